This design comes from an exercise in tuning for small area, a short achievable clock period and few clock cycles per item on the open sky130 flow, not from production work.
At most, simulation tests tie the RTL to the original design; equivalence was not proved.
The runs stand in the order in which they began. Some may have run side by side, so a run need not build on the results above it, and the first need not be the original design.
Some runs may be left out. An edit can pass the tests and still lose a function that they never use.
No functional check of the RTL was part of runs 2, 10, 11, 18, 26 and 31 to 33.

==> design.v <==
module securec_core (
    input  wire       clk,
    input  wire       rst,       
    input  wire       we,        
    input  wire [4:0] addr,      
    input  wire [7:0] wdata,     
    output reg  [7:0] rdata,     
    output reg        trig       
);
    localparam [3:0] ST_IDLE     = 4'd0;
    localparam [3:0] ST_EXP_CHK  = 4'd1;
    localparam [3:0] ST_EXP_HEAD = 4'd2;
    localparam [3:0] ST_EXP_MUL  = 4'd3;
    localparam [3:0] ST_EXP_SQR  = 4'd4;
    localparam [3:0] ST_EXP_SHR  = 4'd5;
    localparam [3:0] ST_CMPA     = 4'd6;
    localparam [3:0] ST_CMPB     = 4'd7;
    localparam [3:0] ST_FIN      = 4'd8;
    localparam [7:0] FMSG = 8'hA0;
    localparam [7:0] FEXP = 8'h05;
    localparam [7:0] FMOD = 8'hDD;
    localparam [7:0] TAG_EXP = 8'h72;   
    localparam [7:0] TAG_CMP = 8'h70;   
    localparam [1:0] EC_MODZERO = 2'd1;
    localparam [1:0] EC_ILLCMD  = 2'd2;
    reg [3:0] st;
    reg [1:0] opr;
    reg       done;
    reg       err;
    reg [1:0] ecode;
    reg [7:0] result;
    reg [7:0] rtag;
    reg [7:0] ibuf [0:9];
    reg [7:0] res;
    reg [7:0] base;
    reg [7:0] exp_r;
    reg [7:0] mod_r;
    reg [3:0] idx;
    reg [7:0] acc;
    reg       flag;
    wire busy = (st != ST_IDLE);
    function [7:0] ref_byte;
        input [2:0] i;
        begin
            case (i)
                3'd0: ref_byte = 8'h69;   
                3'd1: ref_byte = 8'h6E;   
                3'd2: ref_byte = 8'h66;   
                3'd3: ref_byte = 8'h69;   
                3'd4: ref_byte = 8'h6E;   
                3'd5: ref_byte = 8'h65;   
                3'd6: ref_byte = 8'h6F;   
                default: ref_byte = 8'h6E;   
            endcase
        end
    endfunction
    wire [7:0]  mul_a   = (st == ST_EXP_MUL) ? res : base;
    wire [15:0] prod    = {8'd0, mul_a} * {8'd0, base};
    wire [15:0] prod_md = prod % {8'd0, mod_r};
    wire [7:0] cmp_att = ibuf[idx];
    wire [7:0] cmp_ref = ref_byte(idx[2:0]);
    wire cmd_write = we && (addr == 5'h00);
    always @(posedge clk) begin
        if (we && !busy && addr[4] && (addr[3:0] <= 4'd9))
            ibuf[addr[3:0]] <= wdata[7:0];
    end
    always @(posedge clk) begin
        if (rst) begin
            st    <= ST_IDLE;
            trig  <= 1'b0;
            done  <= 1'b0;
            err   <= 1'b0;
            ecode <= 2'd0;
        end else begin
            case (st)
                ST_IDLE: begin
                    if (cmd_write) begin
                        done  <= 1'b0;
                        err   <= 1'b0;
                        ecode <= 2'd0;
                        if (wdata[7:2] != 6'd0) begin
                            err   <= 1'b1;
                            ecode <= EC_ILLCMD;
                        end else begin
                            opr  <= wdata[1:0];
                            trig <= 1'b1;
                            case (wdata[1:0])
                                2'b00: begin
                                    res   <= 8'd1;
                                    base  <= FMSG;
                                    exp_r <= FEXP;
                                    mod_r <= FMOD;
                                    st    <= ST_EXP_CHK;
                                end
                                2'b01: begin
                                    res   <= 8'd1;
                                    base  <= ibuf[0];
                                    exp_r <= ibuf[1];
                                    mod_r <= ibuf[2];
                                    st    <= ST_EXP_CHK;
                                end
                                2'b10: begin
                                    idx  <= 4'd0;
                                    flag <= 1'b1;
                                    st   <= ST_CMPA;
                                end
                                default: begin
                                    idx <= 4'd0;
                                    acc <= 8'd0;
                                    st  <= ST_CMPB;
                                end
                            endcase
                        end
                    end
                end
                ST_EXP_CHK: begin
                    if (mod_r == 8'd0) begin
                        err   <= 1'b1;
                        ecode <= EC_MODZERO;
                        trig  <= 1'b0;
                        st    <= ST_IDLE;
                    end else begin
                        st <= ST_EXP_HEAD;
                    end
                end
                ST_EXP_HEAD: begin
                    if (exp_r == 8'd0)
                        st <= ST_FIN;
                    else if (exp_r[0])
                        st <= ST_EXP_MUL;
                    else
                        st <= ST_EXP_SQR;
                end
                ST_EXP_MUL: begin
                    res <= prod_md[7:0];
                    st  <= ST_EXP_SQR;
                end
                ST_EXP_SQR: begin
                    base <= prod_md[7:0];
                    st   <= ST_EXP_SHR;
                end
                ST_EXP_SHR: begin
                    exp_r <= {1'b0, exp_r[7:1]};
                    st    <= ST_EXP_HEAD;
                end
                ST_CMPA: begin
                    if (idx == 4'd8) begin
                        st <= ST_FIN;
                    end else if (cmp_att != cmp_ref) begin
                        flag <= 1'b0;
                        st   <= ST_FIN;
                    end else begin
                        idx <= idx + 4'd1;
                    end
                end
                ST_CMPB: begin
                    if (idx == 4'd8) begin
                        st <= ST_FIN;
                    end else begin
                        acc <= acc | (cmp_att ^ cmp_ref);
                        idx <= idx + 4'd1;
                    end
                end
                ST_FIN: begin
                    case (opr)
                        2'b00, 2'b01: begin
                            result <= res;
                            rtag   <= TAG_EXP;
                        end
                        2'b10: begin
                            result <= {7'd0, flag};
                            rtag   <= TAG_CMP;
                        end
                        default: begin
                            result <= acc;
                            rtag   <= TAG_CMP;
                        end
                    endcase
                    done <= 1'b1;
                    trig <= 1'b0;
                    st   <= ST_IDLE;
                end
                default: begin
                    st   <= ST_IDLE;
                    trig <= 1'b0;
                end
            endcase
        end
    end
    always @(*) begin
        case (addr)
            5'h01:   rdata = {3'd0, ecode, err, done, busy};
            5'h02:   rdata = result;
            5'h03:   rdata = rtag;
            default: rdata = 8'h00;
        endcase
    end
endmodule
==> run.sh <==
#!/bin/bash
# synth_recipe.tcl (not shown) runs the flow's synth.tcl, then flattens the netlist and writes it again
# the make line also repeats each setting of config.mk as NAME=value (left out here)
make -C /OpenROAD-flow-scripts/flow DESIGN_CONFIG=/design/flow/config.mk WORK_HOME=/design/flow/orfs CLKGATE_MAP_FILE= SYNTH_SCRIPT=/design/flow/synth_recipe.tcl finish
==> config.mk <==
export PLATFORM = sky130hd
export DESIGN_NAME = securec_core
export DESIGN_NICKNAME = securec_core
export VERILOG_FILES = /design/flow/design.v
export SDC_FILE = /design/flow/constraint.sdc
export NUM_CORES = 4
export LEC_CHECK = 0
export CAP_MARGIN = 20
export CORE_MARGIN = 2
export CORE_UTILIZATION = 40
export SLEW_MARGIN = 20
==> constraint.sdc <==
create_clock -name core_clock -period 38.0 [get_ports {clk}]
set_input_delay 7.6000 -clock core_clock [delete_from_list [all_inputs] [get_ports {clk}]]
set_output_delay 7.6000 -clock core_clock [all_outputs]
set_load 0.01 [all_outputs]
==> impl_metrics.tcl, run 1 <==
set metrics [dict create \
    status "finished clean" \
    r2r_slack_ns 2.60 \
    ctsHoldBuffers 0 \
    path_max_fanout 15 \
    min_path_type "flop to flop" \
    gp_congestion 0.880 \
    num_vias 12100 \
    grt_pass1_wl_mm 61.7 \
    cpMostUsedCell "o21a_1" \
    dp_hpwl_mm 29.9 \
    clock_sinks 165 \
    syn_area_um2 15200 \
    viasPerCell 5.69 \
    initial_core_util_pct 40.5 \
    antenna_cells 0 \
    critical_path.max_stage_delay_ns 0.54 \
    coreArea_um2 37500 \
    grt_usage_pct 19.7 \
    clk_pin_slew_ns 0.07 \
    dp_cells 2080 \
    avgSynthCellArea_um2 9.76 \
    crit_family "compound AO/OA/AOI/OAI gates" \
    cp.arrival_ns 35.65 \
    grt_max_degree 25 \
    max-slew-margin-rel_pct 27.6 \
    gr-total-overflow 0 \
    ys_types 98 \
    clk_path_buf_depth 2 \
    crit_slowest_cell "fa_1" \
    drt_wl_total_mm 38.6 \
    synth_ff_type "edfxtp_1" \
    cp-start-kind "flop" \
    chipHeight_um 199 \
    end_kind "flop" \
    drtPass1Iterations 5 \
    cts_tree "done" \
    max_clock_freq_ghz 0.0283 \
    synthArstFlopShare_pct 0 \
    seq_area_frac_synth_pct 31.8 \
    crit_type "flop to flop" \
    nets 1801 \
    worstPathRequired_ns 38.26 \
    synth-seq-cells 165 \
    maxCapViolCount 0 \
    finalCritPeriodShare_pct 93.1 \
    grt_pass1_vias 11700 \
    fin_cells 2129 \
    die_x_um 199 \
    rows 71 \
    antenna_found_initial 0 \
    drtIter0Drc 870 \
    synth_top_cell_by_area "edfxtp_1" \
    yosysWarnings 1 \
    area_delta_synth_final_pct 12.2 \
    drive_gt1_share_pct 12.5 \
    cts.htree.levels 4 \
    synthTopCellsByArea "edfxtp_1 (30%), ha_1 (12%), fa_1 (4.9%), mux4_2 (3.6%), nor2_1 (3.2%)" \
    cts_made_buffers 17 \
    synth.top_cell.area_share_pct 30.1 \
    worst-path-buf-inv 9 \
    slew_violations 0 \
    postRouteAntennaNets 0 \
    drc 0 \
    port_buffers 24 \
    worst_slew_pin_slew_ns 1.08 \
    fin_worst_skew_ns 0.0112 \
    hold_violations 0 \
    cts_root_buf "clkbuf_16" \
    synthCells 1555 \
    wire_per_inst_um 18.1 \
    dieArea_um2 39500 \
    synth-edff-count 152 \
    period_needed_ns 35.40 \
    ios 25 \
    worstSkewPairLatency_ns 0.43 \
    setup_viol 0 \
]
## path summary, 6_finish.rpt
check / startpoint / end / cells after the start
hold reg to reg: done / done / 1
setup / recovery: st[2] / res[2] / 162
setup reg to reg: st[2] / res[2] / 162
hold / removal: done / done / 1
## what timing repair did
item,in CTS,in global routing
gates resized for setup,5,48
pin swaps,0,4
setup buffers,0,16
setup endpoints to repair,16,16
cloned,0,1
## metal layers
layer	GRT usage, %	wire (um)	vias up
met5	0	0	-
met4	4.84	598	0
met3	1.87	1570	50
met2	33.7	18700	301
met1	26.9	17700	5859
li1	-	-	5901
## cells in the final DEF (no fill, tap or decap), types with 9 or more instances in the layout
cell,count
edfxtp_1,152
ha_1,143
nor2_1,127
nand2_1,99
inv_1,95
a21oi_1,84
o21a_1,63
nor3_1,60
o21ai_0,58
nor2b_1,57
fa_1,37
xnor2_1,36
a21o_1,33
buf_4,33
nand2b_1,30
nand3_1,27
xor2_1,25
o31ai_1,25
mux2_2,25
mux4_2,24
clkdlybuf4s50_1,24
mux2i_1,23
clkbuf_16,17
conb_1,16
o211ai_1,14
nand4_1,14
and3_1,13
or3_1,12
a211oi_1,12
dfxtp_1,12
a31oi_1,11
o21ai_1,10
a22o_1,10
or2_2,9
nor4_1,9
## registers in the layout, summed over array words and instances (netlist names), 2 cells and up, named ones only
name and count:
exp_r 8, base 8, mod_r 8, st 4, res 8, result 8
opr 2, idx 4, acc 8, ecode 2, ibuf 96
## cells by family after synthesis
family | synth area share, %
simple gates | 17.4
compound gates | 19.2
fa+ha+maj | 16.7
flops | 31.8
buf+inv | 3.61
mux | 7.71
xor+xnor | 3.52
other cells | 0.0247
## synthesized netlist by cell type, types with 25 or more instances
| cell | count |
|---|---|
| inv_1 | 95 |
| edfxtp_1 | 152 |
| a21oi_1 | 87 |
| nor3_1 | 64 |
| clkbuf_1 | 30 |
| fa_1 | 37 |
| nand2_1 | 102 |
| o31ai_1 | 27 |
| nand3_1 | 27 |
| xor2_1 | 25 |
| nand2b_1 | 30 |
| mux2_2 | 25 |
| o21a_1 | 64 |
| ha_1 | 143 |
| xnor2_1 | 36 |
| nor2_1 | 129 |
| nor2b_1 | 57 |
| mux2i_1 | 28 |
| a21o_1 | 33 |
| o21ai_0 | 59 |
## stage by stage
| step | utilization, % | worst slack [ns] | hold WS, ns | TNS [ns] | area, um2 |
|---|---|---|---|---|---|
| 2_1_floorplan | - | 3.39 | 0.423 | 0 | 15200 |
| 3_3_place_gp | 42.9 | 0.425 | 0.435 | 0 | 16100 |
| 3_5_place_dp | 42.9 | -0.149 | 0.452 | -1.07 | 16100 |
| 4_1_cts | 44.5 | 0.0251 | 0.470 | 0 | 16700 |
| 5_1_grt | 45.4 | -0.0564 | 0.501 | -0.179 | 17000 |
| 6_report | 45.4 | 2.60 | 0.475 | 0 | 17000 |
## layout make-up
| cell class | instances | area, um2 |
|---|---|---|
| clock buffers | 18 | 429 |
| clock inverters | 14 | 188 |
| fillers | 3582 | 20500 |
| inverters | 97 | 364 |
| multi-input cells | 1267 | 10100 |
| flip-flops and latches | 165 | 4830 |
| well taps | 511 | 639 |
| repair buffers | 57 | 488 |
## worst reg2reg max path: cells and delay by family, from the launching register on
family          cells  cell delay (ns)
xor+xnor            1             0.16
fa+ha+maj          21             7.36
compound gates     89            17.66
buf+inv             9             1.18
flops               1             0.43
simple gates       38             7.24
mux                 4             1.13
Testbench counts, summed over its fixed seeds: cycles 32,939, cmds 1,280.
Power of run 1 is left out: the tool's default activity adds up to more than one toggle a clock period on the data nets, which glitch-free logic cannot reach.
==> run 2: changes to the inputs <==
==> design.v (replaced) <==
module securec_core (
    input  wire       clk,
    input  wire       rst,       
    input  wire       we,        
    input  wire [4:0] addr,      
    input  wire [7:0] wdata,     
    output reg  [7:0] rdata,     
    output reg        trig       
);
    localparam [1:0] ST_FIN  = 2'd0;    
    localparam [1:0] ST_MZ   = 2'd1;    
    localparam [1:0] ST_SQR  = 2'd2;    
    localparam [1:0] ST_MUL  = 2'd3;    
    reg [1:0] st;
    reg       done;
    reg       err_mz;
    reg       err_ill;
    reg [7:0] res;        
    reg       tag_exp;    
    reg [7:0] ib0, ib1, ib2, ib3, ib4, ib5, ib6, ib7;
    function [7:0] modmul;
        input [7:0] a;
        input [7:0] b;
        input [7:0] n;
        reg [15:0] p;
        reg [8:0]  r;
        reg [9:0]  t;
        integer    i;
        begin
            p = a * b;
            r = {1'b0, p[15:8]};
            for (i = 7; i >= 0; i = i - 1) begin
                r = {r[7:0], p[i]};
                t = {1'b0, r} - {2'b00, n};
                if (!t[9]) r = t[8:0];
            end
            modmul = r[7:0];
        end
    endfunction
    wire       cmd_write = we && (addr == 5'h00) && !trig;
    wire [7:0] mul_a     = cmd_write ? 8'd1 : ((st == ST_SQR) ? ib0 : res);
    wire [7:0] mm        = modmul(mul_a, ib0, ib2);
    wire [7:0] cmp_or = (ib0 ^ 8'h69) | (ib1 ^ 8'h6E) | (ib2 ^ 8'h66) | (ib3 ^ 8'h69) |
                        (ib4 ^ 8'h6E) | (ib5 ^ 8'h65) | (ib6 ^ 8'h6F) | (ib7 ^ 8'h6E);
    wire ib_write = we && !trig && (addr[4:3] == 2'b10);
    wire [7:0] e_shr = {1'b0, ib1[7:1]};
    always @(posedge clk) begin
        if (ib_write) begin
            case (addr[2:0])
                3'd0: ib0 <= wdata;
                3'd1: ib1 <= wdata;
                3'd2: ib2 <= wdata;
                3'd3: ib3 <= wdata;
                3'd4: ib4 <= wdata;
                3'd5: ib5 <= wdata;
                3'd6: ib6 <= wdata;
                default: ib7 <= wdata;
            endcase
        end else if (cmd_write && wdata == 8'h01) begin
            ib0 <= mm;
            ib1 <= e_shr;
        end else if (trig && st == ST_SQR) begin
            ib0 <= mm;
            if (!ib1[0]) ib1 <= e_shr;
        end else if (trig && st == ST_MUL) begin
            ib1 <= e_shr;
        end
    end
    always @(posedge clk) begin
        if (rst) begin
            trig    <= 1'b0;
            done    <= 1'b0;
            err_mz  <= 1'b0;
            err_ill <= 1'b0;
        end else if (!trig) begin
            if (cmd_write) begin
                done    <= 1'b0;
                err_mz  <= 1'b0;
                err_ill <= 1'b0;
                if (wdata[7:2] != 6'd0) begin
                    err_ill <= 1'b1;
                end else begin
                    trig    <= 1'b1;
                    tag_exp <= !wdata[1];
                    st      <= ST_FIN;
                    case (wdata[1:0])
                        2'b00: res <= 8'h3E;
                        2'b01: begin
                            if (ib2 == 8'd0)
                                st <= ST_MZ;
                            else if (e_shr != 8'd0)
                                st <= ST_SQR;
                            res <= ib1[0] ? mm : 8'd1;
                        end
                        2'b10: res <= {7'd0, cmp_or == 8'd0};
                        default: res <= cmp_or;
                    endcase
                end
            end
        end else begin
            case (st)
                ST_FIN: begin
                    trig <= 1'b0;
                    done <= 1'b1;
                end
                ST_MZ: begin
                    trig   <= 1'b0;
                    err_mz <= 1'b1;
                end
                ST_SQR: begin
                    if (ib1[0]) st <= ST_MUL;
                end
                default: begin
                    res <= mm;
                    if (e_shr == 8'd0) begin
                        trig <= 1'b0;
                        done <= 1'b1;
                    end else begin
                        st <= ST_SQR;
                    end
                end
            endcase
        end
    end
    always @(*) begin
        case (addr)
            5'h01:   rdata = {3'd0, err_ill, err_mz, err_ill | err_mz, done, trig};
            5'h02:   rdata = res;
            5'h03:   rdata = {6'b011100, tag_exp, 1'b0};
            default: rdata = 8'h00;
        endcase
    end
endmodule
==> run 2 against run 1 <==
Effect of this change:
- still clean
- via count fell by 40%
- synthesized area fell by 40%
- sequential cell count fell by 86
- critical path depth fell by 62
- synthesized cell count fell by 37%
- worst setup slack improved by 2.8 ns
- sequential share of layout area fell by 4.9 points
- global-route usage fell by 1.1 points
- wire length fell by 43%
- core utilization fell by 1.2 points
- die area fell by 39%
- register-to-register slack improved by 10 ns
- critical path type is now input pin to flop
==> impl_metrics.tcl, run 2 <==
set metrics [dict create \
    grt-busiest-layer "met2" \
    port_buffers 24 \
    slew_violations 0 \
    worst_slew_pin_slew_ns 0.937 \
    end_kind "flop" \
    cts_root_buf "clkbuf_16" \
    synth_top_cell_by_area "edfxtp_1" \
    ys_types 75 \
    cts_setup_buffers 0 \
    num_vias 7222 \
    drtIter0Drc 433 \
    drc 0 \
    synthCells 982 \
    worstPathRequired_ns 38.04 \
    cts_tree "done" \
    ios 25 \
    synthTopCellsByArea "edfxtp_1 (25%), ha_1 (14%), fa_1 (9.7%), and2_1 (4.3%), inv_1 (4.1%)" \
    worstSkewPairLatency_ns 0.33 \
    antenna_cells 0 \
    use_met2_pct 31.3 \
    synth-edff-count 75 \
    use_met1_pct 26.1 \
    seq_area_frac_synth_pct 25.6 \
    drt_wl_total_mm 22.1 \
    initial_core_util_pct 40.4 \
    synthArstFlopShare_pct 0 \
    synth-seq-cells 79 \
    layout_commonest_cell "ha_1" \
    dieArea_um2 24000 \
    clk_pin_slew_ns 0.06 \
    chipHeight_um 155 \
    syn_area_um2 9090 \
    grt_pass1_vias 6998 \
    crit_type "input pin to flop" \
    cts.htree.levels 3 \
    finalCritPeriodShare_pct 85.7 \
    multiInputGateArea_um2 6280 \
    gr-total-overflow 0 \
    timing.rr.start "st[0]" \
    drtPass1Iterations 5 \
    critical_path.max_stage_delay_ns 0.71 \
    coreArea_um2 22500 \
    grt_pass1_wl_mm 36.2 \
    avgSynthCellArea_um2 9.26 \
    final_cell_mix "ha_1 (105), inv_1 (99), nor2_1 (83)" \
    clk_path_buf_depth 2 \
    nets 1163 \
    path_max_fanout 11 \
    post_cts_resized 0 \
    synth_commonest_cells "ha_1 (105), inv_1 (99), nor2_1 (83)" \
    fillerInstances 2171 \
    cp.arrival_ns 32.62 \
    max-slew-margin-rel_pct 37.1 \
    antenna_found_initial 0 \
    rsz0062_at_grt "false" \
    viasPerCell 5.61 \
    dpl_cell_area_um2 9620 \
    clock_sinks 79 \
    setup_viol 0 \
    hold_start "done" \
    setup.worst_path.start "addr[2]" \
    setup_tns_ns 0 \
    worst-path-buf-inv 8 \
    yosysWarnings 1 \
    wire_per_inst_um 17.2 \
    stdcell_area_um2 9940 \
    max_clock_freq_ghz 0.0307 \
    grt_usage_pct 18.6 \
    hold_violations 0 \
    gp_congestion 0.870 \
    min_path_type "flop to flop" \
    area_delta_synth_final_pct 9.34 \
    synth_ff_type "edfxtp_1" \
    dp_hpwl_mm 17.5 \
    crit_slowest_cell "a2111oi_0" \
    synth.top_cell.area_share_pct 24.8 \
    postRouteAntennaNets 0 \
    use_met3_pct 1.54 \
    rows 55 \
    register_area_um2 2330 \
    die_x_um 155 \
    cp-start-kind "input pin" \
    maxCapViolCount 0 \
    grt_max_degree 21 \
    status "finished clean" \
    cts_made_buffers 9 \
    period_needed_ns 32.58 \
    crit_family "compound AO/OA/AOI/OAI gates" \
    synth.most_common_cell "ha_1" \
    ctsHoldBuffers 0 \
    fin_worst_skew_ns 0.00480 \
    drive_gt1_share_pct 7.09 \
]
==> run 2: changes by cell type in the layout (fill, tap and decap cells not counted), moves of 29 or more <==
cell,delta
edfxtp_1,-77
a21oi_1,-29
o21a_1,-50
nor2b_1,-40
and2_1,+56
nand2_1,-35
nor2_1,-44
nor3_1,-45
ha_1,-38
==> run 2: routing by layer <==
layer,share of wire [%],up-vias
met2,48,152
met1,47,3491
met4,1.4,0
met3,3.6,33
met5,0,-
li1,-,3546
==> run 2: tightest hold or removal path: stages (launching register included) <==
cell and delay, ns:
dfxtp_1 0.31, nand2_1 0.05, a21oi_1 0.05
==> run 2: kinds of logic (layout without fill, tap and decap cells) <==
logic type / after synthesis / after routing / share of synthesized area (%)
and+or+nand+nor: 308 / 308 / 17.3
AOI/OAI and AO/OA: 220 / 220 / 16.4
adders and majority gates: 149 / 149 / 24.1
buffers and inverters: 124 / 144 / 5.34
DFF: 79 / 79 / 25.6
muxes: 59 / 59 / 7.02
xor gates and xnor gates: 43 / 43 / 4.14
==> run 2: path summary, 6_finish.rpt <==
path	endpoint	slack, ns	depth (start not counted)
min reg2reg	done	0.46	2
max reg2reg	ib0[1]	12.70	100
min	done	0.46	2
max	ib0[1]	5.42	100
==> run 2: layout make-up <==
cell class	instances	share of cell area [%]
Clock buffer	9	2.26
Clock inverter	6	0.944
Inverter	99	3.74
Multi-Input combinational cell	779	63.2
Sequential cell	79	23.5
Tap cell	285	3.59
Timing Repair Buffer	30	2.84
==> run 2: stage by stage <==
step           utilization (%)  instances  hold slack, ns  worst slack [ns]
3_3_place_gp              42.7       1271           0.446              5.52
6_report                  44.2       1287           0.456              5.42
2_1_floorplan                -        982           0.426              8.21
4_1_cts                   44.1       1286           0.457              5.17
3_5_place_dp              42.7       1271           0.449              4.88
5_1_grt                   44.2       1287           0.519              3.56
Power of run 2 is left out for the same reason.
==> run 3: changes to the inputs <==
--- a/design.v
+++ b/design.v
@@ -23,22 +23,28 @@
         input [7:0] b;
         input [7:0] n;
         reg [15:0] p;
-        reg [8:0]  r;
-        reg [9:0]  t;
+        reg [9:0]  x;
+        reg [10:0] t1, t2, t3;
+        reg [9:0]  n3;
         integer    i;
         begin
-            p = a * b;
-            r = {1'b0, p[15:8]};
-            for (i = 7; i >= 0; i = i - 1) begin
-                r = {r[7:0], p[i]};
-                t = {1'b0, r} - {2'b00, n};
-                if (!t[9]) r = t[8:0];
+            p  = a * b;
+            n3 = {2'b00, n} + {1'b0, n, 1'b0};
+            x  = {2'b00, p[15:8]};
+            for (i = 3; i >= 0; i = i - 1) begin
+                x  = {x[7:0], p[2*i+1], p[2*i]};
+                t1 = {1'b0, x} - {3'b000, n};
+                t2 = {1'b0, x} - {2'b00, n, 1'b0};
+                t3 = {1'b0, x} - {1'b0, n3};
+                if (!t3[10])      x = t3[9:0];
+                else if (!t2[10]) x = t2[9:0];
+                else if (!t1[10]) x = t1[9:0];
             end
-            modmul = r[7:0];
+            modmul = x[7:0];
         end
     endfunction
     wire       cmd_write = we && (addr == 5'h00) && !trig;
-    wire [7:0] mul_a     = cmd_write ? 8'd1 : ((st == ST_SQR) ? ib0 : res);
+    wire [7:0] mul_a     = !trig ? 8'd1 : ((st == ST_SQR) ? ib0 : res);
     wire [7:0] mm        = modmul(mul_a, ib0, ib2);
     wire [7:0] cmp_or = (ib0 ^ 8'h69) | (ib1 ^ 8'h6E) | (ib2 ^ 8'h66) | (ib3 ^ 8'h69) |
                         (ib4 ^ 8'h6E) | (ib5 ^ 8'h65) | (ib6 ^ 8'h6F) | (ib7 ^ 8'h6E);
==> run 3 against run 2 <==
Effect of this change:
- still clean on timing, DRC and antenna
- clock skew rose by 0.0015 ns
- global-route usage grew 1.4 points
- die area grew 18%
- register-to-register slack better by 8.9 ns
- first-iteration DRC count is 61% higher
- synthesized area is 18% higher
- final cell count up 22%
- clock-buffer cell count is the same
- core utilization down 0.16 points
- synthesized cell count is 22% higher
- non-clock buffer count grew 4
- via count rose by 24%
==> impl_metrics.tcl, run 3 <==
set metrics [dict create \
    yosysWarnings 1 \
    initial_core_util_pct 40.3 \
    final_cell_mix "ha_1 (155), inv_1 (108), a21oi_1 (87)" \
    synth_commonest_cells "ha_1 (155), inv_1 (108), a21oi_1 (87)" \
    worstSkewPairLatency_ns 0.33 \
    rows 60 \
    status "finished clean" \
    nets 1442 \
    post_cts_resized 0 \
    drtIter0Drc 695 \
    dieArea_um2 28200 \
    worstPathRequired_ns 30.40 \
    viasPerCell 5.71 \
    coreArea_um2 26700 \
    synth.top_cell.area_share_pct 20.9 \
    chipHeight_um 168 \
    max_clock_freq_ghz 0.0587 \
    maxCapViolCount 0 \
    cts_tree "done" \
    hold_violations 0 \
    clk_pin_slew_ns 0.06 \
    critical_path.max_stage_delay_ns 0.70 \
    synthArstFlopShare_pct 0 \
    min_path_type "flop to flop" \
    slew_violations 0 \
    fin_worst_skew_ns 0.00631 \
    area_delta_synth_final_pct 9.15 \
    max-slew-margin-rel_pct 33.7 \
    drtPass1Iterations 5 \
    synth_top_cell_by_area "edfxtp_1" \
    finalCritPeriodShare_pct 44.8 \
    dp_hpwl_mm 22.4 \
    drive_gt1_share_pct 4.65 \
    register_area_um2 2330 \
    setup_viol 0 \
    period_needed_ns 17.03 \
    synthCells 1202 \
    path_max_fanout 13 \
    worstPathCellList "clkdlybuf4s50_1, nor2b_1, o21ai_0, a21oi_1, clkdlybuf4s50_1" \
    layout_commonest_cell "ha_1" \
    num_vias 8947 \
    clock_sinks 79 \
    end_kind "output pin" \
    rsz0062_at_grt "false" \
    grt_pass1_vias 8591 \
    ys_types 78 \
    gp_congestion 0.846 \
    clk_path_buf_depth 2 \
    cts.htree.levels 3 \
    cp.arrival_ns 9.43 \
    crit_slowest_cell "clkdlybuf4s50_1" \
    setup_tns_ns 0 \
    antenna_cells 0 \
    postRouteAntennaNets 0 \
    synthTopCellsByArea "edfxtp_1 (21%), ha_1 (18%), fa_1 (9.1%), a21oi_1 (4.1%), inv_1 (3.8%)" \
    stdcell_area_um2 11700 \
    worst_slew_pin_slew_ns 0.982 \
    ios 25 \
    cp-start-kind "input pin" \
    syn_area_um2 10800 \
    cpMostUsedCell "clkdlybuf4s50_1" \
    multiInputGateArea_um2 7940 \
    dpl_cell_area_um2 11400 \
    wire_per_inst_um 18.0 \
    fillerInstances 2596 \
    worst-path-buf-inv 2 \
    synth.most_common_cell "ha_1" \
    seq_area_frac_synth_pct 21.7 \
    cts_root_buf "clkbuf_16" \
    gr-total-overflow 0 \
    die_x_um 168 \
    avgSynthCellArea_um2 8.94 \
    grt_usage_pct 20.0 \
    grt_pass1_wl_mm 45.1 \
    cts_setup_buffers 0 \
    drc 0 \
    drt_wl_total_mm 28.2 \
    crit_family "buffers and inverters" \
    port_buffers 24 \
    cts_made_buffers 9 \
    ctsHoldBuffers 0 \
    synth_ff_type "edfxtp_1" \
    grt_max_degree 43 \
    synth-seq-cells 79 \
    crit_type "input pin to output pin" \
    antenna_found_initial 0 \
    synth-edff-count 75 \
]
==> run 3: routing by layer <==
layer | global-route usage, % | vias to the layer above | routed length (um)
li1 | - | 4392 | -
met1 | 28.3 | 4331 | 13600
met2 | 33.8 | 198 | 13200
met3 | 1.97 | 26 | 1060
met4 | 3.25 | 0 | 376
met5 | 0 | - | 0
==> run 3: path summary, 6_finish.rpt <==
check                           slack [ns]  cells after the start     from  endpoint
worst max-delay path                 20.97                      5  addr[0]  rdata[2]
worst max register to register       21.60                     60    st[0]    res[2]
worst min register to register        0.49                      2     done      done
worst min-delay path                  0.49                      2     done      done
==> run 3: layout make-up <==
type | instances | area share, %
well taps | 341 | 3.64
clock buffers | 9 | 1.92
flip-flops and latches | 79 | 19.9
clock inverters | 6 | 0.800
inverters | 108 | 3.45
multi-input cells | 990 | 67.6
repair buffers | 34 | 2.69
==> run 3: metrics by stage <==
step	utilization [%]	instances	hold WS [ns]	setup WS [ns]
after global placement	42.8	1552	0.478	20.98
after global routing	44.0	1567	0.523	20.12
after floorplan	-	1202	0.444	21.98
after detailed placement	42.8	1552	0.477	20.97
final	44.0	1567	0.491	20.97
after CTS	44.0	1567	0.491	20.96
==> run 3: tightest hold or removal path, stage by stage (launching register included) <==
cell     delay (ns)
dfxtp_1        0.32
o21ai_0        0.07
a21oi_1        0.06
==> run 3: kinds of logic (layout without fill, tap and decap cells) <==
logic type / count (synthesis) / count (layout) / synth area share (%)
AO/OA/AOI/OAI: 331 / 331 / 20.6
buffers and inverters: 133 / 157 / 4.73
flip-flops: 79 / 79 / 21.7
XOR/XNOR: 65 / 65 / 5.30
adder cells (fa/ha/maj): 204 / 204 / 27.2
AND/OR/NAND/NOR: 363 / 363 / 17.9
multiplexers: 27 / 27 / 2.62
Testbench counts for the RTL of run 3, summed over its fixed seeds: cycles 16,370, cmds 1,280.
Power of run 3 is not shown: the default activity estimate is doubtful for this run.
==> run 4: changes to the inputs <==
--- a/design.v
+++ b/design.v
@@ -17,6 +17,7 @@
     reg       err_ill;
     reg [7:0] res;        
     reg       tag_exp;    
+    reg       one;        
     reg [7:0] ib0, ib1, ib2, ib3, ib4, ib5, ib6, ib7;
     function [7:0] modmul;
         input [7:0] a;
@@ -44,7 +45,7 @@
         end
     endfunction
     wire       cmd_write = we && (addr == 5'h00) && !trig;
-    wire [7:0] mul_a     = !trig ? 8'd1 : ((st == ST_SQR) ? ib0 : res);
+    wire [7:0] mul_a     = !trig ? 8'd1 : (st[0] ? res : ib0);
     wire [7:0] mm        = modmul(mul_a, ib0, ib2);
     wire [7:0] cmp_or = (ib0 ^ 8'h69) | (ib1 ^ 8'h6E) | (ib2 ^ 8'h66) | (ib3 ^ 8'h69) |
                         (ib4 ^ 8'h6E) | (ib5 ^ 8'h65) | (ib6 ^ 8'h6F) | (ib7 ^ 8'h6E);
@@ -67,7 +68,7 @@
             ib1 <= e_shr;
         end else if (trig && st == ST_SQR) begin
             ib0 <= mm;
-            if (!ib1[0]) ib1 <= e_shr;
+            if (!ib1[0] || one) ib1 <= e_shr;
         end else if (trig && st == ST_MUL) begin
             ib1 <= e_shr;
         end
@@ -97,6 +98,7 @@
                             else if (e_shr != 8'd0)
                                 st <= ST_SQR;
                             res <= ib1[0] ? mm : 8'd1;
+                            one <= !ib1[0];
                         end
                         2'b10: res <= {7'd0, cmp_or == 8'd0};
                         default: res <= cmp_or;
@@ -114,7 +116,18 @@
                     err_mz <= 1'b1;
                 end
                 ST_SQR: begin
-                    if (ib1[0]) st <= ST_MUL;
+                    if (ib1[0]) begin
+                        if (one) begin
+                            res <= mm;
+                            one <= 1'b0;
+                            if (e_shr == 8'd0) begin
+                                trig <= 1'b0;
+                                done <= 1'b1;
+                            end
+                        end else begin
+                            st <= ST_MUL;
+                        end
+                    end
                 end
                 default: begin
                     res <= mm;
==> run 4 against run 3 <==
Effect of this change:
- critical path depth is the same
- register-to-register slack worse by 0.44 ns
- still clean
- synthesized cell count grew 3.5%
- wire length is 3.0% higher
- first-iteration DRC count rose by 6.6%
- highest routed layer unchanged
- final cell count rose by 2.4%
- cell area is 0.37% higher
- clock-buffer cell count stayed put
- die area increased by 1.5%
- sequential share of layout area rose by 0.18 points
- worst setup slack worse by 0.12 ns
==> impl_metrics.tcl, run 4 <==
set metrics [dict create \
    grt_max_degree 27 \
    syn_area_um2 10900 \
    postRouteAntennaNets 0 \
    antenna_found_initial 0 \
    synthArstFlopShare_pct 0 \
    wire_per_inst_um 18.1 \
    crit_end "rdata[2]" \
    hold_violations 0 \
    fillerInstances 2629 \
    ios 25 \
    antenna_cells 0 \
    worst_slew_pin_slew_ns 1.03 \
    synth_ff_type "edfxtp_1" \
    end_kind "output pin" \
    setup_tns_ns 0 \
    cts_made_buffers 9 \
    synth.most_common_cell "ha_1" \
    rows 60 \
    finalCritPeriodShare_pct 45.1 \
    min_path_type "flop to flop" \
    period_needed_ns 17.16 \
    synth_commonest_cells "ha_1 (149), inv_1 (106), nand2_1 (98)" \
    synth-seq-cells 80 \
    maxCapViolCount 0 \
    drtIter0Drc 741 \
    area_delta_synth_final_pct 7.85 \
    holdWs_ns 0.543 \
    grt_pass1_wl_mm 47.0 \
    cts_tree "done" \
    ctsHoldBuffers 0 \
    synth.top_cell.area_share_pct 20.9 \
    stdcell_area_um2 11800 \
    max_clock_freq_ghz 0.0583 \
    drive_gt1_share_pct 4.99 \
    drt_wl_total_mm 29.1 \
    path_max_fanout 13 \
    final_cell_mix "ha_1 (149), inv_1 (106), nand2_1 (98)" \
    cts.htree.levels 3 \
    avgSynthCellArea_um2 8.78 \
    drc 0 \
    r2r-end "ib0[7]" \
    viasPerCell 5.73 \
    coreArea_um2 26900 \
    cts_setup_buffers 0 \
    cp-start-kind "input pin" \
    post_cts_resized 0 \
    dp_hpwl_mm 23.4 \
    gp_congestion 0.877 \
    worstPathRequired_ns 30.40 \
    gr-total-overflow 0 \
    setup_viol 0 \
    dpl_cell_area_um2 11500 \
    nets 1472 \
    register_area_um2 2360 \
    setup.worst_path.start "addr[0]" \
    seq_area_frac_synth_pct 21.6 \
    cts_root_buf "clkbuf_16" \
    synth-edff-count 76 \
    fin_util_pct 43.8 \
    max-slew-margin-rel_pct 31.3 \
    multiInputGateArea_um2 8000 \
    dieArea_um2 28600 \
    die_x_um 169 \
    layout_commonest_cell "ha_1" \
    synthCells 1244 \
    rsz0062_at_grt "false" \
    num_vias 9190 \
    status "finished clean" \
    synthTopCellsByArea "edfxtp_1 (21%), ha_1 (17%), fa_1 (9.0%), a21oi_1 (4.0%), inv_1 (3.6%)" \
    clk_path_buf_depth 2 \
    clk_pin_slew_ns 0.06 \
    cp.arrival_ns 9.56 \
    synth_top_cell_by_area "edfxtp_1" \
    chipHeight_um 169 \
    worstSkewPairLatency_ns 0.33 \
    fin_worst_skew_ns 0.00739 \
    timing.rr.start "trig" \
    r2r_slack_ns 21.16 \
    crit_type "input pin to output pin" \
    ys_types 91 \
    grt_usage_pct 20.6 \
    reg2reg_depth 60 \
    initial_core_util_pct 40.6 \
    slew_violations 0 \
    drtPass1Iterations 7 \
    yosysWarnings 1 \
    port_buffers 24 \
    grt_pass1_vias 8817 \
    clock_sinks 80 \
]
[run 4: layout make-up]
| cell class | count | area share, % |
|---|---|---|
| inverter | 108 | 3.44 |
| timing repair buffer | 34 | 2.68 |
| clock buffer | 9 | 1.91 |
| clock inverter | 7 | 0.393 |
| tap | 341 | 3.62 |
| sequential | 80 | 20.1 |
| multi-input combinational | 1025 | 67.9 |
[run 4: metal layers]
metal  GRT usage [%]  wire [um]
met5               0          0
met3            1.87       1090
met2            33.6      13300
met1            29.1      13800
met4            6.43        816
[run 4: worst max-delay path: stages]
cell and delay, ns:
clkdlybuf4s50_1 0.68, nor2b_1 0.40, o21ai_0 0.15, a21oi_1 0.16, clkdlybuf4s50_1 0.56
[run 4: worst min path at each step]
stage / start / endpoint / slack, ns / cells past startpoint
floorplan: err_mz / err_mz / 0.47 / 2
global placement: err_ill / err_ill / 0.53 / 2
detailed placement: err_mz / err_mz / 0.52 / 2
CTS: err_ill / err_ill / 0.53 / 2
global route: err_ill / err_ill / 0.58 / 2
finish: err_ill / err_ill / 0.54 / 2
[run 4: per-stage QoR]
step	worst slack, ns	cells
2_1_floorplan	21.98	1244
3_3_place_gp	20.89	1588
3_5_place_dp	20.83	1588
4_1_cts	20.85	1604
5_1_grt	20.11	1604
6_report	20.84	1604
[run 4: kinds of logic after synthesis]
family,after synthesis,share of synthesized area (%)
AND/OR/NAND/NOR,398,18.4
XOR/XNOR,61,4.96
flip-flops,80,21.6
adder cells (fa/ha/maj),198,26.1
multiplexers,23,2.21
buffers and inverters,139,5.14
AO/OA/AOI/OAI,345,21.6
Testbench counts for the RTL of run 4, summed over its fixed seeds: cycles 16,084, cmds 1,280.
Power of run 4 is not shown: the default activity estimate is doubtful for this run.
==> run 5: changes to the inputs <==
==> flow/run.sh (new file) <==
#!/bin/bash
# Standard layout, with plain buffers (not the delay buffer buffer_ports
# picks by default) on the input and output ports.
set -euo pipefail
bash standard.sh "BUFFER_PORTS_ARGS=-buffer_cell sky130_fd_sc_hd__buf_2" finish > standard.log 2>&1
==> standard.sh (new file) <==
#!/bin/bash
# synth_recipe.tcl (not shown) runs the flow's synth.tcl, then flattens the netlist and writes it again
# the make line also repeats each setting of config.mk as NAME=value (left out here)
make -C /OpenROAD-flow-scripts/flow DESIGN_CONFIG=/design/flow/config.mk WORK_HOME=/design/flow/orfs CLKGATE_MAP_FILE= SYNTH_SCRIPT=/design/flow/synth_recipe.tcl "${@:-finish}"
removed: run.sh
==> run 5 against run 4 <==
Effect of this change:
- clock-buffer cell count stayed put
- clock skew is 0.0017 ns lower
- synthesized cell count stayed put
- first-iteration DRC count is 6.1% higher
- critical path type unchanged
- largest cell class unchanged
==> impl_metrics.tcl, run 5 <==
set metrics [dict create \
    clock_sinks 80 \
    coreArea_um2 26900 \
    post_cts_resized 0 \
    worstPathRequired_ns 30.40 \
    synth_top_cell_by_area "edfxtp_1" \
    drc 0 \
    grt_usage_pct 20.7 \
    wire_per_inst_um 18.4 \
    rows 60 \
    reg2reg_depth 60 \
    cp-start-kind "input pin" \
    dp_hpwl_mm 23.6 \
    syn_area_um2 10900 \
    fillerInstances 2650 \
    synth_ff_type "edfxtp_1" \
    r2r_slack_ns 21.89 \
    synthCells 1244 \
    fin_worst_skew_ns 0.00566 \
    num_vias 9149 \
    synth_commonest_cells "ha_1 (149), inv_1 (106), nand2_1 (98)" \
    status "finished clean" \
    ctsHoldBuffers 0 \
    ios 25 \
    grt_pass1_vias 8757 \
    drtPass1Iterations 8 \
    initial_core_util_pct 40.6 \
    cts.htree.levels 3 \
    synth.top_cell.area_share_pct 20.9 \
    synth.most_common_cell "ha_1" \
    cp.arrival_ns 8.60 \
    worst_slew_pin_slew_ns 0.962 \
    rsz0062_at_grt "false" \
    end_kind "output pin" \
    area_delta_synth_final_pct 7.09 \
    synth-edff-count 76 \
    worst-path-buf-inv 2 \
    gp_congestion 0.912 \
    worstSkewPairLatency_ns 0.34 \
    maxCapViolCount 0 \
    max_clock_freq_ghz 0.0617 \
    crit_cells 5 \
    gr-total-overflow 0 \
    dieArea_um2 28600 \
    hold_path_depth 2 \
    worstPathCellList "buf_2, nor2b_1, o21ai_0, a21oi_1, buf_2" \
    max-slew-margin-rel_pct 35.6 \
    seq_area_frac_synth_pct 21.6 \
    clk_pin_slew_ns 0.06 \
    yosysWarnings 1 \
    cpMostUsedCell "buf_2" \
    grt_max_degree 27 \
    crit_type "input pin to output pin" \
    path_max_fanout 13 \
    register_area_um2 2360 \
    setup_tns_ns 0 \
    synthArstFlopShare_pct 0 \
    min_path_type "flop to flop" \
    crit_family "simple AND/OR/NAND/NOR gates" \
    crit_slowest_cell "nor2b_1" \
    final_cell_mix "ha_1 (149), inv_1 (106), nand2_1 (98)" \
    nets 1469 \
    finalCritPeriodShare_pct 42.6 \
    drive_gt1_share_pct 6.90 \
    slew_violations 0 \
    cts_tree "done" \
    antenna_found_initial 0 \
    critical_path.max_stage_delay_ns 0.35 \
    cts_setup_buffers 0 \
    ys_types 91 \
    period_needed_ns 16.20 \
    hold_violations 0 \
    postRouteAntennaNets 0 \
    synthTopCellsByArea "edfxtp_1 (21%), ha_1 (17%), fa_1 (9.0%), a21oi_1 (4.0%), inv_1 (3.6%)" \
    drtIter0Drc 786 \
    setup_viol 0 \
    antenna_cells 0 \
    synth-seq-cells 80 \
    cts_root_buf "clkbuf_16" \
    cts_made_buffers 9 \
    port_buffers 24 \
    viasPerCell 5.71 \
    drt_wl_total_mm 29.5 \
    chipHeight_um 169 \
    layout_commonest_cell "ha_1" \
    grt_pass1_wl_mm 47.0 \
    die_x_um 169 \
    clk_path_buf_depth 2 \
    multiInputGateArea_um2 8000 \
    avgSynthCellArea_um2 8.78 \
]
## run 5: changes by cell type in the layout (fill, tap and decap cells not counted), sizes merged
cell	before	now
buf	10	31
clkdlybuf4s50	24	0
inv	109	111
bufinv	0	2
clkinv	5	2
clkinvlp	1	0
## run 5: final timing paths
check,startpoint,to
hold reg to reg,err_ill,err_ill
setup reg to reg,trig,ib0[7]
hold / removal,err_ill,err_ill
setup / recovery,addr[0],rdata[2]
## run 5: metal layers
metal  vias up  GRT usage, %  share of wire (%)
met1      4339          29.4                 47
met2       241          34.4                 47
li1       4529             -                  -
met3        40          1.59                4.1
met4         0          4.65                1.9
met5         -             0                  0
## run 5: layout make-up
type | count | area share [%]
clock inverter | 7 | 0.877
sequential | 80 | 20.2
inverter | 108 | 3.47
tap | 341 | 3.65
multi-input combinational | 1025 | 68.4
clock buffer | 9 | 1.93
timing repair buffer | 31 | 1.48
## run 5: worst reg2reg max path, delay by kind of cell, from the launching register on
| family | cells | cell delay, ns |
|---|---|---|
| xor gates and xnor gates | 1 | 0.34 |
| buffers and inverters | 7 | 0.91 |
| muxes | 3 | 1.35 |
| AOI/OAI and AO/OA | 27 | 6.52 |
| and+or+nand+nor | 13 | 2.61 |
| DFF | 1 | 0.31 |
| adders and majority gates | 9 | 3.76 |
## run 5: cells by family (layout without fill, tap and decap cells)
| kind of cell | after synthesis | after routing | share of synthesized area (%) |
|---|---|---|---|
| AND/OR/NAND/NOR | 398 | 398 | 18.4 |
| AO/OA/AOI/OAI | 345 | 345 | 21.6 |
| adder cells (fa/ha/maj) | 198 | 198 | 26.1 |
| buffers and inverters | 139 | 155 | 5.14 |
| flip-flops | 80 | 80 | 21.6 |
| XOR/XNOR | 61 | 61 | 4.96 |
| multiplexers | 23 | 23 | 2.21 |
## run 5: through the flow
stage	util (%)	area (um2)	setup WS, ns	hold slack (ns)	std cells
2_1_floorplan	-	10900	21.98	0.473	1244
3_3_place_gp	42.3	11400	21.81	0.538	1585
3_5_place_dp	42.3	11400	21.81	0.530	1585
4_1_cts	43.5	11700	21.81	0.544	1601
5_1_grt	43.5	11700	20.65	0.565	1601
6_report	43.5	11700	21.80	0.544	1601
Power of run 5 is not shown: the default activity estimate is doubtful for this run.
==> run 6: changes to the inputs <==
==> flow/run.sh (replaced) <==
#!/bin/bash
# Standard layout, with plain buffers (not the delay buffer buffer_ports
# picks by default) on the input and output ports, and timing repair aimed
# below the clock period.
set -euo pipefail
bash standard.sh "BUFFER_PORTS_ARGS=-buffer_cell sky130_fd_sc_hd__buf_2" SETUP_SLACK_MARGIN=23 finish > standard.log 2>&1
==> run 6 against run 5 <==
Effect of this change:
- worst setup slack improved by 0.21 ns
- sequential cell count unchanged
- critical path depth shrank 1
- fmax grew 1.3%
- critical path type unchanged
- highest routed layer unchanged
==> impl_metrics.tcl, run 6 <==
set metrics [dict create \
    status "finished clean" \
    clk_pin_slew_ns 0.07 \
    finalCritPeriodShare_pct 42.1 \
    drive_gt1_share_pct 12.9 \
    cp.arrival_ns 8.39 \
    rows 60 \
    seq_area_frac_synth_pct 21.6 \
    synth.top_cell.area_share_pct 20.9 \
    worstPathRequired_ns 30.40 \
    cts.htree.levels 3 \
    antenna_found_initial 0 \
    synthCells 1244 \
    synthTopCellsByArea "edfxtp_1 (21%), ha_1 (17%), fa_1 (9.0%), a21oi_1 (4.0%), inv_1 (3.6%)" \
    register_area_um2 2360 \
    min_path_type "flop to flop" \
    path_max_fanout 7 \
    crit_slowest_cell "or3_4" \
    end_kind "output pin" \
    yosysWarnings 1 \
    port_buffers 24 \
    synth_ff_type "edfxtp_1" \
    num_vias 9343 \
    final_cell_mix "ha_1 (149), inv_1 (105), nand2_1 (96)" \
    grt_pass1_wl_mm 48.6 \
    worstSkewPairLatency_ns 0.33 \
    die_x_um 169 \
    drtIter0Drc 776 \
    drc 0 \
    crit_type "input pin to output pin" \
    layout_commonest_cell "ha_1" \
    clk_path_buf_depth 2 \
    critical_path.max_stage_delay_ns 0.44 \
    gp_congestion 0.899 \
    syn_area_um2 10900 \
    dp_hpwl_mm 23.9 \
    antenna_cells 0 \
    max-slew-margin-rel_pct 32.9 \
    setup_tns_ns 0 \
    cp-start-kind "input pin" \
    hold_violations 0 \
    grt_usage_pct 21.3 \
    chipHeight_um 169 \
    nets 1500 \
    synthArstFlopShare_pct 0 \
    grt_pass1_vias 9109 \
    maxCapViolCount 0 \
    cts_made_buffers 9 \
    gr-total-overflow 0 \
    fin_worst_skew_ns 0.00918 \
    drtPass1Iterations 5 \
    initial_core_util_pct 40.6 \
    cts_tree "done" \
    dieArea_um2 28600 \
    worst_slew_pin_slew_ns 1.00 \
    synth-seq-cells 80 \
    synth_top_cell_by_area "edfxtp_1" \
    max_clock_freq_ghz 0.0625 \
    rsz0062_at_grt "true" \
    drt_wl_total_mm 30.7 \
    wire_per_inst_um 18.8 \
    ctsHoldBuffers 0 \
    postRouteAntennaNets 0 \
    period_needed_ns 15.99 \
    ios 25 \
    worstPathCellList "buf_8, or3_4, nor3_4, buf_2" \
    synth.most_common_cell "ha_1" \
    multiInputGateArea_um2 8300 \
    viasPerCell 5.72 \
    coreArea_um2 26900 \
    setup_viol 0 \
    fillerInstances 2620 \
    area_delta_synth_final_pct 12.1 \
    avgSynthCellArea_um2 8.78 \
    synth_commonest_cells "ha_1 (149), inv_1 (106), nand2_1 (98)" \
    ys_types 91 \
    synth-edff-count 76 \
    cts_root_buf "clkbuf_16" \
    grt_max_degree 26 \
    clock_sinks 80 \
    slew_violations 0 \
]
run 6: cell counts after synthesis:
Identical to the previous run, type by type.
run 6: through the flow:
step                      hold slack, ns  instance area (um2)  util, %  worst slack [ns]  cells
after floorplan                    0.473                11000        -             22.07   1244
after global routing               0.578                12200     45.5             21.96   1632
after CTS                          0.553                11900     44.2             22.02   1613
final                              0.565                12200     45.5             22.01   1632
after global placement             0.527                11400     42.5             21.83   1587
after detailed placement           0.541                11400     42.5             21.81   1587
run 6: cell families (layout without fill, tap and decap cells):
family	Yosys count	after routing	synth area share (%)
AO/OA/AOI/OAI	345	345	21.6
multiplexers	23	23	2.21
buffers and inverters	139	186	5.14
AND/OR/NAND/NOR	398	398	18.4
XOR/XNOR	61	61	4.96
adder cells (fa/ha/maj)	198	198	26.1
flip-flops	80	80	21.6
run 6: layer usage:
| metal | vias up | global-route usage, % | wire [um] |
|---|---|---|---|
| met5 | - | 0 | 0 |
| met4 | 0 | 4.61 | 562 |
| met3 | 44 | 1.77 | 1370 |
| met2 | 236 | 35.8 | 14500 |
| met1 | 4460 | 30.0 | 14200 |
| li1 | 4603 | - | - |
run 6: layout make-up:
cell class                 instances  share of cell area (%)
clock buffer                       9                    1.84
clock inverter                     7                   0.644
inverter                         108                    3.34
multi-input combinational       1025                    67.8
sequential                        80                    19.3
tap                              341                    3.49
timing repair buffer              62                    3.54
run 6: worst paths after layout:
check | start | endpoint | slack, ns | cells after the start
max | addr[4] | rdata[7] | 22.01 | 4
min | err_mz | err_mz | 0.56 | 2
max reg2reg | st[0] | res[6] | 23.62 | 57
min reg2reg | err_mz | err_mz | 0.56 | 2
run 6: critical path: cells and delay by family:
kind / cells / cell delay [ns]
buffers and inverters: 2 / 0.23
AND/OR/NAND/NOR: 2 / 0.55
run 6: timing repair:
action / CTS / global route
resized for setup: 23 / 49
setup buffers: 10 / 19
pin swaps: 8 / 10
setup endpoints to repair: 24 / 24
Power of run 6 is not shown: the default activity estimate is doubtful for this run.
==> run 7: changes to the inputs <==
==> flow/run.sh (replaced) <==
#!/bin/bash
# Standard layout, with plain buffers (not the delay buffer buffer_ports
# picks by default) on the input and output ports, and timing repair aimed
# below the clock period.
set -euo pipefail
bash standard.sh "BUFFER_PORTS_ARGS=-buffer_cell sky130_fd_sc_hd__buf_2" SETUP_SLACK_MARGIN=22 finish > standard.log 2>&1
==> run 7 against run 6 <==
Effect of this change:
- sequential share of layout area increased by 0.45 points
- first-iteration DRC count grew 9.3%
- wire length decreased by 2.1%
- clock-buffer cell count is the same
- synthesized cell count is the same
- non-clock buffer count down 16
- sequential cell count unchanged
- fmax is 0.14% lower
- still clean on timing, DRC and antenna
==> impl_metrics.tcl, run 7 <==
set metrics [dict create \
    seq_area_frac_synth_pct 21.6 \
    critical_path.max_stage_delay_ns 0.44 \
    ys_types 91 \
    drtPass1Iterations 6 \
    cts_made_buffers 9 \
    synth_commonest_cells "ha_1 (149), inv_1 (106), nand2_1 (98)" \
    synth-edff-count 76 \
    synth_ff_type "edfxtp_1" \
    worst_slew_pin_slew_ns 0.949 \
    die_x_um 169 \
    antenna_cells 0 \
    drtIter0Drc 848 \
    clock_sinks 80 \
    chipHeight_um 169 \
    dieArea_um2 28600 \
    nets 1484 \
    drc 0 \
    finalCritPeriodShare_pct 42.1 \
    fin_worst_skew_ns 0.00594 \
    path_max_fanout 7 \
    initial_core_util_pct 40.6 \
    synthArstFlopShare_pct 0 \
    cts.htree.levels 3 \
    period_needed_ns 16.01 \
    crit_type "input pin to output pin" \
    cts_tree "done" \
    setup_viol 0 \
    port_buffers 24 \
    worst-path-buf-inv 2 \
    status "finished clean" \
    grt_pass1_vias 8895 \
    grt_usage_pct 20.7 \
    hold_violations 0 \
    viasPerCell 5.80 \
    drt_wl_total_mm 30.1 \
    worstPathRequired_ns 30.40 \
    synth_top_cell_by_area "edfxtp_1" \
    cp.arrival_ns 8.41 \
    setup_slack_ns 21.99 \
    crit_slowest_cell "or3_4" \
    setup_tns_ns 0 \
    clk_path_buf_depth 2 \
    max-slew-margin-rel_pct 36.6 \
    gp_congestion 0.922 \
    final_cell_mix "ha_1 (149), inv_1 (106), nand2_1 (97)" \
    worstSkewPairLatency_ns 0.34 \
    coreArea_um2 26900 \
    max_clock_freq_ghz 0.0625 \
    dp_hpwl_mm 23.8 \
    wire_per_inst_um 18.6 \
    pre_cts_ws_ns 21.78 \
    slew_violations 0 \
    layout_commonest_cell "ha_1" \
    crit_family "simple AND/OR/NAND/NOR gates" \
    maxCapViolCount 0 \
    rows 60 \
    synth.most_common_cell "ha_1" \
    cp-start-kind "input pin" \
    ctsHoldBuffers 0 \
    gr-total-overflow 0 \
    synthTopCellsByArea "edfxtp_1 (21%), ha_1 (17%), fa_1 (9.0%), a21oi_1 (4.0%), inv_1 (3.6%)" \
    grt_pass1_wl_mm 47.2 \
    drive_gt1_share_pct 9.88 \
    end_kind "output pin" \
    synth.top_cell.area_share_pct 20.9 \
    area_delta_synth_final_pct 9.52 \
    synth-seq-cells 80 \
    avgSynthCellArea_um2 8.78 \
    antenna_found_initial 0 \
    min_path_type "flop to flop" \
    cts_root_buf "clkbuf_16" \
    syn_area_um2 10900 \
    worstPathCellList "buf_8, or3_4, a21oi_2, buf_2" \
    grt_max_degree 26 \
    clk_pin_slew_ns 0.07 \
    num_vias 9371 \
    yosysWarnings 1 \
    postRouteAntennaNets 0 \
    synthCells 1244 \
    rsz0062_at_grt "true" \
    ios 25 \
]
[run 7: cell count changes in the layout (fill, tap and decap cells not counted), moves of 3 or more]
cell | before | now
nor2_1 | 75 | 79
o31ai_1 | 3 | 6
o21ai_1 | 11 | 5
a21oi_1 | 79 | 82
buf_4 | 40 | 22
o21ai_0 | 52 | 59
[run 7: final timing paths]
| kind | startpoint | end | slack, ns | cells past startpoint |
|---|---|---|---|---|
| max | addr[3] | rdata[4] | 21.99 | 4 |
| min | done | done | 0.54 | 2 |
| max reg2reg | trig | res[4] | 22.91 | 59 |
| min reg2reg | done | done | 0.54 | 2 |
[run 7: area by class of cell]
type                            instances  area, um2
Timing Repair Buffer                   46        325
Inverter                              108        405
Tap cell                              341        427
Clock buffer                            9        225
Clock inverter                          7       87.6
Fill cell                            2635      14900
Multi-Input combinational cell       1025       8130
Sequential cell                        80       2360
[run 7: metal layers]
| layer | vias to the layer above | wire length, um | track usage (%) |
|---|---|---|---|
| li1 | 4577 | - | - |
| met3 | 53 | 1100 | 1.00 |
| met2 | 264 | 14000 | 34.8 |
| met5 | - | 0 | 0 |
| met4 | 0 | 650 | 5.20 |
| met1 | 4477 | 14300 | 29.3 |
[run 7: what timing repair did]
item / in CTS / in global routing
resized for setup: 3 / 34
endpoints found under the setup margin: 6 / 22
setup buffers: 1 / 13
pin swaps: 3 / 5
[run 7: stage by stage]
step	std cells	cell area [um2]	utilization (%)	hold WS, ns
2_1_floorplan	1244	10900	-	0.473
3_3_place_gp	1586	11400	42.3	0.520
3_5_place_dp	1586	11400	42.3	0.516
4_1_cts	1603	11700	43.6	0.536
5_1_grt	1616	12000	44.5	0.566
6_report	1616	12000	44.5	0.543
[run 7: worst register-to-register path, delay by kind of cell, from the launching register on]
family	cells	cell delay, ns
compound gates	25	6.16
fa+ha+maj	9	3.62
simple gates	16	2.49
mux	3	1.34
flops	1	0.31
buf+inv	6	0.89
[run 7: cells by family after synthesis]
kind of cell	after synthesis	synth area share (%)
and+or+nand+nor	398	18.4
AOI/OAI and AO/OA	345	21.6
buffers and inverters	139	5.14
DFF	80	21.6
xor gates and xnor gates	61	4.96
muxes	23	2.21
adders and majority gates	198	26.1
Power of run 7 is not shown: the default activity estimate is doubtful for this run.
==> run 8: changes to the inputs <==
==> flow/run.sh (replaced) <==
#!/bin/bash
# Standard layout, with plain buffers (not the delay buffer buffer_ports
# picks by default) on the input and output ports.
set -euo pipefail
bash standard.sh "BUFFER_PORTS_ARGS=-buffer_cell sky130_fd_sc_hd__buf_2"  finish > standard.log 2>&1
--- a/config.mk
+++ b/config.mk
@@ -5,6 +5,7 @@
 export SDC_FILE = /design/flow/constraint.sdc
 export NUM_CORES = 4
 export LEC_CHECK = 0
+export ABC_AREA = 1
 export CAP_MARGIN = 20
 export CORE_MARGIN = 2
 export CORE_UTILIZATION = 40
==> run 8 against run 7 <==
Effect of this change:
- still clean
- die area down 1.8%
- cell area fell by 3.8%
- sequential cell count stayed put
- critical endpoint is now rdata[5]
- highest routed layer unchanged
==> impl_metrics.tcl, run 8 <==
set metrics [dict create \
    status "finished clean" \
    cp.arrival_ns 8.80 \
    synth_mux_area_share_pct 0.0933 \
    drc 0 \
    port_buffers 24 \
    finalCritPeriodShare_pct 43.1 \
    hold_path_depth 2 \
    syn_area_um2 10700 \
    min_path_type "flop to flop" \
    synth_compound_area_share_pct 12.6 \
    postRouteAntennaNets 0 \
    rsz0062_at_grt "false" \
    final_cell_mix "nand2_1 (302), inv_1 (222), ha_1 (149)" \
    worst-path-buf-inv 5 \
    max-slew-margin-rel_pct 29.2 \
    synth.most_common_cell "nand2_1" \
    yosys.area_share.adder_pct 26.5 \
    synth_top_cell_by_area "edfxtp_1" \
    synth_comb_area_leader "adder cells" \
    holdWs_ns 0.518 \
    maxCapViolCount 0 \
    synthArstFlopShare_pct 0 \
    fin_worst_skew_ns 0.00818 \
    crit_type "input pin to output pin" \
    reg2reg_depth 66 \
    ys_types 49 \
    drtIter0Drc 596 \
    cts_tree "done" \
    grt_pass1_wl_mm 44.5 \
    grt_max_degree 20 \
    setup.worst_path.start "addr[2]" \
    clk_pin_slew_ns 0.06 \
    chipHeight_um 168 \
    synthCells 1428 \
    worstPathRequired_ns 30.40 \
    worstPathCellList "buf_2, nor2_1, inv_1, nor2_1, inv_1, nor2_1, inv_1, o21ai_0, buf_2" \
    cts_made_buffers 9 \
    end_kind "output pin" \
    avgSynthCellArea_um2 7.51 \
    timing.rr.start "trig" \
    drt_wl_total_mm 27.3 \
    grt_usage_pct 19.5 \
    cts.htree.levels 3 \
    synth.top_cell.area_share_pct 21.3 \
    crit_end "rdata[5]" \
    gr-total-overflow 0 \
    setup_tns_ns 0 \
    synth_ff_type "edfxtp_1" \
    wire_per_inst_um 15.2 \
    gp_congestion 0.869 \
    crit_cells 9 \
    cts_root_buf "clkbuf_16" \
    critical_path.max_stage_delay_ns 0.29 \
    grt_pass1_vias 8840 \
    drive_gt1_share_pct 6.37 \
    dp_hpwl_mm 22.4 \
    yosys.area_share.simple_pct 24.6 \
    drtPass1Iterations 5 \
    synth_commonest_cells "nand2_1 (302), inv_1 (222), ha_1 (149)" \
    r2r_slack_ns 22.59 \
    layout_commonest_cell "nand2_1" \
    synthTopCellsByArea "edfxtp_1 (21%), ha_1 (17%), nand2_1 (11%), fa_1 (9.1%), inv_1 (7.8%)" \
    nets 1669 \
    synth-edff-count 76 \
    clock_sinks 80 \
    post_cts_resized 0 \
    antenna_cells 0 \
    slew_violations 0 \
    clk_path_buf_depth 2 \
    num_vias 9286 \
    seq_area_frac_synth_pct 22.0 \
    cts_setup_buffers 0 \
    ios 25 \
    dieArea_um2 28100 \
    worst_slew_pin_slew_ns 1.06 \
    r2r-end "ib0[5]" \
    path_max_fanout 6 \
    die_x_um 168 \
    initial_core_util_pct 40.9 \
    crit_slowest_cell "nor2_1" \
    synth-xor-area-share_pct 5.47 \
    cp-start-kind "input pin" \
    area_delta_synth_final_pct 7.27 \
    viasPerCell 5.17 \
    coreArea_um2 26200 \
    ctsHoldBuffers 0 \
    yosysWarnings 1 \
    antenna_found_initial 0 \
    setup_viol 0 \
    max_clock_freq_ghz 0.0610 \
    synth-seq-cells 80 \
    crit_family "buffers and inverters" \
    worstSkewPairLatency_ns 0.34 \
    rows 59 \
    hold_violations 0 \
    period_needed_ns 16.40 \
]
==> run 8: cell types whose count changed after synthesis, moves of 22 or more <==
cell	change
a21o_1	-28
a21oi_1	+34
and2_1	-53
inv_1	+116
nand2_1	+204
nand2b_1	-23
nand3_1	+53
nor2_1	+50
nor2b_1	-22
==> run 8: final cells by class <==
cell class	instances	area (um2)
Tap cell	335	419
Multi-Input combinational cell	1109	7440
Inverter	227	853
Fill cell	2611	14700
Timing Repair Buffer	28	150
Sequential cell	80	2360
Clock buffer	10	229
Clock inverter	6	50.0
==> run 8: worst min-delay path, cell delays in order, from the launching register on <==
cell	delay (ns)
dfxtp_1	0.32
nor2_1	0.11
nor3_1	0.05
==> run 8: layer usage <==
layer / track usage [%] / share of wire [%]
met1: 26.7 / 48
met2: 32.9 / 46
met3: 1.47 / 2.8
met4: 6.20 / 2.9
met5: 0 / 0
==> run 8: worst min-delay path by stage <==
stage / slack, ns / from / endpoint
after floorplan: 0.46 / err_mz / err_mz
after global placement: 0.50 / err_mz / err_mz
after detailed placement: 0.51 / err_mz / err_mz
after CTS: 0.52 / err_mz / err_mz
after global routing: 0.56 / err_ill / err_ill
final: 0.52 / err_ill / err_ill
==> run 8: through the flow <==
stage	std cells	utilization (%)	cell area [um2]	setup slack (ns)
2_1_floorplan	1428	-	10700	21.93
3_3_place_gp	1779	42.8	11200	21.66
3_5_place_dp	1779	42.8	11200	21.62
4_1_cts	1795	43.9	11500	21.62
5_1_grt	1795	43.9	11500	21.12
6_report	1795	43.9	11500	21.60
==> run 8: cells by family after synthesis <==
| group | Yosys count |
|---|---|
| xor+xnor | 67 |
| mux | 1 |
| simple gates | 602 |
| compound gates | 241 |
| flops | 80 |
| fa+ha+maj | 198 |
| buf+inv | 239 |
Power of run 8 is not shown: the default activity estimate is doubtful for this run.
==> run 9: changes to the inputs <==
==> flow/run.sh (replaced) <==
#!/bin/bash
# Standard layout, with plain buffers (not the delay buffer buffer_ports
# picks by default) on the input and output ports.
set -euo pipefail
bash standard.sh "BUFFER_PORTS_ARGS=-buffer_cell sky130_fd_sc_hd__buf_2" SETUP_SLACK_MARGIN=22 finish > standard.log 2>&1
==> run 9 against run 8 <==
Effect of this change:
- synthesized area unchanged
- clock skew up 0.0016 ns
- wire length rose by 0.41%
- sequential share of layout area fell by 0.13 points
- first-iteration DRC count is 0.34% lower
- die area unchanged
- via count increased by 0.32%
- largest cell class unchanged
==> impl_metrics.tcl, run 9 <==
set metrics [dict create \
    cts_tree "done" \
    end_kind "output pin" \
    period_needed_ns 16.08 \
    synth.top_cell.area_share_pct 21.3 \
    synthCells 1428 \
    synthArstFlopShare_pct 0 \
    cp-start-kind "input pin" \
    synth_ff_type "edfxtp_1" \
    seq_area_frac_synth_pct 22.0 \
    ctsHoldBuffers 0 \
    dp_hpwl_mm 22.4 \
    synth_commonest_cells "nand2_1 (302), inv_1 (222), ha_1 (149)" \
    clock_sinks 80 \
    drc 0 \
    fin_worst_skew_ns 0.00973 \
    crit_type "input pin to output pin" \
    wire_per_inst_um 15.3 \
    max-slew-margin-rel_pct 33.2 \
    maxCapViolCount 0 \
    grt_max_degree 20 \
    nets 1671 \
    viasPerCell 5.18 \
    setup_tns_ns 0 \
    finalCritPeriodShare_pct 42.3 \
    rsz0062_at_grt "true" \
    worst_slew_pin_slew_ns 0.995 \
    r2r_slack_ns 23.47 \
    antenna_cells 0 \
    synth.most_common_cell "nand2_1" \
    r2r-end "res[4]" \
    chipHeight_um 168 \
    grt_usage_pct 19.6 \
    cts_root_buf "clkbuf_16" \
    worstPathCellList "buf_8, nor2_4, inv_2, nor2_4, inv_2, nor2_4, inv_2, o21ai_2, buf_2" \
    layout_commonest_cell "nand2_1" \
    critical_path.max_stage_delay_ns 0.15 \
    postRouteAntennaNets 0 \
    port_buffers 24 \
    coreArea_um2 26200 \
    crit_slowest_cell "nor2_4" \
    fillerInstances 2611 \
    final_cell_mix "nand2_1 (302), inv_1 (218), ha_1 (149)" \
    crit_end "rdata[5]" \
    drive_gt1_share_pct 7.46 \
    rows 59 \
    status "finished clean" \
    reg2reg_depth 68 \
    clk_pin_slew_ns 0.06 \
    cts_made_buffers 9 \
    ios 25 \
    ys_types 49 \
    min_path_type "flop to flop" \
    synth-seq-cells 80 \
    num_vias 9316 \
    setup.worst_path.start "addr[3]" \
    drtPass1Iterations 5 \
    clk_path_buf_depth 2 \
    max_clock_freq_ghz 0.0622 \
    antenna_found_initial 0 \
    gp_congestion 0.869 \
    hold_violations 0 \
    cp.arrival_ns 8.48 \
    path_max_fanout 5 \
    synth-edff-count 76 \
    gr-total-overflow 0 \
    drtIter0Drc 594 \
    setup_viol 0 \
    initial_core_util_pct 40.9 \
    synthTopCellsByArea "edfxtp_1 (21%), ha_1 (17%), nand2_1 (11%), fa_1 (9.1%), inv_1 (7.8%)" \
    syn_area_um2 10700 \
    worstSkewPairLatency_ns 0.34 \
    slew_violations 0 \
    cts.htree.levels 3 \
    grt_pass1_wl_mm 44.6 \
    timing.rr.start "trig" \
    dieArea_um2 28100 \
    yosysWarnings 1 \
    synth_top_cell_by_area "edfxtp_1" \
    avgSynthCellArea_um2 7.51 \
    die_x_um 168 \
    drt_wl_total_mm 27.4 \
    area_delta_synth_final_pct 8.00 \
    grt_pass1_vias 8848 \
    worstPathRequired_ns 30.40 \
]
[run 9: cell counts after synthesis]
No cell type changed its count.
[run 9: worst max-delay path: cells and delay by family]
family,cells,cell delay (ns)
buffers and inverters,5,0.44
and+or+nand+nor,3,0.32
AOI/OAI and AO/OA,1,0.13
[run 9: routing by layer]
layer | GRT usage, % | wire (um) | part of all wire, % | vias to the layer above
li1 | - | - | - | 4786
met1 | 26.7 | 13300 | 49 | 4318
met2 | 33.0 | 12600 | 46 | 165
met3 | 1.47 | 720 | 2.6 | 47
met4 | 6.20 | 820 | 3.0 | 0
met5 | 0 | 0 | 0 | -
[run 9: worst min path at each step]
| stage | cells after the start | endpoint | slack (ns) | from |
|---|---|---|---|---|
| after floorplan | 2 | err_mz | 0.46 | err_mz |
| after global placement | 2 | err_mz | 0.50 | err_mz |
| after detailed placement | 2 | err_mz | 0.51 | err_mz |
| after CTS | 2 | err_mz | 0.52 | err_mz |
| after global routing | 2 | err_ill | 0.56 | err_ill |
| final | 2 | err_ill | 0.52 | err_ill |
[run 9: cells by family (layout without fill, tap and decap cells)]
logic type      Yosys count  in the layout  synth area share [%]
flops                    80             80                  22.0
xor+xnor                 67             67                  5.47
mux                       1              1                0.0934
fa+ha+maj               198            198                  26.5
buf+inv                 239            273                  8.60
compound gates          241            241                  12.6
simple gates            602            602                  24.6
[run 9: through the flow]
step / cell area, um2 / std cells / utilization [%] / setup slack [ns] / hold WS, ns
CTS: 11500 / 1796 / 44.0 / 21.87 / 0.524
finish: 11600 / 1797 / 44.2 / 21.92 / 0.522
floorplan: 10700 / 1428 / - / 21.93 / 0.461
detailed placement: 11200 / 1779 / 42.8 / 21.62 / 0.507
global placement: 11200 / 1779 / 42.8 / 21.66 / 0.502
global route: 11600 / 1797 / 44.2 / 21.84 / 0.564
[run 9: cell type report]
class / count / area, um2 / area share [%]
well taps: 335 / 419 / 3.62
multi-input cells: 1109 / 7480 / 64.6
repair buffers: 30 / 185 / 1.60
inverters: 227 / 853 / 7.37
clock buffers: 10 / 229 / 1.98
flip-flops and latches: 80 / 2360 / 20.4
clock inverters: 6 / 50.0 / 0.432
[run 9: repair_timing]
action,in CTS,in global routing
setup buffers,1,1
gates resized for setup,13,14
pin swaps,5,6
endpoints found under the hold margin,0,0
endpoints found under the setup margin,8,24
Power of run 9 is not shown: the default activity estimate is doubtful for this run.
==> run 10: changes to the inputs <==
--- a/design.v
+++ b/design.v
@@ -19,24 +19,178 @@
     reg       tag_exp;    
     reg       one;        
     reg [7:0] ib0, ib1, ib2, ib3, ib4, ib5, ib6, ib7;
+    function [16:0] add16;
+        input [15:0] x;
+        input [15:0] y;
+        reg [15:0] g, p, G, P;
+        begin
+            g = x & y;
+            p = x ^ y;
+            G = g; P = p;
+            G[1] = G[1] | (P[1] & G[0]); P[1] = P[1] & P[0];
+            G[3] = G[3] | (P[3] & G[2]); P[3] = P[3] & P[2];
+            G[5] = G[5] | (P[5] & G[4]); P[5] = P[5] & P[4];
+            G[7] = G[7] | (P[7] & G[6]); P[7] = P[7] & P[6];
+            G[9] = G[9] | (P[9] & G[8]); P[9] = P[9] & P[8];
+            G[11] = G[11] | (P[11] & G[10]); P[11] = P[11] & P[10];
+            G[13] = G[13] | (P[13] & G[12]); P[13] = P[13] & P[12];
+            G[15] = G[15] | (P[15] & G[14]); P[15] = P[15] & P[14];
+            G[2] = G[2] | (P[2] & G[1]); P[2] = P[2] & P[1];
+            G[3] = G[3] | (P[3] & G[1]); P[3] = P[3] & P[1];
+            G[6] = G[6] | (P[6] & G[5]); P[6] = P[6] & P[5];
+            G[7] = G[7] | (P[7] & G[5]); P[7] = P[7] & P[5];
+            G[10] = G[10] | (P[10] & G[9]); P[10] = P[10] & P[9];
+            G[11] = G[11] | (P[11] & G[9]); P[11] = P[11] & P[9];
+            G[14] = G[14] | (P[14] & G[13]); P[14] = P[14] & P[13];
+            G[15] = G[15] | (P[15] & G[13]); P[15] = P[15] & P[13];
+            G[4] = G[4] | (P[4] & G[3]); P[4] = P[4] & P[3];
+            G[5] = G[5] | (P[5] & G[3]); P[5] = P[5] & P[3];
+            G[6] = G[6] | (P[6] & G[3]); P[6] = P[6] & P[3];
+            G[7] = G[7] | (P[7] & G[3]); P[7] = P[7] & P[3];
+            G[12] = G[12] | (P[12] & G[11]); P[12] = P[12] & P[11];
+            G[13] = G[13] | (P[13] & G[11]); P[13] = P[13] & P[11];
+            G[14] = G[14] | (P[14] & G[11]); P[14] = P[14] & P[11];
+            G[15] = G[15] | (P[15] & G[11]); P[15] = P[15] & P[11];
+            G[8] = G[8] | (P[8] & G[7]); P[8] = P[8] & P[7];
+            G[9] = G[9] | (P[9] & G[7]); P[9] = P[9] & P[7];
+            G[10] = G[10] | (P[10] & G[7]); P[10] = P[10] & P[7];
+            G[11] = G[11] | (P[11] & G[7]); P[11] = P[11] & P[7];
+            G[12] = G[12] | (P[12] & G[7]); P[12] = P[12] & P[7];
+            G[13] = G[13] | (P[13] & G[7]); P[13] = P[13] & P[7];
+            G[14] = G[14] | (P[14] & G[7]); P[14] = P[14] & P[7];
+            G[15] = G[15] | (P[15] & G[7]); P[15] = P[15] & P[7];
+            add16[0] = p[0];
+            add16[15:1] = p[15:1] ^ G[14:0];
+            add16[16] = G[15];
+        end
+    endfunction
+    function [10:0] sub10;
+        input [9:0] x;
+        input [9:0] y;
+        reg [9:0] g, p, G, P;
+        begin
+            g = x & ~y;
+            p = ~(x ^ y);
+            G = g; P = p;
+            G[0] = g[0] | p[0];
+            G[1] = G[1] | (P[1] & G[0]); P[1] = P[1] & P[0];
+            G[3] = G[3] | (P[3] & G[2]); P[3] = P[3] & P[2];
+            G[5] = G[5] | (P[5] & G[4]); P[5] = P[5] & P[4];
+            G[7] = G[7] | (P[7] & G[6]); P[7] = P[7] & P[6];
+            G[9] = G[9] | (P[9] & G[8]); P[9] = P[9] & P[8];
+            G[2] = G[2] | (P[2] & G[1]); P[2] = P[2] & P[1];
+            G[3] = G[3] | (P[3] & G[1]); P[3] = P[3] & P[1];
+            G[6] = G[6] | (P[6] & G[5]); P[6] = P[6] & P[5];
+            G[7] = G[7] | (P[7] & G[5]); P[7] = P[7] & P[5];
+            G[4] = G[4] | (P[4] & G[3]); P[4] = P[4] & P[3];
+            G[5] = G[5] | (P[5] & G[3]); P[5] = P[5] & P[3];
+            G[6] = G[6] | (P[6] & G[3]); P[6] = P[6] & P[3];
+            G[7] = G[7] | (P[7] & G[3]); P[7] = P[7] & P[3];
+            G[8] = G[8] | (P[8] & G[7]); P[8] = P[8] & P[7];
+            G[9] = G[9] | (P[9] & G[7]); P[9] = P[9] & P[7];
+            sub10[0] = ~p[0];
+            sub10[9:1] = p[9:1] ^ G[8:0];
+            sub10[10] = ~G[9];
+        end
+    endfunction
+    function [15:0] mul8;
+        input [7:0] a;
+        input [7:0] b;
+        reg [15:0] s, c;
+        reg w1, w2, w3, w4, w5, w6, w7, w8, w9, w10, w11, w12, w13, w14, w15, w16, w17, w18, w19, w20, w21, w22, w23, w24, w25, w26, w27, w28, w29, w30, w31, w32, w33, w34, w35, w36, w37, w38, w39, w40, w41, w42, w43, w44, w45, w46, w47, w48, w49, w50, w51, w52, w53, w54, w55, w56, w57, w58, w59, w60, w61, w62, w63, w64, w65, w66, w67, w68, w69, w70, w71, w72, w73, w74, w75, w76, w77, w78, w79, w80, w81, w82, w83, w84;
+        begin
+            w1 = (a[0] & b[6]) ^ (a[1] & b[5]); w2 = (a[0] & b[6]) & (a[1] & b[5]);
+            w3 = (a[0] & b[7]) ^ (a[1] & b[6]) ^ (a[2] & b[5]); w4 = ((a[0] & b[7]) & (a[1] & b[6])) | ((a[0] & b[7]) & (a[2] & b[5])) | ((a[1] & b[6]) & (a[2] & b[5]));
+            w5 = (a[3] & b[4]) ^ (a[4] & b[3]); w6 = (a[3] & b[4]) & (a[4] & b[3]);
+            w7 = (a[1] & b[7]) ^ (a[2] & b[6]) ^ (a[3] & b[5]); w8 = ((a[1] & b[7]) & (a[2] & b[6])) | ((a[1] & b[7]) & (a[3] & b[5])) | ((a[2] & b[6]) & (a[3] & b[5]));
+            w9 = (a[4] & b[4]) ^ (a[5] & b[3]); w10 = (a[4] & b[4]) & (a[5] & b[3]);
+            w11 = (a[2] & b[7]) ^ (a[3] & b[6]) ^ (a[4] & b[5]); w12 = ((a[2] & b[7]) & (a[3] & b[6])) | ((a[2] & b[7]) & (a[4] & b[5])) | ((a[3] & b[6]) & (a[4] & b[5]));
+            w13 = (a[0] & b[4]) ^ (a[1] & b[3]); w14 = (a[0] & b[4]) & (a[1] & b[3]);
+            w15 = (a[0] & b[5]) ^ (a[1] & b[4]) ^ (a[2] & b[3]); w16 = ((a[0] & b[5]) & (a[1] & b[4])) | ((a[0] & b[5]) & (a[2] & b[3])) | ((a[1] & b[4]) & (a[2] & b[3]));
+            w17 = (a[3] & b[2]) ^ (a[4] & b[1]); w18 = (a[3] & b[2]) & (a[4] & b[1]);
+            w19 = (a[2] & b[4]) ^ (a[3] & b[3]) ^ (a[4] & b[2]); w20 = ((a[2] & b[4]) & (a[3] & b[3])) | ((a[2] & b[4]) & (a[4] & b[2])) | ((a[3] & b[3]) & (a[4] & b[2]));
+            w21 = (a[5] & b[1]) ^ (a[6] & b[0]) ^ w1; w22 = ((a[5] & b[1]) & (a[6] & b[0])) | ((a[5] & b[1]) & w1) | ((a[6] & b[0]) & w1);
+            w23 = (a[5] & b[2]) ^ (a[6] & b[1]) ^ (a[7] & b[0]); w24 = ((a[5] & b[2]) & (a[6] & b[1])) | ((a[5] & b[2]) & (a[7] & b[0])) | ((a[6] & b[1]) & (a[7] & b[0]));
+            w25 = w2 ^ w3 ^ w5; w26 = (w2 & w3) | (w2 & w5) | (w3 & w5);
+            w27 = (a[6] & b[2]) ^ (a[7] & b[1]) ^ w4; w28 = ((a[6] & b[2]) & (a[7] & b[1])) | ((a[6] & b[2]) & w4) | ((a[7] & b[1]) & w4);
+            w29 = w6 ^ w7 ^ w9; w30 = (w6 & w7) | (w6 & w9) | (w7 & w9);
+            w31 = (a[5] & b[4]) ^ (a[6] & b[3]) ^ (a[7] & b[2]); w32 = ((a[5] & b[4]) & (a[6] & b[3])) | ((a[5] & b[4]) & (a[7] & b[2])) | ((a[6] & b[3]) & (a[7] & b[2]));
+            w33 = w8 ^ w10 ^ w11; w34 = (w8 & w10) | (w8 & w11) | (w10 & w11);
+            w35 = (a[3] & b[7]) ^ (a[4] & b[6]) ^ (a[5] & b[5]); w36 = ((a[3] & b[7]) & (a[4] & b[6])) | ((a[3] & b[7]) & (a[5] & b[5])) | ((a[4] & b[6]) & (a[5] & b[5]));
+            w37 = (a[6] & b[4]) ^ (a[7] & b[3]) ^ w12; w38 = ((a[6] & b[4]) & (a[7] & b[3])) | ((a[6] & b[4]) & w12) | ((a[7] & b[3]) & w12);
+            w39 = (a[4] & b[7]) ^ (a[5] & b[6]) ^ (a[6] & b[5]); w40 = ((a[4] & b[7]) & (a[5] & b[6])) | ((a[4] & b[7]) & (a[6] & b[5])) | ((a[5] & b[6]) & (a[6] & b[5]));
+            w41 = (a[0] & b[3]) ^ (a[1] & b[2]); w42 = (a[0] & b[3]) & (a[1] & b[2]);
+            w43 = (a[2] & b[2]) ^ (a[3] & b[1]) ^ (a[4] & b[0]); w44 = ((a[2] & b[2]) & (a[3] & b[1])) | ((a[2] & b[2]) & (a[4] & b[0])) | ((a[3] & b[1]) & (a[4] & b[0]));
+            w45 = (a[5] & b[0]) ^ w14 ^ w15; w46 = ((a[5] & b[0]) & w14) | ((a[5] & b[0]) & w15) | (w14 & w15);
+            w47 = w16 ^ w18 ^ w19; w48 = (w16 & w18) | (w16 & w19) | (w18 & w19);
+            w49 = w20 ^ w22 ^ w23; w50 = (w20 & w22) | (w20 & w23) | (w22 & w23);
+            w51 = w24 ^ w26 ^ w27; w52 = (w24 & w26) | (w24 & w27) | (w26 & w27);
+            w53 = w28 ^ w30 ^ w31; w54 = (w28 & w30) | (w28 & w31) | (w30 & w31);
+            w55 = w32 ^ w34 ^ w35; w56 = (w32 & w34) | (w32 & w35) | (w34 & w35);
+            w57 = (a[7] & b[4]) ^ w36 ^ w38; w58 = ((a[7] & b[4]) & w36) | ((a[7] & b[4]) & w38) | (w36 & w38);
+            w59 = (a[5] & b[7]) ^ (a[6] & b[6]) ^ (a[7] & b[5]); w60 = ((a[5] & b[7]) & (a[6] & b[6])) | ((a[5] & b[7]) & (a[7] & b[5])) | ((a[6] & b[6]) & (a[7] & b[5]));
+            w61 = (a[0] & b[2]) ^ (a[1] & b[1]); w62 = (a[0] & b[2]) & (a[1] & b[1]);
+            w63 = (a[2] & b[1]) ^ (a[3] & b[0]) ^ w41; w64 = ((a[2] & b[1]) & (a[3] & b[0])) | ((a[2] & b[1]) & w41) | ((a[3] & b[0]) & w41);
+            w65 = w13 ^ w42 ^ w43; w66 = (w13 & w42) | (w13 & w43) | (w42 & w43);
+            w67 = w17 ^ w44 ^ w45; w68 = (w17 & w44) | (w17 & w45) | (w44 & w45);
+            w69 = w21 ^ w46 ^ w47; w70 = (w21 & w46) | (w21 & w47) | (w46 & w47);
+            w71 = w25 ^ w48 ^ w49; w72 = (w25 & w48) | (w25 & w49) | (w48 & w49);
+            w73 = w29 ^ w50 ^ w51; w74 = (w29 & w50) | (w29 & w51) | (w50 & w51);
+            w75 = w33 ^ w52 ^ w53; w76 = (w33 & w52) | (w33 & w53) | (w52 & w53);
+            w77 = w37 ^ w54 ^ w55; w78 = (w37 & w54) | (w37 & w55) | (w54 & w55);
+            w79 = w39 ^ w56 ^ w57; w80 = (w39 & w56) | (w39 & w57) | (w56 & w57);
+            w81 = w40 ^ w58 ^ w59; w82 = (w40 & w58) | (w40 & w59) | (w58 & w59);
+            w83 = (a[6] & b[7]) ^ (a[7] & b[6]) ^ w60; w84 = ((a[6] & b[7]) & (a[7] & b[6])) | ((a[6] & b[7]) & w60) | ((a[7] & b[6]) & w60);
+            s = 16'd0; c = 16'd0;
+            s[0] = (a[0] & b[0]);
+            s[1] = (a[0] & b[1]);
+            c[1] = (a[1] & b[0]);
+            s[2] = (a[2] & b[0]);
+            c[2] = w61;
+            s[3] = w62;
+            c[3] = w63;
+            s[4] = w64;
+            c[4] = w65;
+            s[5] = w66;
+            c[5] = w67;
+            s[6] = w68;
+            c[6] = w69;
+            s[7] = w70;
+            c[7] = w71;
+            s[8] = w72;
+            c[8] = w73;
+            s[9] = w74;
+            c[9] = w75;
+            s[10] = w76;
+            c[10] = w77;
+            s[11] = w78;
+            c[11] = w79;
+            s[12] = w80;
+            c[12] = w81;
+            s[13] = w82;
+            c[13] = w83;
+            s[14] = (a[7] & b[7]);
+            c[14] = w84;
+            mul8 = add16(s, c);
+        end
+    endfunction
     function [7:0] modmul;
         input [7:0] a;
         input [7:0] b;
         input [7:0] n;
         reg [15:0] p;
-        reg [9:0]  x;
+        reg [9:0]  x, n3;
         reg [10:0] t1, t2, t3;
-        reg [9:0]  n3;
         integer    i;
         begin
-            p  = a * b;
+            p  = mul8(a, b);
             n3 = {2'b00, n} + {1'b0, n, 1'b0};
             x  = {2'b00, p[15:8]};
             for (i = 3; i >= 0; i = i - 1) begin
                 x  = {x[7:0], p[2*i+1], p[2*i]};
-                t1 = {1'b0, x} - {3'b000, n};
-                t2 = {1'b0, x} - {2'b00, n, 1'b0};
-                t3 = {1'b0, x} - {1'b0, n3};
+                t1 = sub10(x, {2'b00, n});
+                t2 = sub10(x, {1'b0, n, 1'b0});
+                t3 = sub10(x, n3);
                 if (!t3[10])      x = t3[9:0];
                 else if (!t2[10]) x = t2[9:0];
                 else if (!t1[10]) x = t1[9:0];
==> flow/run.sh (replaced) <==
#!/bin/bash
# The standard layout (standard.sh), with two changes of setting:
# - plain buffers (buf_2) on the input and output ports, not the delay
#   buffer that buffer_ports picks by default;
# - timing repair aimed at a setup slack of 22 ns, so that it works on the
#   paths of the period the design reaches, not only on the clock period.
# The make output goes to standard.log; ORFS's own logs are under orfs/logs.
set -euo pipefail
bash standard.sh "BUFFER_PORTS_ARGS=-buffer_cell sky130_fd_sc_hd__buf_2" SETUP_SLACK_MARGIN=22 finish > standard.log 2>&1
==> run 10 against run 9 <==
Effect of this change:
- clock-buffer cell count is the same
- register-to-register slack improved by 0.02 ns
- worst setup slack improved by 0.016 ns
- global-route usage decreased by 0.12 points
- via count shrank 14%
- still clean on timing, DRC and antenna
- sequential share of layout area grew 1.5 points
- sequential cell count did not move
- non-clock buffer count grew 6
- clock skew grew 0.0011 ns
- synthesized area fell by 8.3%
==> impl_metrics.tcl, run 10 <==
set metrics [dict create \
    status "finished clean" \
    ctsHoldBuffers 0 \
    avgSynthCellArea_um2 8.28 \
    num_vias 8010 \
    cts_tree "done" \
    setup_tns_ns 0 \
    critical_path.max_stage_delay_ns 0.15 \
    end_kind "output pin" \
    slew_violations 0 \
    fin_util_pct 44.5 \
    synth.most_common_cell "nand2_1" \
    synth-seq-cells 80 \
    ys_types 52 \
    use_met2_pct 31.3 \
    fin_cells 1553 \
    cts.htree.levels 3 \
    gp_congestion 0.858 \
    crit_slowest_cell "o221ai_2" \
    synthCells 1187 \
    initial_core_util_pct 40.6 \
    seq_area_frac_synth_pct 24.0 \
    synth_top_cell_by_area "edfxtp_1" \
    max-slew-margin-rel_pct 45.8 \
    cpMostUsedCell "nor2_4" \
    synth_ff_type "edfxtp_1" \
    ios 25 \
    grt_max_degree 17 \
    viasPerCell 5.16 \
    rows 57 \
    synthTopCellsByArea "edfxtp_1 (23%), ha_1 (16%), fa_1 (14%), nand2_1 (9.1%), inv_1 (6.4%)" \
    die_x_um 161 \
    postRouteAntennaNets 0 \
    rsz0062_at_grt "true" \
    setup_slack_ns 21.93 \
    cp.arrival_ns 8.47 \
    yosysWarnings 1 \
    gr-total-overflow 0 \
    chipHeight_um 161 \
    crit_type "input pin to output pin" \
    use_met3_pct 1.73 \
    path_max_fanout 3 \
    dp_hpwl_mm 20.0 \
    drive_gt1_share_pct 10.4 \
    syn_area_um2 9830 \
    setup_viol 0 \
    cts_root_buf "clkbuf_16" \
    finalCritPeriodShare_pct 42.3 \
    synthArstFlopShare_pct 0 \
    cp-start-kind "input pin" \
    drt_wl_total_mm 24.9 \
    dp_cells 1534 \
    cts_made_buffers 9 \
    clock_sinks 80 \
    period_needed_ns 16.07 \
    clk_path_buf_depth 2 \
    use_met1_pct 27.9 \
    synth.top_cell.area_share_pct 23.2 \
    antenna_cells 0 \
    wire_per_inst_um 16.0 \
    worst_slew_pin_slew_ns 0.810 \
    synth-edff-count 76 \
    clk_pin_slew_ns 0.07 \
    maxCapViolCount 0 \
    worstSkewPairLatency_ns 0.33 \
    drc 0 \
    synth_commonest_cells "nand2_1 (239), inv_1 (167), ha_1 (126)" \
    drtPass1Iterations 8 \
    grt_usage_pct 19.4 \
    drtIter0Drc 596 \
    worstPathRequired_ns 30.40 \
    min_path_type "flop to flop" \
    dieArea_um2 25900 \
    final_cell_mix "nand2_1 (237), inv_1 (160), ha_1 (126)" \
    antenna_found_initial 0 \
    worstPathCellList "buf_8, nor2_4, inv_2, nor2_4, inv_4, buf_4, o221ai_2, buf_2" \
    grt_pass1_wl_mm 40.0 \
    coreArea_um2 24200 \
    fin_worst_skew_ns 0.0109 \
    max_clock_freq_ghz 0.0622 \
    grt_pass1_vias 7643 \
    nets 1437 \
    hold_violations 0 \
    grt-busiest-layer "met2" \
    pre_cts_ws_ns 21.73 \
    port_buffers 24 \
    layout_commonest_cell "nand2_1" \
    area_delta_synth_final_pct 9.84 \
]
## run 10: changes by cell type in the layout (fill, tap and decap cells not counted), moves of 6 or more
cell and change:
a21oi_1 -36, nand3_1 -19, nor2_1 -35, o21ai_0 -18, ha_1 -23, xor2_1 -13, nand2_4 +7, inv_1 -58
fa_1 +22, nand3_2 -10, nor2_2 -6, nand2_1 -65
## run 10: worst paths after layout
| path | startpoint | to | slack [ns] | depth (start not counted) |
|---|---|---|---|---|
| max | addr[2] | rdata[1] | 21.93 | 8 |
| min | done | done | 0.50 | 2 |
| min reg2reg | done | done | 0.50 | 2 |
| max reg2reg | trig | ib0[7] | 23.49 | 68 |
## run 10: cell type report
type | instances | area [um2]
sequential | 80 | 2360
clock buffer | 10 | 229
clock inverter | 6 | 75.1
timing repair buffer | 36 | 233
multi-input combinational | 921 | 6820
fill | 2427 | 13400
tap | 324 | 405
inverter | 176 | 672
## run 10: cells by family (layout without fill, tap and decap cells)
family,after synthesis,count (layout),share of synthesized area [%]
mux,1,1,0.115
flops,80,80,24.0
buf+inv,186,228,7.30
compound gates,198,198,11.5
xor+xnor,49,49,4.36
simple gates,476,476,22.2
fa+ha+maj,197,197,30.5
## run 10: stage by stage
step / cell area [um2] / hold slack (ns)
floorplan: 9830 / 0.433
global placement: 10400 / 0.472
detailed placement: 10400 / 0.481
CTS: 10800 / 0.493
global route: 10800 / 0.524
finish: 10800 / 0.501
## run 10: critical path, delay by kind of cell
kind	cells	cell delay, ns
buffers and inverters	5	0.49
and+or+nand+nor	2	0.22
AOI/OAI and AO/OA	1	0.15
## run 10: routing by layer
| layer | vias to the layer above | wire (um) |
|---|---|---|
| li1 | 4038 | - |
| met1 | 3756 | 12100 |
| met2 | 178 | 11200 |
| met3 | 38 | 771 |
| met4 | 0 | 744 |
| met5 | - | 0 |
## run 10: what timing repair did
action / 4_1_cts / 5_1_grt
setup endpoints to repair: 8 / 24
gates resized for setup: 18 / 16
pin swaps: 6 / 4
setup buffers: 2 / 1
Power of run 10 is not shown: the default activity estimate is doubtful for this run.
==> run 11: changes to the inputs <==
--- a/config.mk
+++ b/config.mk
@@ -8,5 +8,5 @@
 export ABC_AREA = 1
 export CAP_MARGIN = 20
 export CORE_MARGIN = 2
-export CORE_UTILIZATION = 40
+export CORE_UTILIZATION = 60
 export SLEW_MARGIN = 20
==> run 11 against run 10 <==
Effect of this change:
- critical path type unchanged
- highest routed layer unchanged
- fmax decreased by 0.29%
- worst hold slack got worse by 0.0093 ns
- wire length increased by 2.1%
- cell area decreased by 1.8%
- non-clock buffer count decreased by 6
- die area decreased by 33%
- final cell count decreased by 7.3%
- largest cell class unchanged
==> impl_metrics.tcl, run 11 <==
set metrics [dict create \
    setup_tns_ns 0 \
    cp.arrival_ns 8.51 \
    clk_path_buf_depth 2 \
    setup_viol 0 \
    antenna_cells 0 \
    register_area_um2 2360 \
    status "finished clean" \
    rsz0062_at_grt "true" \
    ios 25 \
    synth_top_cell_by_area "edfxtp_1" \
    drtPass1Iterations 5 \
    synth.top_cell.area_share_pct 23.2 \
    layout_commonest_cell "nand2_1" \
    drive_gt1_share_pct 9.65 \
    dieArea_um2 17400 \
    slew_violations 0 \
    nets 1431 \
    synth-edff-count 76 \
    min_path_type "flop to flop" \
    synthTopCellsByArea "edfxtp_1 (23%), ha_1 (16%), fa_1 (14%), nand2_1 (9.1%), inv_1 (6.4%)" \
    dp_hpwl_mm 20.2 \
    drc 0 \
    worstPathRequired_ns 30.40 \
    initial_core_util_pct 61.7 \
    multiInputGateArea_um2 6820 \
    synth_ff_type "edfxtp_1" \
    cpMostUsedCell "inv_2" \
    pre_cts_ws_ns 21.64 \
    syn_area_um2 9830 \
    final_cell_mix "nand2_1 (238), inv_1 (160), ha_1 (126)" \
    yosysWarnings 1 \
    port_buffers 24 \
    cts_made_buffers 9 \
    synthCells 1187 \
    period_needed_ns 16.11 \
    crit_slowest_cell "buf_2" \
    cts.htree.levels 3 \
    critical_path.max_stage_delay_ns 0.17 \
    clk_pin_slew_ns 0.06 \
    cts_root_buf "clkbuf_16" \
    grt_pass1_wl_mm 41.5 \
    synth_commonest_cells "nand2_1 (239), inv_1 (167), ha_1 (126)" \
    grt_pass1_vias 7958 \
    clock_sinks 80 \
    crit_type "input pin to output pin" \
    finalCritPeriodShare_pct 42.4 \
    dp_cells 1420 \
    chipHeight_um 132 \
    cts_tree "done" \
    maxCapViolCount 0 \
    coreArea_um2 15900 \
    antenna_found_initial 0 \
    gr-total-overflow 0 \
    area_delta_synth_final_pct 7.81 \
    grt_max_degree 17 \
    wire_per_inst_um 17.6 \
    worst_slew_pin_slew_ns 1.02 \
    avgSynthCellArea_um2 8.28 \
    end_kind "output pin" \
    worstPathCellList "buf_2, inv_2, nor2_2, inv_2, nor2_4, inv_2, o221ai_2, buf_2" \
    grt_usage_pct 30.1 \
    synthArstFlopShare_pct 0 \
    postRouteAntennaNets 0 \
    fillerInstances 1425 \
    drt_wl_total_mm 25.4 \
    seq_area_frac_synth_pct 24.0 \
    max_clock_freq_ghz 0.0621 \
    max-slew-margin-rel_pct 31.3 \
    die_x_um 132 \
    drtIter0Drc 805 \
    viasPerCell 5.76 \
    synth-seq-cells 80 \
    fin_worst_skew_ns 0.00666 \
    setup_slack_ns 21.89 \
    path_max_fanout 6 \
    r2r_slack_ns 23.46 \
    num_vias 8295 \
    ys_types 52 \
    fin_cells 1439 \
    rows 46 \
    worstSkewPairLatency_ns 0.34 \
    cp-start-kind "input pin" \
    hold_violations 0 \
    synth.most_common_cell "nand2_1" \
    gp_congestion 0.919 \
]
## run 11: cell counts after synthesis
No cell type changed its count.
## run 11: per-layer routing
| metal | global-route usage, % | routed length [um] | vias up | share of wire (%) |
|---|---|---|---|---|
| met5 | 0 | 0 | - | 0 |
| met4 | 6.28 | 412 | 0 | 1.6 |
| met3 | 4.11 | 1620 | 39 | 6.4 |
| met2 | 47.4 | 11600 | 268 | 46 |
| met1 | 44.6 | 11700 | 3956 | 46 |
| li1 | - | - | 4032 | - |
## run 11: worst max-delay path, delay by kind of cell
| family | cells | cell delay (ns) |
|---|---|---|
| AND/OR/NAND/NOR | 2 | 0.23 |
| AO/OA/AOI/OAI | 1 | 0.16 |
| buffers and inverters | 5 | 0.53 |
## run 11: final timing paths
kind                start        to  cells after the start
setup reg to reg     trig    res[0]                     69
hold reg to reg    err_mz    err_mz                      2
hold / removal     err_mz    err_mz                      2
setup / recovery  addr[0]  rdata[1]                      8
## run 11: kinds of logic (layout without fill, tap and decap cells)
kind of cell / count (synthesis) / in the layout / share of synthesized area, %
simple gates: 476 / 476 / 22.2
xor+xnor: 49 / 49 / 4.36
fa+ha+maj: 197 / 197 / 30.5
mux: 1 / 1 / 0.115
flops: 80 / 80 / 24.0
compound gates: 198 / 198 / 11.5
buf+inv: 186 / 222 / 7.30
## run 11: per-stage QoR
step                hold WS (ns)  area [um2]  utilization (%)
floorplan                  0.433        9830                -
global placement           0.484       10200             64.0
detailed placement         0.478       10200             64.0
CTS                        0.489       10600             66.3
global route               0.505       10600             66.5
finish                     0.491       10600             66.5
## run 11: final cells by class
| cell class | instances | area share, % |
|---|---|---|
| clock inverters | 7 | 0.649 |
| inverters | 176 | 6.34 |
| well taps | 216 | 2.55 |
| multi-input cells | 921 | 64.3 |
| flip-flops and latches | 80 | 22.3 |
| clock buffers | 9 | 2.12 |
| repair buffers | 30 | 1.77 |
## run 11: timing repair
| item | in CTS | in global routing |
|---|---|---|
| hold buffers | 0 | 0 |
| pin swaps | 6 | 5 |
| setup buffers | 3 | 0 |
| endpoints found under the setup margin | 8 | 8 |
| gates resized for setup | 17 | 13 |
Power of run 11 is not shown: the default activity estimate is doubtful for this run.
==> run 12: changes to the inputs <==
--- a/design.v
+++ b/design.v
@@ -205,6 +205,7 @@
                         (ib4 ^ 8'h6E) | (ib5 ^ 8'h65) | (ib6 ^ 8'h6F) | (ib7 ^ 8'h6E);
     wire ib_write = we && !trig && (addr[4:3] == 2'b10);
     wire [7:0] e_shr = {1'b0, ib1[7:1]};
+    wire       b01   = (ib0[7:1] == 7'd0);    
     always @(posedge clk) begin
         if (ib_write) begin
             case (addr[2:0])
@@ -270,7 +271,11 @@
                     err_mz <= 1'b1;
                 end
                 ST_SQR: begin
-                    if (ib1[0]) begin
+                    if (b01) begin
+                        if (one || !ib0[0]) res <= ib0;
+                        trig <= 1'b0;
+                        done <= 1'b1;
+                    end else if (ib1[0]) begin
                         if (one) begin
                             res <= mm;
                             one <= 1'b0;
@@ -285,7 +290,7 @@
                 end
                 default: begin
                     res <= mm;
-                    if (e_shr == 8'd0) begin
+                    if (e_shr == 8'd0 || b01) begin
                         trig <= 1'b0;
                         done <= 1'b1;
                     end else begin
--- a/config.mk
+++ b/config.mk
@@ -8,5 +8,5 @@
 export ABC_AREA = 1
 export CAP_MARGIN = 20
 export CORE_MARGIN = 2
-export CORE_UTILIZATION = 60
+export CORE_UTILIZATION = 40
 export SLEW_MARGIN = 20
==> run 12 against run 11 <==
Effect of this change:
- fmax rose by 0.77%
- die area rose by 52%
- first-iteration DRC count fell by 12%
- sequential cell count stayed put
- cell area is 4.1% higher
- critical path depth decreased by 1
- largest cell class unchanged
- sequential share of layout area down 0.88 points
- global-route usage down 10 points
- non-clock buffer count is 10 higher
- clock skew increased by 0.0063 ns
- wire length grew 1.8%
- still clean
- clock-buffer cell count up 1
==> impl_metrics.tcl, run 12 <==
set metrics [dict create \
    end_kind "output pin" \
    worst_slew_pin_slew_ns 0.850 \
    setup_viol 0 \
    crit_type "input pin to output pin" \
    min_path_type "flop to flop" \
    max-slew-margin-rel_pct 43.1 \
    crit_family "simple AND/OR/NAND/NOR gates" \
    layout_commonest_cell "nand2_1" \
    synth.most_common_cell "nand2_1" \
    period_needed_ns 15.99 \
    seq_area_frac_synth_pct 23.5 \
    grt_pass1_vias 7931 \
    synth.top_cell.area_share_pct 22.7 \
    viasPerCell 5.15 \
    yosysWarnings 1 \
    wire_per_inst_um 16.2 \
    critical_path.max_stage_delay_ns 0.17 \
    cp.arrival_ns 8.39 \
    synthArstFlopShare_pct 0 \
    dieArea_um2 26400 \
    grt_max_degree 21 \
    register_area_um2 2360 \
    multiInputGateArea_um2 6950 \
    worst-path-buf-inv 2 \
    die_x_um 163 \
    slew_violations 0 \
    maxCapViolCount 0 \
    fillerInstances 2515 \
    antenna_found_initial 0 \
    cp-start-kind "input pin" \
    synth_ff_type "edfxtp_1" \
    setup_tns_ns 0 \
    rows 58 \
    chipHeight_um 163 \
    clk_pin_slew_ns 0.07 \
    clk_path_buf_depth 2 \
    ctsHoldBuffers 0 \
    hold_path_depth 2 \
    syn_area_um2 10100 \
    synth-seq-cells 80 \
    cts_root_buf "clkbuf_16" \
    drive_gt1_share_pct 11.1 \
    hold_start "err_ill" \
    max_clock_freq_ghz 0.0625 \
    finalCritPeriodShare_pct 42.1 \
    num_vias 8227 \
    postRouteAntennaNets 0 \
    grt_pass1_wl_mm 41.5 \
    final_cell_mix "nand2_1 (225), inv_1 (182), ha_1 (126)" \
    initial_core_util_pct 40.3 \
    drtIter0Drc 706 \
    dp_hpwl_mm 20.6 \
    grt_usage_pct 20.0 \
    nets 1475 \
    cpMostUsedCell "nor2_4" \
    holdPathEnd "err_ill" \
    ys_types 52 \
    coreArea_um2 25000 \
    worstPathRequired_ns 30.40 \
    synth_top_cell_by_area "edfxtp_1" \
    synthCells 1223 \
    drc 0 \
    cts.htree.levels 3 \
    fin_worst_skew_ns 0.0130 \
    gr-total-overflow 0 \
    synthTopCellsByArea "edfxtp_1 (23%), ha_1 (16%), fa_1 (14%), nand2_1 (8.5%), inv_1 (6.9%)" \
    r2r_slack_ns 23.39 \
    r2r-end "res[2]" \
    timing.rr.start "trig" \
    crit_slowest_cell "nor2_4" \
    synth_commonest_cells "nand2_1 (229), inv_1 (186), ha_1 (126)" \
    cts_tree "done" \
    clock_sinks 80 \
    avgSynthCellArea_um2 8.22 \
    hold_violations 0 \
    area_delta_synth_final_pct 9.77 \
    cts_made_buffers 9 \
    port_buffers 24 \
    path_max_fanout 4 \
    worstPathCellList "buf_8, nor2_4, nand2_4, nor2_4, nand2_2, o21ai_1, buf_2" \
    worstSkewPairLatency_ns 0.33 \
    rsz0062_at_grt "true" \
    synth-edff-count 76 \
    drt_wl_total_mm 25.8 \
    gp_congestion 0.877 \
    ios 25 \
    status "finished clean" \
    drtPass1Iterations 5 \
    antenna_cells 0 \
    reg2reg_depth 72 \
]
run 12: cell types whose count changed after synthesis, moves of 4 or more:
cell,delta
nand3_1,-22
inv_1,+19
nor2_1,+13
nand2_2,+12
nand2_1,-10
a211oi_1,+6
or2_2,-6
nand4_1,+5
xnor2_1,+5
nor3_1,+4
o21ai_0,+4
run 12: cells by family (layout without fill, tap and decap cells):
family / after synthesis / in the layout / synth area share [%]
buffers and inverters: 208 / 252 / 8.09
multiplexers: 1 / 1 / 0.0995
AO/OA/AOI/OAI: 206 / 206 / 11.9
flip-flops: 80 / 80 / 23.5
XOR/XNOR: 55 / 55 / 4.79
AND/OR/NAND/NOR: 476 / 476 / 21.8
adder cells (fa/ha/maj): 197 / 197 / 29.8
run 12: layout make-up:
type	instances	share of cell area, %
clock buffer	10	2.07
clock inverter	6	0.680
inverter	196	6.69
multi-input combinational	935	63.0
sequential	80	21.4
tap	330	3.74
timing repair buffer	40	2.44
run 12: through the flow:
step	hold WS [ns]	cell area, um2	setup slack, ns	instances	utilization, %
3_5_place_dp	0.489	10600	21.81	1574	42.4
4_1_cts	0.510	10900	22.00	1591	43.8
3_3_place_gp	0.492	10600	21.86	1574	42.4
2_1_floorplan	0.461	10100	22.09	1223	-
5_1_grt	0.562	11000	21.96	1597	44.2
6_report	0.513	11000	22.01	1597	44.2
run 12: routing by layer:
layer | wire (um) | vias to the layer above | global-route usage, %
met5 | 0 | - | 0
met4 | 450 | 0 | 4.91
met3 | 889 | 36 | 1.55
met2 | 12400 | 168 | 33.9
met1 | 12100 | 3899 | 28.0
li1 | - | 4124 | -
run 12: timing repair:
action	4_1_cts	5_1_grt
setup buffers	1	6
pin swaps	5	9
gates resized for setup	15	20
endpoints found under the setup margin	6	24
run 12: worst min-delay path, stage by stage (launching register included):
cell and delay [ns]:
dfxtp_1 0.32, nor2_1 0.10, nor3b_1 0.05
run 12: worst max path at each step:
| stage | from | to | slack (ns) | depth (start not counted) |
|---|---|---|---|---|
| 6_report | addr[2] | rdata[4] | 22.01 | 7 |
| 5_1_grt | addr[2] | rdata[3] | 21.96 | 7 |
| 4_1_cts | addr[2] | rdata[3] | 22.00 | 7 |
| 3_5_place_dp | addr[2] | rdata[3] | 21.81 | 7 |
| 3_3_place_gp | addr[2] | rdata[3] | 21.86 | 7 |
| 2_1_floorplan | addr[3] | rdata[3] | 22.09 | 5 |
Testbench counts for the RTL of run 12, summed over its fixed seeds: cycles 15,360, cmds 1,280.
Power of run 12 is not shown: the default activity estimate is doubtful for this run.
==> run 13: changes to the inputs <==
--- a/design.v
+++ b/design.v
@@ -25,7 +25,7 @@
         reg [15:0] g, p, G, P;
         begin
             g = x & y;
-            p = x ^ y;
+            p = x | y;
             G = g; P = p;
             G[1] = G[1] | (P[1] & G[0]); P[1] = P[1] & P[0];
             G[3] = G[3] | (P[3] & G[2]); P[3] = P[3] & P[2];
@@ -59,40 +59,11 @@
             G[13] = G[13] | (P[13] & G[7]); P[13] = P[13] & P[7];
             G[14] = G[14] | (P[14] & G[7]); P[14] = P[14] & P[7];
             G[15] = G[15] | (P[15] & G[7]); P[15] = P[15] & P[7];
-            add16[0] = p[0];
-            add16[15:1] = p[15:1] ^ G[14:0];
+            add16[0] = x[0] ^ y[0];
+            add16[15:1] = (x[15:1] ^ G[14:0]) ^ y[15:1];
             add16[16] = G[15];
         end
     endfunction
-    function [10:0] sub10;
-        input [9:0] x;
-        input [9:0] y;
-        reg [9:0] g, p, G, P;
-        begin
-            g = x & ~y;
-            p = ~(x ^ y);
-            G = g; P = p;
-            G[0] = g[0] | p[0];
-            G[1] = G[1] | (P[1] & G[0]); P[1] = P[1] & P[0];
-            G[3] = G[3] | (P[3] & G[2]); P[3] = P[3] & P[2];
-            G[5] = G[5] | (P[5] & G[4]); P[5] = P[5] & P[4];
-            G[7] = G[7] | (P[7] & G[6]); P[7] = P[7] & P[6];
-            G[9] = G[9] | (P[9] & G[8]); P[9] = P[9] & P[8];
-            G[2] = G[2] | (P[2] & G[1]); P[2] = P[2] & P[1];
-            G[3] = G[3] | (P[3] & G[1]); P[3] = P[3] & P[1];
-            G[6] = G[6] | (P[6] & G[5]); P[6] = P[6] & P[5];
-            G[7] = G[7] | (P[7] & G[5]); P[7] = P[7] & P[5];
-            G[4] = G[4] | (P[4] & G[3]); P[4] = P[4] & P[3];
-            G[5] = G[5] | (P[5] & G[3]); P[5] = P[5] & P[3];
-            G[6] = G[6] | (P[6] & G[3]); P[6] = P[6] & P[3];
-            G[7] = G[7] | (P[7] & G[3]); P[7] = P[7] & P[3];
-            G[8] = G[8] | (P[8] & G[7]); P[8] = P[8] & P[7];
-            G[9] = G[9] | (P[9] & G[7]); P[9] = P[9] & P[7];
-            sub10[0] = ~p[0];
-            sub10[9:1] = p[9:1] ^ G[8:0];
-            sub10[10] = ~G[9];
-        end
-    endfunction
     function [15:0] mul8;
         input [7:0] a;
         input [7:0] b;
@@ -174,6 +145,33 @@
             mul8 = add16(s, c);
         end
     endfunction
+    function [9:0] sub9;
+        input [8:0] x;
+        input [8:0] y;
+        reg [8:0] g, p, G, P;
+        begin
+            g = x & y;
+            p = x | y;
+            G = g; P = p;
+            G[0] = g[0] | p[0];
+            G[1] = G[1] | (P[1] & G[0]); P[1] = P[1] & P[0];
+            G[3] = G[3] | (P[3] & G[2]); P[3] = P[3] & P[2];
+            G[5] = G[5] | (P[5] & G[4]); P[5] = P[5] & P[4];
+            G[7] = G[7] | (P[7] & G[6]); P[7] = P[7] & P[6];
+            G[2] = G[2] | (P[2] & G[1]); P[2] = P[2] & P[1];
+            G[3] = G[3] | (P[3] & G[1]); P[3] = P[3] & P[1];
+            G[6] = G[6] | (P[6] & G[5]); P[6] = P[6] & P[5];
+            G[7] = G[7] | (P[7] & G[5]); P[7] = P[7] & P[5];
+            G[4] = G[4] | (P[4] & G[3]); P[4] = P[4] & P[3];
+            G[5] = G[5] | (P[5] & G[3]); P[5] = P[5] & P[3];
+            G[6] = G[6] | (P[6] & G[3]); P[6] = P[6] & P[3];
+            G[7] = G[7] | (P[7] & G[3]); P[7] = P[7] & P[3];
+            G[8] = G[8] | (P[8] & G[7]); P[8] = P[8] & P[7];
+            sub9[0] = ~(x[0] ^ y[0]);
+            sub9[8:1] = (x[8:1] ^ G[7:0]) ^ y[8:1];
+            sub9[9] = ~G[8];
+        end
+    endfunction
     function [7:0] modmul;
         input [7:0] a;
         input [7:0] b;
@@ -181,20 +179,35 @@
         reg [15:0] p;
         reg [9:0]  x, n3;
         reg [10:0] t1, t2, t3;
-        integer    i;
+        reg [9:0]  u;
         begin
             p  = mul8(a, b);
             n3 = {2'b00, n} + {1'b0, n, 1'b0};
             x  = {2'b00, p[15:8]};
-            for (i = 3; i >= 0; i = i - 1) begin
-                x  = {x[7:0], p[2*i+1], p[2*i]};
-                t1 = sub10(x, {2'b00, n});
-                t2 = sub10(x, {1'b0, n, 1'b0});
-                t3 = sub10(x, n3);
-                if (!t3[10])      x = t3[9:0];
-                else if (!t2[10]) x = t2[9:0];
-                else if (!t1[10]) x = t1[9:0];
-            end
+            u  = {1'b0, x[7:0], p[7]};
+            t1[9:0] = sub9(u[8:0], ~{1'b0, n});
+            x  = t1[9] ? u : {1'b0, t1[8:0]};
+            u  = {1'b0, x[7:0], p[6]};
+            t1[9:0] = sub9(u[8:0], ~{1'b0, n});
+            x  = t1[9] ? u : {1'b0, t1[8:0]};
+            u  = {1'b0, x[7:0], p[5]};
+            t1[9:0] = sub9(u[8:0], ~{1'b0, n});
+            x  = t1[9] ? u : {1'b0, t1[8:0]};
+            u  = {1'b0, x[7:0], p[4]};
+            t1[9:0] = sub9(u[8:0], ~{1'b0, n});
+            x  = t1[9] ? u : {1'b0, t1[8:0]};
+            u  = {1'b0, x[7:0], p[3]};
+            t1[9:0] = sub9(u[8:0], ~{1'b0, n});
+            x  = t1[9] ? u : {1'b0, t1[8:0]};
+            u  = {1'b0, x[7:0], p[2]};
+            t1[9:0] = sub9(u[8:0], ~{1'b0, n});
+            x  = t1[9] ? u : {1'b0, t1[8:0]};
+            u  = {1'b0, x[7:0], p[1]};
+            t1[9:0] = sub9(u[8:0], ~{1'b0, n});
+            x  = t1[9] ? u : {1'b0, t1[8:0]};
+            u  = {1'b0, x[7:0], p[0]};
+            t1[9:0] = sub9(u[8:0], ~{1'b0, n});
+            x  = t1[9] ? u : {1'b0, t1[8:0]};
             modmul = x[7:0];
         end
     endfunction
==> run 13 against run 12 <==
Effect of this change:
- still clean
- synthesized cell count increased by 15%
- non-clock buffer count decreased by 6
- die area decreased by 6.2%
- core utilization decreased by 0.34 points
- worst setup slack got worse by 0.15 ns
- global-route usage increased by 0.44 points
==> impl_metrics.tcl, run 13 <==
set metrics [dict create \
    status "finished clean" \
    final_cell_mix "nand2_1 (428), inv_1 (241), nand3_1 (150)" \
    ios 25 \
    clk_path_buf_depth 2 \
    ctsHoldBuffers 0 \
    layout_commonest_cell "nand2_1" \
    end_kind "output pin" \
    initial_core_util_pct 40.4 \
    synthArstFlopShare_pct 0 \
    synth_ff_type "edfxtp_1" \
    crit_type "input pin to output pin" \
    synthCells 1412 \
    clk_pin_slew_ns 0.06 \
    coreArea_um2 23300 \
    maxCapViolCount 0 \
    port_buffers 24 \
    grt_max_degree 22 \
    gp_congestion 0.869 \
    worstSkewPairLatency_ns 0.34 \
    multiInputGateArea_um2 5960 \
    yosysWarnings 1 \
    antenna_cells 0 \
    setup_tns_ns 0 \
    synth-seq-cells 80 \
    grt_pass1_wl_mm 40.9 \
    postRouteAntennaNets 0 \
    area_delta_synth_final_pct 8.67 \
    max_clock_freq_ghz 0.0620 \
    finalCritPeriodShare_pct 42.5 \
    grt_pass1_vias 8487 \
    synth.most_common_cell "nand2_1" \
    cts.htree.levels 3 \
    avgSynthCellArea_um2 6.67 \
    grt_usage_pct 20.5 \
    nets 1512 \
    max-slew-margin-rel_pct 42.1 \
    drc 0 \
    period_needed_ns 16.14 \
    slew_violations 0 \
    antenna_found_initial 0 \
    synth-edff-count 76 \
    synth.top_cell.area_share_pct 24.2 \
    rows 56 \
    viasPerCell 4.98 \
    synthTopCellsByArea "edfxtp_1 (24%), nand2_1 (17%), fa_1 (11%), inv_1 (9.7%), nand3_1 (8.0%)" \
    syn_area_um2 9420 \
    wire_per_inst_um 13.8 \
    setup_viol 0 \
    cts_root_buf "clkbuf_16" \
    cts_made_buffers 9 \
    die_x_um 157 \
    drive_gt1_share_pct 10.7 \
    hold_violations 0 \
    fillerInstances 2468 \
    seq_area_frac_synth_pct 25.1 \
    drt_wl_total_mm 24.2 \
    dp_hpwl_mm 19.4 \
    worst_slew_pin_slew_ns 0.860 \
    fin_worst_skew_ns 0.00525 \
    cp.arrival_ns 8.54 \
    synth_top_cell_by_area "edfxtp_1" \
    ys_types 51 \
    worstPathRequired_ns 30.40 \
    chipHeight_um 157 \
    rsz0062_at_grt "true" \
    synth_commonest_cells "nand2_1 (431), inv_1 (244), nand3_1 (150)" \
    register_area_um2 2360 \
    min_path_type "flop to flop" \
    num_vias 8729 \
    drtIter0Drc 530 \
    path_max_fanout 3 \
    drtPass1Iterations 5 \
    cp-start-kind "input pin" \
    gr-total-overflow 0 \
    clock_sinks 80 \
    cts_tree "done" \
    dieArea_um2 24800 \
]
==> run 13: cell types whose count changed after synthesis, sizes merged, moves of 22 or more <==
| cell | before | now |
|---|---|---|
| nand3 | 50 | 166 |
| ha | 126 | 16 |
| a21oi | 92 | 39 |
| o21ai | 63 | 41 |
| inv | 191 | 255 |
| nor2 | 120 | 146 |
| nand2 | 254 | 468 |
==> run 13: logic make-up (layout without fill, tap and decap cells) <==
kind of cell / count (synthesis) / count (layout) / share of synthesized area, %
fa+ha+maj: 66 / 66 / 12.7
compound gates: 97 / 97 / 6.02
flops: 80 / 80 / 25.1
simple gates: 853 / 853 / 41.2
buf+inv: 286 / 308 / 12.1
xor+xnor: 30 / 30 / 2.79
==> run 13: layer usage <==
| metal | wire [um] | vias to the layer above | track usage (%) |
|---|---|---|---|
| li1 | - | 4505 | - |
| met1 | 11200 | 4034 | 26.5 |
| met2 | 11800 | 153 | 36.6 |
| met3 | 699 | 37 | 2.06 |
| met4 | 452 | 0 | 4.85 |
| met5 | 0 | - | 0 |
==> run 13: worst paths after layout <==
| check | from | endpoint | slack, ns | cells past startpoint |
|---|---|---|---|---|
| max | addr[3] | rdata[1] | 21.86 | 9 |
| min | done | done | 0.48 | 2 |
| max reg2reg | trig | res[5] | 23.53 | 90 |
| min reg2reg | done | done | 0.48 | 2 |
==> run 13: final cells by class <==
type | instances | share of cell area (%)
multi-input cells | 1046 | 58.2
flip-flops and latches | 80 | 23.1
inverters | 259 | 9.49
well taps | 319 | 3.90
clock buffers | 9 | 2.20
repair buffers | 34 | 2.04
clock inverters | 6 | 1.06
==> run 13: metrics by stage <==
stage / utilization [%] / instances / hold WS, ns / instance area (um2) / worst slack, ns
final: 43.9 / 1753 / 0.479 / 10200 / 21.86
after global routing: 43.9 / 1753 / 0.511 / 10200 / 21.77
after CTS: 43.7 / 1751 / 0.479 / 10200 / 21.82
after detailed placement: 42.1 / 1735 / 0.469 / 9820 / 21.66
after global placement: 42.1 / 1734 / 0.472 / 9820 / 21.63
after floorplan: - / 1412 / 0.433 / 9430 / 22.02
==> run 13: what timing repair did <==
| item | CTS | global route |
|---|---|---|
| gates resized for setup | 11 | 9 |
| endpoints found under the setup margin | 8 | 24 |
| pin swaps | 5 | 5 |
| hold endpoints to repair | 0 | 0 |
| setup buffers | 1 | 2 |
| gates cloned | 0 | 0 |
==> run 13: critical path: stages <==
cell and delay, ns:
buf_6 0.09, nor2_2 0.08, inv_1 0.05, nor2_2 0.11, inv_2 0.09, nor2_4 0.16
inv_2 0.05, o211ai_1 0.15, buf_2 0.15
Testbench counts for the RTL of run 13, summed over its fixed seeds: cycles 15,360, cmds 1,280.
Power of run 13 is not shown: the default activity estimate is doubtful for this run.
==> run 14: changes to the inputs <==
--- a/config.mk
+++ b/config.mk
@@ -9,4 +9,5 @@
 export CAP_MARGIN = 20
 export CORE_MARGIN = 2
 export CORE_UTILIZATION = 40
+export CTS_BUF_LIST = sky130_fd_sc_hd__clkbuf_8
 export SLEW_MARGIN = 20
==> run 14 against run 13 <==
Effect of this change:
- critical path depth stayed put
- core utilization decreased by 0.43 points
- fmax about the same
- largest cell class unchanged
- still clean on timing, DRC and antenna
- critical path type unchanged
- worst setup slack worse by 0.00070 ns
- synthesized area is the same
- clock skew barely moved
- synthesized cell count unchanged
- global-route usage did not move
- register-to-register slack is essentially flat
==> impl_metrics.tcl, run 14 <==
set metrics [dict create \
    status "finished clean" \
    nets 1512 \
    dp_hpwl_mm 19.4 \
    synthTopCellsByArea "edfxtp_1 (24%), nand2_1 (17%), fa_1 (11%), inv_1 (9.7%), nand3_1 (8.0%)" \
    synth.most_common_cell "nand2_1" \
    crit_slowest_cell "nor2_4" \
    path_max_fanout 3 \
    antenna_found_initial 0 \
    clk_pin_slew_ns 0.08 \
    seq_area_frac_synth_pct 25.1 \
    setup_tns_ns 0 \
    coreArea_um2 23300 \
    grt_max_degree 22 \
    cts_tree "done" \
    worst_slew_pin_slew_ns 0.869 \
    chipHeight_um 157 \
    drtPass1Iterations 5 \
    slew_violations 0 \
    maxCapViolCount 0 \
    avgSynthCellArea_um2 6.67 \
    drc 0 \
    min_path_type "flop to flop" \
    clock_sinks 80 \
    grt_usage_pct 20.5 \
    cp-start-kind "input pin" \
    worstPathRequired_ns 30.40 \
    critical_path.max_stage_delay_ns 0.16 \
    num_vias 8722 \
    layout_commonest_cell "nand2_1" \
    finalCritPeriodShare_pct 42.5 \
    antenna_cells 0 \
    synthArstFlopShare_pct 0 \
    port_buffers 24 \
    postRouteAntennaNets 0 \
    drive_gt1_share_pct 10.7 \
    rsz0062_at_grt "true" \
    wire_per_inst_um 13.8 \
    max-slew-margin-rel_pct 41.5 \
    synth-seq-cells 80 \
    syn_area_um2 9420 \
    grt_pass1_vias 8473 \
    viasPerCell 4.98 \
    period_needed_ns 16.14 \
    fin_worst_skew_ns 0.00539 \
    synthCells 1412 \
    synth_top_cell_by_area "edfxtp_1" \
    cts_made_buffers 9 \
    hold_violations 0 \
    initial_core_util_pct 40.4 \
    clk_path_buf_depth 2 \
    synth_commonest_cells "nand2_1 (431), inv_1 (244), nand3_1 (150)" \
    cts.htree.levels 3 \
    setup_viol 0 \
    grt_pass1_wl_mm 40.8 \
    die_x_um 157 \
    final_cell_mix "nand2_1 (428), inv_1 (241), nand3_1 (150)" \
    cts_root_buf "clkbuf_8" \
    drtIter0Drc 566 \
    dieArea_um2 24800 \
    ios 25 \
    cp.arrival_ns 8.54 \
    max_clock_freq_ghz 0.0620 \
    gr-total-overflow 0 \
    drt_wl_total_mm 24.1 \
    worstSkewPairLatency_ns 0.36 \
    rows 56 \
    ys_types 51 \
    yosysWarnings 1 \
    gp_congestion 0.869 \
    synth-edff-count 76 \
    crit_type "input pin to output pin" \
    fillerInstances 2483 \
    ctsHoldBuffers 0 \
    area_delta_synth_final_pct 7.60 \
    end_kind "output pin" \
    worstPathCellList "buf_6, nor2_2, inv_1, nor2_2, inv_2, nor2_4, inv_2, o211ai_1, buf_2" \
    synth.top_cell.area_share_pct 24.2 \
    synth_ff_type "edfxtp_1" \
]
[run 14: cell counts after synthesis]
Identical to the previous run, type by type.
[run 14: what timing repair did]
action / 4_1_cts / 5_1_grt
hold endpoints to repair: 0 / 0
gates resized for setup: 11 / 9
setup endpoints to repair: 8 / 24
setup buffers: 1 / 2
pin swaps: 5 / 5
[run 14: area by class of cell]
type,instances,area (um2),share of cell area [%]
clock buffer,9,124,1.22
clock inverter,6,109,1.07
inverter,259,972,9.59
multi-input combinational,1046,5960,58.8
sequential,80,2360,23.3
tap,319,399,3.94
timing repair buffer,34,209,2.06
[run 14: metal layers]
layer | global-route usage [%] | share of wire (%)
met4 | 4.46 | 1.6
met2 | 36.7 | 49
met1 | 26.5 | 45
met5 | 0 | 0
met3 | 2.31 | 3.7
[run 14: critical path: cells and delay by family]
| kind | cells | cell delay [ns] |
|---|---|---|
| simple gates | 3 | 0.35 |
| buf+inv | 5 | 0.43 |
| compound gates | 1 | 0.15 |
[run 14: cell families (layout without fill, tap and decap cells)]
kind of cell | after synthesis | in the layout | share of synthesized area [%]
AO/OA/AOI/OAI | 97 | 97 | 6.02
XOR/XNOR | 30 | 30 | 2.79
adder cells (fa/ha/maj) | 66 | 66 | 12.7
buffers and inverters | 286 | 308 | 12.1
flip-flops | 80 | 80 | 25.1
AND/OR/NAND/NOR | 853 | 853 | 41.2
[run 14: path summary, 6_finish.rpt]
check                              from  endpoint  slack [ns]  cells after the start
worst max register to register     trig    res[5]       23.54                     90
worst max-delay path            addr[3]  rdata[1]       21.86                      9
worst min-delay path               done      done        0.48                      2
worst min register to register     done      done        0.48                      2
[run 14: through the flow]
| step | hold slack, ns | utilization [%] | instances | instance area, um2 | setup slack, ns |
|---|---|---|---|---|---|
| after floorplan | 0.433 | - | 1412 | 9430 | 22.02 |
| after global placement | 0.472 | 42.1 | 1734 | 9820 | 21.63 |
| after detailed placement | 0.469 | 42.1 | 1735 | 9820 | 21.66 |
| after CTS | 0.482 | 43.3 | 1751 | 10100 | 21.82 |
| after global routing | 0.514 | 43.5 | 1753 | 10100 | 21.77 |
| final | 0.479 | 43.5 | 1753 | 10100 | 21.86 |
Power of run 14 is not shown: the default activity estimate is doubtful for this run.
==> run 15: changes to the inputs <==
--- a/config.mk
+++ b/config.mk
@@ -9,5 +9,5 @@
 export CAP_MARGIN = 20
 export CORE_MARGIN = 2
 export CORE_UTILIZATION = 40
-export CTS_BUF_LIST = sky130_fd_sc_hd__clkbuf_8
+export CTS_BUF_LIST = sky130_fd_sc_hd__clkbuf_4 sky130_fd_sc_hd__clkbuf_8
 export SLEW_MARGIN = 20
==> run 15 against run 14 <==
Effect of this change:
- still clean
- synthesized cell count unchanged
- die area is the same
- non-clock buffer count unchanged
- clock skew did not move
- via count stayed put
- largest cell class unchanged
==> impl_metrics.tcl, run 15 <==
set metrics [dict create \
    die_x_um 157 \
    postRouteAntennaNets 0 \
    worst_slew_pin_slew_ns 0.869 \
    setup_slack_ns 21.86 \
    fin_util_pct 43.5 \
    maxCapViolCount 0 \
    avgSynthCellArea_um2 6.67 \
    yosysWarnings 1 \
    cts.htree.levels 3 \
    end_kind "output pin" \
    synth.top_cell.area_share_pct 24.2 \
    pre_cts_ws_ns 21.66 \
    max_clock_freq_ghz 0.0620 \
    final_cell_mix "nand2_1 (428), inv_1 (241), nand3_1 (150)" \
    wire_per_inst_um 13.8 \
    rows 56 \
    clk_pin_slew_ns 0.08 \
    synth-seq-cells 80 \
    drc 0 \
    min_path_type "flop to flop" \
    synthCells 1412 \
    max-slew-margin-rel_pct 41.5 \
    drive_gt1_share_pct 10.7 \
    hold_start "done" \
    grt_usage_pct 20.5 \
    num_vias 8722 \
    port_buffers 24 \
    path_max_fanout 3 \
    viasPerCell 4.98 \
    initial_core_util_pct 40.4 \
    grt_max_degree 22 \
    drtPass1Iterations 5 \
    grt_pass1_wl_mm 40.8 \
    nets 1512 \
    coreArea_um2 23300 \
    fillerInstances 2483 \
    status "finished clean" \
    cts_made_buffers 9 \
    grt_pass1_vias 8473 \
    synth_commonest_cells "nand2_1 (431), inv_1 (244), nand3_1 (150)" \
    holdWs_ns 0.479 \
    area_delta_synth_final_pct 7.60 \
    setup.worst_path.start "addr[3]" \
    seq_area_frac_synth_pct 25.1 \
    crit_type "input pin to output pin" \
    dp_hpwl_mm 19.4 \
    rsz0062_at_grt "true" \
    antenna_cells 0 \
    clock_sinks 80 \
    gr-total-overflow 0 \
    cts_root_buf "clkbuf_8" \
    antenna_found_initial 0 \
    ios 25 \
    synth-edff-count 76 \
    synthArstFlopShare_pct 0 \
    clk_path_buf_depth 2 \
    dieArea_um2 24800 \
    gp_congestion 0.869 \
    finalCritPeriodShare_pct 42.5 \
    hold_violations 0 \
    cp-start-kind "input pin" \
    worstPathRequired_ns 30.40 \
    slew_violations 0 \
    setup_viol 0 \
    ctsHoldBuffers 0 \
    timing.rr.start "trig" \
    cts_tree "done" \
    layout_commonest_cell "nand2_1" \
    worstSkewPairLatency_ns 0.36 \
    chipHeight_um 157 \
    syn_area_um2 9420 \
    ys_types 51 \
    synthTopCellsByArea "edfxtp_1 (24%), nand2_1 (17%), fa_1 (11%), inv_1 (9.7%), nand3_1 (8.0%)" \
    cp.arrival_ns 8.54 \
    synth.most_common_cell "nand2_1" \
    fin_worst_skew_ns 0.00539 \
    drtIter0Drc 566 \
    synth_ff_type "edfxtp_1" \
    setup_tns_ns 0 \
    period_needed_ns 16.14 \
    synth_top_cell_by_area "edfxtp_1" \
    drt_wl_total_mm 24.1 \
]
-- run 15: cell counts in the layout (fill, tap and decap cells not counted) --
Identical to the previous run, type by type.
-- run 15: routing by layer --
| layer | wire length, um | global-route usage [%] | share of wire (%) |
|---|---|---|---|
| met4 | 392 | 4.46 | 1.6 |
| met2 | 11900 | 36.7 | 49 |
| met3 | 895 | 2.31 | 3.7 |
| met5 | 0 | 0 | 0 |
| met1 | 11000 | 26.5 | 45 |
-- run 15: what timing repair did --
action,4_1_cts,5_1_grt
setup endpoints to repair,8,24
setup buffers,1,2
endpoints found under the hold margin,0,0
pin swaps,5,5
gates resized for setup,11,9
-- run 15: kinds of logic (layout without fill, tap and decap cells) --
kind of cell / Yosys count / after routing / synth area share, %
AOI/OAI and AO/OA: 97 / 97 / 6.02
adders and majority gates: 66 / 66 / 12.7
DFF: 80 / 80 / 25.1
xor gates and xnor gates: 30 / 30 / 2.79
buffers and inverters: 286 / 308 / 12.1
and+or+nand+nor: 853 / 853 / 41.2
-- run 15: worst max-delay path, cell delays in order --
cell	delay (ns)
buf_6	0.09
nor2_2	0.08
inv_1	0.05
nor2_2	0.11
inv_2	0.09
nor2_4	0.16
inv_2	0.05
o211ai_1	0.15
buf_2	0.15
-- run 15: area by class of cell --
class	instances	area [um2]	area share [%]
clock buffer	9	124	1.22
tap	319	399	3.94
clock inverter	6	109	1.07
timing repair buffer	34	209	2.06
sequential	80	2360	23.3
inverter	259	972	9.59
multi-input combinational	1046	5960	58.8
-- run 15: worst paths after layout --
path / end / slack, ns / cells past startpoint
hold reg to reg: done / 0.48 / 2
hold / removal: done / 0.48 / 2
setup / recovery: rdata[1] / 21.86 / 9
setup reg to reg: res[5] / 23.54 / 90
-- run 15: stage by stage --
| step | cell area, um2 | cells |
|---|---|---|
| 4_1_cts | 10100 | 1751 |
| 5_1_grt | 10100 | 1753 |
| 3_3_place_gp | 9820 | 1734 |
| 3_5_place_dp | 9820 | 1735 |
| 6_report | 10100 | 1753 |
| 2_1_floorplan | 9430 | 1412 |
Power of run 15 is not shown: the default activity estimate is doubtful for this run.
==> run 16: changes to the inputs <==
--- a/config.mk
+++ b/config.mk
@@ -9,5 +9,7 @@
 export CAP_MARGIN = 20
 export CORE_MARGIN = 2
 export CORE_UTILIZATION = 40
-export CTS_BUF_LIST = sky130_fd_sc_hd__clkbuf_4 sky130_fd_sc_hd__clkbuf_8
+export CTS_BUF_LIST = sky130_fd_sc_hd__clkbuf_8
+export CTS_CLUSTER_DIAMETER = 100
+export CTS_CLUSTER_SIZE = 30
 export SLEW_MARGIN = 20
==> run 16 against run 15 <==
Effect of this change:
- still clean on timing, DRC and antenna
- critical path depth unchanged
- sequential cell count did not move
- register-to-register slack about the same
- die area is the same
- synthesized area stayed put
- wire length stayed put
- clock skew unchanged
- critical endpoint unchanged
==> impl_metrics.tcl, run 16 <==
set metrics [dict create \
    coreArea_um2 23300 \
    crit_type "input pin to output pin" \
    cts_root_buf "clkbuf_8" \
    r2r-end "res[5]" \
    cp.arrival_ns 8.54 \
    dieArea_um2 24800 \
    fin_worst_skew_ns 0.00539 \
    dp_hpwl_mm 19.4 \
    dp_cells 1735 \
    clk_pin_slew_ns 0.08 \
    max_clock_freq_ghz 0.0620 \
    postRouteAntennaNets 0 \
    ctsHoldBuffers 0 \
    synth-edff-count 76 \
    path_max_fanout 3 \
    clk_path_buf_depth 2 \
    timing.rr.start "trig" \
    syn_area_um2 9420 \
    slew_violations 0 \
    worstSkewPairLatency_ns 0.36 \
    finalCritPeriodShare_pct 42.5 \
    worstPathRequired_ns 30.40 \
    rsz0062_at_grt "true" \
    fillerInstances 2483 \
    antenna_cells 0 \
    grt_pass1_vias 8473 \
    yosysWarnings 1 \
    cts.htree.levels 3 \
    max-slew-margin-rel_pct 41.5 \
    synth-seq-cells 80 \
    antenna_found_initial 0 \
    final_cell_mix "nand2_1 (428), inv_1 (241), nand3_1 (150)" \
    synth_top_cell_by_area "edfxtp_1" \
    drtIter0Drc 566 \
    viasPerCell 4.98 \
    synth_commonest_cells "nand2_1 (431), inv_1 (244), nand3_1 (150)" \
    layout_commonest_cell "nand2_1" \
    end_kind "output pin" \
    seq_area_frac_synth_pct 25.1 \
    drt_wl_total_mm 24.1 \
    drive_gt1_share_pct 10.7 \
    synth.top_cell.area_share_pct 24.2 \
    reg2reg_depth 90 \
    die_x_um 157 \
    r2r_slack_ns 23.54 \
    cts_made_buffers 9 \
    synthCells 1412 \
    gp_congestion 0.869 \
    synthTopCellsByArea "edfxtp_1 (24%), nand2_1 (17%), fa_1 (11%), inv_1 (9.7%), nand3_1 (8.0%)" \
    register_area_um2 2360 \
    synthArstFlopShare_pct 0 \
    min_path_type "flop to flop" \
    ios 25 \
    grt_max_degree 22 \
    synth_ff_type "edfxtp_1" \
    port_buffers 24 \
    setup.worst_path.start "addr[3]" \
    worst_slew_pin_slew_ns 0.869 \
    ys_types 51 \
    avgSynthCellArea_um2 6.67 \
    chipHeight_um 157 \
    area_delta_synth_final_pct 7.60 \
    drc 0 \
    synth.most_common_cell "nand2_1" \
    period_needed_ns 16.14 \
    gr-total-overflow 0 \
    wire_per_inst_um 13.8 \
    clock_sinks 80 \
    cp-start-kind "input pin" \
    grt_usage_pct 20.5 \
    grt_pass1_wl_mm 40.8 \
    rows 56 \
    nets 1512 \
    fin_cells 1753 \
    num_vias 8722 \
    hold_violations 0 \
    setup_tns_ns 0 \
    maxCapViolCount 0 \
    setup_viol 0 \
    crit_end "rdata[1]" \
    cts_tree "done" \
    drtPass1Iterations 5 \
    status "finished clean" \
    multiInputGateArea_um2 5960 \
    initial_core_util_pct 40.4 \
]
run 16: per-stage QoR:
stage | instance area, um2 | util (%) | setup slack (ns) | hold slack (ns)
2_1_floorplan | 9430 | - | 22.02 | 0.433
3_3_place_gp | 9820 | 42.1 | 21.63 | 0.472
3_5_place_dp | 9820 | 42.1 | 21.66 | 0.469
4_1_cts | 10100 | 43.3 | 21.82 | 0.482
5_1_grt | 10100 | 43.5 | 21.77 | 0.514
6_report | 10100 | 43.5 | 21.86 | 0.479
run 16: logic make-up after synthesis:
family | share of synthesized area, %
compound gates | 6.02
simple gates | 41.2
buf+inv | 12.1
fa+ha+maj | 12.7
flops | 25.1
xor+xnor | 2.79
run 16: layout make-up:
| cell class | instances | share of cell area (%) |
|---|---|---|
| timing repair buffer | 34 | 2.06 |
| tap | 319 | 3.94 |
| clock buffer | 9 | 1.22 |
| clock inverter | 6 | 1.07 |
| inverter | 259 | 9.59 |
| multi-input combinational | 1046 | 58.8 |
| sequential | 80 | 23.3 |
run 16: repair_timing:
| item | in CTS | in global routing |
|---|---|---|
| pin swaps | 5 | 5 |
| gates cloned | 0 | 0 |
| resized for setup | 11 | 9 |
| setup buffers | 1 | 2 |
| endpoints found under the setup margin | 8 | 24 |
run 16: worst max-delay path, cell delays in order:
cell and delay, ns:
buf_6 0.09, nor2_2 0.08, inv_1 0.05, nor2_2 0.11
inv_2 0.09, nor2_4 0.16, inv_2 0.05, o211ai_1 0.15
buf_2 0.15
run 16: metal layers:
layer  global-route usage, %  share of wire [%]  vias up
met4                    4.46                1.6        0
met1                    26.5                 45     4020
li1                        -                  -     4501
met2                    36.7                 49      172
met5                       0                  0        -
met3                    2.31                3.7       29
run 16: how the worst min path moves through the flow:
stage           start      to  slack [ns]  depth (start not counted)
2_1_floorplan  err_mz  err_mz        0.43                          2
3_3_place_gp     done    done        0.47                          2
3_5_place_dp     done    done        0.47                          2
4_1_cts          done    done        0.48                          2
5_1_grt          done    done        0.51                          2
6_report         done    done        0.48                          2
Power of run 16 is not shown: the default activity estimate is doubtful for this run.
==> run 17: changes to the inputs <==
--- a/config.mk
+++ b/config.mk
@@ -11,5 +11,5 @@
 export CORE_UTILIZATION = 40
 export CTS_BUF_LIST = sky130_fd_sc_hd__clkbuf_8
 export CTS_CLUSTER_DIAMETER = 100
-export CTS_CLUSTER_SIZE = 30
+export CTS_CLUSTER_SIZE = 50
 export SLEW_MARGIN = 20
==> run 17 against run 16 <==
Effect of this change:
- still clean
- final cell count unchanged
- core utilization unchanged
- synthesized area unchanged
- critical path type unchanged
==> impl_metrics.tcl, run 17 <==
set metrics [dict create \
    clock_sinks 80 \
    synth.most_common_cell "nand2_1" \
    setup_tns_ns 0 \
    grt_pass1_vias 8473 \
    ys_types 51 \
    worstPathRequired_ns 30.40 \
    coreArea_um2 23300 \
    drc 0 \
    wire_per_inst_um 13.8 \
    cp.arrival_ns 8.54 \
    clk_pin_slew_ns 0.08 \
    cts.htree.levels 3 \
    synth_commonest_cells "nand2_1 (431), inv_1 (244), nand3_1 (150)" \
    dp_cells 1735 \
    clk_path_buf_depth 2 \
    antenna_found_initial 0 \
    antenna_cells 0 \
    dieArea_um2 24800 \
    status "finished clean" \
    synthArstFlopShare_pct 0 \
    port_buffers 24 \
    grt_usage_pct 20.5 \
    cp-start-kind "input pin" \
    rows 56 \
    layout_commonest_cell "nand2_1" \
    slew_violations 0 \
    min_path_type "flop to flop" \
    cts_tree "done" \
    die_x_um 157 \
    setup_viol 0 \
    grt_max_degree 22 \
    seq_area_frac_synth_pct 25.1 \
    path_max_fanout 3 \
    holdWs_ns 0.479 \
    gp_congestion 0.869 \
    syn_area_um2 9420 \
    r2r_slack_ns 23.54 \
    max_clock_freq_ghz 0.0620 \
    ios 25 \
    grt_pass1_wl_mm 40.8 \
    fin_cells 1753 \
    rsz0062_at_grt "true" \
    worst_slew_pin_slew_ns 0.869 \
    area_delta_synth_final_pct 7.60 \
    initial_core_util_pct 40.4 \
    maxCapViolCount 0 \
    synth-edff-count 76 \
    synthTopCellsByArea "edfxtp_1 (24%), nand2_1 (17%), fa_1 (11%), inv_1 (9.7%), nand3_1 (8.0%)" \
    drive_gt1_share_pct 10.7 \
    synth_top_cell_by_area "edfxtp_1" \
    drtPass1Iterations 5 \
    hold_path_depth 2 \
    end_kind "output pin" \
    max-slew-margin-rel_pct 41.5 \
    cts_root_buf "clkbuf_8" \
    cts_made_buffers 9 \
    yosysWarnings 1 \
    synth.top_cell.area_share_pct 24.2 \
    worstSkewPairLatency_ns 0.36 \
    chipHeight_um 157 \
    period_needed_ns 16.14 \
    fin_worst_skew_ns 0.00539 \
    finalCritPeriodShare_pct 42.5 \
    r2r-end "res[5]" \
    drtIter0Drc 566 \
    timing.rr.start "trig" \
    ctsHoldBuffers 0 \
    postRouteAntennaNets 0 \
    final_cell_mix "nand2_1 (428), inv_1 (241), nand3_1 (150)" \
    crit_type "input pin to output pin" \
    avgSynthCellArea_um2 6.67 \
    drt_wl_total_mm 24.1 \
    num_vias 8722 \
    hold_start "done" \
    gr-total-overflow 0 \
    synthCells 1412 \
    holdPathEnd "done" \
    hold_violations 0 \
    dp_hpwl_mm 19.4 \
    synth-seq-cells 80 \
    viasPerCell 4.98 \
    synth_ff_type "edfxtp_1" \
    nets 1512 \
    reg2reg_depth 90 \
]
-- run 17: routing by layer --
layer | global-route usage (%) | vias up | wire, um
met5 | 0 | - | 0
met4 | 4.46 | 0 | 392
met3 | 2.31 | 29 | 895
met2 | 36.7 | 172 | 11900
met1 | 26.5 | 4020 | 11000
li1 | - | 4501 | -
-- run 17: kinds of logic after synthesis --
group,Yosys count,share of synthesized area (%)
XOR/XNOR,30,2.79
AO/OA/AOI/OAI,97,6.02
flip-flops,80,25.1
buffers and inverters,286,12.1
adder cells (fa/ha/maj),66,12.7
AND/OR/NAND/NOR,853,41.2
-- run 17: layout make-up --
cell class / instances / area [um2]
inverter: 259 / 972
fill: 2483 / 13200
sequential: 80 / 2360
clock inverter: 6 / 109
multi-input combinational: 1046 / 5960
timing repair buffer: 34 / 209
clock buffer: 9 / 124
tap: 319 / 399
-- run 17: worst max-delay path: stages --
cell and delay (ns):
buf_6 0.09, nor2_2 0.08, inv_1 0.05, nor2_2 0.11, inv_2 0.09, nor2_4 0.16, inv_2 0.05, o211ai_1 0.15
buf_2 0.15
-- run 17: through the flow --
stage / instance area [um2] / setup WS, ns / utilization (%)
final: 10100 / 21.86 / 43.5
after global routing: 10100 / 21.77 / 43.5
after CTS: 10100 / 21.82 / 43.3
after detailed placement: 9820 / 21.66 / 42.1
after global placement: 9820 / 21.63 / 42.1
after floorplan: 9430 / 22.02 / -
-- run 17: how the worst max path moves through the flow --
stage | cells after the start | endpoint | from
final | 9 | rdata[1] | addr[3]
after global routing | 9 | rdata[1] | addr[3]
after CTS | 9 | rdata[1] | addr[2]
after detailed placement | 9 | rdata[1] | addr[2]
after global placement | 9 | rdata[1] | addr[2]
after floorplan | 7 | rdata[0] | addr[3]
-- run 17: timing repair --
item                       4_1_cts  5_1_grt
cloned                           0        0
pin swaps                        5        5
resized for setup               11        9
setup endpoints to repair        8       24
setup buffers                    1        2
Power of run 17 is not shown: the default activity estimate is doubtful for this run.
==> run 18: changes to the inputs <==
--- a/design.v
+++ b/design.v
@@ -219,6 +219,7 @@
     wire ib_write = we && !trig && (addr[4:3] == 2'b10);
     wire [7:0] e_shr = {1'b0, ib1[7:1]};
     wire       b01   = (ib0[7:1] == 7'd0);    
+    wire       idem  = (mm == ib0);           
     always @(posedge clk) begin
         if (ib_write) begin
             case (addr[2:0])
@@ -236,7 +237,10 @@
             ib1 <= e_shr;
         end else if (trig && st == ST_SQR) begin
             ib0 <= mm;
-            if (!ib1[0] || one) ib1 <= e_shr;
+            if (idem)
+                ib1 <= 8'd1;    
+            else if (!ib1[0] || one)
+                ib1 <= e_shr;
         end else if (trig && st == ST_MUL) begin
             ib1 <= e_shr;
         end
@@ -285,9 +289,17 @@
                 end
                 ST_SQR: begin
                     if (b01) begin
-                        if (one || !ib0[0]) res <= ib0;
+                        if (one || !ib0[0]) res <= mm;
                         trig <= 1'b0;
                         done <= 1'b1;
+                    end else if (idem) begin
+                        if (one) begin
+                            res  <= mm;
+                            trig <= 1'b0;
+                            done <= 1'b1;
+                        end else begin
+                            st <= ST_MUL;
+                        end
                     end else if (ib1[0]) begin
                         if (one) begin
                             res <= mm;
--- a/config.mk
+++ b/config.mk
@@ -10,6 +10,4 @@
 export CORE_MARGIN = 2
 export CORE_UTILIZATION = 40
 export CTS_BUF_LIST = sky130_fd_sc_hd__clkbuf_8
-export CTS_CLUSTER_DIAMETER = 100
-export CTS_CLUSTER_SIZE = 50
 export SLEW_MARGIN = 20
==> run 18 against run 17 <==
Effect of this change:
- still clean on timing, DRC and antenna
- clock-buffer cell count is the same
- synthesized area is 1.9% higher
- synthesized cell count rose by 2.9%
- global-route usage increased by 0.46 points
- sequential cell count did not move
- non-clock buffer count is 19 higher
- via count is 5.8% higher
- worst setup slack better by 0.14 ns
- critical endpoint is now rdata[6]
==> impl_metrics.tcl, run 18 <==
set metrics [dict create \
    synth_comb_area_leader "simple AND/OR/NAND/NOR gates" \
    syn_area_um2 9600 \
    hold_violations 0 \
    grt_usage_pct 20.9 \
    max_clock_freq_ghz 0.0625 \
    maxCapViolCount 0 \
    period_needed_ns 16.00 \
    setup_viol 0 \
    nets 1565 \
    avgSynthCellArea_um2 6.61 \
    cts_made_buffers 9 \
    worstSkewPairLatency_ns 0.37 \
    synth_top_cell_by_area "edfxtp_1" \
    setup_tns_ns 0 \
    synth.most_common_cell "nand2_1" \
    gr-total-overflow 0 \
    end_kind "output pin" \
    final_cell_mix "nand2_1 (436), inv_1 (218), nand3_1 (180)" \
    layout_commonest_cell "nand2_1" \
    synthTopCellsByArea "edfxtp_1 (24%), nand2_1 (17%), fa_1 (10%), nand3_1 (9.5%), inv_1 (8.8%)" \
    viasPerCell 5.10 \
    ys_types 49 \
    yosys.area_share.simple_pct 41.1 \
    cp-start-kind "input pin" \
    clock_sinks 80 \
    synth-edff-count 76 \
    synth-seq-cells 80 \
    fin_util_pct 44.8 \
    grt_pass1_vias 8835 \
    dieArea_um2 25300 \
    cts_root_buf "clkbuf_8" \
    cts_tree "done" \
    initial_core_util_pct 40.8 \
    cp.arrival_ns 8.40 \
    rsz0062_at_grt "true" \
    drtPass1Iterations 6 \
    min_path_type "flop to flop" \
    grt_max_degree 21 \
    clk_path_buf_depth 2 \
    yosysWarnings 1 \
    yosys.area_share.adder_pct 12.2 \
    synth_compound_area_share_pct 6.88 \
    synth_commonest_cells "nand2_1 (442), inv_1 (226), nand3_1 (183)" \
    postRouteAntennaNets 0 \
    chipHeight_um 159 \
    synth_mux_area_share_pct 0 \
    drive_gt1_share_pct 12.3 \
    port_buffers 24 \
    clk_pin_slew_ns 0.08 \
    slew_violations 0 \
    status "finished clean" \
    fillerInstances 2477 \
    path_max_fanout 5 \
    max-slew-margin-rel_pct 47.9 \
    finalCritPeriodShare_pct 42.1 \
    worst_slew_pin_slew_ns 0.779 \
    crit_type "input pin to output pin" \
    area_delta_synth_final_pct 9.75 \
    antenna_found_initial 2 \
    fin_worst_skew_ns 0.00929 \
    drtIter0Drc 706 \
    num_vias 9231 \
    drt_wl_total_mm 26.4 \
    worstPathRequired_ns 30.40 \
    synth-xor-area-share_pct 3.37 \
    ios 25 \
    ctsHoldBuffers 0 \
    synth.top_cell.area_share_pct 23.8 \
    seq_area_frac_synth_pct 24.6 \
    synth_ff_type "edfxtp_1" \
    cts.htree.levels 3 \
    gp_congestion 0.876 \
    rows 56 \
    wire_per_inst_um 14.6 \
    synthArstFlopShare_pct 0 \
    die_x_um 159 \
    drc 0 \
    dp_hpwl_mm 20.6 \
    synthCells 1453 \
    coreArea_um2 23500 \
    grt_pass1_wl_mm 43.3 \
]
run 18: changes by cell type in the layout (fill, tap and decap cells not counted), moves of 5 or more:
cell / before / now
buf_2: 23 / 18
buf_4: 9 / 28
inv_1: 241 / 218
inv_2: 14 / 23
nand2_1: 428 / 436
nand3_1: 150 / 180
nand3b_1: 5 / 11
nand4_1: 36 / 23
nor3_1: 8 / 14
o21ai_0: 24 / 32
xor2_1: 16 / 25
run 18: timing repair:
action                     4_1_cts  5_1_grt
hold endpoints to repair         0        0
pin swaps                        5       18
gates resized for setup         17       40
setup buffers                    1       18
setup endpoints to repair       16       52
run 18: kinds of logic (layout without fill, tap and decap cells):
family / after synthesis / in the layout
flops: 80 / 80
other cells: 0 / 1
compound gates: 111 / 111
buf+inv: 279 / 316
simple gates: 881 / 881
xor+xnor: 37 / 37
fa+ha+maj: 65 / 65
run 18: worst paths after layout:
check,start,to,slack [ns],cells past startpoint
worst max-delay path,addr[3],rdata[6],22.00,7
worst min-delay path,done,done,0.47,2
worst max register to register,st[0],ib1[2],23.31,92
worst min register to register,done,done,0.47,2
run 18: final cells by class:
type                       count  area [um2]  area share [%]
tap                          319         399            3.79
antenna                        1        2.50          0.0237
timing repair buffer          53         392            3.72
sequential                    80        2370            22.5
clock buffer                   9         124            1.18
inverter                     247         931            8.83
multi-input combinational   1094        6240            59.2
clock inverter                 7        85.1           0.807
run 18: critical path, stage by stage:
cell and delay [ns]:
buf_8 0.10, nor2_4 0.11, nand2_4 0.08, nor2_4 0.18
inv_2 0.07, o21ai_1 0.12, buf_2 0.14
run 18: metrics by stage:
| step | setup WS (ns) | std cells | area, um2 | hold slack, ns |
|---|---|---|---|---|
| global route | 21.94 | 1809 | 10500 | 0.486 |
| floorplan | 22.03 | 1453 | 9600 | 0.434 |
| global placement | 21.73 | 1774 | 9990 | 0.446 |
| detailed placement | 21.71 | 1774 | 9990 | 0.462 |
| finish | 22.00 | 1810 | 10500 | 0.473 |
| CTS | 21.98 | 1791 | 10300 | 0.474 |
run 18: layer usage:
| layer | share of wire (%) | wire (um) | track usage [%] | up-vias |
|---|---|---|---|---|
| met5 | 0 | 0 | 0 | - |
| met4 | 1.8 | 480 | 5.70 | 0 |
| met3 | 3.9 | 1030 | 2.24 | 40 |
| met2 | 49 | 12900 | 36.6 | 215 |
| met1 | 46 | 12000 | 27.7 | 4277 |
| li1 | - | - | - | 4699 |
Power of run 18 is not shown: the default activity estimate is doubtful for this run.
==> run 19: changes to the inputs <==
--- a/design.v
+++ b/design.v
@@ -219,7 +219,6 @@
     wire ib_write = we && !trig && (addr[4:3] == 2'b10);
     wire [7:0] e_shr = {1'b0, ib1[7:1]};
     wire       b01   = (ib0[7:1] == 7'd0);    
-    wire       idem  = (mm == ib0);           
     always @(posedge clk) begin
         if (ib_write) begin
             case (addr[2:0])
@@ -237,10 +236,7 @@
             ib1 <= e_shr;
         end else if (trig && st == ST_SQR) begin
             ib0 <= mm;
-            if (idem)
-                ib1 <= 8'd1;    
-            else if (!ib1[0] || one)
-                ib1 <= e_shr;
+            if (!ib1[0] || one) ib1 <= e_shr;
         end else if (trig && st == ST_MUL) begin
             ib1 <= e_shr;
         end
@@ -289,17 +285,9 @@
                 end
                 ST_SQR: begin
                     if (b01) begin
-                        if (one || !ib0[0]) res <= mm;
+                        if (one || !ib0[0]) res <= ib0;
                         trig <= 1'b0;
                         done <= 1'b1;
-                    end else if (idem) begin
-                        if (one) begin
-                            res  <= mm;
-                            trig <= 1'b0;
-                            done <= 1'b1;
-                        end else begin
-                            st <= ST_MUL;
-                        end
                     end else if (ib1[0]) begin
                         if (one) begin
                             res <= mm;
==> flow/run.sh (replaced) <==
#!/bin/bash
# The standard layout (standard.sh), with these changes of setting:
# - plain buffers (buf_2) on the input and output ports, not the delay
#   buffer that buffer_ports picks by default;
# - timing repair aimed at a setup slack of 22 ns, so that it works on the
#   paths of the period the design reaches, not only on the clock period;
# - clock tree from clkbuf_8 buffers, without dummy loads.
# The make output goes to standard.log; ORFS's own logs are under orfs/logs.
set -euo pipefail
bash standard.sh "BUFFER_PORTS_ARGS=-buffer_cell sky130_fd_sc_hd__buf_2" SETUP_SLACK_MARGIN=22 \
  "CTS_ARGS=-sink_clustering_enable -repair_clock_nets -buf_list sky130_fd_sc_hd__clkbuf_8 -dont_use_dummy_load -sink_clustering_size 30 -sink_clustering_max_diameter 100" \
  finish > standard.log 2>&1
--- a/config.mk
+++ b/config.mk
@@ -9,5 +9,4 @@
 export CAP_MARGIN = 20
 export CORE_MARGIN = 2
 export CORE_UTILIZATION = 40
-export CTS_BUF_LIST = sky130_fd_sc_hd__clkbuf_8
 export SLEW_MARGIN = 20
==> run 19 against run 18 <==
Effect of this change:
- non-clock buffer count is 19 lower
- via count is 5.4% lower
- critical endpoint is now rdata[1]
- synthesized cell count is 2.8% lower
- worst hold slack better by 0.0066 ns
- largest cell class unchanged
- clock-buffer cell count stayed put
- core utilization is 1.8 points lower
- clock skew is 0.0039 ns higher
- sequential share of layout area is 1.1 points higher
- wire length is 8.5% lower
==> impl_metrics.tcl, run 19 <==
set metrics [dict create \
    status "finished clean" \
    ys_types 51 \
    cts_made_buffers 9 \
    slew_violations 0 \
    crit_slowest_cell "nor2_4" \
    final_cell_mix "nand2_1 (428), inv_1 (241), nand3_1 (150)" \
    use_met1_pct 26.5 \
    crit_type "input pin to output pin" \
    synth.top_cell.area_share_pct 24.2 \
    nets 1512 \
    max_clock_freq_ghz 0.0619 \
    grt-busiest-layer "met2" \
    synth-seq-cells 80 \
    grt_max_degree 22 \
    period_needed_ns 16.16 \
    end_kind "output pin" \
    hold_start "done" \
    grt_pass1_wl_mm 40.8 \
    worst_slew_pin_slew_ns 0.860 \
    r2r-end "res[5]" \
    worstPathRequired_ns 30.40 \
    worstPathCellList "buf_6, nor2_2, inv_1, nor2_2, inv_2, nor2_4, inv_2, o211ai_1, buf_2" \
    synthArstFlopShare_pct 0 \
    use_met3_pct 2.64 \
    fillerInstances 2491 \
    drive_gt1_share_pct 10.4 \
    synthCells 1412 \
    reg2reg_depth 90 \
    yosysWarnings 1 \
    cts.htree.levels 3 \
    hold_violations 0 \
    synth_commonest_cells "nand2_1 (431), inv_1 (244), nand3_1 (150)" \
    critical_path.max_stage_delay_ns 0.17 \
    clk_pin_slew_ns 0.06 \
    setup_viol 0 \
    rsz0062_at_grt "true" \
    r2r_slack_ns 23.54 \
    cts_root_buf "clkbuf_8" \
    viasPerCell 5.00 \
    rows 56 \
    holdPathEnd "done" \
    drtPass1Iterations 5 \
    worstSkewPairLatency_ns 0.35 \
    gp_congestion 0.869 \
    drt_wl_total_mm 24.2 \
    dp_hpwl_mm 19.4 \
    synthTopCellsByArea "edfxtp_1 (24%), nand2_1 (17%), fa_1 (11%), inv_1 (9.7%), nand3_1 (8.0%)" \
    chipHeight_um 157 \
    initial_core_util_pct 40.4 \
    path_max_fanout 3 \
    synth_top_cell_by_area "edfxtp_1" \
    max-slew-margin-rel_pct 42.1 \
    antenna_found_initial 0 \
    worst-path-buf-inv 5 \
    cts_tree "done" \
    synth_ff_type "edfxtp_1" \
    antenna_cells 0 \
    clock_sinks 80 \
    die_x_um 157 \
    synth-edff-count 76 \
    hold_path_depth 2 \
    fin_worst_skew_ns 0.0132 \
    finalCritPeriodShare_pct 42.5 \
    port_buffers 24 \
    maxCapViolCount 0 \
    num_vias 8728 \
    use_met2_pct 36.7 \
    gr-total-overflow 0 \
    postRouteAntennaNets 0 \
    ctsHoldBuffers 0 \
    min_path_type "flop to flop" \
    grt_pass1_vias 8465 \
    drtIter0Drc 545 \
    ios 25 \
    cp.arrival_ns 8.56 \
    avgSynthCellArea_um2 6.67 \
    coreArea_um2 23300 \
    seq_area_frac_synth_pct 25.1 \
    cp-start-kind "input pin" \
    dieArea_um2 24800 \
    synth.most_common_cell "nand2_1" \
    clk_path_buf_depth 2 \
    drc 0 \
    syn_area_um2 9420 \
    wire_per_inst_um 13.8 \
    crit_family "buffers and inverters" \
    layout_commonest_cell "nand2_1" \
    setup_tns_ns 0 \
    grt_usage_pct 20.5 \
    timing.rr.start "trig" \
    area_delta_synth_final_pct 6.44 \
]
## run 19: worst max-delay path by stage
stage	endpoint	slack, ns	depth (start not counted)	from
6_report	rdata[1]	21.84	9	addr[3]
5_1_grt	rdata[1]	21.77	9	addr[3]
4_1_cts	rdata[1]	21.82	9	addr[2]
3_5_place_dp	rdata[1]	21.66	9	addr[2]
3_3_place_gp	rdata[1]	21.63	9	addr[2]
2_1_floorplan	rdata[0]	22.02	7	addr[3]
## run 19: routing by layer
layer	vias up	share of wire, %
met5	-	0
met3	31	3.5
met1	4037	45
met2	168	49
met4	0	1.6
li1	4492	-
## run 19: worst reg2reg max path: cells and delay by family, from the launching register on
family | cells | cell delay [ns]
and+or+nand+nor | 56 | 6.64
AOI/OAI and AO/OA | 5 | 0.49
xor gates and xnor gates | 4 | 0.66
DFF | 1 | 0.57
adders and majority gates | 11 | 4.50
buffers and inverters | 14 | 1.31
## run 19: cell families (layout without fill, tap and decap cells)
group | count (synthesis) | in the layout | share of synthesized area, %
adder cells (fa/ha/maj) | 66 | 66 | 12.7
buffers and inverters | 286 | 302 | 12.1
flip-flops | 80 | 80 | 25.1
AO/OA/AOI/OAI | 97 | 97 | 6.02
AND/OR/NAND/NOR | 853 | 853 | 41.2
XOR/XNOR | 30 | 30 | 2.79
## run 19: per-stage QoR
stage | utilization, % | area, um2 | cells | hold WS, ns | worst slack (ns)
2_1_floorplan | - | 9430 | 1412 | 0.433 | 22.02
3_3_place_gp | 42.1 | 9820 | 1734 | 0.472 | 21.63
3_5_place_dp | 42.1 | 9820 | 1735 | 0.469 | 21.66
4_1_cts | 42.8 | 9980 | 1745 | 0.479 | 21.82
5_1_grt | 43.0 | 10000 | 1747 | 0.512 | 21.77
6_report | 43.0 | 10000 | 1747 | 0.480 | 21.84
## run 19: final cells by class
| cell class | instances | area [um2] | share of cell area [%] |
|---|---|---|---|
| flip-flops and latches | 80 | 2360 | 23.6 |
| inverters | 259 | 972 | 9.69 |
| well taps | 319 | 399 | 3.98 |
| multi-input cells | 1046 | 5960 | 59.4 |
| repair buffers | 34 | 209 | 2.08 |
| clock buffers | 9 | 124 | 1.24 |
## run 19: timing repair
| action | CTS | global route |
|---|---|---|
| setup buffers | 1 | 2 |
| endpoints found under the setup margin | 8 | 24 |
| gates resized for setup | 11 | 9 |
| hold endpoints to repair | 0 | 0 |
| pin swaps | 5 | 5 |
Testbench counts for the RTL of run 19, summed over its fixed seeds: cycles 15,360, cmds 1,280.
Power of run 19 is not shown: the default activity estimate is doubtful for this run.
==> run 20: changes to the inputs <==
--- a/flow/run.sh
+++ b/flow/run.sh
@@ -8,5 +8,5 @@
 # The make output goes to standard.log; ORFS's own logs are under orfs/logs.
 set -euo pipefail
 bash standard.sh "BUFFER_PORTS_ARGS=-buffer_cell sky130_fd_sc_hd__buf_2" SETUP_SLACK_MARGIN=22 \
-  "CTS_ARGS=-sink_clustering_enable -repair_clock_nets -buf_list sky130_fd_sc_hd__clkbuf_8 -dont_use_dummy_load -sink_clustering_size 30 -sink_clustering_max_diameter 100" \
+  "CTS_ARGS=-sink_clustering_enable -repair_clock_nets -buf_list sky130_fd_sc_hd__clkbuf_8 -dont_use_dummy_load" \
   finish > standard.log 2>&1
==> run 20 against run 19 <==
Effect of this change:
- worst setup slack unchanged
- register-to-register slack about the same
- sequential cell count unchanged
- clock skew unchanged
- global-route usage unchanged
- critical path type unchanged
- wire length unchanged
- sequential share of layout area unchanged
- die area unchanged
- still clean on timing, DRC and antenna
- core utilization unchanged
- via count unchanged
- synthesized cell count unchanged
==> impl_metrics.tcl, run 20 <==
set metrics [dict create \
    gp_congestion 0.869 \
    crit_family "buffers and inverters" \
    ys_types 51 \
    synthTopCellsByArea "edfxtp_1 (24%), nand2_1 (17%), fa_1 (11%), inv_1 (9.7%), nand3_1 (8.0%)" \
    multiInputGateArea_um2 5960 \
    max_clock_freq_ghz 0.0619 \
    cp.arrival_ns 8.56 \
    cts.htree.levels 3 \
    cts_tree "done" \
    rows 56 \
    synth_ff_type "edfxtp_1" \
    crit_slowest_cell "nor2_4" \
    critical_path.max_stage_delay_ns 0.17 \
    cp-start-kind "input pin" \
    dieArea_um2 24800 \
    drtPass1Iterations 5 \
    drtIter0Drc 545 \
    final_cell_mix "nand2_1 (428), inv_1 (241), nand3_1 (150)" \
    cts_made_buffers 9 \
    synthArstFlopShare_pct 0 \
    seq_area_frac_synth_pct 25.1 \
    initial_core_util_pct 40.4 \
    max-slew-margin-rel_pct 42.1 \
    synthCells 1412 \
    ios 25 \
    grt_pass1_vias 8465 \
    synth_commonest_cells "nand2_1 (431), inv_1 (244), nand3_1 (150)" \
    synth_top_cell_by_area "edfxtp_1" \
    slew_violations 0 \
    synth.most_common_cell "nand2_1" \
    grt_pass1_wl_mm 40.8 \
    synth-seq-cells 80 \
    layout_commonest_cell "nand2_1" \
    rsz0062_at_grt "true" \
    postRouteAntennaNets 0 \
    register_area_um2 2360 \
    path_max_fanout 3 \
    period_needed_ns 16.16 \
    clk_path_buf_depth 2 \
    grt_usage_pct 20.5 \
    hold_violations 0 \
    viasPerCell 5.00 \
    port_buffers 24 \
    nets 1512 \
    grt_max_degree 22 \
    dp_hpwl_mm 19.4 \
    drive_gt1_share_pct 10.4 \
    worstPathRequired_ns 30.40 \
    drc 0 \
    fillerInstances 2491 \
    maxCapViolCount 0 \
    synth.top_cell.area_share_pct 24.2 \
    wire_per_inst_um 13.8 \
    syn_area_um2 9420 \
    worstSkewPairLatency_ns 0.35 \
    gr-total-overflow 0 \
    ctsHoldBuffers 0 \
    die_x_um 157 \
    worst_slew_pin_slew_ns 0.860 \
    avgSynthCellArea_um2 6.67 \
    synth-edff-count 76 \
    num_vias 8728 \
    antenna_found_initial 0 \
    setup_tns_ns 0 \
    clk_pin_slew_ns 0.06 \
    clock_sinks 80 \
    coreArea_um2 23300 \
    crit_type "input pin to output pin" \
    yosysWarnings 1 \
    min_path_type "flop to flop" \
    fin_worst_skew_ns 0.0132 \
    area_delta_synth_final_pct 6.44 \
    cts_root_buf "clkbuf_8" \
    drt_wl_total_mm 24.2 \
    status "finished clean" \
    end_kind "output pin" \
    setup_viol 0 \
    worst-path-buf-inv 5 \
    worstPathCellList "buf_6, nor2_2, inv_1, nor2_2, inv_2, nor2_4, inv_2, o211ai_1, buf_2" \
    finalCritPeriodShare_pct 42.5 \
    antenna_cells 0 \
    chipHeight_um 157 \
]
-- run 20: kinds of logic after synthesis --
kind of cell | Yosys count | synth area share (%)
AOI/OAI and AO/OA | 97 | 6.02
xor gates and xnor gates | 30 | 2.79
adders and majority gates | 66 | 12.7
buffers and inverters | 286 | 12.1
DFF | 80 | 25.1
and+or+nand+nor | 853 | 41.2
-- run 20: path summary, 6_finish.rpt --
kind	startpoint	to	slack, ns	cells after the start
min	done	done	0.48	2
max reg2reg	trig	res[5]	23.54	90
max	addr[3]	rdata[1]	21.84	9
min reg2reg	done	done	0.48	2
-- run 20: final cells by class --
type | instances | area share (%)
Timing Repair Buffer | 34 | 2.08
Tap cell | 319 | 3.98
Clock buffer | 9 | 1.24
Sequential cell | 80 | 23.6
Multi-Input combinational cell | 1046 | 59.4
Inverter | 259 | 9.69
-- run 20: through the flow --
stage | instance area (um2) | util, % | setup WS [ns] | cells | hold slack, ns
after floorplan | 9430 | - | 22.02 | 1412 | 0.433
after global placement | 9820 | 42.1 | 21.63 | 1734 | 0.472
after detailed placement | 9820 | 42.1 | 21.66 | 1735 | 0.469
after CTS | 9980 | 42.8 | 21.82 | 1745 | 0.479
after global routing | 10000 | 43.0 | 21.77 | 1747 | 0.512
final | 10000 | 43.0 | 21.84 | 1747 | 0.480
-- run 20: tightest hold or removal path, stage by stage, from the launching register on --
cell      delay [ns]
dfxtp_1         0.30
inv_1           0.07
a211oi_1        0.06
-- run 20: what timing repair did --
action / in CTS / in global routing
gates resized for setup: 11 / 9
setup buffers: 1 / 2
pin swaps: 5 / 5
setup endpoints to repair: 8 / 24
-- run 20: routing by layer --
metal / GRT usage [%] / wire (um) / vias to the layer above
li1: - / - / 4492
met1: 26.5 / 11000 / 4037
met2: 36.7 / 11900 / 168
met3: 2.64 / 856 / 31
met4: 4.33 / 394 / 0
met5: 0 / 0 / -
Power of run 20 is not shown: the default activity estimate is doubtful for this run.
==> run 21: changes to the inputs <==
--- a/flow/run.sh
+++ b/flow/run.sh
@@ -8,5 +8,5 @@
 # The make output goes to standard.log; ORFS's own logs are under orfs/logs.
 set -euo pipefail
 bash standard.sh "BUFFER_PORTS_ARGS=-buffer_cell sky130_fd_sc_hd__buf_2" SETUP_SLACK_MARGIN=22 \
-  "CTS_ARGS=-sink_clustering_enable -repair_clock_nets -buf_list sky130_fd_sc_hd__clkbuf_8 -dont_use_dummy_load" \
+  "CTS_ARGS=-sink_clustering_enable -repair_clock_nets -buf_list sky130_fd_sc_hd__clkbuf_8 -dont_use_dummy_load -sink_clustering_size 40 -sink_clustering_max_diameter 200 -sink_clustering_levels 1 -distance_between_buffers 200" \
   finish > standard.log 2>&1
==> run 21 against run 20 <==
Effect of this change:
- still clean on timing, DRC and antenna
- clock skew did not move
- cell area unchanged
- sequential cell count unchanged
- die area is the same
- worst setup slack stayed put
==> impl_metrics.tcl, run 21 <==
set metrics [dict create \
    status "finished clean" \
    cts_made_buffers 9 \
    fin_worst_skew_ns 0.0132 \
    dr.max_layer_used "met4" \
    final_cell_mix "nand2_1 (428), inv_1 (241), nand3_1 (150)" \
    min_path_type "flop to flop" \
    coreArea_um2 23300 \
    drt_wl_total_mm 24.2 \
    crit_family "buffers and inverters" \
    ios 25 \
    drtIter0Drc 545 \
    met1_length_mm 11.0 \
    worst-path-buf-inv 5 \
    chipHeight_um 157 \
    seq_area_frac_synth_pct 25.1 \
    dieArea_um2 24800 \
    wl_met3_um 856 \
    worst_slew_pin_slew_ns 0.860 \
    grt_usage_pct 20.5 \
    initial_core_util_pct 40.4 \
    viasPerCell 5.00 \
    setup_viol 0 \
    antenna_found_initial 0 \
    max_clock_freq_ghz 0.0619 \
    postRouteAntennaNets 0 \
    synthTopCellsByArea "edfxtp_1 (24%), nand2_1 (17%), fa_1 (11%), inv_1 (9.7%), nand3_1 (8.0%)" \
    drive_gt1_share_pct 10.4 \
    holdWs_ns 0.480 \
    gr-total-overflow 0 \
    drc 0 \
    grt_pass1_vias 8465 \
    antenna_cells 0 \
    crit_type "input pin to output pin" \
    ys_types 51 \
    worstPathCellList "buf_6, nor2_2, inv_1, nor2_2, inv_2, nor2_4, inv_2, o211ai_1, buf_2" \
    clock_sinks 80 \
    r2r_slack_ns 23.54 \
    die_x_um 157 \
    finalCritPeriodShare_pct 42.5 \
    dp_hpwl_mm 19.4 \
    synth-seq-cells 80 \
    syn_area_um2 9420 \
    gp_congestion 0.869 \
    synth.most_common_cell "nand2_1" \
    avgSynthCellArea_um2 6.67 \
    fin_util_pct 43.0 \
    port_buffers 24 \
    end_kind "output pin" \
    cts_root_buf "clkbuf_8" \
    cts_tree "done" \
    rows 56 \
    crit_slowest_cell "nor2_4" \
    synth.top_cell.area_share_pct 24.2 \
    synthCells 1412 \
    rsz0062_at_grt "true" \
    clk_path_buf_depth 2 \
    maxCapViolCount 0 \
    wire_per_inst_um 13.8 \
    cp-start-kind "input pin" \
    synth-edff-count 76 \
    num_vias 8728 \
    synth_ff_type "edfxtp_1" \
    synthArstFlopShare_pct 0 \
    slew_violations 0 \
    grt_max_degree 22 \
    drtPass1Iterations 5 \
    hold_violations 0 \
    path_max_fanout 3 \
    grt_pass1_wl_mm 40.8 \
    max-slew-margin-rel_pct 42.1 \
    period_needed_ns 16.16 \
    synth_top_cell_by_area "edfxtp_1" \
    cts.htree.levels 3 \
    critical_path.max_stage_delay_ns 0.17 \
    nets 1512 \
    setup_tns_ns 0 \
    worstPathRequired_ns 30.40 \
    layout_commonest_cell "nand2_1" \
    yosysWarnings 1 \
    clk_pin_slew_ns 0.06 \
    area_delta_synth_final_pct 6.44 \
    synth_commonest_cells "nand2_1 (431), inv_1 (244), nand3_1 (150)" \
    cp.arrival_ns 8.56 \
    wl_met2_mm 11.9 \
    worstSkewPairLatency_ns 0.35 \
]
run 21: cell families (layout without fill, tap and decap cells):
family | count (synthesis) | in the layout | synth area share (%)
compound gates | 97 | 97 | 6.02
xor+xnor | 30 | 30 | 2.79
fa+ha+maj | 66 | 66 | 12.7
buf+inv | 286 | 302 | 12.1
flops | 80 | 80 | 25.1
simple gates | 853 | 853 | 41.2
run 21: final timing paths:
path                   end     from  depth (start not counted)
hold reg to reg       done     done                          2
hold / removal        done     done                          2
setup / recovery  rdata[1]  addr[3]                          9
setup reg to reg    res[5]     trig                         90
run 21: layer usage:
layer	global-route usage [%]	up-vias
li1	-	4492
met1	26.5	4037
met2	36.7	168
met3	2.64	31
met4	4.33	0
met5	0	-
run 21: final cells by class:
type                       count  area [um2]
clock buffer                   9         124
fill                        2491       13300
inverter                     259         972
multi-input combinational   1046        5960
sequential                    80        2360
tap                          319         399
timing repair buffer          34         209
run 21: what timing repair did:
action                                  4_1_cts  5_1_grt
setup buffers                                 1        2
endpoints found under the setup margin        8       24
gates cloned                                  0        0
hold buffers                                  0        0
gates resized for setup                      11        9
pin swaps                                     5        5
run 21: metrics by stage:
step / worst slack, ns / instance area (um2) / std cells
2_1_floorplan: 22.02 / 9430 / 1412
3_3_place_gp: 21.63 / 9820 / 1734
3_5_place_dp: 21.66 / 9820 / 1735
4_1_cts: 21.82 / 9980 / 1745
5_1_grt: 21.77 / 10000 / 1747
6_report: 21.84 / 10000 / 1747
run 21: worst min-delay path, cell delays in order (launching register included):
cell and delay [ns]:
dfxtp_1 0.30, inv_1 0.07, a211oi_1 0.06
Power of run 21 is not shown: the default activity estimate is doubtful for this run.
==> run 22: changes to the inputs <==
--- a/design.v
+++ b/design.v
@@ -285,7 +285,7 @@
                 end
                 ST_SQR: begin
                     if (b01) begin
-                        if (one || !ib0[0]) res <= ib0;
+                        if (one || !ib0[0]) res <= mm;
                         trig <= 1'b0;
                         done <= 1'b1;
                     end else if (ib1[0]) begin
--- a/flow/run.sh
+++ b/flow/run.sh
@@ -8,5 +8,5 @@
 # The make output goes to standard.log; ORFS's own logs are under orfs/logs.
 set -euo pipefail
 bash standard.sh "BUFFER_PORTS_ARGS=-buffer_cell sky130_fd_sc_hd__buf_2" SETUP_SLACK_MARGIN=22 \
-  "CTS_ARGS=-sink_clustering_enable -repair_clock_nets -buf_list sky130_fd_sc_hd__clkbuf_8 -dont_use_dummy_load -sink_clustering_size 40 -sink_clustering_max_diameter 200 -sink_clustering_levels 1 -distance_between_buffers 200" \
+  "CTS_ARGS=-sink_clustering_enable -repair_clock_nets -buf_list sky130_fd_sc_hd__clkbuf_8 -dont_use_dummy_load" \
   finish > standard.log 2>&1
==> run 22 against run 21 <==
Effect of this change:
- still clean on timing, DRC and antenna
- synthesized cell count increased by 1.5%
- sequential cell count stayed put
- global-route usage about the same
- cell area about the same
- highest routed layer unchanged
==> impl_metrics.tcl, run 22 <==
set metrics [dict create \
    worstPathRequired_ns 30.40 \
    initial_core_util_pct 40.4 \
    setup.worst_path.start "addr[3]" \
    cp.arrival_ns 8.45 \
    antenna_cells 0 \
    synthCells 1433 \
    worst_slew_pin_slew_ns 0.865 \
    clk_path_buf_depth 2 \
    rsz0062_at_grt "true" \
    synth_mux_area_share_pct 0 \
    yosys.area_share.simple_pct 42.3 \
    syn_area_um2 9390 \
    setup_viol 0 \
    clock_sinks 80 \
    dieArea_um2 24700 \
    antenna_found_initial 0 \
    crit_end "rdata[3]" \
    synth.most_common_cell "nand2_1" \
    timing.rr.start "trig" \
    rows 56 \
    fillerInstances 2538 \
    seq_area_frac_synth_pct 25.2 \
    drive_gt1_share_pct 8.61 \
    multiInputGateArea_um2 5930 \
    synthArstFlopShare_pct 0 \
    path_max_fanout 6 \
    drc 0 \
    cts_root_buf "clkbuf_8" \
    max-slew-margin-rel_pct 41.9 \
    fin_cells 1771 \
    drtPass1Iterations 5 \
    drt_wl_total_mm 24.3 \
    wl_met2_mm 11.5 \
    register_area_um2 2360 \
    chipHeight_um 157 \
    cts_made_buffers 9 \
    drtIter0Drc 619 \
    worstSkewPairLatency_ns 0.35 \
    hold_violations 0 \
    postRouteAntennaNets 0 \
    die_x_um 157 \
    viasPerCell 4.96 \
    num_vias 8788 \
    synth_top_cell_by_area "edfxtp_1" \
    dp_hpwl_mm 19.5 \
    dp_cells 1761 \
    ios 25 \
    nets 1534 \
    synth.top_cell.area_share_pct 24.3 \
    period_needed_ns 16.05 \
    finalCritPeriodShare_pct 42.2 \
    status "finished clean" \
    coreArea_um2 23300 \
    end_kind "output pin" \
    gr-total-overflow 0 \
    final_cell_mix "nand2_1 (464), inv_1 (254), nand3_1 (154)" \
    grt_pass1_wl_mm 40.9 \
    dr.max_layer_used "met4" \
    yosysWarnings 1 \
    port_buffers 24 \
    cts.htree.levels 3 \
    gp_congestion 0.893 \
    fin_worst_skew_ns 0.0239 \
    layout_commonest_cell "nand2_1" \
    grt_pass1_vias 8448 \
    synth_commonest_cells "nand2_1 (465), inv_1 (257), nand3_1 (154)" \
    synth_compound_area_share_pct 5.21 \
    cts_tree "done" \
    slew_violations 0 \
    met1_length_mm 11.5 \
    synth-seq-cells 80 \
    hold_path_depth 2 \
    grt_usage_pct 20.6 \
    r2r-end "ib0[5]" \
    synth-xor-area-share_pct 2.61 \
    synth_comb_area_leader "simple AND/OR/NAND/NOR gates" \
    setup_tns_ns 0 \
    cp-start-kind "input pin" \
    area_delta_synth_final_pct 6.93 \
    grt_max_degree 24 \
    clk_pin_slew_ns 0.06 \
    synthTopCellsByArea "edfxtp_1 (24%), nand2_1 (19%), inv_1 (10%), fa_1 (10%), nand3_1 (8.2%)" \
    crit_type "input pin to output pin" \
    synth_ff_type "edfxtp_1" \
    wl_met3_um 994 \
    min_path_type "flop to flop" \
    wire_per_inst_um 13.7 \
    maxCapViolCount 0 \
    avgSynthCellArea_um2 6.55 \
    r2r_slack_ns 24.00 \
    ys_types 53 \
    synth-edff-count 76 \
    reg2reg_depth 83 \
    yosys.area_share.adder_pct 12.5 \
    max_clock_freq_ghz 0.0623 \
]
run 22: logic make-up after synthesis:
logic type      after synthesis
buf+inv                     294
compound gates               80
flops                        80
simple gates                886
xor+xnor                     28
fa+ha+maj                    65
run 22: critical path, cell delays in order:
cell     delay (ns)
buf_8          0.10
nor2_4         0.09
inv_2          0.04
nor2_4         0.10
inv_4          0.06
nor2_4         0.14
inv_2          0.07
o21ai_2        0.10
buf_2          0.14
run 22: worst min path at each step:
stage	from	endpoint	slack [ns]
after floorplan	err_mz	err_mz	0.43
after global placement	err_mz	err_mz	0.47
after detailed placement	err_mz	err_mz	0.46
after CTS	err_mz	err_mz	0.48
after global routing	err_mz	err_mz	0.53
final	err_mz	err_mz	0.49
run 22: what timing repair did:
| action | in CTS | in global routing |
|---|---|---|
| pin swaps | 6 | 5 |
| resized for setup | 9 | 10 |
| setup buffers | 1 | 0 |
| endpoints found under the setup margin | 8 | 8 |
| hold buffers | 0 | 0 |
run 22: final cells by class:
| type | count | share of cell area (%) |
|---|---|---|
| sequential | 80 | 23.5 |
| clock buffer | 9 | 1.23 |
| timing repair buffer | 33 | 2.07 |
| tap | 319 | 3.98 |
| multi-input combinational | 1059 | 59.0 |
| inverter | 271 | 10.2 |
run 22: through the flow:
step	util, %	setup slack [ns]	hold WS, ns	instance area (um2)
floorplan	-	22.05	0.433	9390
global placement	42.3	21.83	0.465	9840
detailed placement	42.3	21.77	0.457	9840
CTS	43.0	21.88	0.476	9990
global route	43.2	21.86	0.531	10000
finish	43.2	21.95	0.486	10000
run 22: layer usage:
metal  up-vias  track usage [%]
li1       4551                -
met1      4048             27.7
met4         0             4.59
met3        28             2.15
met2       161             35.6
met5         -                0
Testbench counts for the RTL of run 22, summed over its fixed seeds: cycles 15,360, cmds 1,280.
Power of run 22 is not shown: the default activity estimate is doubtful for this run.
==> run 23: changes to the inputs <==
--- a/flow/run.sh
+++ b/flow/run.sh
@@ -7,6 +7,6 @@
 # - clock tree from clkbuf_8 buffers, without dummy loads.
 # The make output goes to standard.log; ORFS's own logs are under orfs/logs.
 set -euo pipefail
-bash standard.sh "BUFFER_PORTS_ARGS=-buffer_cell sky130_fd_sc_hd__buf_2" SETUP_SLACK_MARGIN=22 \
+bash standard.sh "BUFFER_PORTS_ARGS=-buffer_cell sky130_fd_sc_hd__buf_4" SETUP_SLACK_MARGIN=22 \
   "CTS_ARGS=-sink_clustering_enable -repair_clock_nets -buf_list sky130_fd_sc_hd__clkbuf_8 -dont_use_dummy_load" \
   finish > standard.log 2>&1
==> run 23 against run 22 <==
Effect of this change:
- synthesized area is the same
- clock-buffer cell count unchanged
- register-to-register slack got worse by 0.08 ns
- clock skew fell by 0.0032 ns
- die area is the same
- sequential cell count stayed put
- sequential share of layout area is 0.47 points lower
- synthesized cell count did not move
- critical path depth unchanged
- non-clock buffer count increased by 21
- critical endpoint is now rdata[5]
==> impl_metrics.tcl, run 23 <==
set metrics [dict create \
    ios 25 \
    chipHeight_um 157 \
    ys_types 53 \
    cts_tree "done" \
    end_kind "output pin" \
    area_delta_synth_final_pct 9.13 \
    synth.most_common_cell "nand2_1" \
    multiInputGateArea_um2 5920 \
    final_cell_mix "nand2_1 (465), inv_1 (254), nand3_1 (154)" \
    synth_top_cell_by_area "edfxtp_1" \
    coreArea_um2 23300 \
    synthTopCellsByArea "edfxtp_1 (24%), nand2_1 (19%), inv_1 (10%), fa_1 (10%), nand3_1 (8.2%)" \
    grt_usage_pct 20.7 \
    rsz0062_at_grt "true" \
    clock_sinks 80 \
    drt_wl_total_mm 24.8 \
    rows 56 \
    register_area_um2 2360 \
    finalCritPeriodShare_pct 42.3 \
    worst_slew_pin_slew_ns 0.864 \
    port_buffers 24 \
    gr-total-overflow 0 \
    synthCells 1433 \
    cts.htree.levels 3 \
    cts_made_buffers 9 \
    cp-start-kind "input pin" \
    status "finished clean" \
    synth_ff_type "edfxtp_1" \
    setup_viol 0 \
    synth.top_cell.area_share_pct 24.3 \
    seq_area_frac_synth_pct 25.2 \
    dp_hpwl_mm 19.6 \
    viasPerCell 4.98 \
    clk_pin_slew_ns 0.08 \
    synth_commonest_cells "nand2_1 (465), inv_1 (257), nand3_1 (154)" \
    antenna_found_initial 0 \
    slew_violations 0 \
    grt_pass1_wl_mm 41.1 \
    use_met1_pct 27.5 \
    avgSynthCellArea_um2 6.55 \
    ctsHoldBuffers 0 \
    clk_path_buf_depth 2 \
    num_vias 8921 \
    nets 1555 \
    syn_area_um2 9390 \
    synth-seq-cells 80 \
    max-slew-margin-rel_pct 41.9 \
    gp_congestion 0.892 \
    cts_root_buf "clkbuf_8" \
    period_needed_ns 16.09 \
    crit_type "input pin to output pin" \
    drive_gt1_share_pct 9.84 \
    grt_max_degree 24 \
    use_met2_pct 36.4 \
    layout_commonest_cell "nand2_1" \
    cp.arrival_ns 8.49 \
    use_met3_pct 2.20 \
    min_path_type "flop to flop" \
    fin_worst_skew_ns 0.0208 \
    grt_pass1_vias 8608 \
    worstPathRequired_ns 30.40 \
    synth-edff-count 76 \
    maxCapViolCount 0 \
    setup_tns_ns 0 \
    grt-busiest-layer "met2" \
    die_x_um 157 \
    hold_violations 0 \
    dieArea_um2 24700 \
    drtPass1Iterations 5 \
    initial_core_util_pct 40.4 \
    path_max_fanout 6 \
    antenna_cells 0 \
    wire_per_inst_um 13.8 \
    worstSkewPairLatency_ns 0.34 \
    drc 0 \
    yosysWarnings 1 \
    synthArstFlopShare_pct 0 \
    max_clock_freq_ghz 0.0622 \
    postRouteAntennaNets 0 \
    drtIter0Drc 586 \
    fillerInstances 2467 \
]
-- run 23: cell count changes in the layout (fill, tap and decap cells not counted), sizes merged --
cell  change
buf      +21
-- run 23: kinds of logic (layout without fill, tap and decap cells) --
kind of cell	Yosys count	count (layout)	share of synthesized area, %
simple gates	886	886	42.3
buf+inv	294	334	12.2
compound gates	80	80	5.21
flops	80	80	25.2
fa+ha+maj	65	65	12.5
xor+xnor	28	28	2.61
-- run 23: path summary, 6_finish.rpt --
path            from        to  slack [ns]  cells past startpoint
max reg2reg     trig    res[5]       23.92                     84
max          addr[2]  rdata[5]       21.91                      9
min reg2reg   err_mz    err_mz        0.48                      2
min           err_mz    err_mz        0.48                      2
-- run 23: cell type report --
| cell class | instances | share of cell area [%] |
|---|---|---|
| inverter | 271 | 9.95 |
| clock buffer | 9 | 1.21 |
| tap | 319 | 3.90 |
| sequential | 80 | 23.1 |
| timing repair buffer | 54 | 4.07 |
| multi-input combinational | 1059 | 57.8 |
-- run 23: metal layers --
metal	share of wire [%]	vias up
met5	0	-
met3	4.6	29
li1	-	4601
met1	47	4099
met4	1.1	0
met2	48	192
-- run 23: worst max-delay path, cell delays in order --
cell,delay [ns]
buf_8,0.10
nor2_4,0.09
inv_2,0.04
nor2_4,0.13
inv_4,0.07
nor2_4,0.15
inv_2,0.07
o21ai_1,0.11
buf_4,0.13
-- run 23: what timing repair did --
action,CTS,global route
resized for setup,9,6
setup buffers,21,1
cloned,0,0
pin swaps,5,4
setup endpoints to repair,8,8
-- run 23: stage by stage --
stage / hold slack, ns / cells / util, % / cell area (um2) / worst slack [ns]
2_1_floorplan: 0.433 / 1433 / - / 9390 / 22.05
3_3_place_gp: 0.466 / 1761 / 42.6 / 9900 / 21.80
3_5_place_dp: 0.463 / 1761 / 42.6 / 9910 / 21.76
4_1_cts: 0.480 / 1791 / 43.9 / 10200 / 21.88
5_1_grt: 0.512 / 1792 / 44.0 / 10200 / 21.84
6_report: 0.478 / 1792 / 44.0 / 10200 / 21.91
Power of run 23 is not shown: the default activity estimate is doubtful for this run.
==> run 24: changes to the inputs <==
--- a/flow/run.sh
+++ b/flow/run.sh
@@ -7,6 +7,6 @@
 # - clock tree from clkbuf_8 buffers, without dummy loads.
 # The make output goes to standard.log; ORFS's own logs are under orfs/logs.
 set -euo pipefail
-bash standard.sh "BUFFER_PORTS_ARGS=-buffer_cell sky130_fd_sc_hd__buf_4" SETUP_SLACK_MARGIN=22 \
+bash standard.sh "BUFFER_PORTS_ARGS=-buffer_cell sky130_fd_sc_hd__buf_1" SETUP_SLACK_MARGIN=22 \
   "CTS_ARGS=-sink_clustering_enable -repair_clock_nets -buf_list sky130_fd_sc_hd__clkbuf_8 -dont_use_dummy_load" \
   finish > standard.log 2>&1
==> run 24 against run 23 <==
Effect of this change:
- clock skew rose by 0.0011 ns
- register-to-register slack improved by 0.11 ns
- clock-buffer cell count unchanged
- synthesized area is the same
- largest cell class unchanged
- worst setup slack hardly changed
- fmax hardly changed
- critical path type unchanged
- synthesized cell count unchanged
==> impl_metrics.tcl, run 24 <==
set metrics [dict create \
    status "finished clean" \
    avgSynthCellArea_um2 6.55 \
    fin_cells 1774 \
    dieArea_um2 24700 \
    min_path_type "flop to flop" \
    layout_commonest_cell "nand2_1" \
    period_needed_ns 16.09 \
    cts_root_buf "clkbuf_8" \
    stdcell_area_um2 10000 \
    drc 0 \
    wire_per_inst_um 13.7 \
    path_max_fanout 6 \
    synthCells 1433 \
    r2r-end "res[5]" \
    setup_tns_ns 0 \
    synth-edff-count 76 \
    grt_max_degree 24 \
    coreArea_um2 23300 \
    worstSkewPairLatency_ns 0.34 \
    rows 56 \
    r2r_slack_ns 24.03 \
    crit_type "input pin to output pin" \
    synthTopCellsByArea "edfxtp_1 (24%), nand2_1 (19%), inv_1 (10%), fa_1 (10%), nand3_1 (8.2%)" \
    ios 25 \
    synth.most_common_cell "nand2_1" \
    end_kind "output pin" \
    synth_ff_type "edfxtp_1" \
    reg2reg_depth 84 \
    synthArstFlopShare_pct 0 \
    max-slew-margin-rel_pct 41.8 \
    area_delta_synth_final_pct 6.72 \
    die_x_um 157 \
    synth-seq-cells 80 \
    postRouteAntennaNets 0 \
    dp_cells 1761 \
    grt_pass1_vias 8306 \
    drive_gt1_share_pct 7.77 \
    grt_pass1_wl_mm 40.4 \
    num_vias 8805 \
    finalCritPeriodShare_pct 42.3 \
    cts_made_buffers 9 \
    chipHeight_um 157 \
    dpl_cell_area_um2 9820 \
    syn_area_um2 9390 \
    setup_slack_ns 21.91 \
    drtPass1Iterations 5 \
    worst_slew_pin_slew_ns 0.867 \
    hold_path_depth 2 \
    clk_pin_slew_ns 0.07 \
    cts.htree.levels 3 \
    synth_top_cell_by_area "edfxtp_1" \
    clk_path_buf_depth 2 \
    max_clock_freq_ghz 0.0622 \
    timing.rr.start "trig" \
    worstPathRequired_ns 30.40 \
    ys_types 53 \
    grt_usage_pct 20.4 \
    cp.arrival_ns 8.49 \
    setup_viol 0 \
    crit_end "rdata[5]" \
    fin_worst_skew_ns 0.0219 \
    cts_tree "done" \
    ctsHoldBuffers 0 \
    viasPerCell 4.96 \
    clock_sinks 80 \
    synth_commonest_cells "nand2_1 (465), inv_1 (257), nand3_1 (154)" \
    antenna_found_initial 0 \
    port_buffers 24 \
    maxCapViolCount 0 \
    cp-start-kind "input pin" \
    pre_cts_ws_ns 21.73 \
    nets 1537 \
    hold_violations 0 \
    drtIter0Drc 670 \
    seq_area_frac_synth_pct 25.2 \
    rsz0062_at_grt "true" \
    drt_wl_total_mm 24.4 \
    setup.worst_path.start "addr[2]" \
    slew_violations 0 \
    gr-total-overflow 0 \
    synth.top_cell.area_share_pct 24.3 \
    dp_hpwl_mm 19.5 \
    antenna_cells 0 \
    gp_congestion 0.895 \
    yosysWarnings 1 \
    final_cell_mix "nand2_1 (465), inv_1 (254), nand3_1 (154)" \
    initial_core_util_pct 40.4 \
]
## run 24: cell families after synthesis
logic type | after synthesis | synth area share, %
xor gates and xnor gates | 28 | 2.61
AOI/OAI and AO/OA | 80 | 5.21
DFF | 80 | 25.2
adders and majority gates | 65 | 12.5
and+or+nand+nor | 886 | 42.3
buffers and inverters | 294 | 12.2
## run 24: area by class of cell
| class | instances | area, um2 |
|---|---|---|
| clock buffers | 9 | 124 |
| well taps | 319 | 399 |
| flip-flops and latches | 80 | 2360 |
| fillers | 2491 | 13200 |
| multi-input cells | 1059 | 5910 |
| inverters | 271 | 1020 |
| repair buffers | 36 | 203 |
## run 24: worst max-delay path, cell delays in order
cell and delay (ns):
buf_8 0.10, nor2_2 0.08, inv_1 0.05, nor2_2 0.12, inv_2 0.08, nor2_4 0.15, inv_2 0.07, o21ai_1 0.10
buf_2 0.14
## run 24: repair_timing
action,in CTS,in global routing
setup buffers,0,4
pin swaps,4,5
endpoints found under the setup margin,8,8
gates resized for setup,18,4
hold endpoints to repair,0,0
## run 24: through the flow
stage / utilization, % / hold WS (ns)
after global placement: 42.2 / 0.464
final: 43.1 / 0.481
after detailed placement: 42.2 / 0.459
after floorplan: - / 0.433
after global routing: 43.1 / 0.508
after CTS: 42.9 / 0.479
## run 24: worst min path at each step
stage / from / slack, ns / to
floorplan: err_mz / 0.43 / err_mz
CTS: err_mz / 0.48 / err_mz
finish: err_mz / 0.48 / err_mz
detailed placement: err_mz / 0.46 / err_mz
global placement: err_mz / 0.46 / err_mz
global route: err_mz / 0.51 / err_mz
## run 24: per-layer routing
layer  routed length, um  up-vias  global-route usage, %
li1                    -     4559                      -
met1               11600     4029                   27.8
met2               11400      178                   34.9
met3                 829       39                   1.46
met4                 537        0                   5.50
met5                   0        -                      0
Power of run 24 is not shown: the default activity estimate is doubtful for this run.
==> run 25: changes to the inputs <==
--- a/flow/run.sh
+++ b/flow/run.sh
@@ -7,6 +7,6 @@
 # - clock tree from clkbuf_8 buffers, without dummy loads.
 # The make output goes to standard.log; ORFS's own logs are under orfs/logs.
 set -euo pipefail
-bash standard.sh "BUFFER_PORTS_ARGS=-buffer_cell sky130_fd_sc_hd__buf_1" SETUP_SLACK_MARGIN=22 \
+bash standard.sh "BUFFER_PORTS_ARGS=-buffer_cell sky130_fd_sc_hd__buf_2" \
   "CTS_ARGS=-sink_clustering_enable -repair_clock_nets -buf_list sky130_fd_sc_hd__clkbuf_8 -dont_use_dummy_load" \
   finish > standard.log 2>&1
==> run 25 against run 24 <==
Effect of this change:
- first-iteration DRC count is 1.5% higher
- sequential share of layout area is 0.10 points higher
- wire length is 0.85% higher
- final cell count down 0.17%
==> impl_metrics.tcl, run 25 <==
set metrics [dict create \
    status "finished clean" \
    finalCritPeriodShare_pct 43.1 \
    gr-total-overflow 0 \
    dpl_cell_area_um2 9840 \
    max_clock_freq_ghz 0.0610 \
    final_cell_mix "nand2_1 (465), inv_1 (257), nand3_1 (154)" \
    max-slew-margin-rel_pct 43.8 \
    ctsHoldBuffers 0 \
    chipHeight_um 157 \
    port_buffers 24 \
    synthCells 1433 \
    maxCapViolCount 0 \
    synth_top_cell_by_area "edfxtp_1" \
    synth_ff_type "edfxtp_1" \
    cts_tree "done" \
    crit_type "input pin to output pin" \
    dieArea_um2 24700 \
    area_delta_synth_final_pct 6.25 \
    synth.top_cell.area_share_pct 24.3 \
    clk_path_buf_depth 2 \
    drtIter0Drc 680 \
    worstSkewPairLatency_ns 0.34 \
    stdcell_area_um2 9970 \
    cts_setup_buffers 0 \
    drt_wl_total_mm 24.6 \
    coreArea_um2 23300 \
    cp.arrival_ns 8.79 \
    fin_worst_skew_ns 0.0152 \
    path_max_fanout 6 \
    grt_usage_pct 20.6 \
    antenna_found_initial 1 \
    worstPathRequired_ns 30.40 \
    synth-edff-count 76 \
    layout_commonest_cell "nand2_1" \
    num_vias 8816 \
    worst_slew_pin_slew_ns 0.837 \
    drive_gt1_share_pct 7.93 \
    rows 56 \
    slew_violations 0 \
    clock_sinks 80 \
    ios 25 \
    ys_types 53 \
    dp_hpwl_mm 19.6 \
    seq_area_frac_synth_pct 25.2 \
    synthTopCellsByArea "edfxtp_1 (24%), nand2_1 (19%), inv_1 (10%), fa_1 (10%), nand3_1 (8.2%)" \
    synth.most_common_cell "nand2_1" \
    yosysWarnings 1 \
    cp-start-kind "input pin" \
    nets 1533 \
    period_needed_ns 16.39 \
    cts.htree.levels 3 \
    clk_pin_slew_ns 0.07 \
    drtPass1Iterations 5 \
    post_cts_resized 0 \
    drc 0 \
    end_kind "output pin" \
    setup_tns_ns 0 \
    fin_util_pct 42.9 \
    grt_pass1_vias 8479 \
    fillerInstances 2502 \
    min_path_type "flop to flop" \
    synthArstFlopShare_pct 0 \
    syn_area_um2 9390 \
    cts_made_buffers 9 \
    cts_root_buf "clkbuf_8" \
    wire_per_inst_um 13.9 \
    die_x_um 157 \
    postRouteAntennaNets 0 \
    gp_congestion 0.888 \
    initial_core_util_pct 40.4 \
    setup_viol 0 \
    synth_commonest_cells "nand2_1 (465), inv_1 (257), nand3_1 (154)" \
    grt_pass1_wl_mm 41.1 \
    viasPerCell 4.98 \
    synth-seq-cells 80 \
    avgSynthCellArea_um2 6.55 \
    grt_max_degree 24 \
    rsz0062_at_grt "false" \
    hold_violations 0 \
]
==> run 25: cell counts after synthesis <==
Identical to the previous run, type by type.
==> run 25: final cells by class <==
| cell class | instances | area (um2) | area share [%] |
|---|---|---|---|
| Multi-Input combinational cell | 1059 | 5890 | 59.0 |
| Sequential cell | 80 | 2360 | 23.7 |
| Inverter | 271 | 1020 | 10.2 |
| Tap cell | 319 | 399 | 4.00 |
| Timing Repair Buffer | 32 | 180 | 1.81 |
| Clock buffer | 9 | 124 | 1.24 |
| Antenna cell | 1 | 2.50 | 0.0251 |
==> run 25: kinds of logic after synthesis <==
| group | after synthesis | synth area share (%) |
|---|---|---|
| AND/OR/NAND/NOR | 886 | 42.3 |
| flip-flops | 80 | 25.2 |
| adder cells (fa/ha/maj) | 65 | 12.5 |
| XOR/XNOR | 28 | 2.61 |
| AO/OA/AOI/OAI | 80 | 5.21 |
| buffers and inverters | 294 | 12.2 |
==> run 25: final timing paths <==
check          start  cells after the start        to  slack, ns
max reg2reg     trig                     84    res[5]      23.95
min reg2reg   err_mz                      2    err_mz       0.47
max          addr[2]                      9  rdata[5]      21.61
min           err_mz                      2    err_mz       0.47
==> run 25: worst max-delay path, cell delays in order <==
cell,delay (ns)
buf_2,0.13
nor2_1,0.09
inv_1,0.04
nor2_1,0.11
inv_1,0.08
nor2_1,0.29
inv_1,0.11
o21ai_0,0.17
buf_2,0.16
==> run 25: layer usage <==
metal	wire length [um]	track usage [%]	part of all wire [%]
met1	11700	28.0	47
met2	11600	35.9	47
met3	925	1.62	3.8
met4	338	4.29	1.4
met5	0	0	0
==> run 25: metrics by stage <==
stage               hold slack, ns  setup slack, ns  cells
finish                       0.474            21.61   1771
global route                 0.502            21.48   1770
CTS                          0.477            21.67   1770
detailed placement           0.464            21.66   1761
global placement             0.466            21.72   1761
floorplan                    0.433            21.90   1433
Power of run 25 is not shown: the default activity estimate is doubtful for this run.
==> run 26: changes to the inputs <==
--- a/design.v
+++ b/design.v
@@ -145,6 +145,28 @@
             mul8 = add16(s, c);
         end
     endfunction
+    function [9:0] sub9r;
+        input [8:0] x;
+        input [8:0] y;
+        reg [8:0] g, p, G, P;
+        begin
+            g = x & y;
+            p = x | y;
+            G = g; P = p;
+            G[0] = g[0] | p[0];
+            G[1] = G[1] | (P[1] & G[0]); P[1] = P[1] & P[0];
+            G[2] = G[2] | (P[2] & G[1]); P[2] = P[2] & P[1];
+            G[3] = G[3] | (P[3] & G[2]); P[3] = P[3] & P[2];
+            G[4] = G[4] | (P[4] & G[3]); P[4] = P[4] & P[3];
+            G[5] = G[5] | (P[5] & G[4]); P[5] = P[5] & P[4];
+            G[6] = G[6] | (P[6] & G[5]); P[6] = P[6] & P[5];
+            G[7] = G[7] | (P[7] & G[6]); P[7] = P[7] & P[6];
+            G[8] = G[8] | (P[8] & G[7]); P[8] = P[8] & P[7];
+            sub9r[0] = ~(x[0] ^ y[0]);
+            sub9r[8:1] = (x[8:1] ^ G[7:0]) ^ y[8:1];
+            sub9r[9] = ~G[8];
+        end
+    endfunction
     function [9:0] sub9;
         input [8:0] x;
         input [8:0] y;
@@ -182,7 +204,6 @@
         reg [9:0]  u;
         begin
             p  = mul8(a, b);
-            n3 = {2'b00, n} + {1'b0, n, 1'b0};
             x  = {2'b00, p[15:8]};
             u  = {1'b0, x[7:0], p[7]};
             t1[9:0] = sub9(u[8:0], ~{1'b0, n});
@@ -206,7 +227,7 @@
             t1[9:0] = sub9(u[8:0], ~{1'b0, n});
             x  = t1[9] ? u : {1'b0, t1[8:0]};
             u  = {1'b0, x[7:0], p[0]};
-            t1[9:0] = sub9(u[8:0], ~{1'b0, n});
+            t1[9:0] = sub9r(u[8:0], ~{1'b0, n});
             x  = t1[9] ? u : {1'b0, t1[8:0]};
             modmul = x[7:0];
         end
--- a/flow/run.sh
+++ b/flow/run.sh
@@ -7,6 +7,6 @@
 # - clock tree from clkbuf_8 buffers, without dummy loads.
 # The make output goes to standard.log; ORFS's own logs are under orfs/logs.
 set -euo pipefail
-bash standard.sh "BUFFER_PORTS_ARGS=-buffer_cell sky130_fd_sc_hd__buf_2" \
+bash standard.sh "BUFFER_PORTS_ARGS=-buffer_cell sky130_fd_sc_hd__buf_2" SETUP_SLACK_MARGIN=22 \
   "CTS_ARGS=-sink_clustering_enable -repair_clock_nets -buf_list sky130_fd_sc_hd__clkbuf_8 -dont_use_dummy_load" \
   finish > standard.log 2>&1
==> run 26 against run 25 <==
Effect of this change:
- synthesized cell count decreased by 4.9%
- core utilization increased by 1.5 points
- largest cell class unchanged
- still clean on timing, DRC and antenna
- final cell count decreased by 4.5%
- sequential share of layout area decreased by 0.057 points
- non-clock buffer count increased by 25
- sequential cell count unchanged
- fmax increased by 1.6%
==> impl_metrics.tcl, run 26 <==
set metrics [dict create \
    clk_pin_slew_ns 0.07 \
    drtIter0Drc 547 \
    cts_tree "done" \
    gp_congestion 0.857 \
    rows 55 \
    maxCapViolCount 0 \
    layout_commonest_cell "nand2_1" \
    grt_max_degree 19 \
    cts.htree.levels 3 \
    synth.top_cell.area_share_pct 24.9 \
    synth_comb_area_leader "simple AND/OR/NAND/NOR gates" \
    yosys.area_share.simple_pct 39.7 \
    port_buffers 24 \
    fin_worst_skew_ns 0.0179 \
    finalCritPeriodShare_pct 42.5 \
    drc 0 \
    status "finished clean" \
    period_needed_ns 16.14 \
    dr.max_layer_used "met4" \
    clk_path_buf_depth 2 \
    setup_viol 0 \
    worst_slew_pin_slew_ns 0.894 \
    worstSkewPairLatency_ns 0.36 \
    max-slew-margin-rel_pct 40.4 \
    worst-path-buf-inv 4 \
    num_vias 8575 \
    synth-edff-count 76 \
    synth_mux_area_share_pct 0 \
    synth_compound_area_share_pct 5.69 \
    yosys.area_share.adder_pct 14.3 \
    min_path_type "flop to flop" \
    cp.arrival_ns 8.54 \
    ctsHoldBuffers 0 \
    grt_usage_pct 20.2 \
    holdWs_ns 0.475 \
    synth_commonest_cells "nand2_1 (439), inv_1 (225), nand3_1 (145)" \
    drive_gt1_share_pct 11.4 \
    viasPerCell 5.07 \
    drtPass1Iterations 6 \
    cpMostUsedCell "nor2_2" \
    wl_met3_um 722 \
    cts_root_buf "clkbuf_8" \
    grt_pass1_vias 8189 \
    synthArstFlopShare_pct 0 \
    crit_type "input pin to output pin" \
    yosysWarnings 1 \
    avgSynthCellArea_um2 6.71 \
    initial_core_util_pct 40.5 \
    die_x_um 155 \
    antenna_cells 0 \
    chipHeight_um 155 \
    cts_made_buffers 9 \
    worstPathCellList "buf_6, nor2_2, inv_1, nor2_2, inv_2, nor2_4, nand2_2, o211ai_1, buf_2" \
    synth.most_common_cell "nand2_1" \
    critical_path.max_stage_delay_ns 0.18 \
    dp_hpwl_mm 19.1 \
    wire_per_inst_um 14.1 \
    synth-seq-cells 80 \
    nets 1495 \
    synth_ff_type "edfxtp_1" \
    coreArea_um2 22600 \
    seq_area_frac_synth_pct 25.8 \
    ios 25 \
    ys_types 47 \
    worstPathRequired_ns 30.40 \
    wl_met2_mm 11.8 \
    drt_wl_total_mm 23.8 \
    met1_length_mm 11.0 \
    grt_pass1_wl_mm 39.5 \
    cp-start-kind "input pin" \
    synth_top_cell_by_area "edfxtp_1" \
    crit_family "simple AND/OR/NAND/NOR gates" \
    hold_violations 0 \
    end_kind "output pin" \
    synthCells 1363 \
    final_cell_mix "nand2_1 (435), inv_1 (220), nand3_1 (145)" \
    gr-total-overflow 0 \
    area_delta_synth_final_pct 9.42 \
    max_clock_freq_ghz 0.0620 \
    clock_sinks 80 \
    crit_slowest_cell "nor2_4" \
    postRouteAntennaNets 0 \
    antenna_found_initial 0 \
    slew_violations 0 \
    dieArea_um2 24100 \
    synth-xor-area-share_pct 2.68 \
    setup_tns_ns 0 \
    syn_area_um2 9150 \
    synthTopCellsByArea "edfxtp_1 (25%), nand2_1 (18%), fa_1 (12%), inv_1 (9.2%), nand3_1 (7.9%)" \
    path_max_fanout 6 \
    rsz0062_at_grt "true" \
]
[run 26: worst register-to-register path, delay by kind of cell, from the launching register on]
| family | cells | cell delay, ns |
|---|---|---|
| AOI/OAI and AO/OA | 6 | 0.72 |
| DFF | 1 | 0.44 |
| buffers and inverters | 18 | 1.48 |
| and+or+nand+nor | 47 | 5.05 |
| adders and majority gates | 17 | 6.24 |
| xor gates and xnor gates | 3 | 0.48 |
[run 26: kinds of logic after synthesis]
kind of cell | count (synthesis)
AND/OR/NAND/NOR | 825
adder cells (fa/ha/maj) | 72
AO/OA/AOI/OAI | 87
flip-flops | 80
XOR/XNOR | 28
buffers and inverters | 271
[run 26: stage by stage]
stage | instances | utilization, % | setup slack (ns) | cell area (um2)
after floorplan | 1363 | - | 22.02 | 9160
after global placement | 1658 | 42.3 | 21.70 | 9550
after detailed placement | 1658 | 42.3 | 21.72 | 9550
after CTS | 1668 | 43.0 | 21.84 | 9720
after global routing | 1691 | 44.4 | 21.77 | 10000
final | 1691 | 44.4 | 21.86 | 10000
[run 26: metal layers]
layer  up-vias  GRT usage (%)
met5         -              0
met4         0           3.58
met3        27           1.70
met2       154           36.4
met1      4000           26.9
li1       4394              -
[run 26: what timing repair did]
action                     4_1_cts  5_1_grt
setup endpoints to repair       24       24
setup buffers                    1       23
pin swaps                        7       15
resized for setup               11       32
[run 26: path summary, 6_finish.rpt]
kind / from / end / slack [ns] / cells after the start
min reg2reg: done / done / 0.48 / 2
max: addr[3] / rdata[1] / 21.86 / 9
max reg2reg: st[0] / ib0[4] / 23.31 / 91
min: done / done / 0.48 / 2
[run 26: area by class of cell]
| cell class | instances | area [um2] |
|---|---|---|
| multi-input combinational | 1012 | 5830 |
| tap | 285 | 357 |
| clock buffer | 9 | 124 |
| inverter | 248 | 941 |
| sequential | 80 | 2370 |
| fill | 2357 | 12600 |
| timing repair buffer | 57 | 397 |
Power of run 26 is not shown: the default activity estimate is doubtful for this run.
==> run 27: changes to the inputs <==
--- a/design.v
+++ b/design.v
@@ -145,28 +145,6 @@
             mul8 = add16(s, c);
         end
     endfunction
-    function [9:0] sub9r;
-        input [8:0] x;
-        input [8:0] y;
-        reg [8:0] g, p, G, P;
-        begin
-            g = x & y;
-            p = x | y;
-            G = g; P = p;
-            G[0] = g[0] | p[0];
-            G[1] = G[1] | (P[1] & G[0]); P[1] = P[1] & P[0];
-            G[2] = G[2] | (P[2] & G[1]); P[2] = P[2] & P[1];
-            G[3] = G[3] | (P[3] & G[2]); P[3] = P[3] & P[2];
-            G[4] = G[4] | (P[4] & G[3]); P[4] = P[4] & P[3];
-            G[5] = G[5] | (P[5] & G[4]); P[5] = P[5] & P[4];
-            G[6] = G[6] | (P[6] & G[5]); P[6] = P[6] & P[5];
-            G[7] = G[7] | (P[7] & G[6]); P[7] = P[7] & P[6];
-            G[8] = G[8] | (P[8] & G[7]); P[8] = P[8] & P[7];
-            sub9r[0] = ~(x[0] ^ y[0]);
-            sub9r[8:1] = (x[8:1] ^ G[7:0]) ^ y[8:1];
-            sub9r[9] = ~G[8];
-        end
-    endfunction
     function [9:0] sub9;
         input [8:0] x;
         input [8:0] y;
@@ -204,6 +182,7 @@
         reg [9:0]  u;
         begin
             p  = mul8(a, b);
+            n3 = {2'b00, n} + {1'b0, n, 1'b0};
             x  = {2'b00, p[15:8]};
             u  = {1'b0, x[7:0], p[7]};
             t1[9:0] = sub9(u[8:0], ~{1'b0, n});
@@ -227,7 +206,7 @@
             t1[9:0] = sub9(u[8:0], ~{1'b0, n});
             x  = t1[9] ? u : {1'b0, t1[8:0]};
             u  = {1'b0, x[7:0], p[0]};
-            t1[9:0] = sub9r(u[8:0], ~{1'b0, n});
+            t1[9:0] = sub9(u[8:0], ~{1'b0, n});
             x  = t1[9] ? u : {1'b0, t1[8:0]};
             modmul = x[7:0];
         end
--- a/flow/run.sh
+++ b/flow/run.sh
@@ -8,5 +8,5 @@
 # The make output goes to standard.log; ORFS's own logs are under orfs/logs.
 set -euo pipefail
 bash standard.sh "BUFFER_PORTS_ARGS=-buffer_cell sky130_fd_sc_hd__buf_2" SETUP_SLACK_MARGIN=22 \
-  "CTS_ARGS=-sink_clustering_enable -repair_clock_nets -buf_list sky130_fd_sc_hd__clkbuf_8 -dont_use_dummy_load" \
+  "CTS_ARGS=-repair_clock_nets -buf_list sky130_fd_sc_hd__clkbuf_8 -dont_use_dummy_load" \
   finish > standard.log 2>&1
==> run 27 against run 26 <==
Effect of this change:
- worst setup slack gained 0.097 ns
- final cell count grew 4.7%
- die area rose by 2.5%
- critical endpoint is now rdata[3]
- wire length increased by 1.8%
- register-to-register slack gained 0.69 ns
- global-route usage rose by 0.33 points
- via count grew 2.5%
- worst hold slack gained 0.011 ns
- largest cell class unchanged
- still clean on timing, DRC and antenna
- synthesized cell count grew 5.1%
- clock-buffer cell count stayed put
==> impl_metrics.tcl, run 27 <==
set metrics [dict create \
    status "finished clean" \
    ys_types 53 \
    initial_core_util_pct 40.4 \
    seq_area_frac_synth_pct 25.2 \
    antenna_cells 0 \
    worstPathCellList "buf_8, nor2_4, inv_2, nor2_4, inv_4, nor2_4, inv_2, o21ai_2, buf_2" \
    worst_slew_pin_slew_ns 0.865 \
    synth_commonest_cells "nand2_1 (465), inv_1 (257), nand3_1 (154)" \
    worstSkewPairLatency_ns 0.35 \
    antenna_found_initial 0 \
    grt_usage_pct 20.6 \
    drc 0 \
    dp_hpwl_mm 19.5 \
    avgSynthCellArea_um2 6.55 \
    clk_path_buf_depth 2 \
    path_max_fanout 6 \
    ios 25 \
    setup_tns_ns 0 \
    syn_area_um2 9390 \
    viasPerCell 4.96 \
    ctsHoldBuffers 0 \
    cts_root_buf "clkbuf_8" \
    period_needed_ns 16.05 \
    max_clock_freq_ghz 0.0623 \
    setup_viol 0 \
    cts_made_buffers 9 \
    postRouteAntennaNets 0 \
    drtIter0Drc 619 \
    area_delta_synth_final_pct 6.93 \
    grt_pass1_wl_mm 40.9 \
    rsz0062_at_grt "true" \
    finalCritPeriodShare_pct 42.2 \
    cpMostUsedCell "nor2_4" \
    clk_pin_slew_ns 0.06 \
    clock_sinks 80 \
    min_path_type "flop to flop" \
    holdWs_ns 0.486 \
    port_buffers 24 \
    die_x_um 157 \
    max-slew-margin-rel_pct 41.9 \
    synth_top_cell_by_area "edfxtp_1" \
    multiInputGateArea_um2 5930 \
    synth-seq-cells 80 \
    rows 56 \
    crit_slowest_cell "nor2_4" \
    final_cell_mix "nand2_1 (464), inv_1 (254), nand3_1 (154)" \
    gp_congestion 0.893 \
    grt_max_degree 24 \
    synth_ff_type "edfxtp_1" \
    end_kind "output pin" \
    cp.arrival_ns 8.45 \
    synthCells 1433 \
    synth-edff-count 76 \
    register_area_um2 2360 \
    cts.htree.levels 3 \
    critical_path.max_stage_delay_ns 0.14 \
    crit_type "input pin to output pin" \
    synth.top_cell.area_share_pct 24.3 \
    synthTopCellsByArea "edfxtp_1 (24%), nand2_1 (19%), inv_1 (10%), fa_1 (10%), nand3_1 (8.2%)" \
    maxCapViolCount 0 \
    synth.most_common_cell "nand2_1" \
    drive_gt1_share_pct 8.61 \
    fillerInstances 2538 \
    coreArea_um2 23300 \
    yosysWarnings 1 \
    nets 1534 \
    num_vias 8788 \
    chipHeight_um 157 \
    wire_per_inst_um 13.7 \
    drt_wl_total_mm 24.3 \
    layout_commonest_cell "nand2_1" \
    hold_violations 0 \
    cp-start-kind "input pin" \
    fin_worst_skew_ns 0.0239 \
    grt_pass1_vias 8448 \
    gr-total-overflow 0 \
    slew_violations 0 \
    worstPathRequired_ns 30.40 \
    dieArea_um2 24700 \
    drtPass1Iterations 5 \
    synthArstFlopShare_pct 0 \
    cts_tree "done" \
]
## run 27: layout make-up
class | instances | area share, %
Multi-Input combinational cell | 1059 | 59.0
Sequential cell | 80 | 23.5
Inverter | 271 | 10.2
Tap cell | 319 | 3.98
Timing Repair Buffer | 33 | 2.07
Clock buffer | 9 | 1.23
## run 27: worst max-delay path: cells and delay by family
kind / cells / cell delay (ns)
AOI/OAI and AO/OA: 1 / 0.10
buffers and inverters: 5 / 0.41
and+or+nand+nor: 3 / 0.33
## run 27: cell families after synthesis
family,Yosys count,synth area share (%)
simple gates,886,42.3
buf+inv,294,12.2
compound gates,80,5.21
flops,80,25.2
fa+ha+maj,65,12.5
xor+xnor,28,2.61
## run 27: path summary, 6_finish.rpt
check,startpoint,end,slack (ns),depth (start not counted)
max,addr[3],rdata[3],21.95,9
min,err_mz,err_mz,0.49,2
max reg2reg,trig,ib0[5],24.00,83
min reg2reg,err_mz,err_mz,0.49,2
## run 27: per-layer routing
metal	GRT usage [%]	vias to the layer above	wire length, um
met5	0	-	0
met1	27.7	4048	11500
met3	2.15	28	994
met2	35.6	161	11500
li1	-	4551	-
met4	4.59	0	355
## run 27: timing repair
| item | 4_1_cts | 5_1_grt |
|---|---|---|
| endpoints found under the hold margin | 0 | 0 |
| setup buffers | 1 | 0 |
| cloned | 0 | 0 |
| pin swaps | 6 | 5 |
| setup endpoints to repair | 8 | 8 |
| gates resized for setup | 9 | 10 |
## run 27: metrics by stage
step	utilization (%)	area [um2]	cells	setup WS, ns
2_1_floorplan	-	9390	1433	22.05
3_3_place_gp	42.3	9840	1761	21.83
3_5_place_dp	42.3	9840	1761	21.77
4_1_cts	43.0	9990	1771	21.88
5_1_grt	43.2	10000	1771	21.86
6_report	43.2	10000	1771	21.95
Testbench counts for the RTL of run 27, summed over its fixed seeds: cycles 15,360, cmds 1,280.
Power of run 27 is not shown: the default activity estimate is doubtful for this run.
==> run 28: changes to the inputs <==
--- a/flow/run.sh
+++ b/flow/run.sh
@@ -8,5 +8,5 @@
 # The make output goes to standard.log; ORFS's own logs are under orfs/logs.
 set -euo pipefail
 bash standard.sh "BUFFER_PORTS_ARGS=-buffer_cell sky130_fd_sc_hd__buf_2" SETUP_SLACK_MARGIN=22 \
-  "CTS_ARGS=-repair_clock_nets -buf_list sky130_fd_sc_hd__clkbuf_8 -dont_use_dummy_load" \
+  "CTS_ARGS=-sink_clustering_enable -repair_clock_nets -buf_list sky130_fd_sc_hd__clkbuf_8 -dont_use_dummy_load -sink_clustering_size 80 -sink_clustering_max_diameter 400 -num_static_layers 0 -balance_levels" \
   finish > standard.log 2>&1
==> run 28 against run 27 <==
Effect of this change:
- first-iteration DRC count is the same
- register-to-register slack barely moved
- core utilization stayed put
- cell area is the same
- synthesized cell count unchanged
- clock-buffer cell count did not move
- final cell count unchanged
- critical path type unchanged
- critical endpoint unchanged
==> impl_metrics.tcl, run 28 <==
set metrics [dict create \
    max-slew-margin-rel_pct 41.9 \
    setup_viol 0 \
    rsz0062_at_grt "true" \
    synth_commonest_cells "nand2_1 (465), inv_1 (257), nand3_1 (154)" \
    synthCells 1433 \
    worst_slew_pin_slew_ns 0.865 \
    antenna_found_initial 0 \
    area_delta_synth_final_pct 6.93 \
    synth_ff_type "edfxtp_1" \
    drtIter0Drc 619 \
    grt_pass1_wl_mm 40.9 \
    seq_area_frac_synth_pct 25.2 \
    drtPass1Iterations 5 \
    clk_path_buf_depth 2 \
    cts_root_buf "clkbuf_8" \
    die_x_um 157 \
    slew_violations 0 \
    initial_core_util_pct 40.4 \
    cts.htree.levels 3 \
    nets 1534 \
    maxCapViolCount 0 \
    min_path_type "flop to flop" \
    synth_top_cell_by_area "edfxtp_1" \
    cts_made_buffers 9 \
    rows 56 \
    crit_type "input pin to output pin" \
    ios 25 \
    ys_types 53 \
    cp.arrival_ns 8.45 \
    end_kind "output pin" \
    period_needed_ns 16.05 \
    cts_tree "done" \
    synth-edff-count 76 \
    dp_hpwl_mm 19.5 \
    clk_pin_slew_ns 0.06 \
    viasPerCell 4.96 \
    worstPathRequired_ns 30.40 \
    setup_tns_ns 0 \
    cp-start-kind "input pin" \
    num_vias 8788 \
    gp_congestion 0.893 \
    postRouteAntennaNets 0 \
    grt_max_degree 24 \
    clock_sinks 80 \
    grt_pass1_vias 8448 \
    synthTopCellsByArea "edfxtp_1 (24%), nand2_1 (19%), inv_1 (10%), fa_1 (10%), nand3_1 (8.2%)" \
    gr-total-overflow 0 \
    finalCritPeriodShare_pct 42.2 \
    wire_per_inst_um 13.7 \
    drc 0 \
    synthArstFlopShare_pct 0 \
    r2r_slack_ns 24.00 \
    port_buffers 24 \
    dieArea_um2 24700 \
    yosysWarnings 1 \
    antenna_cells 0 \
    final_cell_mix "nand2_1 (464), inv_1 (254), nand3_1 (154)" \
    hold_violations 0 \
    layout_commonest_cell "nand2_1" \
    synth.most_common_cell "nand2_1" \
    drt_wl_total_mm 24.3 \
    max_clock_freq_ghz 0.0623 \
    holdWs_ns 0.486 \
    ctsHoldBuffers 0 \
    fin_worst_skew_ns 0.0239 \
    coreArea_um2 23300 \
    syn_area_um2 9390 \
    synth.top_cell.area_share_pct 24.3 \
    path_max_fanout 6 \
    chipHeight_um 157 \
    synth-seq-cells 80 \
    drive_gt1_share_pct 8.61 \
    avgSynthCellArea_um2 6.55 \
    worstSkewPairLatency_ns 0.35 \
    status "finished clean" \
    grt_usage_pct 20.6 \
]
[run 28: worst max-delay path, stage by stage]
cell and delay, ns:
buf_8 0.10, nor2_4 0.09, inv_2 0.04, nor2_4 0.10
inv_4 0.06, nor2_4 0.14, inv_2 0.07, o21ai_2 0.10
buf_2 0.14
[run 28: worst paths after layout]
check | startpoint | to | cells past startpoint
max | addr[3] | rdata[3] | 9
min | err_mz | err_mz | 2
max reg2reg | trig | ib0[5] | 83
min reg2reg | err_mz | err_mz | 2
[run 28: repair_timing]
item | 4_1_cts | 5_1_grt
gates resized for setup | 9 | 10
endpoints found under the setup margin | 8 | 8
pin swaps | 6 | 5
setup buffers | 1 | 0
[run 28: cell type report]
class                      instances  area (um2)
inverter                         271        1020
clock buffer                       9         124
timing repair buffer              33         208
fill                            2538       13200
multi-input combinational       1059        5930
tap                              319         399
sequential                        80        2360
[run 28: metal layers]
metal	wire length, um	global-route usage, %	up-vias
li1	-	-	4551
met1	11500	27.7	4048
met2	11500	35.6	161
met3	994	2.15	28
met4	355	4.59	0
met5	0	0	-
[run 28: logic make-up after synthesis]
kind of cell,count (synthesis),synth area share (%)
and+or+nand+nor,886,42.3
adders and majority gates,65,12.5
xor gates and xnor gates,28,2.61
DFF,80,25.2
buffers and inverters,294,12.2
AOI/OAI and AO/OA,80,5.21
[run 28: metrics by stage]
step	setup slack (ns)	util, %	cell area [um2]	std cells
final	21.95	43.2	10000	1771
after floorplan	22.05	-	9390	1433
after global placement	21.83	42.3	9840	1761
after CTS	21.88	43.0	9990	1771
after global routing	21.86	43.2	10000	1771
after detailed placement	21.77	42.3	9840	1761
Power of run 28 is not shown: the default activity estimate is doubtful for this run.
==> run 29: changes to the inputs <==
==> flow/run.sh (replaced) <==
#!/bin/bash
# The standard layout (standard.sh), with these changes of setting:
# - plain buffers (buf_2) on the input and output ports, not the delay
#   buffer that buffer_ports picks by default;
# - timing repair aimed at a setup slack of 22 ns, so that it works on the
#   paths of the period the design reaches, not only on the clock period;
# - clock tree from clkbuf_8 buffers, without dummy loads.
# The make output goes to standard.log; ORFS's own logs are under orfs/logs.
set -euo pipefail
bash standard.sh "BUFFER_PORTS_ARGS=-buffer_cell sky130_fd_sc_hd__buf_2" SETUP_SLACK_MARGIN=22.5 \
  "CTS_ARGS=-sink_clustering_enable -repair_clock_nets -buf_list sky130_fd_sc_hd__clkbuf_8 -dont_use_dummy_load" \
  finish > standard.log 2>&1
==> run 29 against run 28 <==
Effect of this change:
- first-iteration DRC count decreased by 0.48%
- synthesized area unchanged
- clock-buffer cell count is the same
- cell area rose by 0.46%
- worst hold slack hardly changed
- fmax shrank 0.20%
- synthesized cell count unchanged
- largest cell class unchanged
- worst setup slack worse by 0.032 ns
- via count up 2.1%
==> impl_metrics.tcl, run 29 <==
set metrics [dict create \
    status "finished clean" \
    gr-total-overflow 0 \
    cp.arrival_ns 8.48 \
    synth-seq-cells 80 \
    rows 56 \
    avgSynthCellArea_um2 6.55 \
    final_cell_mix "nand2_1 (464), inv_1 (253), nand3_1 (151)" \
    chipHeight_um 157 \
    min_path_type "flop to flop" \
    synth.top_cell.area_share_pct 24.3 \
    grt_pass1_vias 8741 \
    die_x_um 157 \
    cts_made_buffers 9 \
    drc 0 \
    clk_path_buf_depth 2 \
    use_met3_pct 3.06 \
    rsz0062_at_grt "true" \
    drt_wl_total_mm 25.0 \
    dp_hpwl_mm 19.8 \
    grt_pass1_wl_mm 42.0 \
    path_max_fanout 6 \
    grt-busiest-layer "met2" \
    ys_types 53 \
    fin_worst_skew_ns 0.0147 \
    worst_slew_pin_slew_ns 0.824 \
    worst-path-buf-inv 5 \
    cts_root_buf "clkbuf_8" \
    drtIter0Drc 616 \
    yosysWarnings 1 \
    crit_family "buffers and inverters" \
    timing.rr.start "trig" \
    end_kind "output pin" \
    nets 1536 \
    ios 25 \
    synthTopCellsByArea "edfxtp_1 (24%), nand2_1 (19%), inv_1 (10%), fa_1 (10%), nand3_1 (8.2%)" \
    coreArea_um2 23300 \
    grt_usage_pct 21.1 \
    synth_ff_type "edfxtp_1" \
    cts_tree "done" \
    max_clock_freq_ghz 0.0622 \
    synthCells 1433 \
    use_met2_pct 36.4 \
    max-slew-margin-rel_pct 44.5 \
    worstSkewPairLatency_ns 0.35 \
    dieArea_um2 24700 \
    area_delta_synth_final_pct 7.42 \
    cpMostUsedCell "nor2_4" \
    r2r_slack_ns 24.22 \
    crit_slowest_cell "nor2_4" \
    synth_commonest_cells "nand2_1 (465), inv_1 (257), nand3_1 (154)" \
    period_needed_ns 16.08 \
    slew_violations 0 \
    hold_path_depth 2 \
    holdPathEnd "err_mz" \
    ctsHoldBuffers 0 \
    port_buffers 24 \
    cp-start-kind "input pin" \
    syn_area_um2 9390 \
    postRouteAntennaNets 0 \
    r2r-end "res[5]" \
    reg2reg_depth 84 \
    cts.htree.levels 3 \
    clock_sinks 80 \
    synth-edff-count 76 \
    setup_viol 0 \
    grt_max_degree 24 \
    initial_core_util_pct 40.4 \
    clk_pin_slew_ns 0.07 \
    num_vias 8970 \
    setup_tns_ns 0 \
    finalCritPeriodShare_pct 42.3 \
    antenna_found_initial 0 \
    layout_commonest_cell "nand2_1" \
    drtPass1Iterations 6 \
    maxCapViolCount 0 \
    synth_top_cell_by_area "edfxtp_1" \
    synth.most_common_cell "nand2_1" \
    synthArstFlopShare_pct 0 \
    seq_area_frac_synth_pct 25.2 \
    fillerInstances 2516 \
    drive_gt1_share_pct 9.28 \
    crit_type "input pin to output pin" \
    viasPerCell 5.06 \
    gp_congestion 0.883 \
    hold_start "err_mz" \
    hold_violations 0 \
    worstPathCellList "buf_8, nor2_4, inv_2, nor2_4, inv_4, nor2_4, inv_2, o21ai_2, buf_2" \
    antenna_cells 0 \
    use_met1_pct 28.0 \
    worstPathRequired_ns 30.40 \
    wire_per_inst_um 14.1 \
    critical_path.max_stage_delay_ns 0.15 \
]
[run 29: cell counts after synthesis]
Identical to the previous run, type by type.
[run 29: per-layer routing]
metal | routed length, um | vias to the layer above | part of all wire, %
met4 | 442 | 0 | 1.8
met2 | 11700 | 188 | 47
met1 | 11600 | 4190 | 46
met5 | 0 | - | 0
met3 | 1180 | 34 | 4.7
li1 | - | 4558 | -
[run 29: repair_timing]
action | 4_1_cts | 5_1_grt
setup endpoints to repair | 8 | 9
gates resized for setup | 7 | 4
setup buffers | 2 | 1
pin swaps | 5 | 3
[run 29: cell type report]
type | instances | area [um2] | share of cell area [%]
clock buffer | 9 | 124 | 1.23
inverter | 271 | 1020 | 10.1
multi-input combinational | 1059 | 5950 | 59.0
sequential | 80 | 2360 | 23.4
tap | 319 | 399 | 3.96
timing repair buffer | 35 | 225 | 2.23
[run 29: worst max path at each step]
stage | slack (ns) | endpoint | from | depth (start not counted)
2_1_floorplan | 22.16 | rdata[3] | addr[3] | 7
3_3_place_gp | 21.91 | rdata[3] | addr[2] | 9
3_5_place_dp | 21.87 | rdata[3] | addr[2] | 9
4_1_cts | 21.91 | rdata[3] | addr[2] | 9
5_1_grt | 21.87 | rdata[3] | addr[2] | 9
6_report | 21.92 | rdata[3] | addr[2] | 9
[run 29: logic make-up after synthesis]
group	Yosys count	share of synthesized area, %
buf+inv	294	12.2
simple gates	886	42.3
flops	80	25.2
compound gates	80	5.21
fa+ha+maj	65	12.5
xor+xnor	28	2.61
[run 29: worst min-delay path, stage by stage (launching register included)]
cell and delay, ns:
dfxtp_1 0.32, nand2_1 0.06, a21oi_1 0.05
[run 29: stage by stage]
stage	hold slack, ns	utilization, %	cell area [um2]	worst slack (ns)	instances
after global routing	0.509	43.4	10100	21.87	1773
final	0.486	43.4	10100	21.92	1773
after floorplan	0.433	-	9440	22.16	1433
after global placement	0.465	42.5	9890	21.91	1761
after detailed placement	0.467	42.5	9890	21.87	1761
after CTS	0.485	43.2	10100	21.91	1772
Power of run 29 is not shown: the default activity estimate is doubtful for this run.
==> run 30: changes to the inputs <==
--- a/flow/run.sh
+++ b/flow/run.sh
@@ -7,6 +7,6 @@
 # - clock tree from clkbuf_8 buffers, without dummy loads.
 # The make output goes to standard.log; ORFS's own logs are under orfs/logs.
 set -euo pipefail
-bash standard.sh "BUFFER_PORTS_ARGS=-buffer_cell sky130_fd_sc_hd__buf_2" SETUP_SLACK_MARGIN=22.5 \
+bash standard.sh "BUFFER_PORTS_ARGS=-buffer_cell sky130_fd_sc_hd__buf_2" SETUP_SLACK_MARGIN=23.5 \
   "CTS_ARGS=-sink_clustering_enable -repair_clock_nets -buf_list sky130_fd_sc_hd__clkbuf_8 -dont_use_dummy_load" \
   finish > standard.log 2>&1
==> run 30 against run 29 <==
Effect of this change:
- still clean on timing, DRC and antenna
- sequential cell count unchanged
- non-clock buffer count rose by 12
- global-route usage is the same
- wire length up 0.38%
- worst hold slack improved by 0.0011 ns
- synthesized cell count unchanged
- worst setup slack got worse by 0.0037 ns
- fmax about the same
- clock skew hardly changed
==> impl_metrics.tcl, run 30 <==
set metrics [dict create \
    status "finished clean" \
    gr-total-overflow 0 \
    dieArea_um2 24700 \
    yosysWarnings 1 \
    num_vias 9018 \
    synthCells 1433 \
    ys_types 53 \
    setup_viol 0 \
    synth_mux_area_share_pct 0 \
    cp-start-kind "input pin" \
    dp_cells 1761 \
    synth_commonest_cells "nand2_1 (465), inv_1 (257), nand3_1 (154)" \
    nets 1548 \
    fin_cells 1785 \
    fin_worst_skew_ns 0.0149 \
    grt_usage_pct 21.1 \
    max-slew-margin-rel_pct 46.8 \
    initial_core_util_pct 40.4 \
    dp_hpwl_mm 19.8 \
    postRouteAntennaNets 0 \
    clock_sinks 80 \
    layout_commonest_cell "nand2_1" \
    synth_top_cell_by_area "edfxtp_1" \
    ios 25 \
    synth-edff-count 76 \
    setup_tns_ns 0 \
    fillerInstances 2502 \
    avgSynthCellArea_um2 6.55 \
    seq_area_frac_synth_pct 25.2 \
    end_kind "output pin" \
    coreArea_um2 23300 \
    period_needed_ns 16.08 \
    yosys.area_share.adder_pct 12.5 \
    antenna_found_initial 0 \
    cts_made_buffers 9 \
    setup_slack_ns 21.92 \
    path_max_fanout 6 \
    chipHeight_um 157 \
    drive_gt1_share_pct 10.4 \
    clk_pin_slew_ns 0.07 \
    grt_pass1_wl_mm 42.0 \
    r2r_slack_ns 24.76 \
    holdPathEnd "err_mz" \
    synth.most_common_cell "nand2_1" \
    synthArstFlopShare_pct 0 \
    synth_comb_area_leader "simple AND/OR/NAND/NOR gates" \
    hold_path_depth 2 \
    hold_violations 0 \
    slew_violations 0 \
    hold_start "err_mz" \
    rows 56 \
    grt_max_degree 24 \
    setup.worst_path.start "addr[2]" \
    drt_wl_total_mm 25.0 \
    cts_tree "done" \
    ctsHoldBuffers 0 \
    r2r-end "res[5]" \
    drc 0 \
    max_clock_freq_ghz 0.0622 \
    clk_path_buf_depth 2 \
    cp.arrival_ns 8.48 \
    final_cell_mix "nand2_1 (463), inv_1 (250), nand3_1 (151)" \
    maxCapViolCount 0 \
    area_delta_synth_final_pct 8.82 \
    synthTopCellsByArea "edfxtp_1 (24%), nand2_1 (19%), inv_1 (10%), fa_1 (10%), nand3_1 (8.2%)" \
    viasPerCell 5.05 \
    drtIter0Drc 670 \
    pre_cts_ws_ns 21.87 \
    worstPathRequired_ns 30.40 \
    syn_area_um2 9390 \
    yosys.area_share.simple_pct 42.3 \
    worstSkewPairLatency_ns 0.35 \
    drtPass1Iterations 5 \
    synth.top_cell.area_share_pct 24.3 \
    crit_type "input pin to output pin" \
    grt_pass1_vias 8741 \
    cts.htree.levels 3 \
    die_x_um 157 \
    reg2reg_depth 81 \
    worst_slew_pin_slew_ns 0.795 \
    rsz0062_at_grt "true" \
    wire_per_inst_um 14.0 \
    cts_root_buf "clkbuf_8" \
    antenna_cells 0 \
    port_buffers 24 \
    synth_compound_area_share_pct 5.21 \
    gp_congestion 0.883 \
    timing.rr.start "st[0]" \
    synth-seq-cells 80 \
    finalCritPeriodShare_pct 42.3 \
    min_path_type "flop to flop" \
    synth-xor-area-share_pct 2.61 \
    synth_ff_type "edfxtp_1" \
]
-- run 30: cell type report --
class	count	area (um2)	area share [%]
tap	319	399	3.91
sequential	80	2360	23.1
multi-input combinational	1059	5980	58.6
clock buffer	9	124	1.21
timing repair buffer	47	323	3.16
inverter	271	1020	10.0
-- run 30: metrics by stage --
step / utilization (%) / instance area, um2 / hold WS (ns)
after CTS: 43.2 / 10100 / 0.485
after global placement: 42.5 / 9890 / 0.465
after global routing: 43.9 / 10200 / 0.509
after floorplan: - / 9440 / 0.433
final: 43.9 / 10200 / 0.487
after detailed placement: 42.5 / 9890 / 0.467
-- run 30: cell families after synthesis --
group / after synthesis
AOI/OAI and AO/OA: 80
xor gates and xnor gates: 28
adders and majority gates: 65
buffers and inverters: 294
DFF: 80
and+or+nand+nor: 886
-- run 30: worst max path at each step --
| stage | to |
|---|---|
| floorplan | rdata[3] |
| global placement | rdata[3] |
| detailed placement | rdata[3] |
| CTS | rdata[3] |
| global route | rdata[3] |
| finish | rdata[3] |
-- run 30: routing by layer --
| metal | vias up | wire length (um) | track usage [%] | part of all wire, % |
|---|---|---|---|---|
| li1 | 4578 | - | - | - |
| met1 | 4218 | 11400 | 28.0 | 46 |
| met2 | 188 | 11800 | 36.4 | 47 |
| met3 | 34 | 1340 | 3.06 | 5.4 |
| met4 | 0 | 433 | 5.02 | 1.7 |
| met5 | - | 0 | 0 | 0 |
-- run 30: worst max-delay path, stage by stage --
cell and delay [ns]:
buf_8 0.10, nor2_4 0.09, inv_2 0.05, nor2_4 0.10
inv_4 0.06, nor2_4 0.15, inv_2 0.08, o21ai_2 0.11
buf_2 0.14
-- run 30: timing repair --
item | 4_1_cts | 5_1_grt
resized for setup | 7 | 16
setup buffers | 2 | 13
pin swaps | 5 | 4
setup endpoints to repair | 8 | 24
Power of run 30 is not shown: the default activity estimate is doubtful for this run.
==> run 31: changes to the inputs <==
--- a/design.v
+++ b/design.v
@@ -145,6 +145,28 @@
             mul8 = add16(s, c);
         end
     endfunction
+    function [9:0] sub9r;
+        input [8:0] x;
+        input [8:0] y;
+        reg [8:0] g, p, G, P;
+        begin
+            g = x & y;
+            p = x | y;
+            G = g; P = p;
+            G[0] = g[0] | p[0];
+            G[1] = G[1] | (P[1] & G[0]); P[1] = P[1] & P[0];
+            G[2] = G[2] | (P[2] & G[1]); P[2] = P[2] & P[1];
+            G[3] = G[3] | (P[3] & G[2]); P[3] = P[3] & P[2];
+            G[4] = G[4] | (P[4] & G[3]); P[4] = P[4] & P[3];
+            G[5] = G[5] | (P[5] & G[4]); P[5] = P[5] & P[4];
+            G[6] = G[6] | (P[6] & G[5]); P[6] = P[6] & P[5];
+            G[7] = G[7] | (P[7] & G[6]); P[7] = P[7] & P[6];
+            G[8] = G[8] | (P[8] & G[7]); P[8] = P[8] & P[7];
+            sub9r[0] = ~(x[0] ^ y[0]);
+            sub9r[8:1] = (x[8:1] ^ G[7:0]) ^ y[8:1];
+            sub9r[9] = ~G[8];
+        end
+    endfunction
     function [9:0] sub9;
         input [8:0] x;
         input [8:0] y;
@@ -182,7 +204,6 @@
         reg [9:0]  u;
         begin
             p  = mul8(a, b);
-            n3 = {2'b00, n} + {1'b0, n, 1'b0};
             x  = {2'b00, p[15:8]};
             u  = {1'b0, x[7:0], p[7]};
             t1[9:0] = sub9(u[8:0], ~{1'b0, n});
@@ -203,10 +224,10 @@
             t1[9:0] = sub9(u[8:0], ~{1'b0, n});
             x  = t1[9] ? u : {1'b0, t1[8:0]};
             u  = {1'b0, x[7:0], p[1]};
-            t1[9:0] = sub9(u[8:0], ~{1'b0, n});
+            t1[9:0] = sub9r(u[8:0], ~{1'b0, n});
             x  = t1[9] ? u : {1'b0, t1[8:0]};
             u  = {1'b0, x[7:0], p[0]};
-            t1[9:0] = sub9(u[8:0], ~{1'b0, n});
+            t1[9:0] = sub9r(u[8:0], ~{1'b0, n});
             x  = t1[9] ? u : {1'b0, t1[8:0]};
             modmul = x[7:0];
         end
--- a/flow/run.sh
+++ b/flow/run.sh
@@ -7,6 +7,6 @@
 # - clock tree from clkbuf_8 buffers, without dummy loads.
 # The make output goes to standard.log; ORFS's own logs are under orfs/logs.
 set -euo pipefail
-bash standard.sh "BUFFER_PORTS_ARGS=-buffer_cell sky130_fd_sc_hd__buf_2" SETUP_SLACK_MARGIN=23.5 \
+bash standard.sh "BUFFER_PORTS_ARGS=-buffer_cell sky130_fd_sc_hd__buf_2" SETUP_SLACK_MARGIN=22 \
   "CTS_ARGS=-sink_clustering_enable -repair_clock_nets -buf_list sky130_fd_sc_hd__clkbuf_8 -dont_use_dummy_load" \
   finish > standard.log 2>&1
==> run 31 against run 30 <==
Effect of this change:
- still clean
- sequential cell count stayed put
- worst setup slack lost 0.087 ns
- core utilization rose by 3.9 points
- fmax fell by 0.54%
- first-iteration DRC count decreased by 28%
- cell area up 2.1%
- via count shrank 6.2%
- global-route usage shrank 0.44 points
- critical path depth unchanged
- critical endpoint is now rdata[1]
- largest cell class unchanged
==> impl_metrics.tcl, run 31 <==
set metrics [dict create \
    status "finished clean" \
    end_kind "output pin" \
    worstPathCellList "buf_8, nor2_4, inv_2, nor2_4, inv_4, nor2_4, nand2_1, o211ai_1, buf_2" \
    synth-seq-cells 80 \
    final_cell_mix "nand2_1 (346), inv_1 (214), nand3_1 (118)" \
    synth-edff-count 76 \
    synth.top_cell.area_share_pct 25.7 \
    setup_tns_ns 0 \
    setup_viol 0 \
    fillerInstances 2194 \
    synth_ff_type "edfxtp_1" \
    num_vias 8462 \
    area_delta_synth_final_pct 17.4 \
    hold_violations 0 \
    holdWs_ns 0.475 \
    clock_sinks 80 \
    initial_core_util_pct 40.7 \
    drtPass1Iterations 6 \
    ios 25 \
    synth.most_common_cell "nand2_1" \
    grt_max_degree 20 \
    clk_pin_slew_ns 0.06 \
    chipHeight_um 153 \
    synthArstFlopShare_pct 0 \
    grt_usage_pct 20.7 \
    crit_slowest_cell "nor2_4" \
    crit_type "input pin to output pin" \
    max-slew-margin-rel_pct 43.8 \
    maxCapViolCount 0 \
    synthCells 1275 \
    clk_path_buf_depth 2 \
    cts_made_buffers 9 \
    layout_commonest_cell "nand2_1" \
    viasPerCell 5.12 \
    stdcell_area_um2 10400 \
    worstSkewPairLatency_ns 0.34 \
    path_max_fanout 6 \
    grt_pass1_vias 8000 \
    cpMostUsedCell "nor2_4" \
    worstPathRequired_ns 30.40 \
    fin_worst_skew_ns 0.0145 \
    synthTopCellsByArea "edfxtp_1 (26%), nand2_1 (16%), fa_1 (14%), inv_1 (9.6%), nand3_1 (6.9%)" \
    wire_per_inst_um 15.0 \
    port_buffers 24 \
    die_x_um 153 \
    cts_tree "done" \
    worst_slew_pin_slew_ns 0.839 \
    antenna_found_initial 0 \
    drc 0 \
    ys_types 50 \
    critical_path.max_stage_delay_ns 0.19 \
    cts.htree.levels 3 \
    cts_root_buf "clkbuf_8" \
    slew_violations 0 \
    seq_area_frac_synth_pct 26.6 \
    dpl_cell_area_um2 9330 \
    finalCritPeriodShare_pct 42.5 \
    gp_congestion 0.912 \
    dieArea_um2 23400 \
    min_path_type "flop to flop" \
    grt_pass1_wl_mm 39.4 \
    max_clock_freq_ghz 0.0618 \
    synth_commonest_cells "nand2_1 (374), inv_1 (228), nor2_1 (129)" \
    drt_wl_total_mm 24.8 \
    cp-start-kind "input pin" \
    rsz0062_at_grt "true" \
    coreArea_um2 21800 \
    antenna_cells 0 \
    gr-total-overflow 0 \
    nets 1468 \
    cp.arrival_ns 8.57 \
    avgSynthCellArea_um2 6.97 \
    syn_area_um2 8890 \
    postRouteAntennaNets 0 \
    drtIter0Drc 480 \
    dp_hpwl_mm 18.5 \
    synth_top_cell_by_area "edfxtp_1" \
    drive_gt1_share_pct 21.0 \
    yosysWarnings 1 \
    rows 54 \
    period_needed_ns 16.17 \
]
## run 31: cell types whose count changed after synthesis, moves of 5 or more
cell,change
nand2_1,-91
nand3_1,-31
inv_1,-29
nand2_2,+18
nand4_1,-17
o21ai_1,+13
fa_1,+12
nor2_1,-9
a21oi_1,-7
or2_2,+5
## run 31: logic make-up after synthesis
| kind of cell | count (synthesis) | share of synthesized area, % |
|---|---|---|
| buffers and inverters | 251 | 10.8 |
| xor gates and xnor gates | 27 | 2.66 |
| AOI/OAI and AO/OA | 87 | 5.86 |
| adders and majority gates | 76 | 15.8 |
| and+or+nand+nor | 754 | 38.4 |
| DFF | 80 | 26.6 |
## run 31: worst max-delay path, delay by kind of cell
kind / cells / cell delay (ns)
simple gates: 4 / 0.51
buf+inv: 4 / 0.37
compound gates: 1 / 0.08
## run 31: final timing paths
kind,startpoint,end,slack [ns],depth (start not counted)
worst min register to register,err_mz,err_mz,0.48,2
worst max-delay path,addr[2],rdata[1],21.83,9
worst max register to register,ib0[5],res[7],22.74,92
worst min-delay path,err_mz,err_mz,0.48,2
## run 31: what timing repair did
action                                  CTS  global route
pin swaps                                 8            56
setup buffers                            29            44
hold buffers                              0             0
resized for setup                        29            99
endpoints found under the setup margin   24            24
cloned                                    0             3
## run 31: cell type report
cell class	instances	area (um2)	share of cell area, %
multi-input cells	947	5960	57.1
clock buffers	9	124	1.19
repair buffers	103	741	7.10
flip-flops and latches	80	2370	22.7
well taps	280	350	3.36
inverters	235	892	8.55
## run 31: stage by stage
| stage | worst slack, ns | cells | utilization, % |
|---|---|---|---|
| 2_1_floorplan | 22.02 | 1275 | - |
| 3_3_place_gp | 21.00 | 1569 | 42.8 |
| 3_5_place_dp | 20.87 | 1569 | 42.8 |
| 4_1_cts | 21.87 | 1607 | 44.7 |
| 5_1_grt | 21.77 | 1654 | 47.8 |
| 6_report | 21.83 | 1654 | 47.8 |
## run 31: per-layer routing
layer	up-vias	track usage, %	part of all wire (%)
met1	3974	28.4	45
met2	226	34.9	49
met4	0	6.35	2.2
met5	-	0	0
li1	4221	-	-
met3	41	1.70	4.0
Power of run 31 is not shown: the default activity estimate is doubtful for this run.
==> run 32: changes to the inputs <==
--- a/design.v
+++ b/design.v
@@ -218,10 +218,10 @@
             t1[9:0] = sub9(u[8:0], ~{1'b0, n});
             x  = t1[9] ? u : {1'b0, t1[8:0]};
             u  = {1'b0, x[7:0], p[3]};
-            t1[9:0] = sub9(u[8:0], ~{1'b0, n});
+            t1[9:0] = sub9r(u[8:0], ~{1'b0, n});
             x  = t1[9] ? u : {1'b0, t1[8:0]};
             u  = {1'b0, x[7:0], p[2]};
-            t1[9:0] = sub9(u[8:0], ~{1'b0, n});
+            t1[9:0] = sub9r(u[8:0], ~{1'b0, n});
             x  = t1[9] ? u : {1'b0, t1[8:0]};
             u  = {1'b0, x[7:0], p[1]};
             t1[9:0] = sub9r(u[8:0], ~{1'b0, n});
==> run 32 against run 31 <==
Effect of this change:
- still clean on timing, DRC and antenna
- cell area up 2.4%
- sequential share of layout area down 0.53 points
- core utilization up 2.9 points
- global-route usage up 1.4 points
- via count down 3.8%
- synthesized area down 2.8%
- fmax down 8.6%
- worst setup slack worse by 1.5 ns
- worst hold slack better by 0.039 ns
==> impl_metrics.tcl, run 32 <==
set metrics [dict create \
    status "finished clean" \
    worstPathRequired_ns 38.10 \
    cp.arrival_ns 17.79 \
    maxCapViolCount 0 \
    crit_type "flop to flop" \
    synth-seq-cells 80 \
    crit_end "res[0]" \
    grt_pass1_wl_mm 39.4 \
    rsz0062_at_grt "true" \
    rows 53 \
    antenna_cells 0 \
    synth.most_common_cell "nand2_1" \
    hold_violations 0 \
    fin_worst_skew_ns 0.00985 \
    clk_path_buf_depth 2 \
    dp_hpwl_mm 18.5 \
    max_clock_freq_ghz 0.0565 \
    gr-total-overflow 0 \
    cpMostUsedCell "fa_2" \
    min_path_type "flop to flop" \
    die_x_um 151 \
    drt_wl_total_mm 24.2 \
    path_max_fanout 8 \
    synthTopCellsByArea "edfxtp_1 (26%), fa_1 (16%), nand2_1 (15%), inv_1 (9.5%), nand3_1 (6.7%)" \
    synth_commonest_cells "nand2_1 (349), inv_1 (219), nor2_1 (123)" \
    wire_per_inst_um 15.2 \
    cp-start-kind "flop" \
    grt_usage_pct 22.1 \
    critical_path.max_stage_delay_ns 0.54 \
    synth_top_cell_by_area "edfxtp_1" \
    period_needed_ns 17.69 \
    cts_made_buffers 9 \
    max-slew-margin-rel_pct 43.0 \
    cts.htree.levels 3 \
    drtIter0Drc 600 \
    final_cell_mix "nand2_1 (303), inv_1 (186), nor2_1 (105)" \
    viasPerCell 5.10 \
    cts_root_buf "clkbuf_8" \
    cts_tree "done" \
    ios 25 \
    nets 1424 \
    drive_gt1_share_pct 27.9 \
    r2r_slack_ns 20.31 \
    syn_area_um2 8640 \
    pre_cts_ws_ns 18.68 \
    seq_area_frac_synth_pct 27.3 \
    drc 0 \
    port_buffers 24 \
    coreArea_um2 21100 \
    crit_slowest_cell "fa_2" \
    initial_core_util_pct 41.0 \
    synthArstFlopShare_pct 0 \
    worstSkewPairLatency_ns 0.34 \
    holdWs_ns 0.514 \
    hold_path_depth 2 \
    gp_congestion 0.927 \
    dieArea_um2 22800 \
    end_kind "flop" \
    grt_max_degree 19 \
    chipHeight_um 151 \
    setup_slack_ns 20.31 \
    drtPass1Iterations 5 \
    r2r-end "res[0]" \
    postRouteAntennaNets 0 \
    synth_ff_type "edfxtp_1" \
    antenna_found_initial 0 \
    setup.worst_path.start "st[0]" \
    synthCells 1211 \
    timing.rr.start "st[0]" \
    layout_commonest_cell "nand2_1" \
    reg2reg_depth 111 \
    num_vias 8144 \
    clk_pin_slew_ns 0.07 \
    worst_slew_pin_slew_ns 0.851 \
    slew_violations 0 \
    avgSynthCellArea_um2 7.14 \
    finalCritPeriodShare_pct 46.6 \
    ys_types 50 \
    setup_tns_ns 0 \
    synth.top_cell.area_share_pct 26.4 \
    yosysWarnings 1 \
    area_delta_synth_final_pct 23.6 \
    clock_sinks 80 \
    synth-edff-count 76 \
    setup_viol 0 \
    grt_pass1_vias 8065 \
]
## run 32: cell count changes after synthesis, sizes merged, moves of 6 or more
cell	previous run	this run
xor2	19	12
fa	60	69
nor2	138	127
o21ai	43	49
nand2	423	374
## run 32: worst min-delay path by stage
stage                       start  endpoint  slack, ns
final                     err_ill   err_ill       0.51
after global routing      err_ill   err_ill       0.54
after CTS                  err_mz    err_mz       0.51
after detailed placement   err_mz    err_mz       0.49
after global placement     err_mz    err_mz       0.48
after floorplan            err_mz    err_mz       0.46
## run 32: kinds of logic after synthesis
| group | Yosys count | synth area share [%] |
|---|---|---|
| flip-flops | 80 | 27.3 |
| adder cells (fa/ha/maj) | 85 | 18.3 |
| buffers and inverters | 253 | 11.5 |
| AO/OA/AOI/OAI | 90 | 5.91 |
| AND/OR/NAND/NOR | 685 | 35.2 |
| XOR/XNOR | 18 | 1.82 |
## run 32: timing repair
action                                  4_1_cts  5_1_grt
resized for setup                            83       83
endpoints found under the setup margin       24       24
cloned                                        4        0
setup buffers                                65       17
hold buffers                                  0        0
pin swaps                                    35       24
## run 32: cell type report
cell class / instances / area (um2)
clock buffers: 9 / 124
fillers: 2048 / 10400
well taps: 275 / 344
flip-flops and latches: 80 / 2370
inverters: 236 / 911
multi-input cells: 881 / 6070
repair buffers: 115 / 871
## run 32: routing by layer
layer	vias up	share of wire [%]	wire length [um]	GRT usage, %
met5	-	0	0	0
met4	0	3.0	728	7.94
met3	49	4.6	1110	1.99
met2	222	50	12100	39.3
met1	3828	43	10300	28.1
li1	4045	-	-	-
## run 32: critical path: cells and delay by family, from the launching register on
kind	cells	cell delay (ns)
flops	1	0.43
fa+ha+maj	33	10.70
simple gates	41	3.42
compound gates	5	0.62
buf+inv	30	1.92
xor+xnor	2	0.33
## run 32: stage by stage
stage | util, % | std cells | area [um2]
finish | 50.7 | 1596 | 10700
global route | 50.7 | 1596 | 10700
CTS | 48.5 | 1579 | 10200
detailed placement | 44.0 | 1501 | 9280
global placement | 44.0 | 1501 | 9280
floorplan | - | 1211 | 8880
Power of run 32 is not shown: the default activity estimate is doubtful for this run.
==> run 33: changes to the inputs <==
==> design.v: back to that of run 18 <==
==> run 33 against run 32 <==
Effect of this change:
- still clean on timing, DRC and antenna
- clock skew is 0.020 ns higher
- wire length is 8.2% higher
- synthesized cell count is 20% higher
==> impl_metrics.tcl, run 33 <==
set metrics [dict create \
    cts_made_buffers 9 \
    critical_path.max_stage_delay_ns 0.18 \
    ios 25 \
    syn_area_um2 9600 \
    grt_pass1_wl_mm 43.2 \
    crit_slowest_cell "nor2_4" \
    seq_area_frac_synth_pct 24.6 \
    fin_worst_skew_ns 0.0303 \
    layout_commonest_cell "nand2_1" \
    setup_viol 0 \
    cp.arrival_ns 8.40 \
    chipHeight_um 159 \
    port_buffers 24 \
    maxCapViolCount 0 \
    num_vias 9199 \
    synth_ff_type "edfxtp_1" \
    grt_max_degree 21 \
    synth-seq-cells 80 \
    rsz0062_at_grt "true" \
    clk_pin_slew_ns 0.06 \
    cts.htree.levels 3 \
    cts_tree "done" \
    die_x_um 159 \
    grt_usage_pct 20.8 \
    cpMostUsedCell "nor2_4" \
    synth.top_cell.area_share_pct 23.8 \
    cp-start-kind "input pin" \
    area_delta_synth_final_pct 8.64 \
    initial_core_util_pct 40.8 \
    postRouteAntennaNets 0 \
    cts_root_buf "clkbuf_8" \
    dp_hpwl_mm 20.6 \
    antenna_cells 0 \
    ctsHoldBuffers 0 \
    synthTopCellsByArea "edfxtp_1 (24%), nand2_1 (17%), fa_1 (10%), nand3_1 (9.5%), inv_1 (8.8%)" \
    hold_violations 0 \
    drtIter0Drc 627 \
    worstPathCellList "buf_8, nor2_4, nand2_4, nor2_4, inv_2, o21ai_1, buf_2" \
    slew_violations 0 \
    clock_sinks 80 \
    status "finished clean" \
    coreArea_um2 23500 \
    drt_wl_total_mm 26.2 \
    worstPathRequired_ns 30.40 \
    grt_pass1_vias 8803 \
    synth.most_common_cell "nand2_1" \
    nets 1562 \
    antenna_found_initial 2 \
    finalCritPeriodShare_pct 42.1 \
    drive_gt1_share_pct 11.9 \
    synth-edff-count 76 \
    max_clock_freq_ghz 0.0625 \
    synthArstFlopShare_pct 0 \
    gp_congestion 0.876 \
    fillerInstances 2491 \
    setup_tns_ns 0 \
    clk_path_buf_depth 2 \
    end_kind "output pin" \
    crit_type "input pin to output pin" \
    synth_commonest_cells "nand2_1 (442), inv_1 (226), nand3_1 (183)" \
    final_cell_mix "nand2_1 (436), inv_1 (217), nand3_1 (180)" \
    drtPass1Iterations 5 \
    dieArea_um2 25300 \
    fin_util_pct 44.3 \
    worst_slew_pin_slew_ns 0.789 \
    min_path_type "flop to flop" \
    wire_per_inst_um 14.6 \
    period_needed_ns 16.00 \
    avgSynthCellArea_um2 6.61 \
    rows 56 \
    ys_types 49 \
    synth_top_cell_by_area "edfxtp_1" \
    yosysWarnings 1 \
    worstSkewPairLatency_ns 0.36 \
    path_max_fanout 5 \
    synthCells 1453 \
    max-slew-margin-rel_pct 47.2 \
    viasPerCell 5.11 \
    gr-total-overflow 0 \
    drc 0 \
]
## run 33: changes by cell type after synthesis, sizes merged, moves of 9 or more
cell,before,now
nand3,126,197
nand2,374,473
fa,69,48
inv,230,242
xor2,12,25
nor2,127,145
a21oi,29,41
buf,13,22
## run 33: what timing repair did
action	4_1_cts	5_1_grt
endpoints found under the setup margin	16	52
resized for setup	17	42
pin swaps	5	18
setup buffers	1	15
## run 33: final cells by class
class                   count  area (um2)  area share, %
well taps                 319         399           3.83
repair buffers             50         369           3.54
flip-flops and latches     80        2370           22.7
multi-input cells        1094        6240           59.8
inverters                 247         931           8.92
clock buffers               9         124           1.19
## run 33: cells by family after synthesis
logic type,count (synthesis),share of synthesized area [%]
XOR/XNOR,37,3.37
AND/OR/NAND/NOR,881,41.1
flip-flops,80,24.6
adder cells (fa/ha/maj),65,12.2
buffers and inverters,279,11.8
AO/OA/AOI/OAI,111,6.88
## run 33: through the flow
step	std cells	instance area (um2)	setup slack (ns)	hold WS, ns
detailed placement	1774	9990	21.71	0.462
floorplan	1453	9600	22.03	0.434
CTS	1784	10200	21.98	0.471
finish	1799	10400	22.00	0.468
global route	1799	10400	21.94	0.483
global placement	1774	9990	21.73	0.446
## run 33: path summary, 6_finish.rpt
kind           start  endpoint  slack (ns)  cells after the start
max reg2reg    st[0]    ib1[2]       23.39                     90
max          addr[3]  rdata[6]       22.00                      7
min reg2reg     done      done        0.47                      2
min             done      done        0.47                      2
## run 33: metal layers
metal	part of all wire [%]	track usage, %	vias up
met4	2.3	5.83	0
met2	48	36.1	225
met3	4.1	2.16	47
met1	45	27.7	4243
met5	0	0	-
li1	-	-	4684
## run 33: critical path: cells and delay by family
kind,cells,cell delay (ns)
AND/OR/NAND/NOR,3,0.37
AO/OA/AOI/OAI,1,0.12
buffers and inverters,3,0.31
Power of run 33 is not shown: the default activity estimate is doubtful for this run.

[separate check: timing with driven ports]
How much do the figures lean on ideal ports? The routed layouts below were timed once more, with nothing changed but the port constraints. Step 1 assumes that a clkbuf_16 drives the clock port and a buf_2 every other input. Step 2 adds t to the input delays and takes it off the output delays; t is the mean of the earliest and latest rising clock arrival at the registers after step 1. Input paths then give back, and output paths get back, about the clock's delay inside the block. Slacks: ideal / step 1 / step 2; pairs: ideal / step 1.
| run | t, ns | slack for setup (ns) | latest minus earliest clock arrival (ns) |
|---|---|---|---|
| run 1 | 0.472 | 2.603 / 2.603 / 2.603 | 0.013 / 0.013 |
| run 2 | 0.362 | 5.420 / 5.435 / 5.073 | 0.006 / 0.006 |
| run 3 | 0.364 | 20.968 / 20.943 / 20.943 | 0.007 / 0.007 |
| run 4 | 0.361 | 20.844 / 20.821 / 20.821 | 0.007 / 0.007 |
| run 5 | 0.372 | 21.801 / 21.780 / 21.780 | 0.007 / 0.006 |
| run 6 | 0.361 | 22.013 / 21.975 / 21.975 | 0.009 / 0.010 |
| run 7 | 0.374 | 21.991 / 21.951 / 21.951 | 0.006 / 0.006 |
| run 8 | 0.371 | 21.604 / 21.583 / 21.583 | 0.009 / 0.008 |
| run 9 | 0.368 | 21.918 / 21.879 / 21.879 | 0.010 / 0.010 |
| run 10 | 0.362 | 21.934 / 21.894 / 21.894 | 0.011 / 0.011 |
| run 11 | 0.373 | 21.887 / 21.854 / 21.854 | 0.008 / 0.008 |
| run 12 | 0.364 | 22.010 / 21.971 / 21.971 | 0.012 / 0.013 |
| run 13 | 0.368 | 21.859 / 21.824 / 21.824 | 0.005 / 0.005 |
| run 14 | 0.385 | 21.858 / 21.823 / 21.823 | 0.007 / 0.006 |
| run 15 | 0.385 | 21.858 / 21.823 / 21.823 | 0.007 / 0.006 |
| run 16 | 0.385 | 21.858 / 21.823 / 21.823 | 0.007 / 0.006 |
| run 17 | 0.385 | 21.858 / 21.823 / 21.823 | 0.007 / 0.006 |
| run 18 | 0.396 | 22.001 / 21.949 / 21.949 | 0.009 / 0.010 |
| run 19 | 0.378 | 21.844 / 21.809 / 21.809 | 0.013 / 0.014 |
| run 20 | 0.378 | 21.844 / 21.809 / 21.809 | 0.013 / 0.014 |
| run 21 | 0.378 | 21.844 / 21.809 / 21.809 | 0.013 / 0.014 |
| run 22 | 0.369 | 21.955 / 21.913 / 21.913 | 0.025 / 0.025 |
| run 23 | 0.363 | 21.911 / 21.871 / 21.871 | 0.021 / 0.021 |
| run 24 | 0.364 | 21.911 / 21.867 / 21.867 | 0.023 / 0.023 |
| run 25 | 0.365 | 21.608 / 21.590 / 21.590 | 0.018 / 0.017 |
| run 26 | 0.380 | 21.858 / 21.825 / 21.825 | 0.018 / 0.018 |
| run 27 | 0.369 | 21.955 / 21.913 / 21.913 | 0.025 / 0.025 |
| run 28 | 0.369 | 21.955 / 21.913 / 21.913 | 0.025 / 0.025 |
| run 29 | 0.372 | 21.923 / 21.885 / 21.885 | 0.015 / 0.015 |
| run 30 | 0.371 | 21.919 / 21.882 / 21.882 | 0.015 / 0.016 |
| run 31 | 0.370 | 21.832 / 21.772 / 21.772 | 0.016 / 0.016 |
| run 32 | 0.367 | 20.311 / 20.311 / 20.311 | 0.012 / 0.012 |
| run 33 | 0.374 | 22.002 / 21.950 / 21.950 | 0.030 / 0.030 |
After both steps setup and hold are still met in every run listed. The setup slack of run 2, which loses most, moves by +0.015 ns with the drivers and by -0.347 ns with both steps.
